What follows belongs to an exercise in optimizing a design on an open flow for small area; a production flow would make more cautious choices. RTL that was checked went through simulation tests only; none was proved equivalent to the original. The runs stand in the order in which they began. Some may have run side by side, so a run need not build on the results above it, and the first need not be the original design. Some runs may be left out. An edit can pass the tests and still lose a function that they never use. No functional check of the RTL was part of runs 2 and 9.

`flow/design.v`:
```
module rd_dds_sine (
  input  wire [6:0] idx,
  output wire [6:0] amp
);
  function [6:0] sine_lookup;
    input [6:0] i;
    begin
      case (i)
      7'd0: sine_lookup = 7'd64;
      7'd1: sine_lookup = 7'd67;
      7'd2: sine_lookup = 7'd70;
      7'd3: sine_lookup = 7'd73;
      7'd4: sine_lookup = 7'd76;
      7'd5: sine_lookup = 7'd79;
      7'd6: sine_lookup = 7'd82;
      7'd7: sine_lookup = 7'd85;
      7'd8: sine_lookup = 7'd88;
      7'd9: sine_lookup = 7'd91;
      7'd10: sine_lookup = 7'd93;
      7'd11: sine_lookup = 7'd96;
      7'd12: sine_lookup = 7'd99;
      7'd13: sine_lookup = 7'd101;
      7'd14: sine_lookup = 7'd104;
      7'd15: sine_lookup = 7'd106;
      7'd16: sine_lookup = 7'd108;
      7'd17: sine_lookup = 7'd111;
      7'd18: sine_lookup = 7'd113;
      7'd19: sine_lookup = 7'd115;
      7'd20: sine_lookup = 7'd116;
      7'd21: sine_lookup = 7'd118;
      7'd22: sine_lookup = 7'd120;
      7'd23: sine_lookup = 7'd121;
      7'd24: sine_lookup = 7'd122;
      7'd25: sine_lookup = 7'd123;
      7'd26: sine_lookup = 7'd124;
      7'd27: sine_lookup = 7'd125;
      7'd28: sine_lookup = 7'd126;
      7'd29: sine_lookup = 7'd126;
      7'd30: sine_lookup = 7'd127;
      7'd31: sine_lookup = 7'd127;
      7'd32: sine_lookup = 7'd127;
      7'd33: sine_lookup = 7'd127;
      7'd34: sine_lookup = 7'd127;
      7'd35: sine_lookup = 7'd126;
      7'd36: sine_lookup = 7'd126;
      7'd37: sine_lookup = 7'd125;
      7'd38: sine_lookup = 7'd124;
      7'd39: sine_lookup = 7'd123;
      7'd40: sine_lookup = 7'd122;
      7'd41: sine_lookup = 7'd121;
      7'd42: sine_lookup = 7'd120;
      7'd43: sine_lookup = 7'd118;
      7'd44: sine_lookup = 7'd116;
      7'd45: sine_lookup = 7'd115;
      7'd46: sine_lookup = 7'd113;
      7'd47: sine_lookup = 7'd111;
      7'd48: sine_lookup = 7'd108;
      7'd49: sine_lookup = 7'd106;
      7'd50: sine_lookup = 7'd104;
      7'd51: sine_lookup = 7'd101;
      7'd52: sine_lookup = 7'd99;
      7'd53: sine_lookup = 7'd96;
      7'd54: sine_lookup = 7'd93;
      7'd55: sine_lookup = 7'd91;
      7'd56: sine_lookup = 7'd88;
      7'd57: sine_lookup = 7'd85;
      7'd58: sine_lookup = 7'd82;
      7'd59: sine_lookup = 7'd79;
      7'd60: sine_lookup = 7'd76;
      7'd61: sine_lookup = 7'd73;
      7'd62: sine_lookup = 7'd70;
      7'd63: sine_lookup = 7'd67;
      7'd64: sine_lookup = 7'd64;
      7'd65: sine_lookup = 7'd60;
      7'd66: sine_lookup = 7'd57;
      7'd67: sine_lookup = 7'd54;
      7'd68: sine_lookup = 7'd51;
      7'd69: sine_lookup = 7'd48;
      7'd70: sine_lookup = 7'd45;
      7'd71: sine_lookup = 7'd42;
      7'd72: sine_lookup = 7'd39;
      7'd73: sine_lookup = 7'd36;
      7'd74: sine_lookup = 7'd34;
      7'd75: sine_lookup = 7'd31;
      7'd76: sine_lookup = 7'd28;
      7'd77: sine_lookup = 7'd26;
      7'd78: sine_lookup = 7'd23;
      7'd79: sine_lookup = 7'd21;
      7'd80: sine_lookup = 7'd19;
      7'd81: sine_lookup = 7'd16;
      7'd82: sine_lookup = 7'd14;
      7'd83: sine_lookup = 7'd12;
      7'd84: sine_lookup = 7'd11;
      7'd85: sine_lookup = 7'd9;
      7'd86: sine_lookup = 7'd7;
      7'd87: sine_lookup = 7'd6;
      7'd88: sine_lookup = 7'd5;
      7'd89: sine_lookup = 7'd4;
      7'd90: sine_lookup = 7'd3;
      7'd91: sine_lookup = 7'd2;
      7'd92: sine_lookup = 7'd1;
      7'd93: sine_lookup = 7'd1;
      7'd94: sine_lookup = 7'd0;
      7'd95: sine_lookup = 7'd0;
      7'd96: sine_lookup = 7'd0;
      7'd97: sine_lookup = 7'd0;
      7'd98: sine_lookup = 7'd0;
      7'd99: sine_lookup = 7'd1;
      7'd100: sine_lookup = 7'd1;
      7'd101: sine_lookup = 7'd2;
      7'd102: sine_lookup = 7'd3;
      7'd103: sine_lookup = 7'd4;
      7'd104: sine_lookup = 7'd5;
      7'd105: sine_lookup = 7'd6;
      7'd106: sine_lookup = 7'd7;
      7'd107: sine_lookup = 7'd9;
      7'd108: sine_lookup = 7'd11;
      7'd109: sine_lookup = 7'd12;
      7'd110: sine_lookup = 7'd14;
      7'd111: sine_lookup = 7'd16;
      7'd112: sine_lookup = 7'd19;
      7'd113: sine_lookup = 7'd21;
      7'd114: sine_lookup = 7'd23;
      7'd115: sine_lookup = 7'd26;
      7'd116: sine_lookup = 7'd28;
      7'd117: sine_lookup = 7'd31;
      7'd118: sine_lookup = 7'd34;
      7'd119: sine_lookup = 7'd36;
      7'd120: sine_lookup = 7'd39;
      7'd121: sine_lookup = 7'd42;
      7'd122: sine_lookup = 7'd45;
      7'd123: sine_lookup = 7'd48;
      7'd124: sine_lookup = 7'd51;
      7'd125: sine_lookup = 7'd54;
      7'd126: sine_lookup = 7'd57;
      7'd127: sine_lookup = 7'd60;
      default: sine_lookup = 7'd0;
      endcase
    end
  endfunction
  assign amp = sine_lookup(idx);
endmodule
module rd_dds_notes #(
  parameter TICKS_PER_MS = 16
) (
  input  wire [4:0]  sym,        
  input  wire [15:0] dur,        
  input  wire [2:0]  from_idx,   
  output wire        playable,   
  output reg  [1:0]  len,        
  output reg         found,      
  output reg  [1:0]  idx,        
  output reg  [7:0]  step_a,
  output reg  [7:0]  step_b,
  output reg  [31:0] ticks       
);
  localparam [4:0] SYM_TUNE_ASC  = 5'd27;
  localparam [4:0] SYM_TUNE_DESC = 5'd28;
  reg [7:0] freq_a, freq_b;
  always @(*) begin
    case (sym)
      5'd0:  begin freq_a = 8'd86;  freq_b = 8'd60; end
      5'd1:  begin freq_a = 8'd77;  freq_b = 8'd45; end
      5'd2:  begin freq_a = 8'd86;  freq_b = 8'd45; end
      5'd3:  begin freq_a = 8'd95;  freq_b = 8'd45; end
      5'd4:  begin freq_a = 8'd77;  freq_b = 8'd49; end
      5'd5:  begin freq_a = 8'd86;  freq_b = 8'd49; end
      5'd6:  begin freq_a = 8'd95;  freq_b = 8'd49; end
      5'd7:  begin freq_a = 8'd77;  freq_b = 8'd55; end
      5'd8:  begin freq_a = 8'd86;  freq_b = 8'd55; end
      5'd9:  begin freq_a = 8'd95;  freq_b = 8'd55; end
      5'd10: begin freq_a = 8'd77;  freq_b = 8'd60; end   
      5'd11: begin freq_a = 8'd95;  freq_b = 8'd60; end   
      5'd12: begin freq_a = 8'd96;  freq_b = 8'd83; end   
      5'd13: begin freq_a = 8'd58;  freq_b = 8'd45; end   
      5'd14: begin freq_a = 8'd70;  freq_b = 8'd45; end   
      5'd15: begin freq_a = 8'd70;  freq_b = 8'd58; end   
      5'd16: begin freq_a = 8'd83;  freq_b = 8'd45; end   
      5'd17: begin freq_a = 8'd83;  freq_b = 8'd58; end   
      5'd18: begin freq_a = 8'd83;  freq_b = 8'd70; end   
      5'd19: begin freq_a = 8'd96;  freq_b = 8'd45; end   
      5'd20: begin freq_a = 8'd96;  freq_b = 8'd58; end   
      5'd21: begin freq_a = 8'd96;  freq_b = 8'd70; end   
      5'd22: begin freq_a = 8'd109; freq_b = 8'd70; end   
      5'd23: begin freq_a = 8'd109; freq_b = 8'd96; end   
      5'd24: begin freq_a = 8'd166; freq_b = 8'd0;  end   
      5'd25: begin freq_a = 8'd64;  freq_b = 8'd0;  end   
      5'd26: begin freq_a = 8'd32;  freq_b = 8'd0;  end   
      default: begin freq_a = 8'd0; freq_b = 8'd0;  end
    endcase
  end
  function [23:0] tune_note;    
    input [4:0] s;
    input [1:0] k;
    begin
      tune_note = 24'd0;
      if (s == SYM_TUNE_ASC) begin
        case (k)
          2'd0: tune_note = {8'd33, 16'd2};
          2'd1: tune_note = {8'd42, 16'd2};
          2'd2: tune_note = {8'd50, 16'd2};
          default: tune_note = 24'd0;
        endcase
      end else if (s == SYM_TUNE_DESC) begin
        case (k)
          2'd0: tune_note = {8'd50, 16'd2};
          2'd1: tune_note = {8'd33, 16'd2};
          default: tune_note = 24'd0;
        endcase
      end
    end
  endfunction
  wire is_tune  = (sym == SYM_TUNE_ASC) || (sym == SYM_TUNE_DESC);
  assign playable = (sym <= 5'd28);
  reg [7:0]  na [0:2];
  reg [7:0]  nb [0:2];
  reg [15:0] nms [0:2];
  reg [2:0]  nvalid;    
  integer k;
  always @(*) begin
    if (!playable)                 len = 2'd0;
    else if (sym == SYM_TUNE_ASC)  len = 2'd3;
    else if (sym == SYM_TUNE_DESC) len = 2'd2;
    else                           len = 2'd1;
    for (k = 0; k < 3; k = k + 1) begin
      if (is_tune) begin
        {na[k], nms[k]} = tune_note(sym, k[1:0]);
        nb[k] = 8'd0;
      end else if (k == 0) begin
        na[k]  = freq_a;
        nb[k]  = freq_b;
        nms[k] = dur;
      end else begin
        na[k]  = 8'd0;
        nb[k]  = 8'd0;
        nms[k] = 16'd0;
      end
      nvalid[k] = (k < len) && (nms[k] * TICKS_PER_MS != 0);
    end
  end
  always @(*) begin
    found  = 1'b0;
    idx    = 2'd0;
    step_a = 8'd0;
    step_b = 8'd0;
    ticks  = 32'd0;
    for (k = 2; k >= 0; k = k - 1) begin
      if (nvalid[k] && (k >= from_idx)) begin
        found  = 1'b1;
        idx    = k[1:0];
        step_a = na[k];
        step_b = nb[k];
        ticks  = nms[k] * TICKS_PER_MS;
      end
    end
  end
endmodule
module rd_dds_engine #(
  parameter PHASE_W      = 16,
  parameter TICKCNT_W    = 32,
  parameter TICKS_PER_MS = 16
) (
  input  wire        clk,
  input  wire        rst,
  input  wire [31:0] cmd,
  input  wire        cmd_valid,
  output wire        cmd_ready,
  input  wire        tick,
  output reg  [7:0]  sample,
  output reg         out_en,
  output reg         busy
);
  localparam [31:0] INIT_WORD = 32'h1000_0000;
  localparam [31:0] TONE_MASK = 32'hFFE0_0000;
  localparam [31:0] TONE_WORD = 32'h2000_0000;
  reg [PHASE_W-1:0]   phase_a, phase_b;
  reg [7:0]           step_a, step_b;
  reg [TICKCNT_W-1:0] tick_count, target;
  reg [4:0]           cur_sym;
  reg [15:0]          dur_arg;
  reg [1:0]           note_idx;
  assign cmd_ready = ~busy;
  wire        cmd_take  = cmd_valid && !busy;
  wire        cmd_init  = cmd_take && (cmd == INIT_WORD);
  wire        cmd_tone  = cmd_take && ((cmd & TONE_MASK) == TONE_WORD);
  wire [4:0]  tone_sym  = cmd[20:16];
  wire [15:0] tone_dur  = cmd[15:0];
  wire        start_playable, start_found;
  wire [1:0]  start_len, start_idx;
  wire [7:0]  start_step_a, start_step_b;
  wire [31:0] start_ticks;
  rd_dds_notes #(.TICKS_PER_MS(TICKS_PER_MS)) u_start_notes (
    .sym(tone_sym), .dur(tone_dur), .from_idx(3'd0),
    .playable(start_playable), .len(start_len), .found(start_found),
    .idx(start_idx), .step_a(start_step_a), .step_b(start_step_b),
    .ticks(start_ticks)
  );
  wire                do_tick   = tick && out_en;
  wire [PHASE_W-1:0]  phase_a_n = phase_a + step_a;
  wire [PHASE_W-1:0]  phase_b_n = phase_b + step_b;
  wire [PHASE_W-1:0]  round_a   = phase_a_n + 4;
  wire [PHASE_W-1:0]  round_b   = phase_b_n + 4;
  wire [6:0]          idx_a     = round_a[9:3];
  wire [6:0]          idx_b     = round_b[9:3];
  wire [6:0]          amp_a, amp_b;
  rd_dds_sine u_sine_a (.idx(idx_a), .amp(amp_a));
  rd_dds_sine u_sine_b (.idx(idx_b), .amp(amp_b));
  wire [6:0] sample_a = amp_a;
  wire [6:0] sample_b = (step_b == 8'd0) ? 7'd0 : amp_b;
  wire [7:0] mix      = {1'b0, sample_a} + ({1'b0, sample_b} - {3'b000, sample_b[6:2]});
  wire [TICKCNT_W-1:0] count_n  = tick_count + 1'b1;
  wire                 note_end = !(count_n < target);
  wire        next_playable, next_found;
  wire [1:0]  next_len, next_idx;
  wire [7:0]  next_step_a, next_step_b;
  wire [31:0] next_ticks;
  rd_dds_notes #(.TICKS_PER_MS(TICKS_PER_MS)) u_next_notes (
    .sym(cur_sym), .dur(dur_arg), .from_idx({1'b0, note_idx} + 3'd1),
    .playable(next_playable), .len(next_len), .found(next_found),
    .idx(next_idx), .step_a(next_step_a), .step_b(next_step_b),
    .ticks(next_ticks)
  );
  always @(posedge clk) begin
    if (rst) begin
      phase_a    <= {PHASE_W{1'b0}};
      phase_b    <= {PHASE_W{1'b0}};
      step_a     <= 8'd0;
      step_b     <= 8'd0;
      out_en     <= 1'b0;
      busy       <= 1'b0;
      tick_count <= {TICKCNT_W{1'b0}};
      target     <= {TICKCNT_W{1'b0}};
      cur_sym    <= 5'd31;
      dur_arg    <= 16'd0;
      note_idx   <= 2'd0;
    end else if (cmd_init) begin
      phase_a    <= {PHASE_W{1'b0}};
      phase_b    <= {PHASE_W{1'b0}};
      step_a     <= 8'd0;
      step_b     <= 8'd0;
      out_en     <= 1'b0;
      tick_count <= {TICKCNT_W{1'b0}};
      target     <= {TICKCNT_W{1'b0}};
      note_idx   <= 2'd0;
    end else if (cmd_tone && start_playable) begin
      cur_sym    <= tone_sym;
      dur_arg    <= tone_dur;
      tick_count <= {TICKCNT_W{1'b0}};
      if (start_found) begin
        step_a   <= start_step_a;
        step_b   <= start_step_b;
        target   <= start_ticks[TICKCNT_W-1:0];
        note_idx <= start_idx;
        out_en   <= 1'b1;
        busy     <= 1'b1;
      end else begin
        step_a   <= 8'd0;
        step_b   <= 8'd0;
        target   <= {TICKCNT_W{1'b0}};
        note_idx <= start_len;
      end
    end else if (do_tick) begin
      phase_a <= phase_a_n;
      phase_b <= phase_b_n;
      if (!note_end) begin
        tick_count <= count_n;
      end else if (next_found) begin
        step_a     <= next_step_a;
        step_b     <= next_step_b;
        tick_count <= {TICKCNT_W{1'b0}};
        target     <= next_ticks[TICKCNT_W-1:0];
        note_idx   <= next_idx;
      end else begin
        step_a     <= 8'd0;
        step_b     <= 8'd0;
        out_en     <= 1'b0;
        busy       <= 1'b0;
        tick_count <= count_n;
        note_idx   <= next_len;
      end
    end
  end
  always @(posedge clk) begin
    if (do_tick)
      sample <= mix;
  end
endmodule
module rd_dds_decoder (
  input  wire       clk,
  input  wire       rst,
  input  wire       dial_active,
  input  wire       pulse,
  input  wire       db_release,
  input  wire       sf_inhibit,
  input  wire [1:0] map_policy,
  output reg  [4:0] digit,
  output reg        digit_valid,
  output reg        sf_arm,
  output reg        sf_cancel
);
  localparam [4:0] SYM_OFF = 5'd31;
  reg       dialing;
  reg [7:0] pulse_count;
  reg       db_lock;
  reg       pulse_q;      
  function [4:0] classify;
    input [7:0] c;
    input [1:0] policy;
    begin
      if (c >= 8'd1 && c <= 8'd10) begin
        case (policy)
          2'd1:    classify = (c == 8'd10) ? 5'd0 : 5'd10 - c[4:0];   
          2'd2:    classify = c[4:0] - 5'd1;                           
          default: classify = (c == 8'd10) ? 5'd0 : c[4:0];            
        endcase
      end else begin
        classify = SYM_OFF;
      end
    end
  endfunction
  wire ev_dials = dial_active && !dialing;
  wire ev_diale = !dial_active && dialing;
  wire ev_pulse = pulse && !pulse_q;             
  reg       lock_1, dialing_1, cancel_1, arm_1, valid_1;
  reg [7:0] count_1;
  reg [4:0] digit_1, d;
  always @(*) begin
    lock_1    = db_lock;
    dialing_1 = dialing;
    count_1   = pulse_count;
    digit_1   = digit;
    arm_1     = 1'b0;
    cancel_1  = 1'b0;
    valid_1   = 1'b0;
    d         = SYM_OFF;
    if (db_release)
      lock_1 = 1'b0;
    if (ev_dials) begin
      dialing_1 = 1'b1;
      count_1   = 8'd0;
      arm_1     = 1'b1;
    end
    if (ev_pulse && !lock_1) begin
      lock_1 = 1'b1;
      if (dialing_1) begin
        cancel_1 = 1'b1;
        if (!sf_inhibit && count_1 != 8'd255)
          count_1 = count_1 + 8'd1;
      end
    end
    if (ev_diale) begin
      dialing_1 = 1'b0;
      d         = classify(count_1, map_policy);
      digit_1   = d;
      cancel_1  = 1'b1;
      valid_1   = (d != SYM_OFF);
    end
  end
  always @(posedge clk) begin
    if (rst) begin
      dialing     <= 1'b0;
      pulse_count <= 8'd0;
      digit       <= SYM_OFF;
      db_lock     <= 1'b0;
      pulse_q     <= 1'b1;
      digit_valid <= 1'b0;
      sf_arm      <= 1'b0;
      sf_cancel   <= 1'b0;
    end else begin
      dialing     <= dialing_1;
      pulse_count <= count_1;
      digit       <= digit_1;
      db_lock     <= lock_1;
      pulse_q     <= pulse;
      digit_valid <= valid_1;
      sf_arm      <= arm_1;
      sf_cancel   <= cancel_1;
    end
  end
endmodule
module rd_dds (
  input  wire        clk,
  input  wire        rst,           
  input  wire [31:0] cmd,
  input  wire        cmd_valid,
  output wire        cmd_ready,
  input  wire        tick,
  input  wire        dial_active,
  input  wire        pulse,
  input  wire        db_release,
  input  wire        sf_inhibit,
  input  wire [1:0]  map_policy,
  output wire [7:0]  sample,
  output wire        out_en,
  output wire        busy,
  output wire [4:0]  digit,
  output wire        digit_valid,
  output wire        sf_arm,
  output wire        sf_cancel
);
  rd_dds_engine u_engine (
    .clk(clk), .rst(rst),
    .cmd(cmd), .cmd_valid(cmd_valid), .cmd_ready(cmd_ready),
    .tick(tick),
    .sample(sample), .out_en(out_en), .busy(busy)
  );
  rd_dds_decoder u_decoder (
    .clk(clk), .rst(rst),
    .dial_active(dial_active), .pulse(pulse), .db_release(db_release),
    .sf_inhibit(sf_inhibit), .map_policy(map_policy),
    .digit(digit), .digit_valid(digit_valid),
    .sf_arm(sf_arm), .sf_cancel(sf_cancel)
  );
endmodule
```
`flow/run.sh`:
```
#!/bin/bash
# synth_recipe.tcl (not shown) runs the flow's synth.tcl, then flattens the netlist and writes it again
# the make line also repeats each setting of config.mk as NAME=value (left out here)
make -C /OpenROAD-flow-scripts/flow DESIGN_CONFIG=/design/flow/config.mk WORK_HOME=/design/flow/orfs CLKGATE_MAP_FILE= SYNTH_SCRIPT=/design/flow/synth_recipe.tcl finish
```
`flow/config.mk`:
```
export PLATFORM = sky130hd
export DESIGN_NAME = rd_dds
export DESIGN_NICKNAME = rd_dds
export VERILOG_FILES = /design/flow/design.v
export SDC_FILE = /design/flow/constraint.sdc
export NUM_CORES = 4
export LEC_CHECK = 0
export CAP_MARGIN = 20
export CORE_MARGIN = 2
export CORE_UTILIZATION = 40
export PLACE_DENSITY = 0.6
export SLEW_MARGIN = 20
```
`flow/constraint.sdc`:
```
create_clock -name core_clock -period 10.0 [get_ports {clk}]
set_input_delay 2.0000 -clock core_clock [delete_from_list [all_inputs] [get_ports {clk}]]
set_output_delay 2.0000 -clock core_clock [all_outputs]
set_load 0.01 [all_outputs]
```
==> impl_metrics.py, run 1 <==
metrics = {
    "cts": {
        "cts.sinks": 119,
        "cts_tree": "done",
        "ctsHoldBuffers": 0,
        "clockRootBuffer": "clkbuf_16",
        "cts.path.max_buffers": 2,
        "clk-insertion-delay-late_ns": 0.43,
        "numCtsBuffers": 17,
        "h-tree-depth": 4,
        "post_cts_buffers": 0,
        "path_clk_slew_ns": 0.06,
        "cts_resized": 0,
    },
    "floorplanning": {
        "die_y_um": 162.8,
        "ios": 61,
        "start_util": 0.4038,
        "num_rows": 58,
        "die-area_um2": 26490,
        "die_x_um": 162.8,
        "coreArea_um2": 24960,
    },
    "placed_design": {
        "portBuffers": 60,
        "hpwl_um": 18030,
        "globalplace.congestion": 0.8632,
        "place_area_um2": 10940,
    },
    "synth": {
        "synthCells": 1321,
        "synth_common_cells": "139 x nand2_1, 133 x nor2_1, 111 x dfxtp_1",
        "syn_area_per_cell_um2": 7.631,
        "synth_seq_cells": 119,
        "synth_top_area_share": 0.2204,
        "yosysTopAreaCell": "dfxtp_1",
        "yosysUniqueCellTypes": 90,
        "ys_seq_area_frac": 0.2443,
        "yosysMostFrequentCell": "nand2_1",
        "synthArstFlopShare": 0,
        "synth_edf_count": 8,
        "ys.flop_type": "dfxtp_1",
        "ys_top_cells_by_area": "dfxtp_1 22%, ha_1 10%, nand2_1 5.2%",
        "syn_area_um2": 10080,
        "synth_nets": 1452,
        "yosys_warnings": 7,
    },
    "final_layout": {
        "fillers": 2527,
        "drive_gt1_frac": 0.06338,
        "nNetsFinal": 1475,
        "syn_to_final_growth_pct": 14.25,
        "design_area_um2": 11520,
        "n_antenna_cell": 0,
        "post-route-util": 0.4614,
    },
    "setup_path": {
        "cpPeakStageDelay_ns": 0.71,
        "startpoint_type": "register",
        "path_cells": "ha_1 -> fa_1 -> a211oi_1 -> nor2_1 -> nor3_1 -> o211ai_1 -> nand2_1 -> clkinv_1 -> ha_1 -> or3_1 -> o21ai_0 -> nand3_1 -> o221ai_1 -> mux2_2 -> fa_1 -> inv_1 -> ha_1 -> a21o_1 -> a21oi_1 -> o21bai_1 -> a21oi_1 -> o21bai_1 -> a21oi_1 -> xnor2_1",
        "cp-end-kind": "register",
        "slowest_stage": "clkinv_1",
        "reg2reg_from": "u_engine.step_a[0]",
        "critPathKind": "register to register",
        "cp_max_fo": 23,
        "arrival_ns": 6.74,
        "ff2ff_setup_slack_ns": 3.43,
        "ff2ff_path_depth": 24,
        "cp.required_ns": 10.17,
        "r2r_end": "u_engine.sample[7]",
    },
    "timing": {
        "fin_setup_tns_ns": 0,
        "hold_viol_final": 0,
        "tightest_slew_ns": 1.155,
        "fin_crit_sh": 0.6566,
        "period_minus_slack_ns": 6.566,
        "setup_viol": 0,
        "max_slew_margin": 0.2243,
        "fmax_mhz": 152.3,
        "grt_setup_unrepaired": "false",
        "skew_ns": 0.01252,
        "report.final.slew_viol_count": 0,
    },
    "status": {
        "status": "finished clean",
    },
    "min_path": {
        "hold_path_class": "register to register",
        "worstHoldPathCells": 2,
        "hold_path_end": "u_engine.phase_b[0]",
        "hold_path_startpoint": "u_engine.phase_b[0]",
    },
    "grt": {
        "grt_max_degree": 42,
        "grt_overflow": 0,
        "grt_pass1_vias": 8783,
        "grt_antenna_before_repair": 0,
        "track_usage": 0.1938,
        "grt_pass1_wl_um": 43000,
    },
    "drt": {
        "antenna_left": 0,
        "drc": 0,
        "first_iter_violations": 991,
        "routed_wirelength_um": 25020,
        "dr.pass1.iters": 5,
        "via_count": 9465,
        "wire_per_inst_um": 14.83,
        "viasPerCell": 5.611,
    },
    "run": {
        "maxCapViolations": 0,
    },
}
cells in the final DEF, fill, tap and decap left out, types with 10 or more instances in the layout:
cell / instances
o21a_1: 10
xor2_1: 33
nor4_1: 12
nor2_1: 132
ha_1: 82
o211ai_1: 10
nand4_1: 22
nand3_1: 40
nand2_1: 139
nor3_1: 29
and3_1: 12
mux2i_1: 14
or3_1: 14
a21o_1: 27
a211oi_1: 23
o21ai_0: 75
o22ai_1: 11
a21oi_1: 85
clkdlybuf4s50_1: 60
nand2b_1: 17
and2_1: 11
inv_1: 60
a22o_1: 17
nor2b_1: 24
o21ai_1: 20
dfxtp_1: 111
buf_4: 17
o21bai_1: 10
xnor2_1: 37
clkbuf_16: 17
final cells by class:
type,instances,area [µm²],area share
Clock inverter,15,155.1,0.01347
Sequential cell,119,2462,0.2138
Multi-Input combinational cell,1066,7097,0.6162
Clock buffer,17,425.4,0.03694
Timing Repair Buffer,77,728.2,0.06323
Inverter,63,236.5,0.02053
Tap cell,330,412.9,0.03585
worst max-delay path by stage:
stage	start	to	depth (start not counted)	slack, ns
floorplan	u_engine.step_b[0]	u_engine.sample[7]	24	3.98
global placement	u_engine.step_a[0]	u_engine.sample[7]	24	3.65
detailed placement	u_engine.step_a[0]	u_engine.sample[7]	24	3.54
CTS	u_engine.step_a[0]	u_engine.sample[7]	24	3.54
global route	u_engine.step_a[0]	u_engine.sample[7]	24	2.85
finish	u_engine.step_a[0]	u_engine.sample[7]	24	3.43
logic make-up (layout without fill, tap and decap cells):
family          Yosys count  in the layout  share of synthesized area
buf+inv                 136            172                    0.05337
fa+ha+maj                89             89                     0.1157
compound gates          386            386                     0.2557
xor+xnor                 72             72                    0.06330
simple gates            497            497                     0.2438
mux                      22             22                    0.02395
flops                   119            119                     0.2443
sequential cells by signal, indices dropped and copies added (netlist names):
register,count
u_decoder.sf_arm,1
u_engine.tick_count,32
u_decoder.sf_cancel,1
u_engine.busy,1
u_decoder.digit_valid,1
u_engine.cur_sym,5
u_engine.step_b,7
u_engine.note_idx,2
u_decoder.digit,5
u_engine.sample,8
u_engine.phase_a,10
u_decoder.pulse_q,1
u_engine.target,16
u_engine.out_en,1
u_decoder.db_lock,1
u_decoder.dialing,1
u_engine.phase_b,10
u_engine.step_a,8
u_decoder.pulse_count,8
per-stage QoR:
stage	cells	setup slack, ns	hold WS (ns)
2_1_floorplan	1321	3.979	0.4268
3_3_place_gp	1655	3.650	0.4451
3_5_place_dp	1655	3.542	0.4510
4_1_cts	1687	3.535	0.4598
5_1_grt	1687	2.853	0.4804
6_report	1687	3.434	0.4588
metal layers:
| metal | up-vias | track usage | share of wire |
|---|---|---|---|
| li1 | 4839 | - | - |
| met1 | 4381 | 0.2662 | 0.49 |
| met2 | 219 | 0.3114 | 0.45 |
| met3 | 26 | 0.03565 | 0.040 |
| met4 | 0 | 0.05350 | 0.014 |
| met5 | - | 0 | 0 |
worst max-delay path, delay by kind of cell (launching register included):
family | cells | cell delay [ns]
xor+xnor | 1 | 0.08
buf+inv | 2 | 0.82
simple gates | 5 | 1.47
mux | 1 | 0.21
flops | 1 | 0.31
fa+ha+maj | 5 | 1.76
compound gates | 10 | 1.66
Power of run 1 is not shown: the default activity estimate is doubtful for this run.
==> inputs of run 2 (changes only) <==
==> flow/design.v (replaced) <==
module rd_dds_sine (
  input  wire [6:0] idx,
  output reg  [6:0] amp
);
  always @(*) begin
    case (idx)
      7'd0: amp = 7'd64;
      7'd1: amp = 7'd67;
      7'd2: amp = 7'd70;
      7'd3: amp = 7'd73;
      7'd4: amp = 7'd76;
      7'd5: amp = 7'd79;
      7'd6: amp = 7'd82;
      7'd7: amp = 7'd85;
      7'd8: amp = 7'd88;
      7'd9: amp = 7'd91;
      7'd10: amp = 7'd93;
      7'd11: amp = 7'd96;
      7'd12: amp = 7'd99;
      7'd13: amp = 7'd101;
      7'd14: amp = 7'd104;
      7'd15: amp = 7'd106;
      7'd16: amp = 7'd108;
      7'd17: amp = 7'd111;
      7'd18: amp = 7'd113;
      7'd19: amp = 7'd115;
      7'd20: amp = 7'd116;
      7'd21: amp = 7'd118;
      7'd22: amp = 7'd120;
      7'd23: amp = 7'd121;
      7'd24: amp = 7'd122;
      7'd25: amp = 7'd123;
      7'd26: amp = 7'd124;
      7'd27: amp = 7'd125;
      7'd28: amp = 7'd126;
      7'd29: amp = 7'd126;
      7'd30: amp = 7'd127;
      7'd31: amp = 7'd127;
      7'd32: amp = 7'd127;
      7'd33: amp = 7'd127;
      7'd34: amp = 7'd127;
      7'd35: amp = 7'd126;
      7'd36: amp = 7'd126;
      7'd37: amp = 7'd125;
      7'd38: amp = 7'd124;
      7'd39: amp = 7'd123;
      7'd40: amp = 7'd122;
      7'd41: amp = 7'd121;
      7'd42: amp = 7'd120;
      7'd43: amp = 7'd118;
      7'd44: amp = 7'd116;
      7'd45: amp = 7'd115;
      7'd46: amp = 7'd113;
      7'd47: amp = 7'd111;
      7'd48: amp = 7'd108;
      7'd49: amp = 7'd106;
      7'd50: amp = 7'd104;
      7'd51: amp = 7'd101;
      7'd52: amp = 7'd99;
      7'd53: amp = 7'd96;
      7'd54: amp = 7'd93;
      7'd55: amp = 7'd91;
      7'd56: amp = 7'd88;
      7'd57: amp = 7'd85;
      7'd58: amp = 7'd82;
      7'd59: amp = 7'd79;
      7'd60: amp = 7'd76;
      7'd61: amp = 7'd73;
      7'd62: amp = 7'd70;
      7'd63: amp = 7'd67;
      7'd64: amp = 7'd64;
      7'd65: amp = 7'd60;
      7'd66: amp = 7'd57;
      7'd67: amp = 7'd54;
      7'd68: amp = 7'd51;
      7'd69: amp = 7'd48;
      7'd70: amp = 7'd45;
      7'd71: amp = 7'd42;
      7'd72: amp = 7'd39;
      7'd73: amp = 7'd36;
      7'd74: amp = 7'd34;
      7'd75: amp = 7'd31;
      7'd76: amp = 7'd28;
      7'd77: amp = 7'd26;
      7'd78: amp = 7'd23;
      7'd79: amp = 7'd21;
      7'd80: amp = 7'd19;
      7'd81: amp = 7'd16;
      7'd82: amp = 7'd14;
      7'd83: amp = 7'd12;
      7'd84: amp = 7'd11;
      7'd85: amp = 7'd9;
      7'd86: amp = 7'd7;
      7'd87: amp = 7'd6;
      7'd88: amp = 7'd5;
      7'd89: amp = 7'd4;
      7'd90: amp = 7'd3;
      7'd91: amp = 7'd2;
      7'd92: amp = 7'd1;
      7'd93: amp = 7'd1;
      7'd94: amp = 7'd0;
      7'd95: amp = 7'd0;
      7'd96: amp = 7'd0;
      7'd97: amp = 7'd0;
      7'd98: amp = 7'd0;
      7'd99: amp = 7'd1;
      7'd100: amp = 7'd1;
      7'd101: amp = 7'd2;
      7'd102: amp = 7'd3;
      7'd103: amp = 7'd4;
      7'd104: amp = 7'd5;
      7'd105: amp = 7'd6;
      7'd106: amp = 7'd7;
      7'd107: amp = 7'd9;
      7'd108: amp = 7'd11;
      7'd109: amp = 7'd12;
      7'd110: amp = 7'd14;
      7'd111: amp = 7'd16;
      7'd112: amp = 7'd19;
      7'd113: amp = 7'd21;
      7'd114: amp = 7'd23;
      7'd115: amp = 7'd26;
      7'd116: amp = 7'd28;
      7'd117: amp = 7'd31;
      7'd118: amp = 7'd34;
      7'd119: amp = 7'd36;
      7'd120: amp = 7'd39;
      7'd121: amp = 7'd42;
      7'd122: amp = 7'd45;
      7'd123: amp = 7'd48;
      7'd124: amp = 7'd51;
      7'd125: amp = 7'd54;
      7'd126: amp = 7'd57;
      7'd127: amp = 7'd60;
      default: amp = 7'd0;
    endcase
  end
endmodule
module rd_dds_sine34 (
  input  wire [6:0] idx,
  output reg  [6:0] amp
);
  always @(*) begin
    case (idx)
      7'd0: amp = 7'd48;
      7'd1: amp = 7'd51;
      7'd2: amp = 7'd53;
      7'd3: amp = 7'd55;
      7'd4: amp = 7'd57;
      7'd5: amp = 7'd60;
      7'd6: amp = 7'd62;
      7'd7: amp = 7'd64;
      7'd8: amp = 7'd66;
      7'd9: amp = 7'd69;
      7'd10: amp = 7'd70;
      7'd11: amp = 7'd72;
      7'd12: amp = 7'd75;
      7'd13: amp = 7'd76;
      7'd14: amp = 7'd78;
      7'd15: amp = 7'd80;
      7'd16: amp = 7'd81;
      7'd17: amp = 7'd84;
      7'd18: amp = 7'd85;
      7'd19: amp = 7'd87;
      7'd20: amp = 7'd87;
      7'd21: amp = 7'd89;
      7'd22: amp = 7'd90;
      7'd23: amp = 7'd91;
      7'd24: amp = 7'd92;
      7'd25: amp = 7'd93;
      7'd26: amp = 7'd93;
      7'd27: amp = 7'd94;
      7'd28: amp = 7'd95;
      7'd29: amp = 7'd95;
      7'd30: amp = 7'd96;
      7'd31: amp = 7'd96;
      7'd32: amp = 7'd96;
      7'd33: amp = 7'd96;
      7'd34: amp = 7'd96;
      7'd35: amp = 7'd95;
      7'd36: amp = 7'd95;
      7'd37: amp = 7'd94;
      7'd38: amp = 7'd93;
      7'd39: amp = 7'd93;
      7'd40: amp = 7'd92;
      7'd41: amp = 7'd91;
      7'd42: amp = 7'd90;
      7'd43: amp = 7'd89;
      7'd44: amp = 7'd87;
      7'd45: amp = 7'd87;
      7'd46: amp = 7'd85;
      7'd47: amp = 7'd84;
      7'd48: amp = 7'd81;
      7'd49: amp = 7'd80;
      7'd50: amp = 7'd78;
      7'd51: amp = 7'd76;
      7'd52: amp = 7'd75;
      7'd53: amp = 7'd72;
      7'd54: amp = 7'd70;
      7'd55: amp = 7'd69;
      7'd56: amp = 7'd66;
      7'd57: amp = 7'd64;
      7'd58: amp = 7'd62;
      7'd59: amp = 7'd60;
      7'd60: amp = 7'd57;
      7'd61: amp = 7'd55;
      7'd62: amp = 7'd53;
      7'd63: amp = 7'd51;
      7'd64: amp = 7'd48;
      7'd65: amp = 7'd45;
      7'd66: amp = 7'd43;
      7'd67: amp = 7'd41;
      7'd68: amp = 7'd39;
      7'd69: amp = 7'd36;
      7'd70: amp = 7'd34;
      7'd71: amp = 7'd32;
      7'd72: amp = 7'd30;
      7'd73: amp = 7'd27;
      7'd74: amp = 7'd26;
      7'd75: amp = 7'd24;
      7'd76: amp = 7'd21;
      7'd77: amp = 7'd20;
      7'd78: amp = 7'd18;
      7'd79: amp = 7'd16;
      7'd80: amp = 7'd15;
      7'd81: amp = 7'd12;
      7'd82: amp = 7'd11;
      7'd83: amp = 7'd9;
      7'd84: amp = 7'd9;
      7'd85: amp = 7'd7;
      7'd86: amp = 7'd6;
      7'd87: amp = 7'd5;
      7'd88: amp = 7'd4;
      7'd89: amp = 7'd3;
      7'd90: amp = 7'd3;
      7'd91: amp = 7'd2;
      7'd92: amp = 7'd1;
      7'd93: amp = 7'd1;
      7'd94: amp = 7'd0;
      7'd95: amp = 7'd0;
      7'd96: amp = 7'd0;
      7'd97: amp = 7'd0;
      7'd98: amp = 7'd0;
      7'd99: amp = 7'd1;
      7'd100: amp = 7'd1;
      7'd101: amp = 7'd2;
      7'd102: amp = 7'd3;
      7'd103: amp = 7'd3;
      7'd104: amp = 7'd4;
      7'd105: amp = 7'd5;
      7'd106: amp = 7'd6;
      7'd107: amp = 7'd7;
      7'd108: amp = 7'd9;
      7'd109: amp = 7'd9;
      7'd110: amp = 7'd11;
      7'd111: amp = 7'd12;
      7'd112: amp = 7'd15;
      7'd113: amp = 7'd16;
      7'd114: amp = 7'd18;
      7'd115: amp = 7'd20;
      7'd116: amp = 7'd21;
      7'd117: amp = 7'd24;
      7'd118: amp = 7'd26;
      7'd119: amp = 7'd27;
      7'd120: amp = 7'd30;
      7'd121: amp = 7'd32;
      7'd122: amp = 7'd34;
      7'd123: amp = 7'd36;
      7'd124: amp = 7'd39;
      7'd125: amp = 7'd41;
      7'd126: amp = 7'd43;
      7'd127: amp = 7'd45;
      default: amp = 7'd0;
    endcase
  end
endmodule
module rd_dds_steps (
  input  wire [4:0] code,
  output reg  [7:0] step_a,
  output reg  [7:0] step_b,
  output reg        has_next,   
  output reg  [4:0] next_code
);
  always @(*) begin
    has_next  = 1'b0;
    next_code = code;
    case (code)
      5'd0: begin step_a = 8'd86; step_b = 8'd60; end
      5'd1: begin step_a = 8'd77; step_b = 8'd45; end
      5'd2: begin step_a = 8'd86; step_b = 8'd45; end
      5'd3: begin step_a = 8'd95; step_b = 8'd45; end
      5'd4: begin step_a = 8'd77; step_b = 8'd49; end
      5'd5: begin step_a = 8'd86; step_b = 8'd49; end
      5'd6: begin step_a = 8'd95; step_b = 8'd49; end
      5'd7: begin step_a = 8'd77; step_b = 8'd55; end
      5'd8: begin step_a = 8'd86; step_b = 8'd55; end
      5'd9: begin step_a = 8'd95; step_b = 8'd55; end
      5'd10: begin step_a = 8'd77; step_b = 8'd60; end
      5'd11: begin step_a = 8'd95; step_b = 8'd60; end
      5'd12: begin step_a = 8'd96; step_b = 8'd83; end
      5'd13: begin step_a = 8'd58; step_b = 8'd45; end
      5'd14: begin step_a = 8'd70; step_b = 8'd45; end
      5'd15: begin step_a = 8'd70; step_b = 8'd58; end
      5'd16: begin step_a = 8'd83; step_b = 8'd45; end
      5'd17: begin step_a = 8'd83; step_b = 8'd58; end
      5'd18: begin step_a = 8'd83; step_b = 8'd70; end
      5'd19: begin step_a = 8'd96; step_b = 8'd45; end
      5'd20: begin step_a = 8'd96; step_b = 8'd58; end
      5'd21: begin step_a = 8'd96; step_b = 8'd70; end
      5'd22: begin step_a = 8'd109; step_b = 8'd70; end
      5'd23: begin step_a = 8'd109; step_b = 8'd96; end
      5'd24: begin step_a = 8'd166; step_b = 8'd0; end
      5'd25: begin step_a = 8'd64; step_b = 8'd0; end
      5'd26: begin step_a = 8'd32; step_b = 8'd0; end
      5'd27: begin step_a = 8'd33; step_b = 8'd0; has_next = 1'b1; next_code = 5'd29; end
      5'd28: begin step_a = 8'd50; step_b = 8'd0; has_next = 1'b1; next_code = 5'd31; end
      5'd29: begin step_a = 8'd42; step_b = 8'd0; has_next = 1'b1; next_code = 5'd30; end
      5'd30: begin step_a = 8'd50; step_b = 8'd0; end
      5'd31: begin step_a = 8'd33; step_b = 8'd0; end
    endcase
  end
endmodule
module rd_dds_engine (
  input  wire        clk,
  input  wire        rst,
  input  wire [31:0] cmd,
  input  wire        cmd_valid,
  output wire        cmd_ready,
  input  wire        tick,
  output wire [7:0]  sample,
  output wire        out_en,
  output wire        busy
);
  reg [9:0]  ph_a, ph_b;
  reg        ph_zero;
  reg [4:0]  code;
  reg [19:0] rem;
  reg        hb;
  wire active = |rem;
  assign busy      = active;
  assign out_en    = active;
  assign cmd_ready = ~active;
  wire       cmd_take = cmd_valid & ~active;
  wire       cmd_init = cmd_take & (cmd == 32'h1000_0000);
  wire       cmd_tone = cmd_take & (cmd[31:21] == 11'b0010_0000_000);
  wire [4:0] sym      = cmd[20:16];
  wire [19:0] tone_len = (sym[4:3] == 2'b11 && sym[2:0] >= 3'd5) ? 20'd0 :
                         (sym[4:3] == 2'b11 && sym[2:0] >= 3'd3) ? 20'd32 :
                         {cmd[15:0], 4'b0000};
  wire       do_tick = tick & active;
  wire [7:0] step_a, step_b;
  wire       has_next;
  wire [4:0] next_code;
  rd_dds_steps u_steps (.code(code), .step_a(step_a), .step_b(step_b),
                        .has_next(has_next), .next_code(next_code));
  wire [9:0] base_a = ph_zero ? 10'd4 : ph_a;
  wire [9:0] base_b = ph_zero ? 10'd4 : ph_b;
  wire [9:0] ph_a_n = base_a + {2'b00, step_a};
  wire [9:0] ph_b_n = base_b + {2'b00, step_b};
  wire       last = (rem == 20'd1);
  always @(posedge clk) begin
    if (rst) begin
      ph_zero <= 1'b1;
      rem     <= 20'd0;
    end else if (cmd_init) begin
      ph_zero <= 1'b1;
    end else if (cmd_tone) begin
      code    <= sym;
      rem     <= tone_len;
    end else if (do_tick) begin
      ph_zero <= 1'b0;
      ph_a    <= ph_a_n;
      ph_b    <= ph_b_n;
      hb      <= (step_b != 8'd0);
      if (last) begin
        code  <= next_code;
        rem   <= has_next ? 20'd32 : 20'd0;
      end else begin
        rem   <= rem - 20'd1;
      end
    end
  end
  wire [6:0] amp_a, amp_b;
  rd_dds_sine   u_sine_a (.idx(ph_a[9:3]), .amp(amp_a));
  rd_dds_sine34 u_sine_b (.idx(ph_b[9:3]), .amp(amp_b));
  assign sample = {1'b0, amp_a} + {1'b0, amp_b & {7{hb}}};
endmodule
module rd_dds_decoder (
  input  wire       clk,
  input  wire       rst,
  input  wire       dial_active,
  input  wire       pulse,
  input  wire       db_release,
  input  wire       sf_inhibit,
  input  wire [1:0] map_policy,
  output wire [4:0] digit,
  output reg        digit_valid,
  output reg        sf_arm,
  output reg        sf_cancel
);
  reg       dialing;
  reg [3:0] count;
  reg [3:0] dig;
  reg       db_lock;
  reg       pulse_q;
  assign digit = {dig[3] & dig[2], dig};
  wire       lock_1  = db_lock & ~db_release;                  
  wire       ev_dials = dial_active & ~dialing;                
  wire       dialing_1 = dialing | dial_active;
  wire [3:0] count_1 = ev_dials ? 4'd0 : count;
  wire       ev_pulse = pulse & ~pulse_q & ~lock_1;            
  wire       counted = ev_pulse & dialing_1 & ~sf_inhibit & (count_1 != 4'd11);
  wire [3:0] count_2 = count_1 + {3'b000, counted};
  wire       ev_diale = ~dial_active & dialing;                
  reg  [3:0] d;
  always @(*) begin
    if (count_2 == 4'd0 || count_2 == 4'd11) d = 4'hF;
    else case (map_policy)
      2'd1:    d = (count_2 == 4'd10) ? 4'd0 : 4'd10 - count_2;   
      2'd2:    d = count_2 - 4'd1;                                
      default: d = (count_2 == 4'd10) ? 4'd0 : count_2;           
    endcase
  end
  always @(posedge clk) begin
    if (rst) begin
      dialing     <= 1'b0;
      count       <= 4'd0;
      dig         <= 4'hF;
      db_lock     <= 1'b0;
      pulse_q     <= 1'b1;
      digit_valid <= 1'b0;
      sf_arm      <= 1'b0;
      sf_cancel   <= 1'b0;
    end else begin
      dialing     <= dial_active;
      count       <= count_2;
      db_lock     <= lock_1 | ev_pulse;
      pulse_q     <= pulse;
      sf_arm      <= ev_dials;
      sf_cancel   <= (ev_pulse & dialing_1) | ev_diale;
      digit_valid <= ev_diale & (d != 4'hF);
      if (ev_diale)
        dig       <= d;
    end
  end
endmodule
module rd_dds (
  input  wire        clk,
  input  wire        rst,           
  input  wire [31:0] cmd,
  input  wire        cmd_valid,
  output wire        cmd_ready,
  input  wire        tick,
  input  wire        dial_active,
  input  wire        pulse,
  input  wire        db_release,
  input  wire        sf_inhibit,
  input  wire [1:0]  map_policy,
  output wire [7:0]  sample,
  output wire        out_en,
  output wire        busy,
  output wire [4:0]  digit,
  output wire        digit_valid,
  output wire        sf_arm,
  output wire        sf_cancel
);
  rd_dds_engine u_engine (
    .clk(clk), .rst(rst),
    .cmd(cmd), .cmd_valid(cmd_valid), .cmd_ready(cmd_ready),
    .tick(tick),
    .sample(sample), .out_en(out_en), .busy(busy)
  );
  rd_dds_decoder u_decoder (
    .clk(clk), .rst(rst),
    .dial_active(dial_active), .pulse(pulse), .db_release(db_release),
    .sf_inhibit(sf_inhibit), .map_policy(map_policy),
    .digit(digit), .digit_valid(digit_valid),
    .sf_arm(sf_arm), .sf_cancel(sf_cancel)
  );
endmodule
==> impl_metrics.py, run 2 <==
metrics = {
    "grt": {
        "grt_antenna_before_repair": 0,
        "grt_pass1_vias": 6840,
        "met3_usage": 0.03872,
        "met2_usage": 0.3375,
        "track_usage": 0.2057,
        "grtUsageMet1": 0.2769,
        "grt_pass1_wl_um": 34130,
        "grt_busiest_layer": "met2",
        "grt_max_degree": 42,
        "grt_overflow": 0,
    },
    "final_layout": {
        "largest_reg_flops": 20,
        "largestRegisters": "u_engine.rem x20, u_engine.ph_a x10, u_engine.ph_b x10",
        "regMostFlops": "u_engine.rem",
        "drive_gt1_frac": 0.05572,
        "final_cell_mix": "121 x nor2_1, 82 x nand2_1, 78 x a21oi_1",
        "layout_commonest_cell": "nor2_1",
        "stdcell_count": 1239,
        "nNetsFinal": 1096,
        "syn_to_final_growth_pct": 12.02,
        "n_antenna_cell": 0,
        "fillers": 1882,
    },
    "run": {
        "maxCapViolations": 0,
    },
    "placed_design": {
        "hpwl_um": 14600,
        "portBuffers": 60,
        "place_inst": 1223,
        "globalplace.congestion": 0.8868,
    },
    "cts": {
        "post_cts_buffers": 0,
        "cts.path.max_buffers": 2,
        "clk-insertion-delay-late_ns": 0.35,
        "ctsHoldBuffers": 0,
        "cts_tree": "done",
        "numCtsBuffers": 9,
        "clockRootBuffer": "clkbuf_16",
        "cts_resized": 0,
        "path_clk_slew_ns": 0.06,
        "h-tree-depth": 3,
        "cts.sinks": 75,
    },
    "setup_path": {
        "reg2reg_from": "u_engine.code[1]",
        "path_buf_inv": 4,
        "arrival_ns": 6.23,
        "critPathTopFamily": "buffers and inverters",
        "startpoint_type": "primary input",
        "ff2ff_setup_slack_ns": 4.39,
        "critPathKind": "primary input to register",
        "ff2ff_path_depth": 16,
        "slowest_stage": "mux2i_4",
        "path_cells": "clkdlybuf4s50_1 -> buf_4 -> nand2b_1 -> a31o_1 -> inv_6 -> mux2i_4 -> inv_2 -> ha_1 -> a221oi_1 -> o21ai_0 -> a31oi_1 -> a32oi_1",
        "cp_max_fo": 41,
        "cp-end-kind": "register",
        "cp.required_ns": 10.19,
        "cpPeakStageDelay_ns": 0.80,
        "crit_start": "rst",
        "r2r_end": "u_engine.amp_a[0]",
    },
    "synth": {
        "synth_xor_area_frac": 0.04078,
        "yosys_warnings": 5,
        "synth_common_cells": "121 x nor2_1, 82 x nand2_1, 78 x a21oi_1",
        "synthCells": 991,
        "synth_nets": 1087,
        "synth_edf_count": 26,
        "ys_seq_area_frac": 0.2344,
        "synth_seq_cells": 75,
        "synthArstFlopShare": 0,
        "yosysTopAreaCell": "dfxtp_1",
        "ys_top_cells_by_area": "dfxtp_1 13%, edfxtp_1 10%, ha_1 8.5%",
        "synthSimpleGateAreaFrac": 0.2468,
        "synthAdderAreaFrac": 0.09554,
        "ys.flop_type": "dfxtp_1",
        "synth_compound_area_frac": 0.2901,
        "synthMuxAreaShare": 0.02863,
        "yosysMostFrequentCell": "nor2_1",
        "yosysUniqueCellTypes": 87,
        "synth_comb_area_leader": "compound AO/OA/AOI/OAI gates",
        "syn_area_per_cell_um2": 7.585,
        "syn_area_um2": 7517,
        "synth_top_area_share": 0.1305,
    },
    "drt": {
        "viasPerCell": 6.051,
        "antenna_left": 0,
        "drc": 0,
        "dr.pass1.iters": 5,
        "first_iter_violations": 516,
        "routed_wirelength_um": 20480,
        "via_count": 7497,
        "wire_per_inst_um": 16.53,
    },
    "timing": {
        "report.final.slew_viol_count": 0,
        "period_minus_slack_ns": 6.044,
        "grt_setup_unrepaired": "false",
        "fin_setup_tns_ns": 0,
        "tightest_slew_ns": 1.040,
        "fmax_mhz": 165.4,
        "max_slew_margin": 0.3067,
        "fin_crit_sh": 0.6044,
        "hold_viol_final": 0,
        "skew_ns": 0.01029,
        "setup_viol": 0,
    },
    "status": {
        "status": "finished clean",
    },
    "floorplanning": {
        "die-area_um2": 19910,
        "die_x_um": 141.1,
        "start_util": 0.4046,
        "coreArea_um2": 18580,
        "num_rows": 50,
        "ios": 61,
        "die_y_um": 141.1,
    },
    "min_path": {
        "worstHoldPathCells": 1,
        "hold_path_startpoint": "u_decoder.dig[0]",
        "hold_path_class": "register to register",
        "hold_path_end": "u_decoder.dig[0]",
    },
}
-- run 2: changes by cell type after synthesis, sizes merged, moves of 18 or more --
cell and delta:
xor2 -18, ha -31, nand2 -56, xnor2 -19, inv -26, edfxtp +18, dfxtp -62, o21ai -27
-- run 2: cell type report --
class                           instances  area, µm²  share of cell area
Multi-Input combinational cell        811       5276              0.6266
Sequential cell                        75       1762              0.2092
Timing Repair Buffer                   65      638.1             0.07578
Tap cell                              234      292.8             0.03477
Clock buffer                           12      267.8             0.03180
Inverter                               38      152.6             0.01813
Clock inverter                          4      31.28            0.003715
-- run 2: worst max-delay path by stage --
stage / cells after the start / end / slack (ns)
finish: 12 / u_engine.amp_a[3] / 3.96
global placement: 12 / u_engine.amp_a[0] / 3.74
CTS: 12 / u_engine.amp_a[3] / 3.99
global route: 12 / u_engine.amp_a[3] / 3.56
detailed placement: 13 / u_engine.amp_a[2] / 3.68
floorplan: 13 / u_engine.amp_a[0] / 5.33
-- run 2: per-layer routing --
metal / part of all wire / wire, µm
met1: 0.45 / 9248
met2: 0.47 / 9631
met3: 0.061 / 1252
met4: 0.017 / 347
met5: 0 / 0
-- run 2: through the flow --
step	hold slack [ns]	util	instance area [µm²]	setup slack (ns)
2_1_floorplan	0.4547	-	7517	5.329
3_5_place_dp	0.4533	0.4371	8122	3.684
4_1_cts	0.4698	0.4532	8421	3.989
3_3_place_gp	0.4527	0.4371	8122	3.736
5_1_grt	0.4790	0.4532	8421	3.565
6_report	0.4633	0.4532	8421	3.956
-- run 2: cell families after synthesis --
| group | Yosys count |
|---|---|
| AOI/OAI and AO/OA | 320 |
| xor gates and xnor gates | 35 |
| adders and majority gates | 56 |
| buffers and inverters | 105 |
| DFF | 75 |
| muxes | 15 |
| and+or+nand+nor | 385 |
Power of run 2 is not shown: the default activity estimate is doubtful for this run.
==> inputs of run 3 (changes only) <==
==> flow/design.v (replaced) <==
module rd_dds_sine (
  input  wire [6:0] idx,
  output wire [6:0] amp
);
  wire new_n15, new_n16, new_n17, new_n18, new_n19, new_n20, new_n21,
    new_n22, new_n23, new_n24, new_n25, new_n26, new_n27, new_n28, new_n30,
    new_n31, new_n32, new_n33, new_n34, new_n35, new_n36, new_n37, new_n38,
    new_n39, new_n40, new_n41, new_n42, new_n43, new_n44, new_n45, new_n46,
    new_n47, new_n48, new_n49, new_n50, new_n51, new_n52, new_n53, new_n54,
    new_n55, new_n56, new_n57, new_n58, new_n59, new_n60, new_n61, new_n62,
    new_n63, new_n64, new_n65, new_n66, new_n67, new_n68, new_n69, new_n70,
    new_n71, new_n72, new_n73, new_n75, new_n76, new_n77, new_n78, new_n79,
    new_n80, new_n81, new_n82, new_n83, new_n84, new_n85, new_n86, new_n87,
    new_n88, new_n89, new_n90, new_n91, new_n92, new_n93, new_n94, new_n95,
    new_n96, new_n97, new_n98, new_n99, new_n100, new_n101, new_n102,
    new_n103, new_n104, new_n105, new_n107, new_n108, new_n109, new_n110,
    new_n111, new_n112, new_n113, new_n114, new_n115, new_n117, new_n118,
    new_n120, new_n121, new_n122, new_n123, new_n124, new_n125, new_n126,
    new_n127, new_n128, new_n129, new_n131, new_n132, new_n133, new_n134,
    new_n135, new_n136;
  assign new_n15 = idx[3] & idx[4];
  assign new_n16 = ~idx[3] & ~idx[5];
  assign new_n17 = ~new_n15 & ~new_n16;
  assign new_n18 = idx[4] & ~idx[5];
  assign new_n19 = idx[2] & new_n18;
  assign new_n20 = ~new_n17 & ~new_n19;
  assign new_n21 = idx[1] & idx[2];
  assign new_n22 = idx[0] & idx[1];
  assign new_n23 = ~idx[2] & ~idx[4];
  assign new_n24 = ~new_n22 & new_n23;
  assign new_n25 = ~new_n21 & ~new_n24;
  assign new_n26 = new_n20 & ~new_n25;
  assign new_n27 = ~idx[0] & ~idx[1];
  assign new_n28 = new_n26 & new_n27;
  assign amp[6] = ~idx[6] | new_n28;
  assign new_n30 = idx[3] & ~idx[4];
  assign new_n31 = ~idx[3] & idx[4];
  assign new_n32 = ~new_n30 & ~new_n31;
  assign new_n33 = idx[1] & ~new_n32;
  assign new_n34 = new_n20 & new_n33;
  assign new_n35 = ~new_n26 & ~new_n34;
  assign new_n36 = ~new_n22 & ~new_n27;
  assign new_n37 = idx[2] & idx[5];
  assign new_n38 = ~new_n30 & new_n37;
  assign new_n39 = idx[3] & idx[5];
  assign new_n40 = ~new_n23 & new_n39;
  assign new_n41 = ~new_n38 & new_n40;
  assign new_n42 = new_n36 & new_n41;
  assign new_n43 = ~idx[2] & ~new_n22;
  assign new_n44 = ~new_n21 & ~new_n32;
  assign new_n45 = ~new_n43 & new_n44;
  assign new_n46 = ~new_n42 & ~new_n45;
  assign new_n47 = new_n35 & new_n46;
  assign new_n48 = ~idx[0] & idx[2];
  assign new_n49 = ~idx[1] & ~idx[2];
  assign new_n50 = ~new_n48 & ~new_n49;
  assign new_n51 = ~idx[5] & ~new_n50;
  assign new_n52 = ~new_n39 & ~new_n51;
  assign new_n53 = new_n24 & new_n52;
  assign new_n54 = new_n47 & new_n53;
  assign new_n55 = idx[1] & ~idx[4];
  assign new_n56 = ~new_n37 & new_n55;
  assign new_n57 = idx[4] & new_n17;
  assign new_n58 = new_n48 & new_n57;
  assign new_n59 = ~idx[0] & idx[5];
  assign new_n60 = ~new_n55 & new_n59;
  assign new_n61 = idx[2] & idx[3];
  assign new_n62 = ~idx[0] & ~new_n61;
  assign new_n63 = ~idx[1] & idx[4];
  assign new_n64 = ~new_n62 & ~new_n63;
  assign new_n65 = ~new_n60 & new_n64;
  assign new_n66 = ~new_n58 & ~new_n65;
  assign new_n67 = ~new_n56 & ~new_n66;
  assign new_n68 = ~idx[0] & ~new_n33;
  assign new_n69 = new_n20 & ~new_n68;
  assign new_n70 = ~new_n67 & ~new_n69;
  assign new_n71 = ~new_n54 & new_n70;
  assign new_n72 = ~amp[6] & new_n71;
  assign new_n73 = amp[6] & ~new_n71;
  assign amp[0] = new_n72 | new_n73;
  assign new_n75 = idx[0] & new_n61;
  assign new_n76 = ~new_n62 & ~new_n75;
  assign new_n77 = ~idx[1] & ~new_n15;
  assign new_n78 = ~new_n76 & new_n77;
  assign new_n79 = idx[0] & ~idx[4];
  assign new_n80 = idx[1] & ~new_n79;
  assign new_n81 = new_n16 & ~new_n23;
  assign new_n82 = ~new_n80 & new_n81;
  assign new_n83 = ~idx[3] & ~new_n82;
  assign new_n84 = ~new_n47 & new_n83;
  assign new_n85 = idx[1] & ~new_n61;
  assign new_n86 = ~new_n84 & new_n85;
  assign new_n87 = ~new_n78 & ~new_n86;
  assign new_n88 = ~idx[5] & ~new_n87;
  assign new_n89 = ~new_n15 & new_n36;
  assign new_n90 = new_n15 & ~new_n49;
  assign new_n91 = ~idx[5] & ~new_n90;
  assign new_n92 = idx[3] & new_n59;
  assign new_n93 = ~new_n38 & ~new_n92;
  assign new_n94 = ~new_n91 & new_n93;
  assign new_n95 = ~new_n89 & new_n94;
  assign new_n96 = new_n57 & new_n95;
  assign new_n97 = ~idx[1] & new_n39;
  assign new_n98 = ~new_n78 & new_n97;
  assign new_n99 = ~new_n33 & ~new_n38;
  assign new_n100 = new_n89 & ~new_n99;
  assign new_n101 = ~new_n98 & ~new_n100;
  assign new_n102 = ~new_n96 & new_n101;
  assign new_n103 = ~new_n88 & new_n102;
  assign new_n104 = ~amp[6] & new_n103;
  assign new_n105 = amp[6] & ~new_n103;
  assign amp[1] = ~new_n104 & ~new_n105;
  assign new_n107 = ~idx[4] & ~new_n22;
  assign new_n108 = new_n52 & new_n107;
  assign new_n109 = ~new_n21 & ~new_n61;
  assign new_n110 = new_n60 & ~new_n109;
  assign new_n111 = ~new_n82 & ~new_n110;
  assign new_n112 = ~new_n95 & new_n111;
  assign new_n113 = ~new_n108 & new_n112;
  assign new_n114 = ~amp[6] & ~new_n113;
  assign new_n115 = amp[6] & new_n113;
  assign amp[2] = ~new_n114 & ~new_n115;
  assign new_n117 = amp[6] & ~new_n47;
  assign new_n118 = ~amp[6] & new_n47;
  assign amp[3] = ~new_n117 & ~new_n118;
  assign new_n120 = ~new_n56 & ~new_n107;
  assign new_n121 = idx[5] & ~new_n120;
  assign new_n122 = ~idx[3] & ~new_n21;
  assign new_n123 = idx[3] & ~new_n43;
  assign new_n124 = ~new_n122 & ~new_n123;
  assign new_n125 = new_n18 & ~new_n49;
  assign new_n126 = ~new_n124 & ~new_n125;
  assign new_n127 = ~new_n121 & new_n126;
  assign new_n128 = amp[6] & ~new_n127;
  assign new_n129 = ~amp[6] & new_n127;
  assign amp[4] = new_n128 | new_n129;
  assign new_n131 = idx[4] & ~new_n122;
  assign new_n132 = ~idx[5] & ~new_n123;
  assign new_n133 = ~new_n131 & ~new_n132;
  assign new_n134 = ~new_n18 & ~new_n133;
  assign new_n135 = amp[6] & new_n134;
  assign new_n136 = ~amp[6] & ~new_n134;
  assign amp[5] = ~new_n135 & ~new_n136;
endmodule
module rd_dds_sine34 (
  input  wire [6:0] idx,
  output wire [6:0] amp
);
  wire new_n15, new_n16, new_n17, new_n18, new_n19, new_n20, new_n21,
    new_n22, new_n23, new_n24, new_n25, new_n26, new_n27, new_n28, new_n29,
    new_n30, new_n31, new_n32, new_n33, new_n34, new_n35, new_n36, new_n37,
    new_n38, new_n39, new_n40, new_n41, new_n42, new_n43, new_n44, new_n45,
    new_n46, new_n47, new_n48, new_n49, new_n50, new_n51, new_n52, new_n54,
    new_n55, new_n56, new_n57, new_n58, new_n59, new_n60, new_n61, new_n62,
    new_n63, new_n64, new_n65, new_n66, new_n67, new_n68, new_n69, new_n70,
    new_n71, new_n72, new_n73, new_n74, new_n75, new_n76, new_n77, new_n78,
    new_n79, new_n80, new_n81, new_n83, new_n84, new_n85, new_n86, new_n87,
    new_n88, new_n89, new_n90, new_n91, new_n92, new_n93, new_n94, new_n95,
    new_n96, new_n97, new_n98, new_n100, new_n101, new_n103, new_n104,
    new_n105, new_n106, new_n107, new_n108, new_n109, new_n110, new_n111,
    new_n112, new_n113, new_n114, new_n115, new_n116, new_n117, new_n118,
    new_n119, new_n120, new_n121, new_n122, new_n123, new_n124, new_n125,
    new_n126, new_n127, new_n128, new_n129, new_n130, new_n131, new_n132,
    new_n133, new_n135, new_n136, new_n137, new_n138, new_n139, new_n140,
    new_n141, new_n142, new_n143, new_n144, new_n145, new_n147, new_n148,
    new_n149, new_n150;
  assign new_n15 = idx[3] & ~idx[4];
  assign new_n16 = ~idx[2] & ~idx[5];
  assign new_n17 = idx[1] & new_n16;
  assign new_n18 = ~new_n15 & new_n17;
  assign new_n19 = ~idx[3] & idx[4];
  assign new_n20 = ~idx[2] & ~new_n19;
  assign new_n21 = idx[5] & ~new_n19;
  assign new_n22 = idx[1] & ~new_n21;
  assign new_n23 = ~new_n20 & ~new_n22;
  assign new_n24 = ~new_n18 & ~new_n23;
  assign new_n25 = ~idx[0] & ~new_n24;
  assign new_n26 = idx[4] & idx[5];
  assign new_n27 = ~new_n19 & ~new_n26;
  assign new_n28 = ~idx[1] & ~idx[2];
  assign new_n29 = ~idx[5] & ~new_n28;
  assign new_n30 = ~idx[3] & ~idx[4];
  assign new_n31 = ~new_n29 & new_n30;
  assign new_n32 = idx[2] & idx[5];
  assign new_n33 = idx[3] & idx[4];
  assign new_n34 = ~new_n26 & ~new_n33;
  assign new_n35 = ~new_n32 & ~new_n34;
  assign new_n36 = ~new_n31 & ~new_n35;
  assign new_n37 = ~idx[4] & ~idx[5];
  assign new_n38 = idx[2] & new_n37;
  assign new_n39 = idx[4] & new_n28;
  assign new_n40 = ~new_n38 & ~new_n39;
  assign new_n41 = new_n36 & new_n40;
  assign new_n42 = ~new_n27 & ~new_n41;
  assign new_n43 = ~idx[3] & idx[5];
  assign new_n44 = ~idx[1] & new_n43;
  assign new_n45 = ~new_n38 & ~new_n44;
  assign new_n46 = ~new_n42 & new_n45;
  assign new_n47 = idx[3] & new_n22;
  assign new_n48 = idx[1] & idx[2];
  assign new_n49 = new_n15 & new_n48;
  assign new_n50 = idx[0] & ~new_n49;
  assign new_n51 = ~new_n47 & new_n50;
  assign new_n52 = new_n46 & new_n51;
  assign amp[0] = new_n25 | new_n52;
  assign new_n54 = ~idx[6] & amp[0];
  assign new_n55 = idx[0] & ~idx[2];
  assign new_n56 = new_n33 & new_n55;
  assign new_n57 = idx[0] & idx[2];
  assign new_n58 = ~idx[1] & new_n19;
  assign new_n59 = new_n57 & new_n58;
  assign new_n60 = ~new_n56 & ~new_n59;
  assign new_n61 = ~idx[5] & ~new_n60;
  assign new_n62 = idx[2] & ~idx[3];
  assign new_n63 = ~new_n27 & ~new_n62;
  assign new_n64 = new_n37 & new_n62;
  assign new_n65 = ~new_n17 & ~new_n64;
  assign new_n66 = ~new_n63 & new_n65;
  assign new_n67 = ~idx[0] & ~new_n66;
  assign new_n68 = ~idx[4] & new_n57;
  assign new_n69 = ~new_n48 & ~new_n68;
  assign new_n70 = idx[0] & ~new_n43;
  assign new_n71 = ~new_n33 & ~new_n70;
  assign new_n72 = ~new_n69 & new_n71;
  assign new_n73 = idx[1] & ~idx[2];
  assign new_n74 = idx[5] & ~new_n73;
  assign new_n75 = new_n15 & ~new_n29;
  assign new_n76 = ~new_n74 & new_n75;
  assign new_n77 = ~new_n72 & ~new_n76;
  assign new_n78 = ~new_n67 & new_n77;
  assign new_n79 = ~new_n61 & new_n78;
  assign new_n80 = new_n54 & ~new_n79;
  assign new_n81 = ~new_n54 & new_n79;
  assign amp[1] = ~new_n80 & ~new_n81;
  assign new_n83 = idx[0] & idx[1];
  assign new_n84 = ~idx[2] & new_n30;
  assign new_n85 = ~new_n83 & new_n84;
  assign new_n86 = new_n33 & new_n48;
  assign new_n87 = ~idx[6] & ~new_n86;
  assign new_n88 = ~new_n85 & new_n87;
  assign new_n89 = ~new_n26 & ~new_n37;
  assign new_n90 = ~new_n15 & ~new_n19;
  assign new_n91 = ~new_n89 & new_n90;
  assign new_n92 = idx[0] & new_n91;
  assign new_n93 = idx[6] & ~new_n92;
  assign new_n94 = ~new_n88 & ~new_n93;
  assign new_n95 = idx[1] & new_n38;
  assign new_n96 = idx[0] & new_n95;
  assign new_n97 = ~new_n39 & new_n91;
  assign new_n98 = ~new_n96 & new_n97;
  assign amp[5] = new_n94 | new_n98;
  assign new_n100 = ~new_n89 & ~amp[5];
  assign new_n101 = new_n88 & ~new_n100;
  assign amp[6] = ~idx[6] & ~new_n98;
  assign new_n103 = ~idx[3] & new_n28;
  assign new_n104 = ~amp[6] & ~new_n103;
  assign new_n105 = new_n100 & new_n104;
  assign new_n106 = ~new_n101 & ~new_n105;
  assign new_n107 = amp[1] & ~new_n106;
  assign new_n108 = new_n80 & new_n106;
  assign new_n109 = ~idx[0] & ~idx[1];
  assign new_n110 = new_n27 & ~new_n37;
  assign new_n111 = new_n109 & ~new_n110;
  assign new_n112 = ~idx[4] & new_n55;
  assign new_n113 = idx[4] & new_n57;
  assign new_n114 = ~new_n112 & ~new_n113;
  assign new_n115 = ~new_n111 & new_n114;
  assign new_n116 = ~idx[6] & ~new_n115;
  assign new_n117 = ~new_n108 & new_n116;
  assign new_n118 = ~new_n107 & new_n117;
  assign new_n119 = ~new_n30 & new_n32;
  assign new_n120 = ~new_n111 & new_n119;
  assign new_n121 = ~new_n32 & new_n109;
  assign new_n122 = ~new_n27 & new_n121;
  assign new_n123 = ~idx[3] & new_n109;
  assign new_n124 = new_n16 & ~new_n33;
  assign new_n125 = ~new_n123 & new_n124;
  assign new_n126 = ~new_n122 & ~new_n125;
  assign new_n127 = ~new_n120 & new_n126;
  assign new_n128 = idx[6] & ~new_n127;
  assign new_n129 = ~new_n118 & ~new_n127;
  assign new_n130 = new_n28 & ~new_n110;
  assign new_n131 = ~new_n96 & ~new_n130;
  assign new_n132 = new_n88 & new_n131;
  assign new_n133 = ~new_n129 & new_n132;
  assign amp[3] = new_n128 | new_n133;
  assign new_n135 = ~new_n41 & amp[3];
  assign new_n136 = new_n36 & ~new_n95;
  assign new_n137 = ~amp[3] & new_n136;
  assign new_n138 = ~idx[2] & idx[3];
  assign new_n139 = new_n109 & new_n138;
  assign new_n140 = ~idx[3] & new_n46;
  assign new_n141 = idx[5] & new_n83;
  assign new_n142 = ~new_n140 & new_n141;
  assign new_n143 = ~new_n139 & ~new_n142;
  assign new_n144 = ~new_n137 & new_n143;
  assign new_n145 = ~new_n135 & new_n144;
  assign amp[2] = ~new_n118 & ~new_n145;
  assign new_n147 = new_n127 & new_n131;
  assign new_n148 = ~new_n62 & ~new_n138;
  assign new_n149 = ~new_n128 & new_n148;
  assign new_n150 = ~new_n147 & new_n149;
  assign amp[4] = ~new_n106 | new_n150;
endmodule
module rd_dds_steps (
  input  wire [4:0] code,
  output reg  [7:0] step_a,
  output reg  [7:0] step_b,
  output reg        has_next,   
  output reg  [4:0] next_code
);
  always @(*) begin
    has_next  = 1'b0;
    next_code = code;
    case (code)
      5'd0: begin step_a = 8'd86; step_b = 8'd60; end
      5'd1: begin step_a = 8'd77; step_b = 8'd45; end
      5'd2: begin step_a = 8'd86; step_b = 8'd45; end
      5'd3: begin step_a = 8'd95; step_b = 8'd45; end
      5'd4: begin step_a = 8'd77; step_b = 8'd49; end
      5'd5: begin step_a = 8'd86; step_b = 8'd49; end
      5'd6: begin step_a = 8'd95; step_b = 8'd49; end
      5'd7: begin step_a = 8'd77; step_b = 8'd55; end
      5'd8: begin step_a = 8'd86; step_b = 8'd55; end
      5'd9: begin step_a = 8'd95; step_b = 8'd55; end
      5'd10: begin step_a = 8'd77; step_b = 8'd60; end
      5'd11: begin step_a = 8'd95; step_b = 8'd60; end
      5'd12: begin step_a = 8'd96; step_b = 8'd83; end
      5'd13: begin step_a = 8'd58; step_b = 8'd45; end
      5'd14: begin step_a = 8'd70; step_b = 8'd45; end
      5'd15: begin step_a = 8'd70; step_b = 8'd58; end
      5'd16: begin step_a = 8'd83; step_b = 8'd45; end
      5'd17: begin step_a = 8'd83; step_b = 8'd58; end
      5'd18: begin step_a = 8'd83; step_b = 8'd70; end
      5'd19: begin step_a = 8'd96; step_b = 8'd45; end
      5'd20: begin step_a = 8'd96; step_b = 8'd58; end
      5'd21: begin step_a = 8'd96; step_b = 8'd70; end
      5'd22: begin step_a = 8'd109; step_b = 8'd70; end
      5'd23: begin step_a = 8'd109; step_b = 8'd96; end
      5'd24: begin step_a = 8'd166; step_b = 8'd0; end
      5'd25: begin step_a = 8'd64; step_b = 8'd0; end
      5'd26: begin step_a = 8'd32; step_b = 8'd0; end
      5'd27: begin step_a = 8'd33; step_b = 8'd0; has_next = 1'b1; next_code = 5'd29; end
      5'd28: begin step_a = 8'd50; step_b = 8'd0; has_next = 1'b1; next_code = 5'd31; end
      5'd29: begin step_a = 8'd42; step_b = 8'd0; has_next = 1'b1; next_code = 5'd30; end
      5'd30: begin step_a = 8'd50; step_b = 8'd0; end
      5'd31: begin step_a = 8'd33; step_b = 8'd0; end
    endcase
  end
endmodule
module rd_dds_engine (
  input  wire        clk,
  input  wire        rst,
  input  wire [31:0] cmd,
  input  wire        cmd_valid,
  output wire        cmd_ready,
  input  wire        tick,
  output wire [7:0]  sample,
  output wire        out_en,
  output wire        busy
);
  reg [9:0]  ph_a, ph_b;
  reg        ph_zero;
  reg [4:0]  code;
  reg [19:0] rem;
  reg        hb;
  wire active = |rem;
  assign busy      = active;
  assign out_en    = active;
  assign cmd_ready = ~active;
  wire       cmd_take = cmd_valid & ~active;
  wire       cmd_init = cmd_take & (cmd == 32'h1000_0000);
  wire       cmd_tone = cmd_take & (cmd[31:21] == 11'b0010_0000_000);
  wire [4:0] sym      = cmd[20:16];
  wire [19:0] tone_len = (sym[4:3] == 2'b11 && sym[2:0] >= 3'd5) ? 20'd0 :
                         (sym[4:3] == 2'b11 && sym[2:0] >= 3'd3) ? 20'd32 :
                         {cmd[15:0], 4'b0000};
  wire       do_tick = tick & active;
  wire [7:0] step_a, step_b;
  wire       has_next;
  wire [4:0] next_code;
  rd_dds_steps u_steps (.code(code), .step_a(step_a), .step_b(step_b),
                        .has_next(has_next), .next_code(next_code));
  wire [9:0] base_a = ph_zero ? 10'd4 : ph_a;
  wire [9:0] base_b = ph_zero ? 10'd4 : ph_b;
  wire [9:0] ph_a_n = base_a + {2'b00, step_a};
  wire [9:0] ph_b_n = base_b + {2'b00, step_b};
  wire       last = (rem == 20'd1);
  always @(posedge clk) begin
    if (rst) begin
      ph_zero <= 1'b1;
      rem     <= 20'd0;
    end else if (cmd_init) begin
      ph_zero <= 1'b1;
    end else if (cmd_tone) begin
      code    <= sym;
      rem     <= tone_len;
    end else if (do_tick) begin
      ph_zero <= 1'b0;
      ph_a    <= ph_a_n;
      ph_b    <= ph_b_n;
      hb      <= (step_b != 8'd0);
      if (last) begin
        code  <= next_code;
        rem   <= has_next ? 20'd32 : 20'd0;
      end else begin
        rem   <= rem - 20'd1;
      end
    end
  end
  wire [6:0] amp_a, amp_b;
  rd_dds_sine   u_sine_a (.idx(ph_a[9:3]), .amp(amp_a));
  rd_dds_sine34 u_sine_b (.idx(ph_b[9:3]), .amp(amp_b));
  assign sample = {1'b0, amp_a} + {1'b0, amp_b & {7{hb}}};
endmodule
module rd_dds_decoder (
  input  wire       clk,
  input  wire       rst,
  input  wire       dial_active,
  input  wire       pulse,
  input  wire       db_release,
  input  wire       sf_inhibit,
  input  wire [1:0] map_policy,
  output wire [4:0] digit,
  output reg        digit_valid,
  output reg        sf_arm,
  output reg        sf_cancel
);
  reg       dialing;
  reg [3:0] count;
  reg [3:0] dig;
  reg       db_lock;
  reg       pulse_q;
  assign digit = {dig[3] & dig[2], dig};
  wire       lock_1  = db_lock & ~db_release;                  
  wire       ev_dials = dial_active & ~dialing;                
  wire       dialing_1 = dialing | dial_active;
  wire [3:0] count_1 = ev_dials ? 4'd0 : count;
  wire       ev_pulse = pulse & ~pulse_q & ~lock_1;            
  wire       counted = ev_pulse & dialing_1 & ~sf_inhibit & (count_1 != 4'd11);
  wire [3:0] count_2 = count_1 + {3'b000, counted};
  wire       ev_diale = ~dial_active & dialing;                
  reg  [3:0] d;
  always @(*) begin
    if (count_2 == 4'd0 || count_2 == 4'd11) d = 4'hF;
    else case (map_policy)
      2'd1:    d = (count_2 == 4'd10) ? 4'd0 : 4'd10 - count_2;   
      2'd2:    d = count_2 - 4'd1;                                
      default: d = (count_2 == 4'd10) ? 4'd0 : count_2;           
    endcase
  end
  always @(posedge clk) begin
    if (rst) begin
      dialing     <= 1'b0;
      count       <= 4'd0;
      dig         <= 4'hF;
      db_lock     <= 1'b0;
      pulse_q     <= 1'b1;
      digit_valid <= 1'b0;
      sf_arm      <= 1'b0;
      sf_cancel   <= 1'b0;
    end else begin
      dialing     <= dial_active;
      count       <= count_2;
      db_lock     <= lock_1 | ev_pulse;
      pulse_q     <= pulse;
      sf_arm      <= ev_dials;
      sf_cancel   <= (ev_pulse & dialing_1) | ev_diale;
      digit_valid <= ev_diale & (d != 4'hF);
      if (ev_diale)
        dig       <= d;
    end
  end
endmodule
module rd_dds (
  input  wire        clk,
  input  wire        rst,           
  input  wire [31:0] cmd,
  input  wire        cmd_valid,
  output wire        cmd_ready,
  input  wire        tick,
  input  wire        dial_active,
  input  wire        pulse,
  input  wire        db_release,
  input  wire        sf_inhibit,
  input  wire [1:0]  map_policy,
  output wire [7:0]  sample,
  output wire        out_en,
  output wire        busy,
  output wire [4:0]  digit,
  output wire        digit_valid,
  output wire        sf_arm,
  output wire        sf_cancel
);
  rd_dds_engine u_engine (
    .clk(clk), .rst(rst),
    .cmd(cmd), .cmd_valid(cmd_valid), .cmd_ready(cmd_ready),
    .tick(tick),
    .sample(sample), .out_en(out_en), .busy(busy)
  );
  rd_dds_decoder u_decoder (
    .clk(clk), .rst(rst),
    .dial_active(dial_active), .pulse(pulse), .db_release(db_release),
    .sf_inhibit(sf_inhibit), .map_policy(map_policy),
    .digit(digit), .digit_valid(digit_valid),
    .sf_arm(sf_arm), .sf_cancel(sf_cancel)
  );
endmodule
==> impl_metrics.py, run 3 <==
metrics = {
    "timing": {
        "report.final.slew_viol_count": 0,
        "skew_ns": 0.01049,
        "setup_viol": 0,
        "fin_crit_sh": 0.6924,
        "hold_viol_final": 0,
        "tightest_slew_ns": 0.8346,
        "grt_setup_unrepaired": "false",
        "max_slew_margin": 0.4436,
        "period_minus_slack_ns": 6.924,
        "fin_setup_tns_ns": 0,
        "holdWs_ns": 0.5006,
        "fmax_mhz": 144.4,
    },
    "synth": {
        "yosys_warnings": 3,
        "synth_nets": 860,
        "yosysTopAreaCell": "edfxtp_1",
        "synthCells": 769,
        "yosysMostFrequentCell": "nor2_1",
        "synth_top_area_share": 0.1315,
        "yosysUniqueCellTypes": 82,
        "ys.flop_type": "dfxtp_1",
        "ys_top_cells_by_area": "edfxtp_1 13%, dfxtp_1 12%, ha_1 9.7%",
        "ys_seq_area_frac": 0.2495,
        "synthArstFlopShare": 0,
        "syn_area_per_cell_um2": 7.722,
        "synth_common_cells": "68 x nor2_1, 64 x a21oi_1, 58 x nand2_1",
        "syn_area_um2": 5938,
        "synth_edf_count": 26,
        "synth_seq_cells": 61,
    },
    "placed_design": {
        "globalplace.congestion": 0.8951,
        "hpwl_um": 11990,
        "place_area_um2": 6624,
        "portBuffers": 60,
    },
    "final_layout": {
        "largestRegisters": "u_engine.rem x20, u_engine.ph_a x10, u_engine.ph_b x10",
        "register_area_um2": 1481,
        "drive_gt1_frac": 0.05590,
        "fillers": 1464,
        "nNetsFinal": 891,
        "multiInputGateArea_um2": 4125,
        "layout_commonest_cell": "nor2_1",
        "n_antenna_cell": 0,
        "final_cell_mix": "67 x nor2_1, 64 x a21oi_1, 60 x clkdlybuf4s50_1",
        "largest_reg_flops": 20,
        "post-route-util": 0.4758,
        "regMostFlops": "u_engine.rem",
        "design_area_um2": 6915,
        "syn_to_final_growth_pct": 16.46,
    },
    "setup_path": {
        "cp-end-kind": "primary output",
        "crit_start": "u_engine.ph_b[8]",
        "path_cells": "ha_1 -> nor2_1 -> o21ai_0 -> nor3b_1 -> o221a_2 -> a31oi_1 -> nor2_1 -> ha_1 -> nor4_1 -> a21oi_1 -> o311a_1 -> ha_1 -> a21o_1 -> a21oi_1 -> o21bai_1 -> a21oi_1 -> xnor2_1 -> clkdlybuf4s50_1",
        "cp_max_fo": 14,
        "arrival_ns": 4.92,
        "cp.required_ns": 8.00,
        "critPathKind": "register to primary output",
        "startpoint_type": "register",
        "path_buf_inv": 1,
        "reg2reg_from": "u_engine.code[4]",
        "critPathTopFamily": "compound AO/OA/AOI/OAI gates",
        "cpPeakStageDelay_ns": 0.65,
        "slowest_stage": "edfxtp_1",
    },
    "floorplanning": {
        "num_rows": 44,
        "coreArea_um2": 14530,
        "ios": 61,
        "start_util": 0.4086,
        "die-area_um2": 15840,
        "die_x_um": 125.8,
        "die_y_um": 125.8,
    },
    "grt": {
        "grt_max_degree": 30,
        "grt_pass1_wl_um": 27140,
        "grt_overflow": 0,
        "grt_antenna_before_repair": 0,
        "track_usage": 0.2037,
        "grt_pass1_vias": 5640,
    },
    "drt": {
        "drc": 0,
        "dr.pass1.iters": 5,
        "routed_wirelength_um": 16200,
        "first_iter_violations": 482,
        "via_count": 5889,
        "viasPerCell": 5.954,
        "wire_per_inst_um": 16.38,
        "antenna_left": 0,
    },
    "cts": {
        "path_clk_slew_ns": 0.06,
        "cts_resized": 0,
        "post_cts_buffers": 0,
        "cts.path.max_buffers": 2,
        "cts_tree": "done",
        "cts.sinks": 61,
        "clockRootBuffer": "clkbuf_16",
        "clk-insertion-delay-late_ns": 0.34,
        "ctsHoldBuffers": 0,
        "numCtsBuffers": 9,
        "h-tree-depth": 3,
    },
    "status": {
        "status": "finished clean",
    },
    "run": {
        "maxCapViolations": 0,
    },
    "min_path": {
        "hold_path_startpoint": "u_engine.rem[10]",
        "hold_path_class": "register to register",
    },
}
==> run 3: cell count changes after synthesis, moves of 12 or more <==
cell / before / now
inv_1: 30 / 43
nor2_1: 121 / 68
a21oi_1: 78 / 64
a211oi_1: 19 / 3
dfxtp_1: 49 / 35
o21ai_0: 68 / 37
a221oi_1: 15 / 3
nand2_1: 82 / 58
==> run 3: per-stage QoR <==
stage	cells	worst slack, ns
floorplan	769	4.484
global placement	973	3.680
detailed placement	973	3.492
CTS	989	3.119
global route	989	2.826
finish	989	3.076
==> run 3: per-layer routing <==
metal | share of wire | up-vias | track usage
li1 | - | 2904 | -
met5 | 0 | - | 0
met2 | 0.48 | 182 | 0.3431
met4 | 0.027 | 0 | 0.08403
met1 | 0.44 | 2769 | 0.2590
met3 | 0.054 | 34 | 0.03483
==> run 3: final timing paths <==
path	to	cells past startpoint	slack, ns
worst min register to register	u_engine.rem[10]	2	0.50
worst max register to register	u_engine.ph_a[8]	13	6.23
worst min-delay path	u_engine.rem[10]	2	0.50
worst max-delay path	sample[6]	18	3.08
==> run 3: worst register-to-register path, delay by kind of cell (launching register included) <==
family	cells	cell delay (ns)
and+or+nand+nor	3	0.36
DFF	1	0.89
xor gates and xnor gates	1	0.14
adders and majority gates	2	0.68
AOI/OAI and AO/OA	7	1.45
==> run 3: cells by family after synthesis <==
family                   Yosys count  share of synthesized area
AND/OR/NAND/NOR                  313                     0.2792
XOR/XNOR                          30                    0.04425
buffers and inverters             87                    0.05710
flip-flops                        61                     0.2495
AO/OA/AOI/OAI                    219                     0.2448
adder cells (fa/ha/maj)           50                     0.1087
multiplexers                       9                    0.01643
==> run 3: area by class of cell <==
class | count | area share
Clock buffer | 11 | 0.03673
Clock inverter | 5 | 0.004704
Inverter | 43 | 0.02334
Multi-Input combinational cell | 621 | 0.5965
Sequential cell | 61 | 0.2142
Tap cell | 184 | 0.03329
Timing Repair Buffer | 64 | 0.09119
Power of run 3 is not shown: the default activity estimate is doubtful for this run.
==> inputs of run 4 (changes only) <==
==> flow/flow/run.sh (new file) <==
#!/bin/bash
# Own layout flow:
#   1. the standard synthesis (standard.sh synth), unchanged;
#   2. its combinational cells remapped for area with yosys + ABC; every
#      flip-flop instance is kept as the standard synthesis made it;
#   3. the standard layout (standard.sh) from the remapped netlist, with
#      the port buffers made of buf_1 cells.
# Each tool writes its full output to a log file in this folder.
set -euo pipefail
W=$(pwd)
R=$W/orfs/results/$FLOW_PLATFORM/rd_dds/base
LIB=$FLOW_HOME/platforms/$FLOW_PLATFORM/lib/sky130_fd_sc_hd__tt_025C_1v80.lib
YOSYS=$FLOW_HOME/../tools/install/yosys/bin/yosys

bash standard.sh synth > 1_standard_synth.log 2>&1
cp "$R/1_2_yosys.v" "$W/1_2_yosys_standard.v"

# liberty of the combinational cells the standard netlist uses (read as logic)
CELLS=$(grep -oE 'sky130_fd_sc_hd__[a-z0-9_]+' "$W/1_2_yosys_standard.v" | sort -u |
        grep -vE '__(df|edf|sdf|dl|sdl|conb)' || true)
python3 flow/libsub.py "$LIB" $CELLS > "$W/comb.lib"
# liberty ABC maps to: plain combinational cells only
python3 flow/libsub.py "$LIB" --map > "$W/map.lib"

sed -e "s#@LIB@#$LIB#g" -e "s#@W@#$W#g" flow/reopt.ys > "$W/reopt.ys"
"$YOSYS" -s "$W/reopt.ys" > 2_yosys_remap.log 2>&1

export BUFFER_PORTS_ARGS="-buffer_cell sky130_fd_sc_hd__buf_1"
bash standard.sh > 3_standard_layout.log 2>&1
==> flow/flow/area.abc (new file) <==
strash
&get -n
&deepsyn -T 60
&put
dch -f
map -a
topo
==> flow/flow/libsub.py (new file) <==
#!/usr/bin/env python3
# libsub.py LIB CELL... : the liberty LIB with only the named cells.
# libsub.py LIB --map   : the liberty LIB with only plain combinational cells
#                         (no flip-flops, latches, clock, delay, tie, power or
#                         multi-output cells) for ABC to map to.
import re, sys
src = open(sys.argv[1]).read()
head = re.compile(r'\n\s*cell\s*\(\s*"?(\w+)"?\s*\)\s*\{')
m0 = head.search(src)
out = [src[:m0.start()]]
pos = m0.start()
skip = re.compile(r'__(df|edf|sdf|dl|sdl|conb|clk|dly|lpflow|probe|ebuf|einv|macro|decap|fill|tap|diode|fa_|ha_|fah|mux4)')
while True:
    m = head.search(src, pos)
    if not m:
        break
    depth, j = 0, m.end() - 1
    while True:
        c = src[j]
        if c == '{':
            depth += 1
        elif c == '}':
            depth -= 1
            if depth == 0:
                break
        j += 1
    name, body = m.group(1), src[m.start():j + 1]
    if sys.argv[2] == '--map':
        keep = not skip.search(name) and 'ff (' not in body and 'latch (' not in body \
            and body.count('direction : output') + body.count('direction : "output"') == 1
    else:
        keep = name in sys.argv[2:]
    if keep:
        out.append(body)
    pos = j + 1
out.append('\n}\n')
sys.stdout.write(''.join(out))
==> flow/flow/reopt.ys (new file) <==
# Remap the combinational cells of the standard netlist for area; the
# flip-flops stay black boxes, so their instances and names are unchanged.
read_liberty -lib @LIB@
read_liberty -overwrite @W@/comb.lib
read_verilog @W@/1_2_yosys_standard.v
hierarchy -check -top rd_dds
flatten
opt_clean -purge
tee -o @W@/remap_before.txt stat -liberty @LIB@
abc -liberty @W@/map.lib -script @W@/flow/area.abc
# the mapped cells as black boxes again, with their port directions
read_liberty -lib -overwrite @LIB@
opt_clean -purge
hilomap -singleton -hicell sky130_fd_sc_hd__conb_1 HI -locell sky130_fd_sc_hd__conb_1 LO
opt_clean -purge
tee -o @W@/remap_after.txt stat -liberty @LIB@
check -assert -mapped
write_verilog -noattr -nohex -nodec @W@/orfs/results/sky130hd/rd_dds/base/1_2_yosys.v
==> flow/standard.sh (new file) <==
#!/bin/bash
# synth_recipe.tcl (not shown) runs the flow's synth.tcl, then flattens the netlist and writes it again
# the make line also repeats each setting of config.mk as NAME=value (left out here)
make -C /OpenROAD-flow-scripts/flow DESIGN_CONFIG=/design/flow/config.mk WORK_HOME=/design/flow/orfs CLKGATE_MAP_FILE= SYNTH_SCRIPT=/design/flow/synth_recipe.tcl "${@:-finish}"
removed: flow/run.sh
==> impl_metrics.py, run 4 <==
metrics = {
    "timing": {
        "skew_ns": 0.009950,
        "holdWs_ns": 0.4679,
        "grt_setup_unrepaired": "false",
        "report.final.slew_viol_count": 0,
        "hold_viol_final": 0,
        "fmax_mhz": 152.6,
        "tightest_slew_ns": 0.6426,
        "fin_setup_tns_ns": 0,
        "max_slew_margin": 0.5683,
        "period_minus_slack_ns": 6.551,
        "setup_viol": 0,
        "fin_crit_sh": 0.6551,
    },
    "cts": {
        "h-tree-depth": 3,
        "cts_tree": "done",
        "post_cts_buffers": 0,
        "cts.sinks": 61,
        "ctsHoldBuffers": 0,
        "path_clk_slew_ns": 0.05,
        "cts.path.max_buffers": 2,
        "cts_resized": 0,
        "numCtsBuffers": 9,
        "clk-insertion-delay-late_ns": 0.33,
        "clockRootBuffer": "clkbuf_16",
    },
    "final_layout": {
        "layout_commonest_cell": "nor2_1",
        "drive_gt1_frac": 0.03350,
        "largestRegisters": "u_engine.rem x20, u_engine.ph_a x10, u_engine.ph_b x10",
        "regMostFlops": "u_engine.rem",
        "nNetsFinal": 843,
        "final_cell_mix": "140 x nor2_1, 120 x inv_1, 119 x nand2_1",
        "design_area_um2": 5341,
        "n_antenna_cell": 0,
        "syn_to_final_growth_pct": 15.60,
        "largest_reg_flops": 20,
    },
    "setup_path": {
        "startpoint_type": "register",
        "cp.required_ns": 8.00,
        "critPathKind": "register to primary output",
        "arrival_ns": 4.55,
        "cp_max_fo": 12,
        "cp-end-kind": "primary output",
    },
    "floorplanning": {
        "ios": 61,
        "die-area_um2": 12430,
        "num_rows": 39,
        "coreArea_um2": 11370,
        "start_util": 0.4064,
        "die_x_um": 111.5,
        "die_y_um": 111.5,
    },
    "drt": {
        "via_count": 5034,
        "viasPerCell": 5.305,
        "first_iter_violations": 430,
        "drc": 0,
        "routed_wirelength_um": 12080,
        "wire_per_inst_um": 12.73,
        "antenna_left": 0,
        "dr.pass1.iters": 5,
    },
    "synth": {
        "synthCells": 727,
        "syn_area_per_cell_um2": 6.356,
        "synth_nets": 769,
        "syn_area_um2": 4621,
        "yosys_warnings": 3,
    },
    "grt": {
        "track_usage": 0.1960,
        "grt_pass1_vias": 4625,
        "grt_antenna_before_repair": 0,
        "grt_overflow": 0,
        "grt_max_degree": 32,
        "grt_pass1_wl_um": 20580,
    },
    "min_path": {
        "hold_path_class": "register to register",
    },
    "placed_design": {
        "portBuffers": 60,
        "place_area_um2": 5052,
        "hpwl_um": 9240,
        "globalplace.congestion": 0.8753,
    },
    "run": {
        "maxCapViolations": 0,
    },
    "status": {
        "status": "finished clean",
    },
}
## run 4: final cells by class
cell class	count	area, µm²
timing repair buffer	63	247.7
sequential	61	1481
inverter	120	450.4
tap	143	178.9
multi-input combinational	546	2694
fill	1208	6028
clock inverter	3	17.52
clock buffer	13	271.5
## run 4: routing by layer
| metal | up-vias | GRT usage | wire length [µm] |
|---|---|---|---|
| li1 | 2587 | - | - |
| met4 | 0 | 0.06667 | 206 |
| met1 | 2265 | 0.2439 | 5417 |
| met3 | 21 | 0.02885 | 564 |
| met2 | 161 | 0.3476 | 5891 |
| met5 | - | 0 | 0 |
## run 4: worst paths after layout
kind | startpoint | to | depth (start not counted) | slack (ns)
max | u_engine.ph_a[3] | sample[6] | 24 | 3.45
min | u_engine.rem[9] | u_engine.rem[9] | 2 | 0.47
max reg2reg | u_engine.code[4] | u_engine.ph_a[9] | 32 | 4.52
min reg2reg | u_engine.rem[9] | u_engine.rem[9] | 2 | 0.47
## run 4: worst max-delay path: stages (launching register included)
cell,delay [ns]
edfxtp_1,0.59
inv_1,0.20
nor2_1,0.13
inv_1,0.08
o21ai_0,0.33
a21oi_1,0.14
nor2_1,0.13
nand2_1,0.07
nand2_1,0.25
inv_1,0.14
nor2_1,0.11
nor2_1,0.07
xnor2_1,0.27
nand2_1,0.08
a311oi_1,0.28
nor2_1,0.10
nor2_1,0.18
nand2_1,0.07
nand3_1,0.10
a21oi_1,0.11
o21ai_0,0.27
nand3_1,0.15
nand2_1,0.10
xor2_1,0.14
buf_1,0.16
## run 4: stage by stage
stage	std cells	utilization	worst slack, ns
after floorplan	727	-	4.547
after global placement	933	0.4444	4.090
after detailed placement	933	0.4444	3.845
after CTS	949	0.4698	3.485
after global routing	949	0.4698	3.063
final	949	0.4698	3.449
Power of run 4 is not shown: the default activity estimate is doubtful for this run.
==> inputs of run 5 (changes only) <==
--- a/flow/flow/run.sh
+++ b/flow/flow/run.sh
@@ -3,6 +3,7 @@
 #   1. the standard synthesis (standard.sh synth), unchanged;
-#   2. its combinational cells remapped for area with yosys + ABC; every
-#      flip-flop instance is kept as the standard synthesis made it;
+#   2. its combinational cells remapped for area with yosys + ABC (four runs
+#      with different ABC seeds, the smallest kept); every flip-flop instance
+#      is kept as the standard synthesis made it;
 #   3. the standard layout (standard.sh) from the remapped netlist, with
-#      the port buffers made of buf_1 cells.
+#      buf_1 port buffers and a clock tree of clkbuf_4 without dummy loads.
 # Each tool writes its full output to a log file in this folder.
@@ -24,6 +25,22 @@
 
-sed -e "s#@LIB@#$LIB#g" -e "s#@W@#$W#g" flow/reopt.ys > "$W/reopt.ys"
-"$YOSYS" -s "$W/reopt.ys" > 2_yosys_remap.log 2>&1
+for s in 1 2 3 4; do
+  mkdir -p "$W/remap$s"
+  sed -e "s#@S@#$s#g" flow/area.abc > "$W/remap$s/area.abc"
+  sed -e "s#@LIB@#$LIB#g" -e "s#@W@#$W#g" -e "s#@D@#$W/remap$s#g" flow/reopt.ys > "$W/remap$s/reopt.ys"
+  "$YOSYS" -s "$W/remap$s/reopt.ys" > "2_yosys_remap$s.log" 2>&1 &
+done
+wait
+best=""; best_area=""
+for s in 1 2 3 4; do
+  a=$(awk '/Chip area/ {print $NF}' "$W/remap$s/after.txt" 2>/dev/null || true)
+  [[ -n "$a" && -f "$W/remap$s/1_2_yosys.v" ]] || continue
+  if [[ -z "$best" ]] || awk -v a="$a" -v b="$best_area" 'BEGIN{exit !(a < b)}'; then
+    best=$s; best_area=$a
+  fi
+done
+echo "remap runs: best $best, area $best_area" > 2_remap_choice.log
+cp "$W/remap$best/1_2_yosys.v" "$R/1_2_yosys.v"
 
 export BUFFER_PORTS_ARGS="-buffer_cell sky130_fd_sc_hd__buf_1"
+export CTS_ARGS="-sink_clustering_enable -repair_clock_nets -dont_use_dummy_load -buf_list sky130_fd_sc_hd__clkbuf_4 -root_buf sky130_fd_sc_hd__clkbuf_4"
 bash standard.sh > 3_standard_layout.log 2>&1
==> flow/flow/area.abc (replaced) <==
strash
&get -n
&deepsyn -T 150 -S @S@
&put
dc2
dch -f
amap -m
topo
--- a/flow/flow/reopt.ys
+++ b/flow/flow/reopt.ys
@@ -8,4 +8,4 @@
 opt_clean -purge
-tee -o @W@/remap_before.txt stat -liberty @LIB@
-abc -liberty @W@/map.lib -script @W@/flow/area.abc
+tee -o @D@/before.txt stat -liberty @LIB@
+abc -liberty @W@/map.lib -script @D@/area.abc
 # the mapped cells as black boxes again, with their port directions
@@ -15,4 +15,4 @@
 opt_clean -purge
-tee -o @W@/remap_after.txt stat -liberty @LIB@
+tee -o @D@/after.txt stat -liberty @LIB@
 check -assert -mapped
-write_verilog -noattr -nohex -nodec @W@/orfs/results/sky130hd/rd_dds/base/1_2_yosys.v
+write_verilog -noattr -nohex -nodec @D@/1_2_yosys.v
==> impl_metrics.py, run 5 <==
metrics = {
    "final_layout": {
        "largest_reg_flops": 20,
        "syn_to_final_growth_pct": 11.14,
        "drive_gt1_frac": 0.01764,
        "n_antenna_cell": 0,
        "layout_commonest_cell": "nor2_1",
        "fillers": 1176,
        "largestRegisters": "u_engine.rem x20, u_engine.ph_a x10, u_engine.ph_b x10",
        "regMostFlops": "u_engine.rem",
        "final_cell_mix": "181 x nor2_1, 79 x inv_1, 70 x nand2_1",
        "nNetsFinal": 781,
    },
    "cts": {
        "path_clk_slew_ns": 0.10,
        "numCtsBuffers": 9,
        "ctsHoldBuffers": 0,
        "clk-insertion-delay-late_ns": 0.41,
        "cts.sinks": 61,
        "cts_tree": "done",
        "post_cts_buffers": 0,
        "clockRootBuffer": "clkbuf_4",
        "cts_resized": 0,
        "h-tree-depth": 3,
        "cts.path.max_buffers": 2,
    },
    "grt": {
        "grt_max_degree": 33,
        "grt_overflow": 0,
        "grt_pass1_wl_um": 19980,
        "track_usage": 0.2095,
        "grt_antenna_before_repair": 0,
        "grt_pass1_vias": 4518,
    },
    "setup_path": {
        "cp.required_ns": 8.00,
        "arrival_ns": 4.80,
        "critPathTopFamily": "compound AO/OA/AOI/OAI gates",
        "slowest_stage": "edfxtp_1",
        "cp-end-kind": "primary output",
        "r2r_end": "u_engine.ph_b[9]",
        "ff2ff_setup_slack_ns": 4.25,
        "ff2ff_path_depth": 31,
        "reg2reg_from": "u_engine.code[4]",
        "cp_max_fo": 8,
        "startpoint_type": "register",
        "cpPeakStageDelay_ns": 0.49,
        "crit_top_cell": "nor2_1",
        "crit_start": "u_engine.ph_a[7]",
        "path_buf_inv": 3,
        "critPathKind": "register to primary output",
    },
    "placed_design": {
        "portBuffers": 60,
        "globalplace.congestion": 0.9885,
        "hpwl_um": 9334,
    },
    "timing": {
        "fin_crit_sh": 0.6798,
        "fin_setup_tns_ns": 0,
        "fmax_mhz": 147.1,
        "period_minus_slack_ns": 6.798,
        "skew_ns": 0.01460,
        "report.final.slew_viol_count": 0,
        "grt_setup_unrepaired": "false",
        "hold_viol_final": 0,
        "max_slew_margin": 0.3550,
        "tightest_slew_ns": 0.9639,
        "setup_viol": 0,
    },
    "run": {
        "maxCapViolations": 0,
    },
    "floorplanning": {
        "die_y_um": 109.2,
        "start_util": 0.4084,
        "die-area_um2": 11920,
        "coreArea_um2": 10840,
        "ios": 61,
        "die_x_um": 109.2,
        "num_rows": 38,
    },
    "drt": {
        "routed_wirelength_um": 11970,
        "viasPerCell": 5.628,
        "wire_per_inst_um": 13.65,
        "antenna_left": 0,
        "via_count": 4936,
        "drc": 0,
        "first_iter_violations": 308,
        "dr.pass1.iters": 5,
    },
    "synth": {
        "syn_area_um2": 4427,
        "synth_nets": 707,
        "syn_area_per_cell_um2": 6.657,
        "yosys_warnings": 3,
        "synthCells": 665,
    },
    "min_path": {
        "hold_path_startpoint": "u_engine.rem[12]",
        "worstHoldPathCells": 1,
        "hold_path_class": "register to register",
        "hold_path_end": "u_engine.rem[12]",
    },
    "status": {
        "status": "finished clean",
    },
}
[run 5: how the worst max path moves through the flow]
stage | cells after the start | slack, ns | end
6_report | 25 | 3.20 | sample[6]
5_1_grt | 25 | 2.63 | sample[6]
4_1_cts | 25 | 3.21 | sample[6]
3_5_place_dp | 25 | 3.68 | sample[6]
3_3_place_gp | 25 | 3.83 | sample[6]
2_1_floorplan | 24 | 4.21 | sample[6]
[run 5: area by class of cell]
| class | instances | area (µm²) | area share |
|---|---|---|---|
| Clock buffer | 9 | 67.56 | 0.01373 |
| Inverter | 79 | 296.5 | 0.06027 |
| Multi-Input combinational cell | 525 | 2651 | 0.5389 |
| Sequential cell | 61 | 1481 | 0.3011 |
| Tap cell | 140 | 175.2 | 0.03561 |
| Timing Repair Buffer | 63 | 247.7 | 0.05036 |
[run 5: routing by layer]
| layer | vias up | wire length (µm) | part of all wire | GRT usage |
|---|---|---|---|---|
| met4 | 0 | 440 | 0.037 | 0.09946 |
| li1 | 2504 | - | - | - |
| met2 | 209 | 5542 | 0.46 | 0.3602 |
| met1 | 2174 | 5346 | 0.45 | 0.2580 |
| met3 | 49 | 639 | 0.053 | 0.02869 |
| met5 | - | 0 | 0 | 0 |
[run 5: through the flow]
step             util  hold slack, ns  setup slack (ns)  instances  instance area [µm²]
2_1_floorplan       -          0.4432             4.207        665                 4427
3_3_place_gp   0.4476          0.4608             3.827        868                 4852
3_5_place_dp   0.4476          0.4753             3.683        868                 4852
4_1_cts        0.4538          0.4870             3.214        877                 4920
5_1_grt        0.4538          0.5089             2.633        877                 4920
6_report       0.4538          0.4881             3.202        877                 4920
Power of run 5 is not shown: the default activity estimate is doubtful for this run.
==> inputs of run 6 (changes only) <==
--- a/flow/design.v
+++ b/flow/design.v
@@ -388,2 +388,4 @@
   wire       last = (rem == 20'd1);
+  wire [19:0] rem_dec = rem - 20'd1;
+  wire [19:0] rem_run = do_tick ? (rem_dec | {14'd0, last & has_next, 5'd0}) : rem;
   always @(posedge clk) begin
@@ -392,17 +394,15 @@
       rem     <= 20'd0;
-    end else if (cmd_init) begin
-      ph_zero <= 1'b1;
-    end else if (cmd_tone) begin
-      code    <= sym;
-      rem     <= tone_len;
-    end else if (do_tick) begin
-      ph_zero <= 1'b0;
-      ph_a    <= ph_a_n;
-      ph_b    <= ph_b_n;
-      hb      <= (step_b != 8'd0);
-      if (last) begin
-        code  <= next_code;
-        rem   <= has_next ? 20'd32 : 20'd0;
-      end else begin
-        rem   <= rem - 20'd1;
+    end else begin
+      rem     <= rem_run | (cmd_tone ? tone_len : 20'd0);
+      if (cmd_init)
+        ph_zero <= 1'b1;
+      if (cmd_tone)
+        code    <= sym;
+      if (do_tick) begin
+        ph_zero <= 1'b0;
+        ph_a    <= ph_a_n;
+        ph_b    <= ph_b_n;
+        hb      <= (step_b != 8'd0);
+        if (last)
+          code  <= next_code;
       end
@@ -424,7 +424,8 @@
   output wire [4:0] digit,
-  output reg        digit_valid,
-  output reg        sf_arm,
-  output reg        sf_cancel
+  output wire       digit_valid,
+  output wire       sf_arm,
+  output wire       sf_cancel
 );
   reg       dialing;
+  reg       dialing_q;    
   reg [3:0] count;
@@ -433,3 +434,7 @@
   reg       pulse_q;
+  reg       pulse_cancel;   
   assign digit = {dig[3] & dig[2], dig};
+  assign sf_arm      = dialing & ~dialing_q;
+  assign digit_valid = dialing_q & ~dialing & ~(dig[3] & dig[2]);
+  assign sf_cancel   = pulse_cancel | (dialing_q & ~dialing);
   wire       lock_1  = db_lock & ~db_release;                  
@@ -458,5 +463,4 @@
       pulse_q     <= 1'b1;
-      digit_valid <= 1'b0;
-      sf_arm      <= 1'b0;
-      sf_cancel   <= 1'b0;
+      dialing_q   <= 1'b0;
+      pulse_cancel <= 1'b0;
     end else begin
@@ -466,5 +470,4 @@
       pulse_q     <= pulse;
-      sf_arm      <= ev_dials;
-      sf_cancel   <= (ev_pulse & dialing_1) | ev_diale;
-      digit_valid <= ev_diale & (d != 4'hF);
+      dialing_q   <= dialing;
+      pulse_cancel <= ev_pulse & dialing_1;
       if (ev_diale)
==> impl_metrics.py, run 6 <==
metrics = {
    "timing": {
        "setup_viol": 0,
        "report.final.slew_viol_count": 0,
        "max_slew_margin": 0.5505,
        "period_minus_slack_ns": 7.136,
        "fin_crit_sh": 0.7136,
        "hold_viol_final": 0,
        "skew_ns": 0.01846,
        "tightest_slew_ns": 0.6572,
        "fmax_mhz": 140.1,
        "grt_setup_unrepaired": "false",
        "fin_setup_tns_ns": 0,
    },
    "cts": {
        "cts_resized": 0,
        "numCtsBuffers": 9,
        "ctsHoldBuffers": 0,
        "cts_tree": "done",
        "h-tree-depth": 3,
        "path_clk_slew_ns": 0.09,
        "clockRootBuffer": "clkbuf_4",
        "cts.path.max_buffers": 2,
        "post_cts_buffers": 0,
        "cts.sinks": 60,
        "clk-insertion-delay-late_ns": 0.41,
    },
    "drt": {
        "dr.pass1.iters": 5,
        "wire_per_inst_um": 13.59,
        "dr_wl_met2_um": 5683,
        "wl_met1_um": 5363,
        "via_count": 4716,
        "drc": 0,
        "antenna_left": 0,
        "routed_wirelength_um": 11840,
        "met3_length_um": 508,
        "top_layer": "met4",
        "first_iter_violations": 343,
        "viasPerCell": 5.414,
    },
    "final_layout": {
        "regMostFlops": "u_engine.rem",
        "layout_commonest_cell": "nor2_1",
        "largestRegisters": "u_engine.rem x20, u_engine.ph_a x10, u_engine.ph_b x10",
        "nNetsFinal": 775,
        "final_cell_mix": "167 x nor2_1, 89 x inv_1, 71 x nand2_1",
        "drive_gt1_frac": 0.01505,
        "n_antenna_cell": 0,
        "largest_reg_flops": 20,
        "fillers": 1197,
        "syn_to_final_growth_pct": 11.07,
    },
    "floorplanning": {
        "die_y_um": 108.4,
        "ios": 61,
        "start_util": 0.4059,
        "die_x_um": 108.4,
        "num_rows": 38,
        "coreArea_um2": 10750,
        "die-area_um2": 11760,
    },
    "grt": {
        "grt_antenna_before_repair": 0,
        "grt_pass1_vias": 4371,
        "grt_pass1_wl_um": 19670,
        "grt_overflow": 0,
        "track_usage": 0.2095,
        "grt_max_degree": 33,
    },
    "setup_path": {
        "critPathKind": "register to primary output",
        "cp_max_fo": 11,
        "cpPeakStageDelay_ns": 0.57,
        "arrival_ns": 5.14,
        "slowest_stage": "edfxtp_1",
        "ff2ff_path_depth": 31,
        "cp.required_ns": 8.00,
        "cp-end-kind": "primary output",
        "startpoint_type": "register",
        "crit_top_cell": "nor2_1",
    },
    "placed_design": {
        "hpwl_um": 9394,
        "portBuffers": 60,
        "globalplace.congestion": 0.8729,
    },
    "synth": {
        "syn_area_per_cell_um2": 6.609,
        "yosys_warnings": 3,
        "synthCells": 660,
        "synth_nets": 702,
        "syn_area_um2": 4362,
    },
    "status": {
        "status": "finished clean",
    },
    "min_path": {
        "worstHoldPathCells": 2,
        "hold_path_class": "register to register",
    },
    "run": {
        "maxCapViolations": 0,
    },
}
run 6: final cells by class:
cell class	count	area, µm²	share of cell area
Clock buffer	9	67.56	0.01395
Inverter	89	334.1	0.06896
Multi-Input combinational cell	511	2566	0.5297
Sequential cell	60	1461	0.3017
Tap cell	140	175.2	0.03616
Timing Repair Buffer	62	240.2	0.04959
run 6: layer usage:
layer / up-vias / track usage
met5: - / 0
met4: 0 / 0.07509
met3: 27 / 0.03677
met2: 144 / 0.3612
met1: 2079 / 0.2617
li1: 2466 / -
run 6: worst max-delay path, delay by kind of cell, from the launching register on:
kind	cells	cell delay [ns]
AOI/OAI and AO/OA	11	2.04
buffers and inverters	3	0.52
DFF	1	0.57
and+or+nand+nor	14	1.60
run 6: path summary, 6_finish.rpt:
path / startpoint / to / slack, ns
max: u_engine.ph_b[5] / sample[6] / 2.86
min: u_engine.rem[0] / u_engine.rem[0] / 0.48
max reg2reg: u_engine.code[4] / u_engine.ph_a[9] / 4.76
min reg2reg: u_engine.rem[0] / u_engine.rem[0] / 0.48
run 6: per-stage QoR:
step	util	area (µm²)	hold WS, ns	std cells	worst slack (ns)
2_1_floorplan	-	4362	0.4478	660	4.215
3_3_place_gp	0.4446	4777	0.4664	862	3.475
3_5_place_dp	0.4446	4777	0.4692	862	3.426
4_1_cts	0.4509	4845	0.4817	871	2.956
5_1_grt	0.4509	4845	0.5289	871	2.416
6_report	0.4509	4845	0.4832	871	2.864
Power of run 6 is not shown: the default activity estimate is doubtful for this run.
==> inputs of run 7 (changes only) <==
--- a/flow/design.v
+++ b/flow/design.v
@@ -383,6 +383,7 @@
                         .has_next(has_next), .next_code(next_code));
-  wire [9:0] base_a = ph_zero ? 10'd4 : ph_a;
-  wire [9:0] base_b = ph_zero ? 10'd4 : ph_b;
-  wire [9:0] ph_a_n = base_a + {2'b00, step_a};
-  wire [9:0] ph_b_n = base_b + {2'b00, step_b};
+  wire       restart = ph_zero & do_tick;
+  wire [9:0] base_a  = restart ? 10'd4 : ph_a;
+  wire [9:0] base_b  = restart ? 10'd4 : ph_b;
+  wire [9:0] ph_a_n  = base_a + {2'b00, step_a & {8{do_tick}}};
+  wire [9:0] ph_b_n  = base_b + {2'b00, step_b & {8{do_tick}}};
   wire       last = (rem == 20'd1);
@@ -402,4 +403,2 @@
         ph_zero <= 1'b0;
-        ph_a    <= ph_a_n;
-        ph_b    <= ph_b_n;
         hb      <= (step_b != 8'd0);
@@ -410,2 +409,6 @@
   end
+  always @(posedge clk) begin
+    ph_a <= ph_a_n;
+    ph_b <= ph_b_n;
+  end
   wire [6:0] amp_a, amp_b;
==> impl_metrics.py, run 7 <==
metrics = {
    "drt": {
        "routed_wirelength_um": 11850,
        "first_iter_violations": 412,
        "via_count": 4976,
        "dr.pass1.iters": 7,
        "viasPerCell": 5.661,
        "antenna_left": 0,
        "drc": 0,
        "wire_per_inst_um": 13.48,
    },
    "setup_path": {
        "slowest_stage": "dfxtp_1",
        "cpPeakStageDelay_ns": 0.48,
        "ff2ff_setup_slack_ns": 3.08,
        "startpoint_type": "register",
        "critPathKind": "register to primary output",
        "cp.required_ns": 8.00,
        "arrival_ns": 5.55,
        "crit_top_cell": "nor2_1",
        "cp-end-kind": "primary output",
        "cp_max_fo": 10,
    },
    "floorplanning": {
        "coreArea_um2": 10320,
        "die_y_um": 107.0,
        "ios": 61,
        "die-area_um2": 11450,
        "num_rows": 37,
        "die_x_um": 107.0,
        "start_util": 0.4110,
    },
    "timing": {
        "fin_crit_sh": 0.7551,
        "setup_viol": 0,
        "max_slew_margin": 0.3277,
        "tightest_slew_ns": 1.005,
        "fin_setup_tns_ns": 0,
        "hold_viol_final": 0,
        "grt_setup_unrepaired": "false",
        "report.final.slew_viol_count": 0,
        "skew_ns": 0.04933,
        "fmax_mhz": 132.4,
        "holdWs_ns": 0.4560,
        "setup_ws_ns": 2.449,
        "period_minus_slack_ns": 7.551,
    },
    "cts": {
        "cts.sinks": 60,
        "cts_resized": 0,
        "cts_tree": "done",
        "post_cts_buffers": 0,
        "clockRootBuffer": "clkbuf_4",
        "path_clk_slew_ns": 0.11,
        "numCtsBuffers": 9,
        "clk-insertion-delay-late_ns": 0.44,
        "ctsHoldBuffers": 0,
        "h-tree-depth": 3,
        "cts.path.max_buffers": 2,
    },
    "grt": {
        "grt_pass1_vias": 4503,
        "grt_pass1_wl_um": 19530,
        "track_usage": 0.2118,
        "grt_antenna_before_repair": 0,
        "grt_max_degree": 33,
        "grt_overflow": 0,
    },
    "placed_design": {
        "globalplace.congestion": 0.8882,
        "place_ws_ns": 2.789,
        "hpwl_um": 9170,
        "place_area_um2": 4646,
        "portBuffers": 60,
    },
    "min_path": {
        "hold_path_class": "register to register",
    },
    "final_layout": {
        "regMostFlops": "u_engine.rem",
        "n_antenna_cell": 0,
        "largestRegisters": "u_engine.rem x20, u_engine.ph_a x10, u_engine.ph_b x10",
        "register_area_um2": 1261,
        "multiInputGateArea_um2": 2711,
        "final_cell_mix": "189 x nor2_1, 72 x inv_1, 71 x o21ai_0",
        "nNetsFinal": 787,
        "syn_to_final_growth_pct": 11.09,
        "design_area_um2": 4713,
        "layout_commonest_cell": "nor2_1",
        "fillers": 1075,
        "drive_gt1_frac": 0.01346,
        "largest_reg_flops": 20,
    },
    "synth": {
        "syn_area_um2": 4243,
        "synthCells": 673,
        "yosys_warnings": 3,
        "syn_area_per_cell_um2": 6.304,
        "synth_nets": 715,
    },
    "run": {
        "maxCapViolations": 0,
    },
    "status": {
        "status": "finished clean",
    },
}
[run 7: layer usage]
metal  part of all wire  vias to the layer above  track usage
met5                  0                        -            0
met4              0.031                        0      0.09647
met3              0.065                       37      0.04559
met2               0.48                      200       0.3731
met1               0.42                     2219       0.2450
li1                   -                     2520            -
[run 7: layout make-up]
class,instances,share of cell area
Tap cell,136,0.03610
Sequential cell,60,0.2676
Clock buffer,9,0.01434
Multi-Input combinational cell,541,0.5753
Timing Repair Buffer,61,0.04938
Inverter,72,0.05734
[run 7: worst paths after layout]
check                   start          endpoint  cells past startpoint
max          u_engine.ph_b[7]         sample[6]                     30
min          u_engine.ph_a[9]  u_engine.ph_a[9]                      1
min reg2reg  u_engine.ph_a[9]  u_engine.ph_a[9]                      1
max reg2reg   u_engine.rem[4]  u_engine.ph_a[9]                     38
[run 7: worst max-delay path: cells and delay by family (launching register included)]
| family | cells | cell delay (ns) |
|---|---|---|
| compound gates | 10 | 1.90 |
| simple gates | 17 | 2.31 |
| flops | 1 | 0.48 |
| buf+inv | 3 | 0.42 |
[run 7: metrics by stage]
step,cells,util
3_3_place_gp,870,0.4500
2_1_floorplan,673,-
6_report,879,0.4566
3_5_place_dp,870,0.4500
5_1_grt,879,0.4566
4_1_cts,879,0.4566
Power of run 7 is not shown: the default activity estimate is doubtful for this run.
==> inputs of run 8 (changes only) <==
--- a/flow/flow/run.sh
+++ b/flow/flow/run.sh
@@ -7,3 +7,3 @@
 #   3. the standard layout (standard.sh) from the remapped netlist, with
-#      buf_1 port buffers and a clock tree of clkbuf_4 without dummy loads.
+#      buf_1 port buffers and a clock tree of clkbuf_4 (root clkbuf_8) without dummy loads.
 # Each tool writes its full output to a log file in this folder.
@@ -44,3 +44,3 @@
 export BUFFER_PORTS_ARGS="-buffer_cell sky130_fd_sc_hd__buf_1"
-export CTS_ARGS="-sink_clustering_enable -repair_clock_nets -dont_use_dummy_load -buf_list sky130_fd_sc_hd__clkbuf_4 -root_buf sky130_fd_sc_hd__clkbuf_4"
+export CTS_ARGS="-sink_clustering_enable -repair_clock_nets -dont_use_dummy_load -buf_list sky130_fd_sc_hd__clkbuf_4 -root_buf sky130_fd_sc_hd__clkbuf_8 -sink_clustering_size 20"
 bash standard.sh > 3_standard_layout.log 2>&1
==> impl_metrics.py, run 8 <==
metrics = {
    "floorplanning": {
        "die_y_um": 107.0,
        "die_x_um": 107.0,
        "num_rows": 37,
        "die-area_um2": 11450,
        "coreArea_um2": 10320,
        "ios": 61,
        "start_util": 0.4110,
    },
    "grt": {
        "grt_overflow": 0,
        "grt_pass1_vias": 4478,
        "track_usage": 0.2122,
        "grt_pass1_wl_um": 19560,
        "grt_antenna_before_repair": 0,
        "grt_max_degree": 33,
    },
    "cts": {
        "numCtsBuffers": 9,
        "cts_tree": "done",
        "cts.sinks": 60,
        "post_cts_buffers": 0,
        "h-tree-depth": 3,
        "path_clk_slew_ns": 0.07,
        "cts.path.max_buffers": 2,
        "cts_resized": 0,
        "clk-insertion-delay-late_ns": 0.36,
        "clockRootBuffer": "clkbuf_8",
        "ctsHoldBuffers": 0,
    },
    "setup_path": {
        "crit_top_cell": "nor2_1",
        "critPathKind": "register to primary output",
        "slowest_stage": "dfxtp_1",
        "cpPeakStageDelay_ns": 0.46,
        "arrival_ns": 5.44,
        "cp-end-kind": "primary output",
        "cp_max_fo": 10,
        "cp.required_ns": 8.00,
        "startpoint_type": "register",
    },
    "placed_design": {
        "place_area_um2": 4646,
        "portBuffers": 60,
        "hpwl_um": 9170,
        "globalplace.congestion": 0.8882,
    },
    "timing": {
        "setup_viol": 0,
        "fin_setup_tns_ns": 0,
        "hold_viol_final": 0,
        "skew_ns": 0.03081,
        "report.final.slew_viol_count": 0,
        "grt_setup_unrepaired": "false",
        "tightest_slew_ns": 1.037,
        "fmax_mhz": 134.5,
        "max_slew_margin": 0.3059,
        "fin_crit_sh": 0.7436,
        "period_minus_slack_ns": 7.436,
    },
    "synth": {
        "synthCells": 673,
        "syn_area_per_cell_um2": 6.304,
        "syn_area_um2": 4243,
        "synth_nets": 715,
        "yosys_warnings": 3,
    },
    "final_layout": {
        "fillers": 1074,
        "final_cell_mix": "189 x nor2_1, 72 x inv_1, 71 x o21ai_0",
        "design_area_um2": 4770,
        "n_antenna_cell": 0,
        "largestRegisters": "u_engine.rem x20, u_engine.ph_a x10, u_engine.ph_b x10",
        "nNetsFinal": 787,
        "syn_to_final_growth_pct": 12.42,
        "drive_gt1_frac": 0.01346,
        "layout_commonest_cell": "nor2_1",
        "regMostFlops": "u_engine.rem",
        "largest_reg_flops": 20,
    },
    "drt": {
        "first_iter_violations": 435,
        "via_count": 4935,
        "routed_wirelength_um": 11850,
        "antenna_left": 0,
        "dr.pass1.iters": 6,
        "wire_per_inst_um": 13.48,
        "drc": 0,
        "viasPerCell": 5.614,
    },
    "status": {
        "status": "finished clean",
    },
    "run": {
        "maxCapViolations": 0,
    },
    "min_path": {
        "hold_path_class": "register to register",
    },
}
run 8: final timing paths:
kind | startpoint | depth (start not counted) | end | slack (ns)
setup / recovery | u_engine.ph_b[7] | 30 | sample[6] | 2.56
setup reg to reg | u_engine.rem[4] | 38 | u_engine.ph_a[9] | 3.02
hold / removal | u_engine.ph_a[9] | 1 | u_engine.ph_a[9] | 0.45
hold reg to reg | u_engine.ph_a[9] | 1 | u_engine.ph_a[9] | 0.45
run 8: cell type report:
cell class / count / area, µm² / share of cell area
well taps: 136 / 170.2 / 0.03568
inverters: 72 / 270.3 / 0.05666
flip-flops and latches: 60 / 1261 / 0.2644
multi-input cells: 541 / 2711 / 0.5685
repair buffers: 61 / 232.7 / 0.04879
clock buffers: 9 / 123.9 / 0.02597
run 8: metrics by stage:
stage                     worst slack, ns  utilization  cells  hold WS, ns
after floorplan                     3.781            -    673       0.4207
after global placement              3.102       0.4500    870       0.4370
after detailed placement            2.789       0.4500    870       0.4372
after CTS                           2.591       0.4620    879       0.4495
after global routing                1.781       0.4620    879       0.4844
final                               2.564       0.4620    879       0.4501
run 8: worst max-delay path: cells and delay by family (launching register included):
family / cells / cell delay (ns)
flops: 1 / 0.46
simple gates: 17 / 2.30
buf+inv: 3 / 0.42
compound gates: 10 / 1.90
run 8: routing by layer:
| metal | global-route usage | up-vias | wire length (µm) | share of wire |
|---|---|---|---|---|
| met5 | 0 | - | 0 | 0 |
| met4 | 0.09555 | 0 | 362 | 0.031 |
| met3 | 0.04195 | 32 | 656 | 0.055 |
| met2 | 0.3749 | 167 | 5755 | 0.49 |
| met1 | 0.2473 | 2215 | 5073 | 0.43 |
| li1 | - | 2521 | - | - |
Power of run 8 is not shown: the default activity estimate is doubtful for this run.
==> inputs of run 9 (changes only) <==
==> flow/design.v (replaced) <==
module rd_dds_sine (
  input  wire [6:0] idx,
  output wire [6:0] amp
);
  wire new_n15, new_n16, new_n17, new_n18, new_n19, new_n20, new_n21,
    new_n22, new_n23, new_n24, new_n25, new_n26, new_n27, new_n28, new_n29,
    new_n30, new_n31, new_n32, new_n34, new_n35, new_n36, new_n37, new_n38,
    new_n39, new_n40, new_n41, new_n42, new_n43, new_n44, new_n45, new_n46,
    new_n47, new_n48, new_n49, new_n50, new_n51, new_n52, new_n53, new_n54,
    new_n55, new_n56, new_n57, new_n58, new_n59, new_n60, new_n61, new_n62,
    new_n63, new_n64, new_n65, new_n66, new_n67, new_n68, new_n69, new_n70,
    new_n71, new_n73, new_n74, new_n75, new_n76, new_n77, new_n78, new_n79,
    new_n80, new_n81, new_n82, new_n83, new_n84, new_n85, new_n86, new_n87,
    new_n88, new_n89, new_n90, new_n91, new_n92, new_n93, new_n94, new_n95,
    new_n97, new_n98, new_n99, new_n100, new_n101, new_n102, new_n103,
    new_n104, new_n105, new_n106, new_n107, new_n108, new_n109, new_n110,
    new_n111, new_n112, new_n113, new_n114, new_n115, new_n117, new_n118,
    new_n119, new_n120, new_n121, new_n122, new_n123, new_n124, new_n126,
    new_n127, new_n128, new_n129, new_n130, new_n131, new_n132, new_n134,
    new_n135, new_n136, new_n137;
  assign new_n15 = ~idx[0] & ~idx[1];
  assign new_n16 = idx[0] & idx[1];
  assign new_n17 = idx[2] & new_n16;
  assign new_n18 = ~idx[1] & ~idx[2];
  assign new_n19 = ~idx[0] & idx[1];
  assign new_n20 = ~new_n18 & ~new_n19;
  assign new_n21 = ~new_n17 & new_n20;
  assign new_n22 = ~idx[1] & idx[4];
  assign new_n23 = idx[3] & ~idx[4];
  assign new_n24 = ~idx[3] & idx[4];
  assign new_n25 = ~new_n23 & ~new_n24;
  assign new_n26 = idx[4] & ~idx[5];
  assign new_n27 = ~idx[4] & idx[5];
  assign new_n28 = ~new_n26 & ~new_n27;
  assign new_n29 = new_n25 & new_n28;
  assign new_n30 = ~new_n22 & new_n29;
  assign new_n31 = ~new_n21 & new_n30;
  assign new_n32 = new_n15 & new_n31;
  assign amp[6] = ~idx[6] | new_n32;
  assign new_n34 = idx[0] & ~idx[1];
  assign new_n35 = idx[2] & ~new_n34;
  assign new_n36 = ~idx[5] & ~new_n35;
  assign new_n37 = ~idx[4] & new_n19;
  assign new_n38 = ~idx[2] & ~new_n37;
  assign new_n39 = new_n36 & ~new_n38;
  assign new_n40 = ~idx[0] & idx[2];
  assign new_n41 = idx[5] & new_n40;
  assign new_n42 = idx[1] & ~idx[4];
  assign new_n43 = ~new_n22 & ~new_n42;
  assign new_n44 = new_n41 & new_n43;
  assign new_n45 = ~idx[3] & new_n27;
  assign new_n46 = ~new_n16 & new_n45;
  assign new_n47 = ~new_n44 & ~new_n46;
  assign new_n48 = ~new_n39 & new_n47;
  assign new_n49 = idx[2] & new_n27;
  assign new_n50 = new_n48 & new_n49;
  assign new_n51 = ~idx[2] & ~new_n29;
  assign new_n52 = ~new_n48 & new_n51;
  assign new_n53 = new_n24 & new_n41;
  assign new_n54 = ~idx[2] & ~idx[3];
  assign new_n55 = ~new_n18 & new_n26;
  assign new_n56 = new_n54 & new_n55;
  assign new_n57 = idx[0] & ~idx[2];
  assign new_n58 = new_n26 & new_n57;
  assign new_n59 = ~new_n56 & ~new_n58;
  assign new_n60 = ~new_n53 & new_n59;
  assign new_n61 = idx[2] & idx[3];
  assign new_n62 = ~idx[5] & new_n61;
  assign new_n63 = ~idx[0] & ~new_n62;
  assign new_n64 = new_n43 & ~new_n63;
  assign new_n65 = idx[0] & new_n29;
  assign new_n66 = ~new_n64 & ~new_n65;
  assign new_n67 = new_n60 & new_n66;
  assign new_n68 = ~new_n52 & new_n67;
  assign new_n69 = ~new_n50 & new_n68;
  assign new_n70 = ~amp[6] & ~new_n69;
  assign new_n71 = amp[6] & new_n69;
  assign amp[0] = ~new_n70 & ~new_n71;
  assign new_n73 = ~idx[4] & ~new_n57;
  assign new_n74 = ~idx[1] & ~new_n73;
  assign new_n75 = ~new_n36 & ~new_n74;
  assign new_n76 = ~idx[5] & new_n74;
  assign new_n77 = idx[3] & ~new_n76;
  assign new_n78 = ~new_n75 & new_n77;
  assign new_n79 = ~idx[3] & new_n15;
  assign new_n80 = ~new_n16 & ~new_n79;
  assign new_n81 = idx[2] & idx[5];
  assign new_n82 = idx[3] & ~new_n15;
  assign new_n83 = new_n81 & ~new_n82;
  assign new_n84 = new_n80 & new_n83;
  assign new_n85 = ~idx[3] & ~new_n27;
  assign new_n86 = ~new_n81 & new_n85;
  assign new_n87 = ~new_n15 & ~new_n16;
  assign new_n88 = ~new_n58 & ~new_n87;
  assign new_n89 = new_n86 & new_n88;
  assign new_n90 = new_n19 & ~new_n25;
  assign new_n91 = ~new_n89 & ~new_n90;
  assign new_n92 = ~new_n84 & new_n91;
  assign new_n93 = ~new_n78 & new_n92;
  assign new_n94 = amp[6] & new_n93;
  assign new_n95 = ~amp[6] & ~new_n93;
  assign amp[1] = new_n94 | new_n95;
  assign new_n97 = ~idx[1] & ~idx[3];
  assign new_n98 = ~new_n65 & ~new_n97;
  assign new_n99 = ~idx[2] & ~idx[4];
  assign new_n100 = ~idx[5] & ~new_n99;
  assign new_n101 = ~new_n98 & new_n100;
  assign new_n102 = idx[2] & ~new_n23;
  assign new_n103 = idx[5] & ~new_n102;
  assign new_n104 = idx[3] & idx[4];
  assign new_n105 = new_n34 & new_n104;
  assign new_n106 = new_n80 & ~new_n105;
  assign new_n107 = new_n103 & ~new_n106;
  assign new_n108 = idx[1] & ~idx[5];
  assign new_n109 = ~new_n40 & ~new_n108;
  assign new_n110 = new_n104 & ~new_n109;
  assign new_n111 = new_n48 & ~new_n110;
  assign new_n112 = ~new_n107 & new_n111;
  assign new_n113 = ~new_n101 & new_n112;
  assign new_n114 = amp[6] & new_n113;
  assign new_n115 = ~amp[6] & ~new_n113;
  assign amp[2] = ~new_n114 & ~new_n115;
  assign new_n117 = new_n21 & ~new_n25;
  assign new_n118 = ~new_n40 & ~new_n105;
  assign new_n119 = new_n103 & ~new_n118;
  assign new_n120 = ~new_n56 & ~new_n119;
  assign new_n121 = ~new_n117 & new_n120;
  assign new_n122 = ~new_n31 & new_n121;
  assign new_n123 = ~amp[6] & new_n122;
  assign new_n124 = amp[6] & ~new_n122;
  assign amp[3] = ~new_n123 & ~new_n124;
  assign new_n126 = ~new_n54 & ~new_n61;
  assign new_n127 = ~new_n21 & new_n126;
  assign new_n128 = ~new_n17 & new_n27;
  assign new_n129 = ~new_n55 & ~new_n128;
  assign new_n130 = ~new_n127 & new_n129;
  assign new_n131 = ~amp[6] & ~new_n130;
  assign new_n132 = amp[6] & new_n130;
  assign amp[4] = ~new_n131 & ~new_n132;
  assign new_n134 = new_n28 & new_n127;
  assign new_n135 = ~new_n29 & ~new_n134;
  assign new_n136 = ~amp[6] & ~new_n135;
  assign new_n137 = amp[6] & new_n135;
  assign amp[5] = new_n136 | new_n137;
endmodule
module rd_dds_sine34 (
  input  wire [6:0] idx,
  output wire [6:0] amp
);
  wire new_n15, new_n16, new_n17, new_n18, new_n19, new_n20, new_n21,
    new_n22, new_n23, new_n24, new_n25, new_n26, new_n27, new_n28, new_n29,
    new_n30, new_n31, new_n32, new_n33, new_n34, new_n35, new_n36, new_n37,
    new_n38, new_n39, new_n40, new_n41, new_n42, new_n43, new_n44, new_n45,
    new_n46, new_n47, new_n48, new_n49, new_n50, new_n51, new_n52, new_n53,
    new_n54, new_n55, new_n57, new_n58, new_n59, new_n60, new_n61, new_n62,
    new_n63, new_n64, new_n65, new_n66, new_n67, new_n68, new_n69, new_n70,
    new_n71, new_n72, new_n73, new_n74, new_n75, new_n76, new_n77, new_n78,
    new_n79, new_n81, new_n82, new_n83, new_n84, new_n85, new_n86, new_n87,
    new_n88, new_n89, new_n90, new_n91, new_n92, new_n93, new_n94, new_n96,
    new_n97, new_n98, new_n99, new_n100, new_n101, new_n102, new_n103,
    new_n104, new_n105, new_n107, new_n108, new_n109, new_n110, new_n111,
    new_n112, new_n114, new_n115, new_n116, new_n117, new_n118, new_n119;
  assign new_n15 = ~idx[0] & ~idx[1];
  assign new_n16 = ~idx[2] & new_n15;
  assign new_n17 = ~idx[4] & idx[5];
  assign new_n18 = ~idx[4] & ~idx[5];
  assign new_n19 = idx[3] & idx[5];
  assign new_n20 = ~new_n18 & ~new_n19;
  assign new_n21 = ~new_n17 & ~new_n20;
  assign new_n22 = new_n16 & ~new_n21;
  assign new_n23 = idx[3] & new_n18;
  assign new_n24 = ~idx[3] & ~new_n17;
  assign new_n25 = idx[5] & new_n24;
  assign new_n26 = ~new_n23 & ~new_n25;
  assign new_n27 = ~new_n16 & new_n26;
  assign new_n28 = ~new_n22 & ~new_n27;
  assign new_n29 = idx[2] & ~idx[5];
  assign new_n30 = ~idx[0] & ~new_n29;
  assign new_n31 = ~new_n28 & new_n30;
  assign new_n32 = ~new_n15 & ~new_n31;
  assign new_n33 = idx[3] & ~idx[5];
  assign new_n34 = idx[0] & idx[1];
  assign new_n35 = ~new_n33 & new_n34;
  assign new_n36 = idx[0] & ~idx[5];
  assign new_n37 = ~idx[3] & ~new_n36;
  assign new_n38 = ~idx[1] & ~new_n37;
  assign new_n39 = ~new_n35 & ~new_n38;
  assign new_n40 = ~idx[4] & ~new_n20;
  assign new_n41 = idx[1] & idx[2];
  assign new_n42 = ~new_n29 & ~new_n41;
  assign new_n43 = new_n40 & ~new_n42;
  assign new_n44 = ~new_n39 & ~new_n43;
  assign new_n45 = new_n32 & ~new_n44;
  assign new_n46 = ~idx[4] & new_n32;
  assign new_n47 = ~new_n16 & new_n33;
  assign new_n48 = ~idx[0] & ~idx[3];
  assign new_n49 = ~new_n47 & ~new_n48;
  assign new_n50 = idx[4] & ~new_n49;
  assign new_n51 = ~idx[1] & ~idx[2];
  assign new_n52 = ~idx[2] & idx[5];
  assign new_n53 = ~new_n51 & ~new_n52;
  assign new_n54 = ~new_n50 & ~new_n53;
  assign new_n55 = ~new_n46 & new_n54;
  assign amp[0] = ~new_n45 & ~new_n55;
  assign new_n57 = ~idx[6] & amp[0];
  assign new_n58 = ~idx[2] & new_n50;
  assign new_n59 = ~idx[1] & idx[4];
  assign new_n60 = new_n49 & new_n59;
  assign new_n61 = amp[0] & new_n60;
  assign new_n62 = ~new_n26 & new_n51;
  assign new_n63 = ~idx[1] & ~idx[4];
  assign new_n64 = ~new_n36 & ~new_n63;
  assign new_n65 = ~new_n20 & new_n64;
  assign new_n66 = ~new_n62 & ~new_n65;
  assign new_n67 = ~new_n61 & new_n66;
  assign new_n68 = ~idx[2] & ~idx[4];
  assign new_n69 = idx[0] & idx[5];
  assign new_n70 = ~new_n68 & new_n69;
  assign new_n71 = ~new_n67 & ~new_n70;
  assign new_n72 = ~new_n58 & ~new_n71;
  assign new_n73 = idx[5] & new_n15;
  assign new_n74 = idx[2] & ~new_n59;
  assign new_n75 = new_n37 & new_n74;
  assign new_n76 = ~new_n73 & new_n75;
  assign new_n77 = new_n72 & ~new_n76;
  assign new_n78 = ~new_n57 & new_n77;
  assign new_n79 = new_n57 & ~new_n77;
  assign amp[1] = ~new_n78 & ~new_n79;
  assign new_n81 = ~idx[3] & new_n51;
  assign new_n82 = new_n40 & ~new_n81;
  assign new_n83 = ~new_n34 & new_n52;
  assign new_n84 = idx[4] & ~new_n83;
  assign new_n85 = ~new_n47 & new_n84;
  assign new_n86 = ~new_n82 & ~new_n85;
  assign new_n87 = new_n21 & new_n41;
  assign new_n88 = ~new_n31 & new_n87;
  assign new_n89 = ~new_n86 & ~new_n88;
  assign new_n90 = ~amp[0] & ~new_n89;
  assign new_n91 = new_n77 & new_n90;
  assign new_n92 = ~idx[6] & ~new_n91;
  assign new_n93 = new_n28 & ~new_n92;
  assign new_n94 = ~new_n28 & new_n92;
  assign amp[4] = new_n93 | new_n94;
  assign new_n96 = ~new_n26 & new_n77;
  assign new_n97 = idx[4] & new_n15;
  assign new_n98 = idx[2] & ~new_n97;
  assign new_n99 = new_n24 & ~new_n98;
  assign new_n100 = ~new_n20 & ~new_n24;
  assign new_n101 = new_n98 & new_n100;
  assign new_n102 = ~new_n99 & ~new_n101;
  assign new_n103 = ~new_n96 & new_n102;
  assign new_n104 = ~amp[4] & new_n103;
  assign new_n105 = amp[4] & ~new_n102;
  assign amp[3] = ~new_n104 & ~new_n105;
  assign new_n107 = new_n16 & ~new_n72;
  assign new_n108 = new_n89 & ~new_n107;
  assign new_n109 = ~new_n39 & ~amp[0];
  assign new_n110 = new_n108 & ~new_n109;
  assign new_n111 = amp[3] & ~new_n110;
  assign new_n112 = ~amp[3] & new_n108;
  assign amp[2] = new_n111 | new_n112;
  assign new_n114 = ~idx[6] & new_n102;
  assign new_n115 = new_n91 & new_n114;
  assign new_n116 = new_n21 & ~new_n33;
  assign new_n117 = ~new_n107 & new_n116;
  assign new_n118 = ~new_n115 & new_n117;
  assign new_n119 = new_n115 & ~new_n117;
  assign amp[5] = new_n118 | new_n119;
  assign amp[6] = ~idx[6] & ~new_n118;
endmodule
module rd_dds_steps (
  input  wire [4:0] code,
  output reg  [7:0] step_a,
  output reg  [7:0] step_b,
  output reg        has_next,   
  output reg  [4:0] next_code
);
  always @(*) begin
    has_next  = 1'b0;
    next_code = code;
    case (code)
      5'd0: begin step_a = 8'd86; step_b = 8'd60; end
      5'd1: begin step_a = 8'd77; step_b = 8'd45; end
      5'd2: begin step_a = 8'd86; step_b = 8'd45; end
      5'd3: begin step_a = 8'd95; step_b = 8'd45; end
      5'd4: begin step_a = 8'd77; step_b = 8'd49; end
      5'd5: begin step_a = 8'd86; step_b = 8'd49; end
      5'd6: begin step_a = 8'd95; step_b = 8'd49; end
      5'd7: begin step_a = 8'd77; step_b = 8'd55; end
      5'd8: begin step_a = 8'd86; step_b = 8'd55; end
      5'd9: begin step_a = 8'd95; step_b = 8'd55; end
      5'd10: begin step_a = 8'd77; step_b = 8'd60; end
      5'd11: begin step_a = 8'd95; step_b = 8'd60; end
      5'd12: begin step_a = 8'd96; step_b = 8'd83; end
      5'd13: begin step_a = 8'd58; step_b = 8'd45; end
      5'd14: begin step_a = 8'd70; step_b = 8'd45; end
      5'd15: begin step_a = 8'd70; step_b = 8'd58; end
      5'd16: begin step_a = 8'd83; step_b = 8'd45; end
      5'd17: begin step_a = 8'd83; step_b = 8'd58; end
      5'd18: begin step_a = 8'd83; step_b = 8'd70; end
      5'd19: begin step_a = 8'd96; step_b = 8'd45; end
      5'd20: begin step_a = 8'd96; step_b = 8'd58; end
      5'd21: begin step_a = 8'd96; step_b = 8'd70; end
      5'd22: begin step_a = 8'd109; step_b = 8'd70; end
      5'd23: begin step_a = 8'd109; step_b = 8'd96; end
      5'd24: begin step_a = 8'd166; step_b = 8'd0; end
      5'd25: begin step_a = 8'd64; step_b = 8'd0; end
      5'd26: begin step_a = 8'd32; step_b = 8'd0; end
      5'd27: begin step_a = 8'd33; step_b = 8'd0; has_next = 1'b1; next_code = 5'd29; end
      5'd28: begin step_a = 8'd50; step_b = 8'd0; has_next = 1'b1; next_code = 5'd31; end
      5'd29: begin step_a = 8'd42; step_b = 8'd0; has_next = 1'b1; next_code = 5'd30; end
      5'd30: begin step_a = 8'd50; step_b = 8'd0; end
      5'd31: begin step_a = 8'd33; step_b = 8'd0; end
    endcase
  end
endmodule
module rd_dds_engine (
  input  wire        clk,
  input  wire        rst,
  input  wire [31:0] cmd,
  input  wire        cmd_valid,
  output wire        cmd_ready,
  input  wire        tick,
  output wire [7:0]  sample,
  output wire        out_en,
  output wire        busy
);
  reg [9:0]  ph_a, ph_b;
  reg        ph_zero;
  reg [4:0]  code;
  reg [19:0] rem;
  reg        hb;
  wire active = |rem;
  assign busy      = active;
  assign out_en    = active;
  assign cmd_ready = ~active;
  wire       cmd_take = cmd_valid & ~active;
  wire       cmd_init = cmd_take & (cmd == 32'h1000_0000);
  wire       cmd_tone = cmd_take & (cmd[31:21] == 11'b0010_0000_000);
  wire [4:0] sym      = cmd[20:16];
  wire [19:0] tone_len = (sym[4:3] == 2'b11 && sym[2:0] >= 3'd5) ? 20'd0 :
                         (sym[4:3] == 2'b11 && sym[2:0] >= 3'd3) ? 20'd32 :
                         {cmd[15:0], 4'b0000};
  wire       do_tick = tick & active;
  wire [7:0] step_a, step_b;
  wire       has_next;
  wire [4:0] next_code;
  rd_dds_steps u_steps (.code(code), .step_a(step_a), .step_b(step_b),
                        .has_next(has_next), .next_code(next_code));
  wire       restart = ph_zero & do_tick;
  wire [9:0] base_a  = restart ? 10'd4 : ph_a;
  wire [9:0] base_b  = restart ? 10'd4 : ph_b;
  wire [9:0] ph_a_n  = base_a + {2'b00, step_a & {8{do_tick}}};
  wire [9:0] ph_b_n  = base_b + {2'b00, step_b & {8{do_tick}}};
  wire       last = (rem == 20'd1);
  wire [19:0] rem_dec = rem - 20'd1;
  wire [19:0] rem_run = do_tick ? (rem_dec | {14'd0, last & has_next, 5'd0}) : rem;
  always @(posedge clk) begin
    if (rst) begin
      ph_zero <= 1'b1;
      rem     <= 20'd0;
    end else begin
      rem     <= rem_run | (cmd_tone ? tone_len : 20'd0);
      if (cmd_init)
        ph_zero <= 1'b1;
      if (cmd_tone)
        code    <= sym;
      if (do_tick) begin
        ph_zero <= 1'b0;
        hb      <= (step_b != 8'd0);
        if (last)
          code  <= next_code;
      end
    end
  end
  always @(posedge clk) begin
    ph_a <= ph_a_n;
    ph_b <= ph_b_n;
  end
  wire [6:0] amp_a, amp_b;
  rd_dds_sine   u_sine_a (.idx(ph_a[9:3]), .amp(amp_a));
  rd_dds_sine34 u_sine_b (.idx(ph_b[9:3]), .amp(amp_b));
  assign sample = {1'b0, amp_a} + {1'b0, amp_b & {7{hb}}};
endmodule
module rd_dds_decoder (
  input  wire       clk,
  input  wire       rst,
  input  wire       dial_active,
  input  wire       pulse,
  input  wire       db_release,
  input  wire       sf_inhibit,
  input  wire [1:0] map_policy,
  output wire [4:0] digit,
  output wire       digit_valid,
  output wire       sf_arm,
  output wire       sf_cancel
);
  reg       dialing;
  reg       dialing_q;    
  reg [3:0] count;
  reg [3:0] dig;
  reg       db_lock;
  reg       pulse_q;
  reg       pulse_cancel;   
  assign digit = {dig[3] & dig[2], dig};
  assign sf_arm      = dialing & ~dialing_q;
  assign digit_valid = dialing_q & ~dialing & ~(dig[3] & dig[2]);
  assign sf_cancel   = pulse_cancel | (dialing_q & ~dialing);
  wire       lock_1  = db_lock & ~db_release;                  
  wire       ev_dials = dial_active & ~dialing;                
  wire       dialing_1 = dialing | dial_active;
  wire [3:0] count_1 = ev_dials ? 4'd0 : count;
  wire       ev_pulse = pulse & ~pulse_q & ~lock_1;            
  wire       counted = ev_pulse & dialing_1 & ~sf_inhibit & (count_1 != 4'd11);
  wire [3:0] count_2 = count_1 + {3'b000, counted};
  wire       ev_diale = ~dial_active & dialing;                
  reg  [3:0] d;
  always @(*) begin
    if (count_2 == 4'd0 || count_2 == 4'd11) d = 4'hF;
    else case (map_policy)
      2'd1:    d = (count_2 == 4'd10) ? 4'd0 : 4'd10 - count_2;   
      2'd2:    d = count_2 - 4'd1;                                
      default: d = (count_2 == 4'd10) ? 4'd0 : count_2;           
    endcase
  end
  always @(posedge clk) begin
    if (rst) begin
      dialing     <= 1'b0;
      count       <= 4'd0;
      dig         <= 4'hF;
      db_lock     <= 1'b0;
      pulse_q     <= 1'b1;
      dialing_q   <= 1'b0;
      pulse_cancel <= 1'b0;
    end else begin
      dialing     <= dial_active;
      count       <= count_2;
      db_lock     <= lock_1 | ev_pulse;
      pulse_q     <= pulse;
      dialing_q   <= dialing;
      pulse_cancel <= ev_pulse & dialing_1;
      if (ev_diale)
        dig       <= d;
    end
  end
endmodule
module rd_dds (
  input  wire        clk,
  input  wire        rst,           
  input  wire [31:0] cmd,
  input  wire        cmd_valid,
  output wire        cmd_ready,
  input  wire        tick,
  input  wire        dial_active,
  input  wire        pulse,
  input  wire        db_release,
  input  wire        sf_inhibit,
  input  wire [1:0]  map_policy,
  output wire [7:0]  sample,
  output wire        out_en,
  output wire        busy,
  output wire [4:0]  digit,
  output wire        digit_valid,
  output wire        sf_arm,
  output wire        sf_cancel
);
  rd_dds_engine u_engine (
    .clk(clk), .rst(rst),
    .cmd(cmd), .cmd_valid(cmd_valid), .cmd_ready(cmd_ready),
    .tick(tick),
    .sample(sample), .out_en(out_en), .busy(busy)
  );
  rd_dds_decoder u_decoder (
    .clk(clk), .rst(rst),
    .dial_active(dial_active), .pulse(pulse), .db_release(db_release),
    .sf_inhibit(sf_inhibit), .map_policy(map_policy),
    .digit(digit), .digit_valid(digit_valid),
    .sf_arm(sf_arm), .sf_cancel(sf_cancel)
  );
endmodule
--- a/flow/flow/run.sh
+++ b/flow/flow/run.sh
@@ -3,7 +3,7 @@
 #   1. the standard synthesis (standard.sh synth), unchanged;
-#   2. its combinational cells remapped for area with yosys + ABC (four runs
-#      with different ABC seeds, the smallest kept); every flip-flop instance
+#   2. its combinational cells remapped for area with yosys + ABC (four runs of four
+#      rounds of ABC deepsyn with different seeds, the smallest kept); every flip-flop instance
 #      is kept as the standard synthesis made it;
 #   3. the standard layout (standard.sh) from the remapped netlist, with
-#      buf_1 port buffers and a clock tree of clkbuf_4 (root clkbuf_8) without dummy loads.
+#      buf_1 port buffers and a clock tree of clkbuf_4 without dummy loads.
 # Each tool writes its full output to a log file in this folder.
@@ -27,3 +27,3 @@
   mkdir -p "$W/remap$s"
-  sed -e "s#@S@#$s#g" flow/area.abc > "$W/remap$s/area.abc"
+  sed -e "s#@S@#$s#g" -e "s#@S1@#$((s + 10))#g" -e "s#@S2@#$((s + 20))#g" -e "s#@S3@#$((s + 30))#g" flow/area.abc > "$W/remap$s/area.abc"
   sed -e "s#@LIB@#$LIB#g" -e "s#@W@#$W#g" -e "s#@D@#$W/remap$s#g" flow/reopt.ys > "$W/remap$s/reopt.ys"
@@ -44,3 +44,3 @@
 export BUFFER_PORTS_ARGS="-buffer_cell sky130_fd_sc_hd__buf_1"
-export CTS_ARGS="-sink_clustering_enable -repair_clock_nets -dont_use_dummy_load -buf_list sky130_fd_sc_hd__clkbuf_4 -root_buf sky130_fd_sc_hd__clkbuf_8 -sink_clustering_size 20"
+export CTS_ARGS="-sink_clustering_enable -repair_clock_nets -dont_use_dummy_load -buf_list sky130_fd_sc_hd__clkbuf_4 -root_buf sky130_fd_sc_hd__clkbuf_4"
 bash standard.sh > 3_standard_layout.log 2>&1
==> flow/flow/area.abc (replaced) <==
strash
&get -n
&deepsyn -T 120 -S @S@
&put
dc2
dch -f
amap -m
strash
&get -n
&deepsyn -T 60 -S @S1@
&put
dch -f
amap -m
strash
&get -n
&deepsyn -T 60 -S @S2@
&put
dch -f
amap -m
strash
&get -n
&deepsyn -T 60 -S @S3@
&put
dch -f
amap -m
topo
==> impl_metrics.py, run 9 <==
metrics = {
    "setup_path": {
        "critPathTopFamily": "compound AO/OA/AOI/OAI gates",
        "crit_top_cell": "o22ai_1",
        "path_buf_inv": 3,
        "cp.required_ns": 8.00,
        "critPathKind": "register to primary output",
        "cpPeakStageDelay_ns": 0.48,
        "cp_max_fo": 8,
        "arrival_ns": 4.60,
        "startpoint_type": "register",
        "path_cells": "inv_1 -> nor2_1 -> o22ai_1 -> a221oi_1 -> a31oi_1 -> and3_1 -> or2_0 -> a21oi_1 -> inv_1 -> o221ai_1 -> o21ai_0 -> o22ai_1 -> o22ai_1 -> nand2_1 -> o21ai_0 -> o22ai_1 -> nand2_1 -> o21a_1 -> buf_1",
        "slowest_stage": "dfxtp_1",
        "cp-end-kind": "primary output",
    },
    "grt": {
        "track_usage": 0.2019,
        "grt_pass1_vias": 4258,
        "grt_max_degree": 28,
        "grt_pass1_wl_um": 18750,
        "grt_antenna_before_repair": 0,
        "grt_overflow": 0,
    },
    "synth": {
        "synth_nets": 693,
        "syn_area_per_cell_um2": 6.448,
        "yosys_warnings": 3,
        "synthCells": 651,
        "syn_area_um2": 4198,
    },
    "final_layout": {
        "largest_reg_flops": 20,
        "layout_commonest_cell": "nor2_1",
        "nNetsFinal": 765,
        "final_cell_mix": "140 x nor2_1, 85 x inv_1, 70 x o21ai_0",
        "syn_to_final_growth_pct": 11.21,
        "regMostFlops": "u_engine.rem",
        "design_area_um2": 4668,
        "largestRegisters": "u_engine.rem x20, u_engine.ph_a x10, u_engine.ph_b x10",
        "n_antenna_cell": 0,
        "drive_gt1_frac": 0.01387,
        "fillers": 1127,
    },
    "cts": {
        "clk-insertion-delay-late_ns": 0.43,
        "cts.sinks": 60,
        "h-tree-depth": 3,
        "ctsHoldBuffers": 0,
        "path_clk_slew_ns": 0.09,
        "numCtsBuffers": 9,
        "post_cts_buffers": 0,
        "cts.path.max_buffers": 2,
        "clockRootBuffer": "clkbuf_4",
        "cts_tree": "done",
        "cts_resized": 0,
    },
    "drt": {
        "viasPerCell": 5.575,
        "first_iter_violations": 319,
        "antenna_left": 0,
        "via_count": 4778,
        "wire_per_inst_um": 13.15,
        "routed_wirelength_um": 11270,
        "drc": 0,
        "dr.pass1.iters": 5,
    },
    "timing": {
        "fin_setup_tns_ns": 0,
        "report.final.slew_viol_count": 0,
        "fmax_mhz": 151.5,
        "max_slew_margin": 0.4377,
        "grt_setup_unrepaired": "false",
        "tightest_slew_ns": 0.8404,
        "setup_ws_ns": 3.400,
        "fin_crit_sh": 0.6600,
        "setup_viol": 0,
        "skew_ns": 0.02369,
        "period_minus_slack_ns": 6.600,
        "hold_viol_final": 0,
    },
    "floorplanning": {
        "die_y_um": 106.4,
        "die_x_um": 106.4,
        "start_util": 0.4084,
        "coreArea_um2": 10280,
        "num_rows": 37,
        "die-area_um2": 11330,
        "ios": 61,
    },
    "placed_design": {
        "hpwl_um": 8799,
        "portBuffers": 60,
        "globalplace.congestion": 0.9246,
        "place_ws_ns": 3.709,
        "place_area_um2": 4601,
    },
    "min_path": {
        "hold_path_class": "register to register",
    },
    "status": {
        "status": "finished clean",
    },
    "run": {
        "maxCapViolations": 0,
    },
}
-- run 9: final cells by class --
| type | count | area, µm² | share of cell area |
|---|---|---|---|
| clock buffer | 9 | 67.56 | 0.01447 |
| inverter | 85 | 319.1 | 0.06835 |
| multi-input combinational | 506 | 2618 | 0.5607 |
| sequential | 60 | 1261 | 0.2702 |
| tap | 136 | 170.2 | 0.03645 |
| timing repair buffer | 61 | 232.7 | 0.04985 |
-- run 9: metal layers --
metal  global-route usage  vias to the layer above  routed length [µm]
met2               0.3361                      169                5213
met5                    0                        -                   0
li1                     -                     2460                   -
met3              0.03556                       26                 606
met1               0.2551                     2123                5137
met4              0.08998                        0                 309
-- run 9: metrics by stage --
step / cells / hold slack [ns] / util
detailed placement: 848 / 0.4581 / 0.4477
CTS: 857 / 0.4740 / 0.4542
global route: 857 / 0.4908 / 0.4542
finish: 857 / 0.4720 / 0.4542
floorplan: 651 / 0.4239 / -
global placement: 848 / 0.4457 / 0.4477
-- run 9: final timing paths --
| kind | endpoint | cells past startpoint | slack [ns] | start |
|---|---|---|---|---|
| worst max register to register | u_engine.ph_b[9] | 28 | 4.82 | u_engine.rem[11] |
| worst min-delay path | u_engine.ph_b[0] | 2 | 0.47 | u_engine.ph_b[0] |
| worst max-delay path | sample[6] | 19 | 3.40 | u_engine.ph_b[7] |
| worst min register to register | u_engine.ph_b[0] | 2 | 0.47 | u_engine.ph_b[0] |
-- run 9: worst reg2reg max path, delay by kind of cell, from the launching register on --
kind / cells / cell delay (ns)
AND/OR/NAND/NOR: 16 / 2.60
AO/OA/AOI/OAI: 8 / 1.29
buffers and inverters: 4 / 0.81
flip-flops: 1 / 0.40
Power of run 9 is not shown: the default activity estimate is doubtful for this run.
==> inputs of run 10 (changes only) <==
==> flow/design.v: back to that of run 7 <==
==> impl_metrics.py, run 10 <==
metrics = {
    "floorplanning": {
        "die-area_um2": 11250,
        "die_x_um": 106.0,
        "ios": 61,
        "start_util": 0.4071,
        "die_y_um": 106.0,
        "coreArea_um2": 10230,
        "num_rows": 37,
    },
    "grt": {
        "track_usage": 0.2093,
        "grt_pass1_vias": 4312,
        "grt_pass1_wl_um": 19260,
        "grt_max_degree": 33,
        "grt_antenna_before_repair": 0,
        "grt_overflow": 0,
    },
    "drt": {
        "via_count": 4835,
        "first_iter_violations": 353,
        "viasPerCell": 5.577,
        "dr.pass1.iters": 5,
        "antenna_left": 0,
        "routed_wirelength_um": 11500,
        "wire_per_inst_um": 13.26,
        "drc": 0,
    },
    "final_layout": {
        "multiInputGateArea_um2": 2615,
        "stdcell_count": 867,
        "drive_gt1_frac": 0.01368,
        "largest_reg_flops": 20,
        "largestRegisters": "u_engine.rem x20, u_engine.ph_a x10, u_engine.ph_b x10",
        "regMostFlops": "u_engine.rem",
        "fillers": 1072,
        "register_area_um2": 1261,
        "layout_commonest_cell": "nor2_1",
        "final_cell_mix": "183 x nor2_1, 77 x inv_1, 72 x nand2_1",
        "syn_to_final_growth_pct": 11.29,
        "n_antenna_cell": 0,
        "nNetsFinal": 775,
    },
    "cts": {
        "cts_resized": 0,
        "post_cts_buffers": 0,
        "cts.sinks": 60,
        "cts.path.max_buffers": 2,
        "cts_tree": "done",
        "path_clk_slew_ns": 0.10,
        "h-tree-depth": 3,
        "clockRootBuffer": "clkbuf_4",
        "ctsHoldBuffers": 0,
        "clk-insertion-delay-late_ns": 0.42,
        "numCtsBuffers": 9,
    },
    "min_path": {
        "hold_path_class": "register to register",
        "worstHoldPathCells": 2,
    },
    "placed_design": {
        "portBuffers": 60,
        "place_ws_ns": 3.206,
        "hpwl_um": 9025,
        "place_inst": 858,
        "globalplace.congestion": 0.9401,
    },
    "synth": {
        "syn_area_per_cell_um2": 6.301,
        "synth_nets": 703,
        "yosys_warnings": 3,
        "synthCells": 661,
        "syn_area_um2": 4165,
    },
    "status": {
        "status": "finished clean",
    },
    "timing": {
        "grt_setup_unrepaired": "false",
        "holdWs_ns": 0.4797,
        "report.final.slew_viol_count": 0,
        "hold_viol_final": 0,
        "setup_viol": 0,
        "period_minus_slack_ns": 7.245,
        "max_slew_margin": 0.3145,
        "fin_crit_sh": 0.7245,
        "setup_ws_ns": 2.755,
        "skew_ns": 0.03416,
        "tightest_slew_ns": 1.025,
        "fmax_mhz": 138.0,
        "fin_setup_tns_ns": 0,
    },
    "setup_path": {
        "ff2ff_path_depth": 30,
        "ff2ff_setup_slack_ns": 3.79,
        "startpoint_type": "register",
        "cp_max_fo": 12,
        "endpoint": "sample[6]",
        "r2r_end": "u_engine.ph_b[9]",
        "cp-end-kind": "primary output",
        "arrival_ns": 5.25,
        "crit_start": "u_engine.ph_b[6]",
        "cp.required_ns": 8.00,
        "reg2reg_from": "u_engine.rem[10]",
        "critPathKind": "register to primary output",
    },
    "run": {
        "maxCapViolations": 0,
    },
}
==> run 10: through the flow <==
| stage | utilization | area (µm²) |
|---|---|---|
| 5_1_grt | 0.4531 | 4636 |
| 6_report | 0.4531 | 4636 |
| 3_3_place_gp | 0.4465 | 4568 |
| 3_5_place_dp | 0.4465 | 4568 |
| 2_1_floorplan | - | 4165 |
| 4_1_cts | 0.4531 | 4636 |
==> run 10: final cells by class <==
cell class                 instances  area share
inverter                          77     0.06235
sequential                        60      0.2721
tap                              136     0.03671
clock buffer                       9     0.01457
multi-input combinational        524      0.5641
timing repair buffer              61     0.05020
==> run 10: how the worst min path moves through the flow <==
stage	slack (ns)	to	from
3_5_place_dp	0.46	u_engine.ph_b[0]	u_engine.ph_b[0]
6_report	0.48	u_engine.ph_b[0]	u_engine.ph_b[0]
2_1_floorplan	0.43	u_engine.ph_a[9]	u_engine.ph_a[9]
4_1_cts	0.48	u_engine.ph_b[0]	u_engine.ph_b[0]
5_1_grt	0.52	u_engine.ph_b[0]	u_engine.ph_b[0]
3_3_place_gp	0.45	u_engine.ph_b[0]	u_engine.ph_b[0]
==> run 10: layer usage <==
layer  GRT usage  wire length (µm)
met4     0.08365               299
met2      0.3438              5118
met5           0                 0
met3     0.04231               852
met1      0.2695              5225
==> run 10: worst max-delay path, stage by stage, from the launching register on <==
cell,delay (ns)
dfxtp_1,0.54
inv_1,0.26
nand2_1,0.17
o22ai_1,0.10
o21ai_0,0.26
o21ai_0,0.13
a31oi_1,0.30
o311ai_0,0.24
o22ai_1,0.18
o21ai_0,0.09
o311ai_0,0.13
nor2b_1,0.26
nor2_1,0.07
a21oi_1,0.12
nor2_1,0.07
nor2_1,0.10
o22ai_1,0.10
o32a_1,0.29
o21ai_0,0.21
nor2_1,0.09
a21oi_1,0.17
nor2_1,0.07
a21oi_1,0.20
o22ai_1,0.14
o22ai_1,0.24
nand2_1,0.08
o21ai_0,0.08
buf_1,0.16
Power of run 10 is not shown: the default activity estimate is doubtful for this run.
==> inputs of run 11 (changes only) <==
--- a/flow/flow/run.sh
+++ b/flow/flow/run.sh
@@ -3,3 +3,3 @@
 #   1. the standard synthesis (standard.sh synth), unchanged;
-#   2. its combinational cells remapped for area with yosys + ABC (four runs of four
+#   2. its combinational cells remapped for area with yosys + ABC (four runs of eight
 #      rounds of ABC deepsyn with different seeds, the smallest kept); every flip-flop instance
@@ -7,3 +7,3 @@
 #   3. the standard layout (standard.sh) from the remapped netlist, with
-#      buf_1 port buffers and a clock tree of clkbuf_4 without dummy loads.
+#      buf_1 port buffers and a clock tree of clkbuf_2 (root clkbuf_4) without dummy loads.
 # Each tool writes its full output to a log file in this folder.
@@ -27,3 +27,3 @@
   mkdir -p "$W/remap$s"
-  sed -e "s#@S@#$s#g" -e "s#@S1@#$((s + 10))#g" -e "s#@S2@#$((s + 20))#g" -e "s#@S3@#$((s + 30))#g" flow/area.abc > "$W/remap$s/area.abc"
+  sed -e "s#@S@#$s#g" -e "s#@S1@#$((s + 10))#g" -e "s#@S2@#$((s + 20))#g" -e "s#@S3@#$((s + 30))#g" -e "s#@S4@#$((s + 40))#g" -e "s#@S5@#$((s + 50))#g" -e "s#@S6@#$((s + 60))#g" -e "s#@S7@#$((s + 70))#g" flow/area.abc > "$W/remap$s/area.abc"
   sed -e "s#@LIB@#$LIB#g" -e "s#@W@#$W#g" -e "s#@D@#$W/remap$s#g" flow/reopt.ys > "$W/remap$s/reopt.ys"
@@ -44,3 +44,3 @@
 export BUFFER_PORTS_ARGS="-buffer_cell sky130_fd_sc_hd__buf_1"
-export CTS_ARGS="-sink_clustering_enable -repair_clock_nets -dont_use_dummy_load -buf_list sky130_fd_sc_hd__clkbuf_4 -root_buf sky130_fd_sc_hd__clkbuf_4"
+export CTS_ARGS="-sink_clustering_enable -repair_clock_nets -dont_use_dummy_load -buf_list sky130_fd_sc_hd__clkbuf_2 -root_buf sky130_fd_sc_hd__clkbuf_4"
 bash standard.sh > 3_standard_layout.log 2>&1
==> flow/flow/area.abc (replaced) <==
strash
&get -n
&deepsyn -T 120 -S @S@
&put
dc2
dch -f
amap -m
strash
&get -n
&deepsyn -T 40 -S @S1@
&put
dch -f
amap -m
strash
&get -n
&deepsyn -T 40 -S @S2@
&put
dch -f
amap -m
strash
&get -n
&deepsyn -T 40 -S @S3@
&put
dch -f
amap -m
strash
&get -n
&deepsyn -T 40 -S @S4@
&put
dch -f
amap -m
strash
&get -n
&deepsyn -T 40 -S @S5@
&put
dch -f
amap -m
strash
&get -n
&deepsyn -T 40 -S @S6@
&put
dch -f
amap -m
strash
&get -n
&deepsyn -T 40 -S @S7@
&put
dch -f
amap -m
topo
==> impl_metrics.py, run 11 <==
metrics = {
    "status": {
        "status": "finished clean",
    },
    "drt": {
        "antenna_left": 0,
        "routed_wirelength_um": 10950,
        "met3_length_um": 549,
        "drc": 0,
        "top_layer": "met4",
        "wire_per_inst_um": 12.77,
        "viasPerCell": 5.513,
        "dr_wl_met2_um": 5098,
        "wl_met1_um": 5079,
        "via_count": 4730,
        "first_iter_violations": 358,
        "dr.pass1.iters": 5,
    },
    "synth": {
        "syn_area_um2": 4151,
        "synth_nets": 693,
        "synthCells": 651,
        "syn_area_per_cell_um2": 6.377,
        "yosys_warnings": 3,
    },
    "cts": {
        "cts_tree": "done",
        "post_cts_buffers": 0,
        "cts_resized": 0,
        "ctsHoldBuffers": 0,
        "cts.path.max_buffers": 2,
        "h-tree-depth": 3,
        "clk-insertion-delay-late_ns": 0.43,
        "clockRootBuffer": "clkbuf_4",
        "cts.sinks": 60,
        "numCtsBuffers": 9,
        "path_clk_slew_ns": 0.08,
    },
    "setup_path": {
        "path_cells": "inv_1 -> nor2_1 -> inv_1 -> o22ai_1 -> o21ai_0 -> nor3_1 -> nor2_1 -> a2111oi_0 -> a21oi_1 -> or3_1 -> o211ai_1 -> nand2b_1 -> a31oi_1 -> o211ai_1 -> a31oi_1 -> nor2_1 -> a21oi_1 -> nor2_1 -> nor2_1 -> nor2_1 -> nor2_1 -> o22ai_1 -> o21ai_0 -> buf_1",
        "cp-end-kind": "primary output",
        "ff2ff_path_depth": 30,
        "r2r_end": "u_engine.ph_b[9]",
        "slowest_stage": "dfxtp_1",
        "arrival_ns": 4.99,
        "critPathKind": "register to primary output",
        "startpoint_type": "register",
        "cp.required_ns": 8.00,
        "crit_top_cell": "nor2_1",
        "cp_max_fo": 11,
        "reg2reg_from": "u_engine.rem[5]",
        "path_buf_inv": 3,
        "cpPeakStageDelay_ns": 0.54,
        "ff2ff_setup_slack_ns": 4.89,
        "path_depth": 24,
        "critPathTopFamily": "compound AO/OA/AOI/OAI gates",
    },
    "grt": {
        "track_usage": 0.2053,
        "grt_overflow": 0,
        "grt_antenna_before_repair": 0,
        "grt_pass1_wl_um": 19000,
        "grt_pass1_vias": 4360,
        "grt_max_degree": 33,
    },
    "timing": {
        "grt_setup_unrepaired": "false",
        "tightest_slew_ns": 0.9932,
        "setup_viol": 0,
        "fmax_mhz": 143.1,
        "report.final.slew_viol_count": 0,
        "hold_viol_final": 0,
        "fin_crit_sh": 0.6990,
        "period_minus_slack_ns": 6.990,
        "fin_setup_tns_ns": 0,
        "skew_ns": 0.03509,
        "max_slew_margin": 0.3354,
    },
    "floorplanning": {
        "num_rows": 37,
        "die_y_um": 105.9,
        "die-area_um2": 11210,
        "coreArea_um2": 10180,
        "start_util": 0.4076,
        "die_x_um": 105.9,
        "ios": 61,
    },
    "final_layout": {
        "syn_to_final_growth_pct": 11.51,
        "final_cell_mix": "181 x nor2_1, 66 x inv_1, 63 x nand2_1",
        "n_antenna_cell": 0,
        "regMostFlops": "u_engine.rem",
        "layout_commonest_cell": "nor2_1",
        "largest_reg_flops": 20,
        "fillers": 1099,
        "post-route-util": 0.4545,
        "stdcell_count": 858,
        "drive_gt1_frac": 0.01524,
        "largestRegisters": "u_engine.rem x20, u_engine.ph_a x10, u_engine.ph_b x10",
        "nNetsFinal": 766,
    },
    "min_path": {
        "hold_path_startpoint": "u_engine.ph_a[9]",
        "hold_path_class": "register to register",
        "worstHoldPathCells": 1,
        "hold_path_end": "u_engine.ph_a[9]",
    },
    "placed_design": {
        "hpwl_um": 8571,
        "portBuffers": 60,
        "globalplace.congestion": 0.8937,
        "place_inst": 849,
    },
    "run": {
        "maxCapViolations": 0,
    },
}
[run 11: worst max path at each step]
stage	from	end
finish	u_engine.ph_b[8]	sample[6]
global route	u_engine.ph_b[8]	sample[6]
CTS	u_engine.ph_b[8]	sample[6]
detailed placement	u_engine.ph_b[8]	sample[6]
global placement	u_engine.ph_b[8]	sample[6]
floorplan	u_engine.ph_b[8]	sample[6]
[run 11: worst register-to-register path: cells and delay by family (launching register included)]
kind	cells	cell delay (ns)
simple gates	19	3.00
buf+inv	4	0.58
compound gates	7	1.08
flops	1	0.33
[run 11: cell type report]
class                      instances  area, µm²  area share
inverter                          66      247.7     0.05351
sequential                        60       1261      0.2724
clock buffer                       9      67.56     0.01459
multi-input combinational        525       2643      0.5708
tap                              136      170.2     0.03676
timing repair buffer              62      240.2     0.05189
[run 11: metrics by stage]
| stage | hold WS (ns) | instance area (µm²) | setup slack [ns] |
|---|---|---|---|
| CTS | 0.4800 | 4629 | 3.095 |
| global placement | 0.4591 | 4562 | 3.728 |
| detailed placement | 0.4670 | 4562 | 3.562 |
| finish | 0.4801 | 4629 | 3.010 |
| global route | 0.4861 | 4629 | 2.357 |
| floorplan | 0.4236 | 4151 | 4.096 |
[run 11: metal layers]
metal | GRT usage | vias to the layer above
li1 | - | 2445
met4 | 0.08835 | 0
met3 | 0.03896 | 27
met2 | 0.3456 | 147
met5 | 0 | -
met1 | 0.2555 | 2111
Power of run 11 is not shown: the default activity estimate is doubtful for this run.

-- afterwards: timing with drivers on the ports --
In the flow no input, the clock included, has a driving cell. The finished layouts below were timed again as built, in two steps. Step 1 assumes that a clkbuf_16 drives the clock port and a buf_2 every other input. Step 2 moves the port delays by t, midway between the first and last clock arrival at a register: inputs arrive t later, outputs are due t later. That takes back most of the time a late clock gives input paths. Slacks: ideal / step 1 / step 2; pairs: ideal / step 1.
run	t (ns)	slack for setup (ns)	hold WS [ns]	worst register clock-pin slew, ns
run 1	0.466	3.434 / 3.434 / 3.434	0.459 / 0.459 / 0.459	0.07 / 0.07
run 2	0.393	3.956 / 3.979 / 3.587	0.463 / 0.463 / 0.463	0.07 / 0.07
run 3	0.367	3.076 / 3.039 / 3.406	0.501 / 0.501 / 0.501	0.06 / 0.06
run 4	0.359	3.449 / 3.411 / 3.770	0.468 / 0.468 / 0.468	0.05 / 0.05
run 5	0.435	3.202 / 3.172 / 3.607	0.488 / 0.488 / 0.488	0.10 / 0.10
run 6	0.428	2.864 / 2.835 / 3.264	0.483 / 0.483 / 0.483	0.10 / 0.10
run 7	0.445	2.449 / 2.418 / 2.754	0.456 / 0.456 / 0.456	0.12 / 0.12
run 8	0.377	2.564 / 2.531 / 2.701	0.450 / 0.450 / 0.450	0.07 / 0.07
run 9	0.452	3.400 / 3.370 / 3.707	0.472 / 0.472 / 0.472	0.10 / 0.10
run 10	0.430	2.755 / 2.726 / 3.156	0.480 / 0.480 / 0.480	0.10 / 0.10
run 11	0.439	3.010 / 2.982 / 3.421	0.480 / 0.480 / 0.480	0.11 / 0.11
After both steps every run listed still meets setup and hold. For run 2, which loses most, drivers alone change the setup slack by +0.023 ns; drivers and shift together by -0.369 ns.
